Source: an optimization exercise on an open RTL-to-GDS flow (aim: small area and a short achievable clock period). Production flows keep margins and buffers that such runs may drop. RTL that was checked went through simulation tests only; none was proved equivalent to the original. Runs are listed by start time; runs that overlapped did not see each other's results, and the first one shown may already differ from the original design. The series may have gaps, and a smaller design here may also do less where the tests do not look. For runs 4, 6 and 8 to 10, only the layout was checked, not whether the RTL still works. Power and IR drop assume default switching activity.

File: flow/design.v
module ledsr_core (
    input  wire       clk,
    input  wire       rst,         
    input  wire       en,          
    input  wire       wr_en,       
    input  wire [7:0] wr_addr,     
    input  wire [7:0] wr_data,
    input  wire       start,       
    output wire       busy,
    output reg        pin_data,
    output reg        pin_clk,
    output reg        pin_stb
);
    localparam integer C             = 8;
    localparam integer N             = 8;
    localparam integer FIFO_DEPTH    = 8;
    localparam integer SETTLE_CYCLES = 5500;    
    reg [7:0] frame [0:N*3*C-1];
    wire [2:0] wr_led  = wr_addr[7:5];
    wire [1:0] wr_chan = wr_addr[4:3];
    wire [2:0] wr_lane = wr_addr[2:0];
    always @(posedge clk) begin
        if (wr_en && wr_chan != 2'd3)
            frame[(wr_led * 3 + wr_chan) * C + wr_lane] <= wr_data;
    end
    reg [2:0] led_i;      
    reg [1:0] chan_k;     
    reg [2:0] plane_p;    
    wire [1:0] chan_sel = (chan_k == 2'd0) ? 2'd1 :
                          (chan_k == 2'd1) ? 2'd0 : 2'd2;
    reg [7:0] lane_in [0:7];
    integer j;
    always @* begin
        for (j = 0; j < 8; j = j + 1)
            lane_in[j] = frame[(led_i * 3 + chan_sel) * C + (7 - j)];
    end
    reg [7:0] plane [0:7];
    integer p, q;
    always @* begin
        for (p = 0; p < 8; p = p + 1)
            for (q = 0; q < 8; q = q + 1)
                plane[p][q] = lane_in[q][p];
    end
    wire [31:0] feed_word = {plane[plane_p], 24'd0};
    reg [31:0] fifo_mem [0:FIFO_DEPTH-1];
    reg [2:0]  fifo_wp, fifo_rp;
    reg [3:0]  fifo_count;
    wire fifo_full  = (fifo_count == FIFO_DEPTH);
    wire fifo_empty = (fifo_count == 0);
    localparam [1:0] TX_IDLE = 2'd0, TX_FEED = 2'd1, TX_SETTLE = 2'd2;
    reg [1:0]  txs;
    reg [12:0] settle_cnt;
    wire push      = (txs == TX_FEED) && !fifo_full;
    wire last_word = (led_i == N - 1) && (chan_k == 2'd2) && (plane_p == 3'd0);
    assign busy = (txs != TX_IDLE);
    always @(posedge clk) begin
        if (rst) begin
            txs        <= TX_IDLE;
            settle_cnt <= 13'd0;
            led_i      <= 3'd0;
            chan_k     <= 2'd0;
            plane_p    <= 3'd7;
        end else begin
            case (txs)
                TX_IDLE: begin
                    if (start) begin
                        txs     <= TX_FEED;
                        led_i   <= 3'd0;
                        chan_k  <= 2'd0;
                        plane_p <= 3'd7;
                    end
                end
                TX_FEED: begin
                    if (push) begin
                        if (last_word) begin
                            txs        <= TX_SETTLE;
                            settle_cnt <= SETTLE_CYCLES - 1;
                        end else if (plane_p != 3'd0) begin
                            plane_p <= plane_p - 3'd1;
                        end else begin
                            plane_p <= 3'd7;
                            if (chan_k != 2'd2) begin
                                chan_k <= chan_k + 2'd1;
                            end else begin
                                chan_k <= 2'd0;
                                led_i  <= led_i + 3'd1;
                            end
                        end
                    end
                end
                TX_SETTLE: begin
                    if (settle_cnt == 13'd0)
                        txs <= TX_IDLE;
                    else
                        settle_cnt <= settle_cnt - 13'd1;
                end
                default: txs <= TX_IDLE;
            endcase
        end
    end
    localparam [2:0] ST_HEADER = 3'd0, ST_PULL = 3'd1,
                     ST_LOOP0  = 3'd2, ST_LOOP1 = 3'd3, ST_LOOP2 = 3'd4;
    localparam PH_L = 1'b0, PH_H = 1'b1;
    reg [2:0]  st;
    reg [2:0]  cnt;
    reg        ph;
    reg [31:0] osr;
    wire pop = en && (st == ST_PULL) && !fifo_empty;
    always @(posedge clk) begin
        if (rst) begin
            fifo_wp    <= 3'd0;
            fifo_rp    <= 3'd0;
            fifo_count <= 4'd0;
        end else begin
            if (push) begin
                fifo_mem[fifo_wp] <= feed_word;
                fifo_wp <= fifo_wp + 3'd1;
            end
            if (pop)
                fifo_rp <= fifo_rp + 3'd1;
            if (push && !pop)
                fifo_count <= fifo_count + 4'd1;
            else if (pop && !push)
                fifo_count <= fifo_count - 4'd1;
        end
    end
    always @(posedge clk) begin
        if (rst) begin
            st       <= ST_HEADER;
            cnt      <= 3'd0;
            ph       <= PH_L;
            pin_data <= 1'b0;
            pin_clk  <= 1'b0;
            pin_stb  <= 1'b0;
        end else if (en) begin
            case (st)
                ST_HEADER: begin
                    pin_data <= 1'b1;
                    pin_clk  <= 1'b0;
                    pin_stb  <= 1'b1;
                    st       <= ST_PULL;
                end
                ST_PULL: begin
                    if (!fifo_empty) begin
                        osr <= fifo_mem[fifo_rp];
                        cnt <= 3'd0;
                        ph  <= PH_L;
                        st  <= ST_LOOP0;
                    end
                end
                ST_LOOP0, ST_LOOP1, ST_LOOP2: begin
                    if (ph == PH_L) begin
                        if (st == ST_LOOP0)
                            pin_data <= 1'b1;
                        else if (st == ST_LOOP1) begin
                            pin_data <= osr[31];
                            osr      <= {osr[30:0], 1'b0};
                        end else
                            pin_data <= 1'b0;
                        pin_clk <= 1'b0;
                        pin_stb <= 1'b0;
                        ph      <= PH_H;
                    end else begin
                        pin_clk <= 1'b1;
                        ph      <= PH_L;
                        if (cnt == 3'd7) begin
                            cnt <= 3'd0;
                            st  <= (st == ST_LOOP0) ? ST_LOOP1 :
                                   (st == ST_LOOP1) ? ST_LOOP2 : ST_HEADER;
                        end else begin
                            cnt <= cnt + 3'd1;
                        end
                    end
                end
                default: st <= ST_HEADER;
            endcase
        end
    end
endmodule
File: flow/run.sh
#!/bin/bash
# synth_recipe.tcl (not shown) runs the flow's synth.tcl, then flattens the netlist and writes it again
# the make line also repeats each setting of config.mk as NAME=value (left out here)
make -C /OpenROAD-flow-scripts/flow DESIGN_CONFIG=/design/flow/config.mk WORK_HOME=/design/flow/orfs CLKGATE_MAP_FILE= SYNTH_SCRIPT=/design/flow/synth_recipe.tcl finish
File: flow/config.mk
export PLATFORM = sky130hd
export DESIGN_NAME = ledsr_core
export DESIGN_NICKNAME = ledsr_core
export VERILOG_FILES = /design/flow/design.v
export SDC_FILE = /design/flow/constraint.sdc
export NUM_CORES = 4
export LEC_CHECK = 0
export CAP_MARGIN = 20
export CORE_MARGIN = 2
export CORE_UTILIZATION = 40
export SLEW_MARGIN = 20
File: flow/constraint.sdc
create_clock -name core_clock -period 7.0 [get_ports {clk}]
set_input_delay 1.4000 -clock core_clock [delete_from_list [all_inputs] [get_ports {clk}]]
set_output_delay 1.4000 -clock core_clock [all_outputs]
set_load 0.01 [all_outputs]
==> results of run 1 <==
## synthesized netlist by cell type (all sizes together) (3+ instances only)
library cell	n	area share, %
a2111oi	6	0.081
a21oi	55	0.42
a21o	3	0.035
nand3	29	0.22
o21ai	32	0.25
xnor2	8	0.11
or3	6	0.058
nand2b	11	0.11
mux2i	74	1.1
edfxtp	1608	74
dfxtp	46	1.4
a31oi	29	0.28
inv	17	0.098
nor2b	18	0.17
a22oi	10	0.12
a211oi	20	0.23
o211ai	6	0.069
fa	5	0.15
mux4	428	15
nand2	146	0.84
o31ai	3	0.042
ha	25	0.48
nor2	284	1.6
and2	4	0.038
or2	3	0.029
clkbuf	67	0.39
nor3	27	0.21
mux2	5	0.087
nor4	13	0.13
nand4	12	0.12
a221oi	4	0.054
xor2	12	0.16
buf	111	1.1
o22ai	10	0.096
and3	5	0.048
## metrics by stage
stage               hold WS, ns  setup WS, ns
detailed placement        0.453          1.10
floorplan                 0.454          2.85
finish                    0.459          1.70
global route              0.484          1.49
global placement          0.453          1.14
CTS                       0.463          1.79
## cells in the final DEF (no fill, tap or decap), drive strengths merged, types with 13 or more instances in the layout
| cell | instances |
|---|---|
| o21ai | 32 |
| buf | 82 |
| nor2 | 284 |
| mux2i | 74 |
| nor2b | 18 |
| bufinv | 20 |
| clkbuf | 198 |
| ha | 25 |
| dfxtp | 46 |
| a31oi | 29 |
| nor3 | 27 |
| nand3 | 29 |
| a21oi | 55 |
| nor4 | 13 |
| mux4 | 428 |
| clkinv | 78 |
| a211oi | 20 |
| clkdlybuf4s50 | 15 |
| nand2 | 146 |
| edfxtp | 1608 |
| inv | 21 |
## tightest hold or removal path, delay by kind of cell, from the launching register on
family | cells | cell delay, ns
AO/OA/AOI/OAI | 1 | 0.05
buffers and inverters | 1 | 0.05
flip-flops | 1 | 0.31
## cell families (layout without fill, tap and decap cells)
logic type / count (synthesis) / after routing / share of synthesized area, %
and+or+nand+nor: 573 / 573 / 3.81
AOI/OAI and AO/OA: 196 / 196 / 1.91
muxes: 507 / 507 / 16.1
DFF: 1654 / 1654 / 75.7
other: 0 / 2 / 0
adders and majority gates: 30 / 30 / 0.635
xor gates and xnor gates: 20 / 20 / 0.269
buffers and inverters: 196 / 421 / 1.62
## power by group through the flow
stage	Sequential, uW	Clock, uW	Combinational (uW)
detailed placement	11200	0	1060
CTS	11000	9160	1060
finish	11000	9000	1050
global placement	11200	0	1050
global route	11000	9540	1130
floorplan	11200	0	586
## path summary, 6_finish.rpt
| kind | slack (ns) | startpoint | to | cells after the start |
|---|---|---|---|---|
| worst max register to register | 1.70 | led_i[0] | fifo_mem[6][24] | 9 |
| worst max-delay path | 1.70 | led_i[0] | fifo_mem[6][24] | 9 |
| worst min-delay path | 0.46 | pin_clk | pin_clk | 2 |
| worst min register to register | 0.46 | pin_clk | pin_clk | 2 |
## registers in the layout (all words and copies together), names as in the netlist, named ones only
name	count
ph	1
pin_clk	1
plane_p	3
pin_data	1
txs	2
settle_cnt	13
fifo_rp	3
st	3
frame	1536
fifo_mem	64
chan_k	2
led_i	3
cnt	3
pin_stb	1
fifo_count	4
osr	8
fifo_wp	3
## cell type report
type,instances,area [sq um]
inverters,18,68.8
repair buffers,97,981
multi-input cells,1326,14900
fillers,13332,87600
flip-flops and latches,1654,49200
clock buffers,198,4420
well taps,2160,2700
clock inverters,108,1100
diodes,2,5.00
## per-layer routing
layer	GRT usage, %	share of wire (%)	vias to the layer above
li1	-	-	13221
met1	27.0	43	16733
met2	28.7	47	1293
met3	3.49	7.6	225
met4	5.44	2.5	0
met5	0	0	-
==> reports/results.txt, run 1 <==
The flow ran to the end and the layout has no timing, DRC or antenna violations. After legalization and detailed placement, the total HPWL measured 90.4 mm. The sum of internal, switching and leakage power was 21000 uW; the proportion of layout cells with a drive suffix above 1 was 23.1%. In this run, synthesis produced a sequential element count of 1654. During placement, the flow inserted port buffers numbering 24. The minimum clock period is 5.30 ns, and the peak per-stage delay on the critical path is 1.13 ns. Final wirelength: 155 mm. For this block, the via count after detailed routing is 31472. On the final layout, the worst clock skew is 0.0250 ns. The final layout contains 3314 nets. The part of the Yosys area used for sequential elements is 75.7%, and the via count normalized by instance count is 5.66.

For the via count of the first global-routing pass, the log shows 31998. The async set or reset register ratio after synthesis works out to 0%. For this run, the leading register cell type out of synthesis is sky130_fd_sc_hd__edfxtp_1. The logs give 0 for the count of nets left with antenna violations after detail routing and 73400 sq um for the total non-filler cell area in the finished layout.

The tools report the area of the mapped netlist as 65000 sq um. The tools report the hold violation total from the final report as 0. At the end of routability-driven placement, the weighted congestion stood at 0.819. The run gives 5255 as the total instance count after detailed placement. Measured on the finished design, the core utilization comes to 45.6%. The die area came out at 166000 sq um. Summed over all layers, the global routing overflow is 0. Total count of max-transition violations in the final report: 0. The min-delay analysis places its worst path in the category flip-flop to flip-flop. The critical path is of the flip-flop to flip-flop type. The floorplan step set the die width to 407 um.

In this run, the clock network consumes 42.8% of the power. The logs give 67800 sq um for the cell area after placement and 3 for the buffer depth of the longest clock path. The first global-routing pass estimated 227 mm of wire. The largest vdd supply drop is 0.254 mV. The share of the cycle needed by the critical path after routing came out at 75.7%. The cell internal power dissipation is 16600 uW, and the pin count of the biggest net entering global routing is 151. The slowest stage of the critical path belongs to the cell sky130_fd_sc_hd__fa_4. The logs give 5.0% for the combinational share of power and 64 for the distinct cell type count of the synthesized netlist. Of the total power, the share spent switching nets is 21.3%. In this run the post-CTS setup repair buffer count came out at 0.

The leakage power summed over all cells is 0.0226 uW, and the count of boundary I/O pins is 25. The tools report the nature of the critical path startpoint as a flip-flop. For the number of hold buffers added after CTS, the log shows 0.

The average detailed-routed wire length per instance came out at 27.8 um. The kind of cell with the highest combined delay on the critical path is adder cells. The finished layout holds 5563 standard cells, fillers aside. The number of maximum-capacitance constraint violations is 0, and the buffer and inverter count on the worst path is 1.

For the endpoint arrival time on the critical path, the log shows 5.73 ns. Critical path capture point type: a flip-flop. For this run, design rule violations remaining after detail routing come to 0. In this run the worst path has a maximum fanout of 61. Synthesized netlist net count: 3227. The detailed router finished its first iteration with 3547 violations.

The cell count after synthesis came out at 3176. Setup repair after global routing left no endpoint under its margin. The clock reaches the later pin of the worst-skew pair after 0.80 ns. The total power per unit cell area works out to 287 nW/um^2. The die is 407 um tall. The logs give 166 for the number of buffers added by the clock tree synthesis step and 5 for the first-pass detailed-route iteration total.

Yosys mapped a number of flops with a built-in enable equal to 1608. Once the floorplan was initialized, standard cells occupied 40.4% of the core. The site row count was 147; the clock transition at the registers of the reported paths was 0.06 ns. The initial antenna violation count is 3. Setup violations remaining at the end of the flow were counted as 0. The logs give 161000 sq um for the core outline area and 0 ns for the aggregate negative setup slack. The net switching component of the power came out at 4470 uW.

Relative to the synthesized area, the layout overhead comes to 12.8%. The signal on the critical path passes through fa_1 -> ha_4 -> fa_4 -> buf_12 -> mux4_2 -> a2111oi_0 -> a2111oi_0 -> nor4_1 -> a31oi_1. Number of warnings printed during yosys synthesis: 3.

The logs give 4 for the level count of the clock H-tree and 18.6% for the overall track demand over capacity in global routing. TritonCTS built the clock tree. For the proportion of power drawn by flip-flops and latches, the log shows 52.2%. The master cell of the clock root buffer was sky130_fd_sc_hd__clkbuf_16.

The clock net in this run drives a total of 1654 sinks. Headroom to the max-slew limit came out at 20.1%. The number of instances resized during post-cts repair was 0. The slew at the pin with the worst max-slew slack is 1.20 ns, and the required time of the critical path is 7.43 ns.

The average size of a mapped cell came out at 20.5 sq um. The most numerous cell type found on the critical path is sky130_fd_sc_hd__a2111oi_0. Based on the critical path, the design can be clocked at up to 189 MHz.
==> run 2: changes to the inputs <==
==> flow/design.v (replaced) <==
module ledsr_core (
    input  wire       clk,
    input  wire       rst,         
    input  wire       en,          
    input  wire       wr_en,       
    input  wire [7:0] wr_addr,     
    input  wire [7:0] wr_data,
    input  wire       start,       
    output reg        busy,
    output reg        pin_data,
    output reg        pin_clk,
    output reg        pin_stb
);
    reg [1535:0] fr;
    genvar gl, gc, gn;
    generate
        for (gl = 0; gl < 8; gl = gl + 1) begin : g_led
            for (gc = 0; gc < 3; gc = gc + 1) begin : g_chan
                for (gn = 0; gn < 8; gn = gn + 1) begin : g_lane
                    wire sel = wr_en && (wr_addr == {gl[2:0], gc[1:0], gn[2:0]});
                    always @(posedge clk)
                        if (sel)
                            fr[((gl * 3 + gc) * 8 + gn) * 8 +: 8] <= wr_data;
                end
            end
        end
    endgenerate
    reg [2:0] led_i;
    reg [1:0] chan_k;
    reg [2:0] plane_p;
    reg [7:0] part_r, part_g, part_b;    
    reg [1:0] k_d;
    generate
        for (gn = 0; gn < 8; gn = gn + 1) begin : g_rd
            wire [63:0] vr, vg, vb;
            for (gl = 0; gl < 8; gl = gl + 1) begin : g_rl
                assign vr[gl * 8 +: 8] = fr[((gl * 3 + 0) * 8 + gn) * 8 +: 8];
                assign vg[gl * 8 +: 8] = fr[((gl * 3 + 1) * 8 + gn) * 8 +: 8];
                assign vb[gl * 8 +: 8] = fr[((gl * 3 + 2) * 8 + gn) * 8 +: 8];
            end
            always @(posedge clk) begin
                part_r[gn] <= vr[{led_i, plane_p}];
                part_g[gn] <= vg[{led_i, plane_p}];
                part_b[gn] <= vb[{led_i, plane_p}];
            end
        end
    endgenerate
    wire [7:0] sel_part = (k_d == 2'd0) ? part_g :
                          (k_d == 2'd1) ? part_r : part_b;
    wire [7:0] word_d;
    generate
        for (gn = 0; gn < 8; gn = gn + 1) begin : g_wd
            assign word_d[7 - gn] = sel_part[gn];
        end
    endgenerate
    reg [7:0] fifo_mem [0:7];
    reg [2:0] fifo_wp, fifo_rp;
    reg [3:0] fifo_count;
    reg       push_d;
    reg [2:0] wp_d;
    wire fifo_full  = fifo_count[3];
    wire fifo_empty = (fifo_count == 4'd0);
    reg        feeding;
    reg [12:0] lfsr;
    localparam [12:0] LFSR_SEED = 13'h0001;
    localparam [12:0] LFSR_END  = 13'h1113;  
    wire [12:0] lfsr_next = {lfsr[11:0], lfsr[12] ^ lfsr[3] ^ lfsr[2] ^ lfsr[0]};
    wire push      = feeding && !fifo_full;
    wire last_word = (led_i == 3'd7) && (chan_k == 2'd2) && (plane_p == 3'd0);
    always @(posedge clk) begin
        k_d <= chan_k;
        if (rst) begin
            busy    <= 1'b0;
            feeding <= 1'b0;
            led_i   <= 3'd0;
            chan_k  <= 2'd0;
            plane_p <= 3'd7;
        end else if (!busy) begin
            if (start) begin
                busy    <= 1'b1;
                feeding <= 1'b1;
                led_i   <= 3'd0;
                chan_k  <= 2'd0;
                plane_p <= 3'd7;
            end
        end else if (feeding) begin
            if (push) begin
                if (last_word) begin
                    feeding <= 1'b0;
                    lfsr    <= LFSR_SEED;
                end else if (plane_p != 3'd0) begin
                    plane_p <= plane_p - 3'd1;
                end else begin
                    plane_p <= 3'd7;
                    if (chan_k != 2'd2) begin
                        chan_k <= chan_k + 2'd1;
                    end else begin
                        chan_k <= 2'd0;
                        led_i  <= led_i + 3'd1;
                    end
                end
            end
        end else begin
            if (lfsr == LFSR_END)
                busy <= 1'b0;
            else
                lfsr <= lfsr_next;
        end
    end
    localparam [2:0] ST_HEADER = 3'd0, ST_PULL = 3'd1,
                     ST_LOOP0  = 3'd2, ST_LOOP1 = 3'd3, ST_LOOP2 = 3'd4;
    reg [2:0] st;
    reg [2:0] cnt;
    reg       ph;
    reg [7:0] osr;
    reg       pop_d;
    reg [2:0] rp_d;
    wire pop = en && (st == ST_PULL) && !fifo_empty;
    integer j;
    always @(posedge clk) begin
        push_d <= push && !rst;
        wp_d   <= fifo_wp;
        if (push_d)
            fifo_mem[wp_d] <= word_d;
        pop_d <= pop && !rst;
        rp_d  <= fifo_rp;
        if (pop_d)
            osr <= fifo_mem[rp_d];
        if (rst) begin
            fifo_wp    <= 3'd0;
            fifo_rp    <= 3'd0;
            fifo_count <= 4'd0;
        end else begin
            if (push)
                fifo_wp <= fifo_wp + 3'd1;
            if (pop)
                fifo_rp <= fifo_rp + 3'd1;
            if (push && !pop)
                fifo_count <= fifo_count + 4'd1;
            else if (pop && !push)
                fifo_count <= fifo_count - 4'd1;
        end
    end
    always @(posedge clk) begin
        if (rst) begin
            st       <= ST_HEADER;
            cnt      <= 3'd0;
            ph       <= 1'b0;
            pin_data <= 1'b0;
            pin_clk  <= 1'b0;
            pin_stb  <= 1'b0;
        end else if (en) begin
            case (st)
                ST_HEADER: begin
                    pin_data <= 1'b1;
                    pin_clk  <= 1'b0;
                    pin_stb  <= 1'b1;
                    st       <= ST_PULL;
                end
                ST_PULL: begin
                    if (!fifo_empty) begin
                        cnt <= 3'd0;
                        ph  <= 1'b0;
                        st  <= ST_LOOP0;
                    end
                end
                ST_LOOP0, ST_LOOP1, ST_LOOP2: begin
                    if (!ph) begin
                        if (st == ST_LOOP0)
                            pin_data <= 1'b1;
                        else if (st == ST_LOOP1)
                            pin_data <= osr[~cnt];
                        else
                            pin_data <= 1'b0;
                        pin_clk <= 1'b0;
                        pin_stb <= 1'b0;
                        ph      <= 1'b1;
                    end else begin
                        pin_clk <= 1'b1;
                        ph      <= 1'b0;
                        cnt     <= cnt + 3'd1;
                        if (cnt == 3'd7)
                            st <= (st == ST_LOOP0) ? ST_LOOP1 :
                                  (st == ST_LOOP1) ? ST_LOOP2 : ST_HEADER;
                    end
                end
                default: st <= ST_HEADER;
            endcase
        end
    end
endmodule
--- a/flow/config.mk
+++ b/flow/config.mk
@@ -5,7 +5,11 @@
 export SDC_FILE = /design/flow/constraint.sdc
 export NUM_CORES = 4
 export LEC_CHECK = 0
+export ABC_CLOCK_PERIOD_IN_PS = 2700
 export CAP_MARGIN = 20
 export CORE_MARGIN = 2
-export CORE_UTILIZATION = 40
+export CORE_UTILIZATION = 60
+export CTS_BUF_LIST = sky130_fd_sc_hd__clkbuf_4 sky130_fd_sc_hd__clkbuf_8
+export PLACE_DENSITY = 0.7
+export SETUP_SLACK_MARGIN = 4.3
 export SLEW_MARGIN = 20
==> run 2 against run 1 <==
  * Still clean
  * Die area down 33%
  * Clock skew grew 0.044 ns
  * Global-route usage grew 9.5 points
  * Fmax grew 90%
  * Synthesized cell count fell by 3.6%
  * Critical endpoint is now busy
==> reports/results.txt, run 2 <==
The flow ran to the end and the layout has no timing, DRC or antenna violations. The hold violation total from the final report is 0 (unchanged). The run gives 0.0693 ns (+0.0443 ns) as the post-route clock skew. The critical path goes through buf_6. The maximum net fanout on the critical path works out to 2 (-97%). The flip-flop count of the largest register, all copies and words added is 1536 (unchanged), and the minimum clock period is 2.78 ns (-2.52 ns). The number of remaining DRC errors came out at 0 (unchanged).

The run gives 32286 (+2.6%) as the total vias in the final route. The core outline area was 107000 sq um (-33%); the layout-stage area growth over the synthesis result was 15.5%. The count of boundary I/O pins is 25 (unchanged), and the routing usage on met2 is 45.0% (+16 points). The share of Yosys cell area claimed by the top area cell type came out at 75.3% (+1.0 points). Setup repair after global routing could not meet its margin everywhere. The share of synthesized cell area in full adder, half adder and majority cells is 0.244% (-0.39 points). Proportion of layout cells with a drive suffix above 1: 35.9% (+13 points). The tools report the part of the Yosys area used for sequential elements as 77.3% (+1.6 points).

The run gives 0 (unchanged) as the number of setup violations in the final report. The count of port buffers added during placement is 24 (unchanged), and the final-stage net count is 3358 (+1.3%). The async set or reset register ratio after synthesis came out at 0% (unchanged). The cell depth of the worst hold path was 0 (-2). Register with the most flip-flops: fr.

Master of the slowest instance on the critical path: sky130_fd_sc_hd__dfxtp_4. The tools report the global-route track usage on met1 as 38.0% (+11 points). The startpoint identified for the worst register-to-register timing path is plane_p[0].

The post-synthesis xor/xnor area fraction came out at 0.163% (-0.11 points). The area share of and/or/nand/nor cells after synthesis was 2.89% (-0.93 points). In this run the most critical hold path is launched from fifo_rp[2]. The overall track demand over capacity in global routing is 28.1% (+9.5 points). The worst hold path terminates at rp_d[2]. The switching part of the total came out at 21.6% (+0.36 points). The cell internal power dissipation was 16100 uW (-2.6%); the complex-gate fraction of the synthesized area was 2.99% (+1.1 points). The buffer depth of the longest clock path is 4 (+1), and the relative contribution of the clock network to total power is 39.9% (-2.9 points). For the synthesized netlist net count, the log shows 3095 (-4.1%).

The share of the cycle needed by the critical path after routing is 39.7% (-36 points), and the final standard cell count with taps included and fillers excluded is 4929 (-11%). The number of buffers added by the clock tree synthesis step came out at 281 (+69%). First-pass detailed-route iteration total: 5 (unchanged). Critical register-to-register path endpoint: part_b[2]. The area of the mapped netlist was 64700 sq um (-0.54%). Among cell families on the critical path, the largest total delay comes from flip-flops. The number of DRC markers in iteration 0 is 3674 (+3.6%), and the wire length of the first global-routing pass is 221 mm (-2.6%). The run gives 360 MHz (+90%) as the highest clock rate. Buffer and inverter count on the worst path: 1 (unchanged). The worst slew margin relative to its limit was 25.2% (+5.1 points).

The slew at the pin with the worst max-slew slack came out at 1.11 ns (-0.0847 ns). Total power per unit cell area: 276 nW/um^2 (-3.9%). In the layout the commonest cells are 1621 x sky130_fd_sc_hd__edfxtp_1, 400 x sky130_fd_sc_hd__mux4_2, 302 x sky130_fd_sc_hd__clkbuf_8.

The run gives 5.7% (+0.7 points) as the combinational share of power. In this run the worst hold path is classified as flip-flop to flip-flop. The flip-flop and latch count after synthesis was 1685 (+1.9%). The total overflow reported by the global router was 0 (unchanged). Clock transition at the registers of the reported paths: 0.06 ns (about the same).

The nature of the critical path startpoint is a flip-flop. Routing layer with the top usage in global route: met2. In the final layout, the registers with the most flip-flops are fr (1536), fifo_mem (64), lfsr (13).

The count of mapped cells out of synthesis was 3062 (-3.6%); the peak per-stage delay on the critical path was 0.35 ns (-0.78 ns). The distinct cell type count of the synthesized netlist was 46 (-28%). Number of enable-type register cells in the synthesized netlist: 1621 (+0.81%). By area, the combinational part of the netlist is dominated by multiplexers. The run gives 4.36 ns (+2.66 ns) as the setup slack on the worst flop-to-flop path. Via count of the first global-routing pass: 33837 (+5.7%). The count of nets left with antenna violations after detail routing is 0 (unchanged), and the final wirelength is 153 mm (-1.1%). The logs give 9 (+6) for the initial antenna violation count and 0 (unchanged) for the total count of max-transition violations in the final report.

The endpoint arrival time on the critical path was 1.38 ns (-4.35 ns). The cell count of the worst reg-to-reg path was 8 (-1). For the required time of the critical path, the log shows 5.60 ns (-1.83 ns).

The tools report the master cell of the clock root buffer as sky130_fd_sc_hd__clkbuf_8. The setup path with the least slack is of type flip-flop to primary output. Via count normalized by instance count: 6.55 (+16%). The sum of internal, switching and leakage power was 20600 uW (-2.1%). By area the synthesized netlist is led by sky130_fd_sc_hd__edfxtp_1 75%, sky130_fd_sc_hd__mux4_2 14%, sky130_fd_sc_hd__dfxtp_1 2.0%, sky130_fd_sc_hd__nor2_1 1.5%, sky130_fd_sc_hd__a22oi_1 1.1%. The largest vdd supply drop came out at 0.200 mV (-21%).

Dominant cell type by area after synthesis: sky130_fd_sc_hd__edfxtp_1. The most numerous cell in the Yosys netlist was sky130_fd_sc_hd__edfxtp_1. The pin count of the biggest net entering global routing was 120 (-21%); the average detailed-routed wire length per instance was 31.0 um (+12%). The library cell used most frequently in the layout, excluding fill and tap cells, is sky130_fd_sc_hd__edfxtp_1. The number of clock sinks seen by CTS came out at 1685 (+1.9%).

Average size of a mapped cell: 21.1 sq um (+3.2%). The starting density of the core was 60.4% (+20 points). The tools report the net switching component of the power as 4450 uW (-0.49%).

The run gives 0.95 ns (+0.15 ns) as the worst-skew pair later-pin latency. The aggregate negative setup slack is 0 ns (unchanged). The site row count was 120 (-18%). For the met3 track demand over resource in global routing, the log shows 8.10% (+4.6 points). Proportion of power drawn by flip-flops and latches: 54.4% (+2.2 points). The commonest cells after synthesis are 1621 x sky130_fd_sc_hd__edfxtp_1, 400 x sky130_fd_sc_hd__mux4_2, 253 x sky130_fd_sc_hd__nor2_1. The logs give 1 (-2) for the number of warnings printed during yosys synthesis and 0.740 (-9.7%) for the placer's final routability congestion estimate. For the detailed placer's ending HPWL, the log shows 76.4 mm (-15%).

TritonCTS built the clock tree. The share of synthesized area spent on multiplexers is 15.2% (-0.84 points), and the total instance count after detailed placement is 4386 (-17%). The level count of the clock H-tree was 5 (+1). Among all flip-flop cells after synthesis, the most frequent one is sky130_fd_sc_hd__edfxtp_1. The die extent in x came out at 332 um (-18%). Leakage power summed over all cells: 0.0240 uW (+6.2%). For the die area, the log shows 110000 sq um (-33%).

The overall die height is 332 um (-18%). The worst setup path is captured at a primary output. The number of maximum-capacitance constraint violations is 0 (unchanged).
[run 2: cell families after synthesis]
group                      after synthesis
AOI/OAI and AO/OA                      256
xor gates and xnor gates                12
and+or+nand+nor                        443
adders and majority gates               12
DFF                                   1685
muxes                                  481
buffers and inverters                  173
[run 2: area by class of cell]
| type | count | area [sq um] |
|---|---|---|
| well taps | 1403 | 1760 |
| clock inverters | 94 | 514 |
| clock buffers | 387 | 4790 |
| diodes | 3 | 7.51 |
| flip-flops and latches | 1685 | 50000 |
| inverters | 9 | 36.3 |
| fillers | 6336 | 32400 |
| multi-input cells | 1204 | 15800 |
| repair buffers | 144 | 1780 |
[run 2: worst max-delay path by stage]
stage / startpoint / endpoint / cells past startpoint / slack [ns]
2_1_floorplan: wr_addr[6] / fr[24] / 4 / 4.03
3_3_place_gp: wr_addr[3] / fr[1304] / 4 / 2.61
3_5_place_dp: wr_addr[3] / fr[1307] / 4 / 2.47
4_1_cts: wr_addr[6] / fr[92] / 5 / 3.96
5_1_grt: busy / busy / 1 / 4.17
6_report: busy / busy / 1 / 4.22
[run 2: worst register-to-register path: cells and delay by family, from the launching register on]
kind	cells	cell delay (ns)
compound gates	3	0.66
flops	1	0.40
mux	2	0.78
buf+inv	3	0.69
[run 2: power by group through the flow]
stage                     clock [uW]  sequential (uW)  combinational (uW)
after global placement             0            11400                1040
after CTS                       8340            11200                1150
final                           8210            11200                1180
after global routing            8790            11200                1250
after detailed placement           0            11400                1050
after floorplan                    0            11400                 665
[run 2: metrics by stage]
| stage | util (%) | setup slack [ns] | area, sq um | hold WS (ns) |
|---|---|---|---|---|
| 2_1_floorplan | - | 4.03 | 65600 | 0.349 |
| 3_3_place_gp | 63.0 | 2.61 | 67400 | 0.359 |
| 3_5_place_dp | 63.0 | 2.47 | 67400 | 0.357 |
| 4_1_cts | 69.1 | 3.96 | 74000 | 0.348 |
| 5_1_grt | 69.8 | 4.17 | 74700 | 0.347 |
| 6_report | 69.8 | 4.22 | 74700 | 0.355 |
[run 2: repair_timing]
item | CTS | global route
pin swaps | 4 | 8
gates cloned | 5 | 2
setup buffers | 35 | 17
endpoints found under the setup margin | 1289 | 1481
resized for setup | 213 | 106
hold buffers | 0 | 0
[run 2: per-layer routing]
layer,vias up,part of all wire (%)
met5,-,0.043
met1,16903,38
li1,13344,-
met4,10,2.3
met2,1756,49
met3,273,11
==> run 3: changes to the inputs <==
==> flow/config.mk (replaced) <==
export PLATFORM = sky130hd
export DESIGN_NAME = ledsr_core
export DESIGN_NICKNAME = ledsr_core
export VERILOG_FILES = /design/flow/design.v
export SDC_FILE = /design/flow/constraint.sdc
export NUM_CORES = 4
export LEC_CHECK = 0
export CAP_MARGIN = 20
export CORE_MARGIN = 2
export CORE_UTILIZATION = 40
export SLEW_MARGIN = 20
==> run 3 against run 2 <==
  * Register-to-register slack worse by 1.1 ns
  * Cell count up 11%
  * Via count down 4.7%
  * Critical endpoint is now part_r[4]
  * Flip-flop and latch count unchanged
  * Sequential share of layout area up 1.2 points
  * Largest power group unchanged
  * Clock skew up 0.0028 ns
  * First-iteration DRC count down 9.9%
  * Critical path depth up 6
  * Largest cell class unchanged
  * Core utilization down 24 points
==> reports/results.txt, run 3 <==
The run gives 40.3% (-20 points) as the starting density of the core. The run gives 161000 sq um (+50%) as the core outline area. The final wirelength is 151 mm (-1.5%), and the clock transition at the registers of the reported paths is 0.06 ns (about the same). Required time of the critical path: 7.66 ns (+2.06 ns).

The average detailed-routed wire length per instance works out to 27.6 um (-11%). The tools report the pin count of the biggest net entering global routing as 141 (+18%). The run gives 0 (unchanged) as the hold violation total from the final report. The number of buffers inserted to repair setup after CTS was 0 (-100%); the count of nets left with antenna violations after detail routing was 0 (unchanged).

The run finished with no timing, DRC or antenna violations. Kind of cell with the highest combined delay on the critical path: compound AO/OA/AOI/OAI gates. For the total instance count after detailed placement, the log shows 5147 (+17%). For the number of buffers added by the clock tree synthesis step, the log shows 170 (-40%). Summed over all instances, the cell type with the most area after synthesis is sky130_fd_sc_hd__edfxtp_1. The minimum clock period is 3.79 ns (+1.00 ns).

The tools report the number of setup violations in the final report as 0 (unchanged). Flip-flop count of the largest register, all copies and words added: 1536 (unchanged). Setup repair after global routing left no endpoint under its margin.

The cell depth of the worst hold path is 0 (unchanged). In the final layout, the registers with the most flip-flops are fr (1536), fifo_mem (64), lfsr (13). The master cell of the clock root buffer is sky130_fd_sc_hd__clkbuf_16. The tools report the count of mapped cells out of synthesis as 3062 (unchanged). The run gives 264 MHz (-27%) as the highest clock rate. In the layout the commonest cells are 1621 x sky130_fd_sc_hd__edfxtp_1, 400 x sky130_fd_sc_hd__mux4_2, 249 x sky130_fd_sc_hd__nor2_1. The average size of a mapped cell works out to 21.1 sq um (unchanged). The number of warnings printed during yosys synthesis was 1 (unchanged); the share of Yosys cell area claimed by the top area cell type was 75.3% (unchanged). The critical path in this run is classified as flip-flop to flip-flop. The run gives 4 (-1) as the level count of the clock H-tree. The number of clock sinks seen by CTS is 1685 (unchanged), and the slew at the pin with the worst max-slew slack is 1.22 ns (+0.110 ns). For the flip-flop and latch area, the log shows 50000 sq um (about the same).

The detailed placer's ending HPWL was 76.0 mm (-0.49%); the total count of max-transition violations in the final report was 0 (unchanged). The path length in cells of the critical path was 7 (+6); the die extent in x was 406 um (+22%). The tools report the area of the mapped netlist as 64700 sq um (unchanged). The number of enable-type register cells in the synthesized netlist is 1621 (unchanged), and the number of instances resized during post-cts repair is 0 (-100%). The worst slew margin relative to its limit came out at 18.7% (-6.5 points). The share of the cycle needed by the critical path after routing was 54.1% (+14 points); the total power per unit cell area was 292 nW/um^2 (+5.9%).

The synthesized netlist net count is 3095 (unchanged), and the final-stage net count is 3194 (-4.9%). For the number of maximum-capacitance constraint violations, the log shows 0 (unchanged). The critical path goes through buf_4 -> buf_12 -> mux4_2 -> mux2i_1 -> a211o_1 -> a221oi_1 -> a221o_1.

The logs give 0 ns (unchanged) for the aggregate negative setup slack and 0 (unchanged) for the total overflow reported by the global router. The overall track demand over capacity in global routing was 18.3% (-9.8 points); the layout-stage area growth over the synthesis result was 13.4%. The cell count of the worst reg-to-reg path was 7 (-1). The final standard cell count with taps included and fillers excluded was 5466 (+11%); the via count of the first global-routing pass was 31103 (-8.1%). The async set or reset register ratio after synthesis was 0% (unchanged).

By instance count, the leading cell after synthesis is sky130_fd_sc_hd__edfxtp_1. The proportion of layout cells with a drive suffix above 1 was 23.4% (-12 points). For the total vias in the final route, the log shows 30761 (-4.7%). The run gives 0.0721 ns (+0.00284 ns) as the post-route clock skew. The logs give 21400 uW (+4.0%) for the sum of internal, switching and leakage power and 3 (-1) for the buffer depth of the longest clock path. Yosys attributes the largest share of cell area to sky130_fd_sc_hd__edfxtp_1 75%, sky130_fd_sc_hd__mux4_2 14%, sky130_fd_sc_hd__dfxtp_1 2.0%, sky130_fd_sc_hd__nor2_1 1.5%, sky130_fd_sc_hd__a22oi_1 1.1%. Largest vdd supply drop: 0.238 mV (+19%).

The overall die height is 406 um (+22%). The tools report the initial antenna violation count as 7 (-2). For the number of DRC markers in iteration 0, the log shows 3311 (-9.9%). The wire length of the first global-routing pass came out at 216 mm (-2.3%). The count of port buffers added during placement was 24 (unchanged). The placer's final routability congestion estimate was 0.720 (-2.7%); the maximum net fanout on the critical path was 75 (+73). The library cell used most frequently in the layout, excluding fill and tap cells, is sky130_fd_sc_hd__edfxtp_1. The die area came out at 165000 sq um (+49%). Total of fill cells in the finished design: 13329 (+110%). The register with the most flip-flops is fr.

The peak per-stage delay on the critical path came out at 0.91 ns (+0.56 ns). The count of boundary I/O pins is 25 (unchanged). The logs give 0 (unchanged) for the number of remaining DRC errors and 2.58 ns (+0.104 ns) for the worst slack after detailed placement.

TritonCTS built the clock tree. The least setup slack across all paths after layout is 3.21 ns (-1.00 ns), and the area taken by multi-input logic gates is 14000 sq um (-12%). The buffer and inverter count on the worst path works out to 2 (+1).

The worst setup path is captured at a flip-flop. First-pass detailed-route iteration total: 5 (unchanged). Prevailing post-synth register cell: sky130_fd_sc_hd__edfxtp_1. The site row count was 147 (+23%); the part of the Yosys area used for sequential elements was 77.3% (unchanged). The tools report the distinct cell type count of the synthesized netlist as 46 (unchanged). The leakage power summed over all cells came out at 0.0233 uW (-3.0%). The tools report the endpoint arrival time on the critical path as 4.44 ns (+3.06 ns). Via count normalized by instance count: 5.63 (-14%). The worst setup path is launched from a flip-flop. Master of the slowest instance on the critical path: sky130_fd_sc_hd__a221oi_1.

The worst hold-check path type is flip-flop to flip-flop. The flip-flop and latch count after synthesis was 1685 (unchanged); the worst-skew pair later-pin latency was 0.79 ns (-0.16 ns). By count the netlist is led by 1621 x sky130_fd_sc_hd__edfxtp_1, 400 x sky130_fd_sc_hd__mux4_2, 253 x sky130_fd_sc_hd__nor2_1. For the final cell utilization of the core, the log shows 45.7% (-24 points). The number of hold buffers added after CTS was 0 (unchanged).
==> run 3: stage by stage <==
step | instance area, sq um | hold slack, ns
finish | 73300 | 0.358
CTS | 73300 | 0.356
global placement | 67600 | 0.357
detailed placement | 67600 | 0.357
global route | 73300 | 0.376
floorplan | 64700 | 0.349
==> run 3: cells by family after synthesis <==
logic type               after synthesis  share of synthesized area, %
adder cells (fa/ha/maj)               12                         0.244
buffers and inverters                173                          1.25
multiplexers                         481                          15.2
flip-flops                          1685                          77.3
AND/OR/NAND/NOR                      443                          2.89
AO/OA/AOI/OAI                        256                          2.99
XOR/XNOR                              12                         0.163
==> run 3: final timing paths <==
path	from	endpoint	slack, ns
min	chan_k[1]	k_d[1]	0.36
min reg2reg	chan_k[1]	k_d[1]	0.36
max reg2reg	plane_p[0]	part_r[4]	3.21
max	plane_p[0]	part_r[4]	3.21
==> run 3: layout make-up <==
type,count,area share [%]
repair buffers,91,1.25
diodes,4,0.0136
well taps,2160,3.69
flip-flops and latches,1685,68.1
multi-input cells,1204,19.0
clock inverters,92,1.50
clock buffers,221,6.33
inverters,9,0.0461
==> run 3: layer usage <==
layer / global-route usage, % / vias to the layer above / share of wire [%]
met1: 25.1 / 16503 / 41
met4: 4.57 / 2 / 2.0
met3: 3.95 / 221 / 7.7
met5: 0 / - / 0.0086
met2: 29.8 / 1090 / 49
li1: - / 12945 / -
==> run 3: worst register-to-register path, stage by stage (launching register included) <==
cell and delay (ns):
sky130_fd_sc_hd__dfxtp_4 0.63, sky130_fd_sc_hd__buf_4 0.52, sky130_fd_sc_hd__buf_12 0.47, sky130_fd_sc_hd__mux4_2 0.51
sky130_fd_sc_hd__mux2i_1 0.12, sky130_fd_sc_hd__a211o_1 0.33, sky130_fd_sc_hd__a221oi_1 0.91, sky130_fd_sc_hd__a221o_1 0.23
==> run 3: power by group <==
| group | internal, uW | leakage [uW] | switching [uW] |
|---|---|---|---|
| sequential | 11100 | 0.0151 | 51.9 |
| combinational | 413 | 0.00537 | 625 |
| clock | 5370 | 0.00281 | 3810 |
==> run 4: changes to the inputs <==
--- a/flow/design.v
+++ b/flow/design.v
@@ -12,15 +12,26 @@
     output reg        pin_stb
 );
     reg [1535:0] fr;
+    reg [23:0] wq_grp_n;
+    reg [7:0]  wq_lane_n, wq_data;
+    integer wi;
+    always @(posedge clk) begin
+        for (wi = 0; wi < 24; wi = wi + 1)
+            wq_grp_n[wi] <= !((wr_addr[4:3] != 2'd3) &&
+                              ({2'd0, wr_addr[7:5]} * 5'd3 + {3'd0, wr_addr[4:3]} == wi));
+        for (wi = 0; wi < 8; wi = wi + 1)
+            wq_lane_n[wi] <= !(wr_en && (wr_addr[2:0] == wi));
+        wq_data <= wr_data;
+    end
     genvar gl, gc, gn;
     generate
         for (gl = 0; gl < 8; gl = gl + 1) begin : g_led
             for (gc = 0; gc < 3; gc = gc + 1) begin : g_chan
                 for (gn = 0; gn < 8; gn = gn + 1) begin : g_lane
-                    wire sel = wr_en && (wr_addr == {gl[2:0], gc[1:0], gn[2:0]});
+                    wire sel = !(wq_grp_n[gl * 3 + gc] || wq_lane_n[gn]);
                     always @(posedge clk)
                         if (sel)
-                            fr[((gl * 3 + gc) * 8 + gn) * 8 +: 8] <= wr_data;
+                            fr[((gl * 3 + gc) * 8 + gn) * 8 +: 8] <= wq_data;
                 end
             end
         end
@@ -28,20 +39,30 @@
     reg [2:0] led_i;
     reg [1:0] chan_k;
     reg [2:0] plane_p;
+    reg [7:0] rd_led, rd_plane;
+    reg [1:0] rd_k;
+    integer ri;
+    always @(posedge clk) begin
+        for (ri = 0; ri < 8; ri = ri + 1) begin
+            rd_led[ri]   <= (led_i == ri);
+            rd_plane[ri] <= (plane_p == ri);
+        end
+        rd_k <= chan_k;
+    end
     reg [7:0] part_r, part_g, part_b;    
     reg [1:0] k_d;
     generate
         for (gn = 0; gn < 8; gn = gn + 1) begin : g_rd
-            wire [63:0] vr, vg, vb;
+            wire [7:0] br, bg, bb;       
             for (gl = 0; gl < 8; gl = gl + 1) begin : g_rl
-                assign vr[gl * 8 +: 8] = fr[((gl * 3 + 0) * 8 + gn) * 8 +: 8];
-                assign vg[gl * 8 +: 8] = fr[((gl * 3 + 1) * 8 + gn) * 8 +: 8];
-                assign vb[gl * 8 +: 8] = fr[((gl * 3 + 2) * 8 + gn) * 8 +: 8];
+                assign br[gl] = |(fr[((gl * 3 + 0) * 8 + gn) * 8 +: 8] & rd_plane);
+                assign bg[gl] = |(fr[((gl * 3 + 1) * 8 + gn) * 8 +: 8] & rd_plane);
+                assign bb[gl] = |(fr[((gl * 3 + 2) * 8 + gn) * 8 +: 8] & rd_plane);
             end
             always @(posedge clk) begin
-                part_r[gn] <= vr[{led_i, plane_p}];
-                part_g[gn] <= vg[{led_i, plane_p}];
-                part_b[gn] <= vb[{led_i, plane_p}];
+                part_r[gn] <= |(br & rd_led);
+                part_g[gn] <= |(bg & rd_led);
+                part_b[gn] <= |(bb & rd_led);
             end
         end
     endgenerate
@@ -56,11 +77,11 @@
     reg [7:0] fifo_mem [0:7];
     reg [2:0] fifo_wp, fifo_rp;
     reg [3:0] fifo_count;
-    reg       push_d;
-    reg [2:0] wp_d;
+    reg       push_d, push_d2;
+    reg [2:0] wp_d, wp_d2;
     wire fifo_full  = fifo_count[3];
     wire fifo_empty = (fifo_count == 4'd0);
-    reg        feeding;
+    reg        feeding, settling;
     reg [12:0] lfsr;
     localparam [12:0] LFSR_SEED = 13'h0001;
     localparam [12:0] LFSR_END  = 13'h1113;  
@@ -68,14 +89,15 @@
     wire push      = feeding && !fifo_full;
     wire last_word = (led_i == 3'd7) && (chan_k == 2'd2) && (plane_p == 3'd0);
     always @(posedge clk) begin
-        k_d <= chan_k;
+        k_d <= rd_k;
         if (rst) begin
-            busy    <= 1'b0;
-            feeding <= 1'b0;
-            led_i   <= 3'd0;
-            chan_k  <= 2'd0;
-            plane_p <= 3'd7;
-        end else if (!busy) begin
+            busy     <= 1'b0;
+            feeding  <= 1'b0;
+            settling <= 1'b0;
+            led_i    <= 3'd0;
+            chan_k   <= 2'd0;
+            plane_p  <= 3'd7;
+        end else if (!feeding && !settling) begin
             if (start) begin
                 busy    <= 1'b1;
                 feeding <= 1'b1;
@@ -86,8 +108,9 @@
         end else if (feeding) begin
             if (push) begin
                 if (last_word) begin
-                    feeding <= 1'b0;
-                    lfsr    <= LFSR_SEED;
+                    feeding  <= 1'b0;
+                    settling <= 1'b1;
+                    lfsr     <= LFSR_SEED;
                 end else if (plane_p != 3'd0) begin
                     plane_p <= plane_p - 3'd1;
                 end else begin
@@ -101,9 +124,10 @@
                 end
             end
         end else begin
-            if (lfsr == LFSR_END)
-                busy <= 1'b0;
-            else
+            if (lfsr == LFSR_END) begin
+                busy     <= 1'b0;
+                settling <= 1'b0;
+            end else
                 lfsr <= lfsr_next;
         end
     end
@@ -113,19 +137,23 @@
     reg [2:0] cnt;
     reg       ph;
     reg [7:0] osr;
-    reg       pop_d;
-    reg [2:0] rp_d;
+    reg       pop_d, pop_d2;
+    reg [2:0] rp_d, rp_d2;
     wire pop = en && (st == ST_PULL) && !fifo_empty;
     integer j;
     always @(posedge clk) begin
-        push_d <= push && !rst;
-        wp_d   <= fifo_wp;
-        if (push_d)
-            fifo_mem[wp_d] <= word_d;
-        pop_d <= pop && !rst;
-        rp_d  <= fifo_rp;
-        if (pop_d)
-            osr <= fifo_mem[rp_d];
+        push_d  <= push && !rst;
+        wp_d    <= fifo_wp;
+        push_d2 <= push_d;
+        wp_d2   <= wp_d;
+        if (push_d2)
+            fifo_mem[wp_d2] <= word_d;
+        pop_d  <= pop && !rst;
+        rp_d   <= fifo_rp;
+        pop_d2 <= pop_d;
+        rp_d2  <= rp_d;
+        if (pop_d2)
+            osr <= fifo_mem[rp_d2];
         if (rst) begin
             fifo_wp    <= 3'd0;
             fifo_rp    <= 3'd0;
--- a/flow/config.mk
+++ b/flow/config.mk
@@ -7,5 +7,10 @@
 export LEC_CHECK = 0
 export CAP_MARGIN = 20
 export CORE_MARGIN = 2
-export CORE_UTILIZATION = 40
+export CORE_UTILIZATION = 60
+export CTS_BUF_LIST = sky130_fd_sc_hd__clkbuf_8 sky130_fd_sc_hd__clkbuf_16
+export CTS_CLUSTER_DIAMETER = 80
+export CTS_CLUSTER_SIZE = 25
+export PLACE_DENSITY = 0.7
+export SETUP_SLACK_MARGIN = 4.35
 export SLEW_MARGIN = 20
==> run 4 against run 3 <==
  * Still clean
  * Non-clock buffer count fell by 7
  * Clock power decreased by 43%
  * Routed wire length increased by 4.7%
  * Core utilization rose by 19 points
  * Register-to-register slack better by 1.2 ns
  * Die area decreased by 35%
  * Power fell by 17%
  * Fmax up 40%
  * Flip-flop and latch count grew 67
  * Synthesized area fell by 2.2%
  * Clock skew is 0.036 ns lower
  * Highest routed layer is now met4
==> reports/results.txt, run 4 <==
The run finished with no timing, DRC or antenna violations. The number of warnings printed during yosys synthesis is 1 (unchanged), and the number of enable-type register cells in the synthesized netlist is 1621 (unchanged). The distinct cell type count of the synthesized netlist was 54 (+17%); the final hold slack was 0.329 ns (-0.0298 ns). For the die area, the log shows 108000 sq um (-35%).

The number of setup violations in the final report came out at 0 (unchanged). The tools report the critical path capture point type as a flip-flop. The logs give 0 (unchanged) for the number of maximum-capacitance constraint violations and 3568 (+12%) for the final-stage net count.

The aggregate negative setup slack is 0 ns (unchanged), and the total count of max-transition violations in the final report is 0 (unchanged). The peak per-stage delay on the critical path was 0.56 ns (-0.35 ns). The relative contribution of the clock network to total power is 29.6% (-13 points), and the final wirelength is 158 mm (+4.7%).

The sum of internal, switching and leakage power is 17700 uW (-17%), and the layout-stage area growth over the synthesis result is 6.63%. The number of hold buffers added after CTS is 0 (unchanged), and the number of clock sinks seen by CTS is 1752 (+4.0%). The tools report the number of buffers added by the clock tree synthesis step as 80 (-53%).

Master of the slowest instance on the critical path: sky130_fd_sc_hd__fa_2. The buffer depth of the longest clock path came out at 3 (unchanged). The net switching component of the power was 3710 uW (-17%).

For this run, the leading register cell type out of synthesis is sky130_fd_sc_hd__edfxtp_1. The count of mapped cells out of synthesis is 3596 (+17%). The synthesized netlist net count was 3643 (+18%). Pin count of the biggest net entering global routing: 151 (+7.1%). The via count normalized by instance count works out to 7.02 (+25%).

The signal on the critical path passes through buf_8 -> inv_4 -> fa_2 -> inv_2 -> ha_4 -> fa_2 -> xnor2_2 -> and2_4 -> and3b_2 -> nand3_2. The critical path starts at wr_addr[6]. The logs give 76.3 mm (+0.32%) for the detailed placer's ending HPWL and 60.2% (+20 points) for the starting density of the core. The logs give 4653 (+41%) for the number of DRC markers in iteration 0 and 0.70 ns (-0.09 ns) for the worst-skew pair later-pin latency. The die extent in x was 329 um (-19%).

Reg-to-reg critical path startpoint: rd_plane[5]. The switching part of the total works out to 21.0% (+0.069 points). The clock transition at the registers of the reported paths is 0.10 ns (+0.04 ns).

Cell count of the worst reg-to-reg path: 5 (-2). The worst slack after detailed placement was 2.97 ns (+0.388 ns); the area of the mapped netlist was 63200 sq um (-2.2%). Register with the most flip-flops: fr. TritonCTS built the clock tree.

The hold violation total from the final report came out at 0 (unchanged). The leakage power summed over all cells was 0.0203 uW (-13%). The tools report the number of remaining DRC errors as 0 (unchanged).

The minimum clock period works out to 2.71 ns (-1.07 ns). The total vias in the final route came out at 34949 (+14%). Total power per unit cell area: 262 nW/um^2 (-10%).

For the site row count, the log shows 119 (-19%). The master cell of the clock root buffer was sky130_fd_sc_hd__clkbuf_16. The cell depth of the worst hold path was 0 (unchanged); the combinational share of power was 4.2% (-0.7 points).

The first-pass detailed-route iteration total came out at 7 (+2). The slew at the pin with the worst max-slew slack is 1.14 ns (-0.0790 ns). For the cell internal power dissipation, the log shows 13900 uW (-18%). The overall track demand over capacity in global routing was 29.2% (+11 points); the least setup slack across all paths after layout was 4.29 ns (+1.07 ns). The tools report the nature of the critical path startpoint as an input port.

The wire length of the first global-routing pass was 230 mm (+6.3%). The run gives 0.0357 ns (-0.0364 ns) as the post-route clock skew. In the synthesized netlist, the cells that appear most often are 1621 x sky130_fd_sc_hd__edfxtp_1, 864 x sky130_fd_sc_hd__a22oi_1, 222 x sky130_fd_sc_hd__nor2_1. The logs give 0 (unchanged) for the count of nets left with antenna violations after detail routing and 105000 sq um (-35%) for the core outline area. In the layout the commonest cells are 1621 x sky130_fd_sc_hd__edfxtp_1, 864 x sky130_fd_sc_hd__a22oi_1, 221 x sky130_fd_sc_hd__nor2_1. The worst slew margin relative to its limit was 23.8% (+5.2 points). The tools report the highest clock rate as 369 MHz (+40%). The initial antenna violation count is 3 (-4).

The share of the cycle needed by the critical path after routing was 38.7% (-15 points). The required time of the critical path was 7.58 ns (-0.08 ns); the total overflow reported by the global router was 0 (unchanged). The proportion of layout cells with a drive suffix above 1 is 6.84% (-17 points).

The critical hold path startpoint was rd_k[1]. The count of port buffers added during placement works out to 24 (unchanged). The proportion of power drawn by flip-flops and latches is 66.2% (+14 points). The cell that appears most often on the critical path is sky130_fd_sc_hd__fa_2. The flip-flop and latch count after synthesis came out at 1752 (+4.0%).

The largest registers in the layout are fr (1536), fifo_mem (64), wq_grp_n (24). The largest total area in the synthesized netlist belongs to sky130_fd_sc_hd__edfxtp_1. For the level count of the clock H-tree, the log shows 3 (-1).

The share of Yosys cell area claimed by the top area cell type works out to 77.0% (+1.7 points). Kind of critical path: input port to flip-flop. The flip-flop count of the largest register, all copies and words added was 1536 (unchanged); the overall die height was 329 um (-19%). The final cell utilization of the core came out at 64.2% (+19 points). The part of the Yosys area used for sequential elements is 81.1% (+3.9 points).

Yosys instantiated no cell more often than sky130_fd_sc_hd__edfxtp_1. The average size of a mapped cell works out to 17.6 sq um (-17%). Setup repair after global routing could not meet its margin everywhere. The count of boundary I/O pins was 25 (unchanged); the endpoint arrival time on the critical path was 3.30 ns (-1.14 ns). The tools report the via count of the first global-routing pass as 34927 (+12%). Yosys attributes the largest share of cell area to sky130_fd_sc_hd__edfxtp_1 77%, sky130_fd_sc_hd__a22oi_1 10%, sky130_fd_sc_hd__dfxtp_1 4.1%, sky130_fd_sc_hd__nand4_1 2.2%, sky130_fd_sc_hd__nor2_1 1.3%. The async set or reset register ratio after synthesis works out to 0% (unchanged). The largest vdd supply drop is 0.234 mV (-1.5%). The most common library cell in the layout ignoring fill and taps is sky130_fd_sc_hd__edfxtp_1.

The maximum net fanout on the critical path was 4 (-95%); the placer's final routability congestion estimate was 0.746 (+3.6%). The average detailed-routed wire length per instance is 31.7 um (+15%). The path class of the tightest hold or removal check is flip-flop to flip-flop.
[run 4: cells by family (layout without fill, tap and decap cells)]
family | count (synthesis) | in the layout | synth area share (%)
flops | 1752 | 1752 | 81.1
compound gates | 932 | 932 | 10.9
simple gates | 576 | 576 | 4.66
buf+inv | 260 | 246 | 1.56
mux | 41 | 41 | 1.03
fa+ha+maj | 26 | 26 | 0.550
xor+xnor | 9 | 9 | 0.125
other cells | 0 | 2 | 0
[run 4: power by group through the flow]
stage | sequential [uW] | clock [uW] | combinational [uW]
floorplan | 11900 | 0 | 433
global placement | 11900 | 0 | 703
detailed placement | 11900 | 0 | 722
CTS | 11700 | 5260 | 736
global route | 11700 | 5620 | 800
finish | 11700 | 5220 | 744
[run 4: cell type report]
class,count,area [sq um]
antenna,2,5.00
clock inverter,59,254
fill,6978,37600
multi-input combinational,1584,11100
sequential,1752,51400
timing repair buffer,84,808
tap,1391,1740
clock buffer,84,2090
inverter,19,87.6
[run 4: critical path: cells and delay by family]
kind | cells | cell delay [ns]
xor+xnor | 1 | 0.20
fa+ha+maj | 3 | 1.06
buf+inv | 3 | 0.15
simple gates | 3 | 0.48
[run 4: repair_timing]
item	CTS	global route
endpoints found under the setup margin	31	37
endpoints found under the hold margin	0	0
pin swaps	9	9
resized for setup	54	11
setup buffers	6	1
[run 4: worst paths after layout]
| path | end | slack [ns] |
|---|---|---|
| max | wq_grp_n[23] | 4.29 |
| min | k_d[1] | 0.33 |
| max reg2reg | part_r[2] | 4.43 |
| min reg2reg | k_d[1] | 0.33 |
[run 4: stage by stage]
step                std cells  area [sq um]
finish                   4975         67400
floorplan                3596         63300
detailed placement       4822         65000
global route             4973         67400
global placement         4822         65000
CTS                      4971         67400
[run 4: per-layer routing]
metal	global-route usage [%]	routed length, um	vias up
li1	-	-	14559
met1	40.9	58000	17878
met2	47.0	75500	2203
met3	5.17	18900	309
met4	10.4	5520	0
met5	0	0	-
==> run 5: changes to the inputs <==
==> flow/design.v (replaced) <==
module ledsr_core (
    input  wire       clk,
    input  wire       rst,         
    input  wire       en,          
    input  wire       wr_en,       
    input  wire [7:0] wr_addr,     
    input  wire [7:0] wr_data,
    input  wire       start,       
    output reg        busy,
    output reg        pin_data,
    output reg        pin_clk,
    output reg        pin_stb
);
    localparam [12:0] LFSR_SEED = 13'h0001;
    localparam [12:0] LFSR_END  = 13'h1113;    
    reg [1535:0] fr;
    wire [2:0] wr_led  = wr_addr[7:5];
    wire [1:0] wr_chan = wr_addr[4:3];
    wire [2:0] wr_lane = wr_addr[2:0];
    genvar gl, gc, gn;
    generate
        for (gl = 0; gl < 8; gl = gl + 1) begin : g_led
            for (gc = 0; gc < 3; gc = gc + 1) begin : g_chan
                wire grp = (wr_led == gl) && (wr_chan == gc);
                for (gn = 0; gn < 8; gn = gn + 1) begin : g_lane
                    wire sel = grp && wr_en && (wr_lane == gn);
                    always @(posedge clk)
                        if (sel)
                            fr[((gl * 3 + gc) * 8 + gn) * 8 +: 8] <= wr_data;
                end
            end
        end
    endgenerate
    reg [7:0] led_oh;      
    reg [2:0] k_oh;        
    reg [7:0] plane_oh;    
    reg [7:0] part_r, part_g, part_b;    
    reg [2:0] k_d;
    generate
        for (gn = 0; gn < 8; gn = gn + 1) begin : g_rd
            wire [7:0] br, bg, bb;       
            for (gl = 0; gl < 8; gl = gl + 1) begin : g_rl
                assign br[gl] = |(fr[((gl * 3 + 0) * 8 + gn) * 8 +: 8] & plane_oh);
                assign bg[gl] = |(fr[((gl * 3 + 1) * 8 + gn) * 8 +: 8] & plane_oh);
                assign bb[gl] = |(fr[((gl * 3 + 2) * 8 + gn) * 8 +: 8] & plane_oh);
            end
            always @(posedge clk) begin
                part_r[gn] <= |(br & led_oh);
                part_g[gn] <= |(bg & led_oh);
                part_b[gn] <= |(bb & led_oh);
            end
        end
    endgenerate
    wire [7:0] sel_part = ({8{k_d[0]}} & part_g) |
                          ({8{k_d[1]}} & part_r) |
                          ({8{k_d[2]}} & part_b);
    wire [7:0] word_d;
    generate
        for (gn = 0; gn < 8; gn = gn + 1) begin : g_wd
            assign word_d[7 - gn] = sel_part[gn];
        end
    endgenerate
    reg [7:0] fifo_mem [0:7];
    reg [2:0] fifo_wp, fifo_rp;
    reg [3:0] fifo_count;
    reg       push_d;
    reg [2:0] wp_d;
    wire fifo_full  = fifo_count[3];
    wire fifo_empty = (fifo_count == 4'd0);
    reg        feeding, settling;
    reg [12:0] lfsr;       
    wire [12:0] lfsr_next = {lfsr[11:0], lfsr[12] ^ lfsr[3] ^ lfsr[2] ^ lfsr[0]};
    wire push      = feeding && !fifo_full;
    wire last_word = led_oh[7] && k_oh[2] && plane_oh[0];
    always @(posedge clk) begin
        k_d <= k_oh;
        if (rst) begin
            busy     <= 1'b0;
            feeding  <= 1'b0;
            settling <= 1'b0;
        end else if (!feeding && !settling) begin
            if (start) begin
                busy     <= 1'b1;
                feeding  <= 1'b1;
                led_oh   <= 8'h01;
                k_oh     <= 3'b001;
                plane_oh <= 8'h80;
            end
        end else if (feeding) begin
            if (push) begin
                if (last_word) begin
                    feeding  <= 1'b0;
                    settling <= 1'b1;
                    lfsr     <= LFSR_SEED;
                end else begin
                    plane_oh <= {plane_oh[0], plane_oh[7:1]};
                    if (plane_oh[0]) begin
                        k_oh <= {k_oh[1:0], k_oh[2]};
                        if (k_oh[2])
                            led_oh <= {led_oh[6:0], led_oh[7]};
                    end
                end
            end
        end else begin
            if (lfsr == LFSR_END) begin
                busy     <= 1'b0;
                settling <= 1'b0;
            end else begin
                lfsr <= lfsr_next;
            end
        end
    end
    localparam [2:0] ST_HEADER = 3'd0, ST_PULL = 3'd1,
                     ST_LOOP0  = 3'd2, ST_LOOP1 = 3'd3, ST_LOOP2 = 3'd4;
    reg [2:0] st;
    reg [2:0] cnt;
    reg       ph;
    reg [7:0] osr;
    reg       pop_d;
    reg [2:0] rp_d;
    wire pop = en && (st == ST_PULL) && !fifo_empty;
    always @(posedge clk) begin
        push_d <= push && !rst;
        wp_d   <= fifo_wp;
        if (push_d)
            fifo_mem[wp_d] <= word_d;
        pop_d <= pop && !rst;
        rp_d  <= fifo_rp;
        if (pop_d)
            osr <= fifo_mem[rp_d];
        if (rst) begin
            fifo_wp    <= 3'd0;
            fifo_rp    <= 3'd0;
            fifo_count <= 4'd0;
        end else begin
            if (push)
                fifo_wp <= fifo_wp + 3'd1;
            if (pop)
                fifo_rp <= fifo_rp + 3'd1;
            if (push && !pop)
                fifo_count <= fifo_count + 4'd1;
            else if (pop && !push)
                fifo_count <= fifo_count - 4'd1;
        end
    end
    always @(posedge clk) begin
        if (rst) begin
            st       <= ST_HEADER;
            cnt      <= 3'd0;
            ph       <= 1'b0;
            pin_data <= 1'b0;
            pin_clk  <= 1'b0;
            pin_stb  <= 1'b0;
        end else if (en) begin
            case (st)
                ST_HEADER: begin
                    pin_data <= 1'b1;
                    pin_clk  <= 1'b0;
                    pin_stb  <= 1'b1;
                    st       <= ST_PULL;
                end
                ST_PULL: begin
                    if (!fifo_empty) begin
                        cnt <= 3'd0;
                        ph  <= 1'b0;
                        st  <= ST_LOOP0;
                    end
                end
                ST_LOOP0, ST_LOOP1, ST_LOOP2: begin
                    if (!ph) begin
                        if (st == ST_LOOP0)
                            pin_data <= 1'b1;
                        else if (st == ST_LOOP1)
                            pin_data <= osr[~cnt];
                        else
                            pin_data <= 1'b0;
                        pin_clk <= 1'b0;
                        pin_stb <= 1'b0;
                        ph      <= 1'b1;
                    end else begin
                        pin_clk <= 1'b1;
                        ph      <= 1'b0;
                        cnt     <= cnt + 3'd1;
                        if (cnt == 3'd7)
                            st <= (st == ST_LOOP0) ? ST_LOOP1 :
                                  (st == ST_LOOP1) ? ST_LOOP2 : ST_HEADER;
                    end
                end
                default: st <= ST_HEADER;
            endcase
        end
    end
endmodule
==> run 5 against run 4 <==
  * Flip-flop and latch count decreased by 54
  * Fmax rose by 1.7%
  * Clock-buffer cell count decreased by 2
  * Via count shrank 1.5%
  * Power about the same
  * Non-clock buffer count up 13
  * Register-to-register slack got worse by 0.08 ns
  * Design area grew 0.65%
  * Critical path type unchanged
  * Critical endpoint is now fr[699]
  * Largest cell class unchanged
  * Highest routed layer is now met5
==> reports/results.txt, run 5 <==
Master of the slowest instance on the critical path: sky130_fd_sc_hd__clkdlybuf4s50_1. The tools report the total count of max-transition violations in the final report as 0 (unchanged). The required time of the critical path was 7.35 ns (-0.23 ns); the sum of internal, switching and leakage power was 17700 uW (about the same). The clock transition at the registers of the reported paths was 0.10 ns (about the same); the core outline area was 102000 sq um (-2.7%). The aggregate negative setup slack was 0 ns (unchanged). The pin count of the biggest net entering global routing was 159 (+5.3%); the flip-flop count of the largest register, all copies and words added was 1536 (unchanged).

The worst hold path belongs to the class flip-flop to flip-flop. The library cells used most frequently in the layout, excluding fill and tap cells, are 1640 x sky130_fd_sc_hd__edfxtp_1, 864 x sky130_fd_sc_hd__a22oi_1, 217 x sky130_fd_sc_hd__nand4_1. The logs give 0 (unchanged) for the hold violation total from the final report and 3960 uW (+6.6%) for the net switching component of the power. Ranked by instance count, the synthesized netlist is headed by 1640 x sky130_fd_sc_hd__edfxtp_1, 864 x sky130_fd_sc_hd__a22oi_1, 217 x sky130_fd_sc_hd__nand4_1, 217 x sky130_fd_sc_hd__nor2_1, 131 x sky130_fd_sc_hd__clkbuf_1. For the via count of the first global-routing pass, the log shows 34513 (-1.2%). Dominant cell type by area after synthesis: sky130_fd_sc_hd__edfxtp_1. The synthesized netlist net count is 3502 (-3.9%). For the proportion of power drawn by flip-flops and latches, the log shows 63.8% (-2.4 points). For the wire length of the first global-routing pass, the log shows 228 mm (-0.79%). For the starting density of the core, the log shows 60.7% (+0.46 points).

Count of mapped cells out of synthesis: 3473 (-3.4%). The count of port buffers added during placement was 24 (unchanged); the layout-stage area growth over the synthesis result was 9.42%. The die extent in x was 325 um (-0.95%); the count of nets left with antenna violations after detail routing was 0 (unchanged). The tools report the total vias in the final route as 34442 (-1.5%). Peak per-stage delay on the critical path: 0.49 ns (-0.07 ns).

The register with the most flip-flops in the final layout is fr. Walking the worst path, the cells encountered are clkdlybuf4s50_1 -> and3b_4 -> buf_12 -> nand2_4 -> nor2_4. The total power per unit cell area was 260 nW/um^2 (-0.62%); the overall track demand over capacity in global routing was 29.5% (+0.26 points). The tools report the worst-skew pair later-pin latency as 0.68 ns (-0.02 ns).

The most used flip-flop cell after synthesis is sky130_fd_sc_hd__edfxtp_1. The tools report the post-route clock skew as 0.0289 ns (-0.00679 ns). TritonCTS built the clock tree. The logs give 0.756 (+1.4%) for the placer's final routability congestion estimate and 0 (unchanged) for the number of setup violations in the final report.

The number of hold buffers added after CTS was 0 (unchanged). The share of Yosys cell area claimed by the top area cell type was 79.4% (+2.4 points); the number of enable-type register cells in the synthesized netlist was 1640 (+1.2%). The average size of a mapped cell was 17.9 sq um (+1.6%); the number of clock sinks seen by CTS was 1698 (-3.1%). The number of remaining DRC errors is 0 (unchanged), and the minimum clock period is 2.67 ns (-0.0442 ns).

The average detailed-routed wire length per instance was 32.6 um (+2.7%); the final-stage net count was 3442 (-3.5%). For the initial antenna violation count, the log shows 5 (+2). The async set or reset register ratio after synthesis works out to 0% (unchanged). The part of the Yosys area used for sequential elements was 81.3% (+0.15 points); the relative contribution of the clock network to total power was 28.7% (-0.9 points). The nature of the critical path startpoint is an input port. For the site row count, the log shows 117 (-1.7%). The run gives 7 (unchanged) as the first-pass detailed-route iteration total. The logs give 3 (unchanged) for the buffer depth of the longest clock path and 0.364 ns (+0.0353 ns) for the final hold slack. The run gives 25.0% (+1.2 points) as the worst slew margin relative to its limit.

Setup repair after global routing could not meet its margin everywhere. The number of maximum-capacitance constraint violations came out at 0 (unchanged). The proportion of layout cells with a drive suffix above 1 works out to 12.5% (+5.7 points). The level count of the clock H-tree is 3 (unchanged), and the die area is 106000 sq um (-1.9%).

The share of the cycle needed by the critical path after routing works out to 38.1% (-0.63 points). Via count normalized by instance count: 7.11 (+1.3%). For the leakage power summed over all cells, the log shows 0.0207 uW (+1.6%).

The run finished with no timing, DRC or antenna violations. Flip-flop and latch count after synthesis: 1698 (-3.1%). The number of warnings printed during yosys synthesis is 1 (unchanged).

For the cell internal power dissipation, the log shows 13700 uW (-1.7%). The logs give 0 (unchanged) for the total overflow reported by the global router and 158 mm (about the same) for the final wirelength. The run gives 25 (unchanged) as the count of boundary I/O pins. The detailed placer's ending HPWL is 75.3 mm (-1.3%), and the switching part of the total is 22.4% (+1.4 points).

The slew at the pin with the worst max-slew slack is 1.13 ns (-0.0158 ns). The tools report the critical path capture point type as a flip-flop. The overall die height came out at 325 um (-0.95%). The endpoint arrival time on the critical path is 3.02 ns (-0.28 ns). Kind of critical path: input port to flip-flop. Largest vdd supply drop: 0.203 mV (-13%). The tools report the highest clock rate as 375 MHz (+1.7%).

The run gives 62000 sq um (-1.9%) as the area of the mapped netlist. Master cell of the clock root buffer: sky130_fd_sc_hd__clkbuf_16. For the distinct cell type count of the synthesized netlist, the log shows 56 (+3.7%).

After synthesis, the cell types taking the most area are sky130_fd_sc_hd__edfxtp_1 79%, sky130_fd_sc_hd__a22oi_1 10%, sky130_fd_sc_hd__nand4_1 2.2%, sky130_fd_sc_hd__dfxtp_1 1.9%, sky130_fd_sc_hd__nor2_1 1.3%. sky130_fd_sc_hd__edfxtp_1 is the most common cell in the netlist. For the number of DRC markers in iteration 0, the log shows 5263 (+13%).

The largest registers in the layout are fr (1536), fifo_mem (64), lfsr (13). The combinational share of power is 7.4% (+3.2 points). The number of buffers added by the clock tree synthesis step is 78 (-2.5%). The maximum net fanout on the critical path came out at 8 (+4). Leaving out fill and tap cells, the most frequent cell in the layout is sky130_fd_sc_hd__edfxtp_1.
-- run 5: changes by cell type after synthesis, moves of 16 or more --
| cell | before | now |
|---|---|---|
| sky130_fd_sc_hd__ha_1 | 23 | 7 |
| sky130_fd_sc_hd__edfxtp_1 | 1621 | 1640 |
| sky130_fd_sc_hd__buf_2 | 6 | 62 |
| sky130_fd_sc_hd__dfxtp_1 | 131 | 58 |
| sky130_fd_sc_hd__clkbuf_1 | 203 | 131 |
-- run 5: final cells by class --
class / count / area [sq um]
inverter: 15 / 58.8
multi-input combinational: 1523 / 12300
antenna: 2 / 5.00
sequential: 1698 / 50400
timing repair buffer: 97 / 1020
clock buffer: 82 / 2050
fill: 6636 / 34300
tap: 1368 / 1710
clock inverter: 57 / 254
-- run 5: timing repair --
action | in CTS | in global routing
resized for setup | 204 | 13
pin swaps | 12 | 6
setup endpoints to repair | 1544 | 457
endpoints found under the hold margin | 0 | 0
setup buffers | 14 | 0
cloned | 1 | 0
-- run 5: power groups by stage --
stage                     clock network, uW  registers, uW  logic [uW]
after floorplan                           0          11500         722
final                                  5080          11300        1310
after detailed placement                  0          11500        1260
after CTS                              5140          11300        1300
after global placement                    0          11500        1250
after global routing                   5480          11300        1380
-- run 5: through the flow --
step	setup slack (ns)	cells	cell area, sq um	utilization, %
6_report	4.33	4842	67900	66.4
4_1_cts	4.35	4840	67800	66.3
5_1_grt	4.29	4840	67900	66.4
3_5_place_dp	2.60	4686	64600	63.2
2_1_floorplan	4.10	3473	63200	-
3_3_place_gp	2.69	4686	64600	63.2
-- run 5: cells by family (layout without fill, tap and decap cells) --
group           count (synthesis)  count (layout)  share of synthesized area, %
flops                        1698            1698                          81.3
simple gates                  563             564                          4.75
buf+inv                       253             251                          1.71
other cells                     0               2                             0
fa+ha+maj                       8               8                         0.174
compound gates                911             911                          11.0
xor+xnor                        9               9                         0.127
mux                            31              31                         0.973
-- run 5: critical path, delay by kind of cell --
family	cells	cell delay [ns]
buf+inv	2	0.67
simple gates	3	0.93
-- run 5: worst paths after layout --
kind	slack (ns)	depth (start not counted)	endpoint	startpoint
min reg2reg	0.36	0	k_d[0]	k_oh[0]
min	0.36	0	k_d[0]	k_oh[0]
max reg2reg	4.35	6	part_g[0]	plane_oh[1]
max	4.33	5	fr[699]	wr_addr[4]
-- run 5: layer usage --
layer  vias to the layer above  wire, um  GRT usage [%]
met2                      2136     76500           47.5
met4                         4      4880           10.4
met1                     17791     59300           41.1
met5                         -        21              0
li1                      14261         -              -
met3                       250     17100           5.46
==> run 6: changes to the inputs <==
==> flow/design.v (replaced) <==
module ledsr_core (
    input  wire       clk,
    input  wire       rst,         
    input  wire       en,          
    input  wire       wr_en,       
    input  wire [7:0] wr_addr,     
    input  wire [7:0] wr_data,
    input  wire       start,       
    output reg        busy,
    output reg        pin_data,
    output reg        pin_clk,
    output reg        pin_stb
);
    reg [1535:0] fr;
    reg [23:0] wq_grp_n;
    reg [7:0]  wq_lane_n, wq_data;
    integer wi;
    always @(posedge clk) begin
        for (wi = 0; wi < 24; wi = wi + 1)
            wq_grp_n[wi] <= !((wr_addr[7:5] == wi / 3) && (wr_addr[4:3] == wi % 3));
        for (wi = 0; wi < 8; wi = wi + 1)
            wq_lane_n[wi] <= !(wr_en && (wr_addr[2:0] == wi));
        wq_data <= wr_data;
    end
    genvar gl, gc, gn;
    generate
        for (gl = 0; gl < 8; gl = gl + 1) begin : g_led
            for (gc = 0; gc < 3; gc = gc + 1) begin : g_chan
                for (gn = 0; gn < 8; gn = gn + 1) begin : g_lane
                    wire sel = !(wq_grp_n[gl * 3 + gc] || wq_lane_n[gn]);
                    always @(posedge clk)
                        if (sel)
                            fr[((gl * 3 + gc) * 8 + gn) * 8 +: 8] <= wq_data;
                end
            end
        end
    endgenerate
    reg [2:0] led_i;
    reg [1:0] chan_k;
    reg [2:0] plane_p;
    reg [2:0] plane_c0, plane_c1, plane_c2, plane_c3;
    reg [7:0] rd_led;
    reg [7:0] rd_plane [0:3];    
    reg [1:0] rd_k;
    integer ri;
    always @(posedge clk) begin
        for (ri = 0; ri < 8; ri = ri + 1) begin
            rd_led[ri]      <= (led_i == ri);
            rd_plane[0][ri] <= (plane_c0 == ri);
            rd_plane[1][ri] <= (plane_c1 == ri);
            rd_plane[2][ri] <= (plane_c2 == ri);
            rd_plane[3][ri] <= (plane_c3 == ri);
        end
        rd_k <= chan_k;
    end
    reg [7:0] part_r, part_g, part_b;    
    reg [1:0] k_d;
    generate
        for (gn = 0; gn < 8; gn = gn + 1) begin : g_rd
            wire [7:0] br, bg, bb;       
            for (gl = 0; gl < 8; gl = gl + 1) begin : g_rl
                assign br[gl] = |(fr[((gl * 3 + 0) * 8 + gn) * 8 +: 8] & rd_plane[gn / 2]);
                assign bg[gl] = |(fr[((gl * 3 + 1) * 8 + gn) * 8 +: 8] & rd_plane[gn / 2]);
                assign bb[gl] = |(fr[((gl * 3 + 2) * 8 + gn) * 8 +: 8] & rd_plane[gn / 2]);
            end
            always @(posedge clk) begin
                part_r[gn] <= |(br & rd_led);
                part_g[gn] <= |(bg & rd_led);
                part_b[gn] <= |(bb & rd_led);
            end
        end
    endgenerate
    wire [7:0] sel_part = (k_d == 2'd0) ? part_g :
                          (k_d == 2'd1) ? part_r : part_b;
    wire [7:0] word_d;
    generate
        for (gn = 0; gn < 8; gn = gn + 1) begin : g_wd
            assign word_d[7 - gn] = sel_part[gn];
        end
    endgenerate
    reg [7:0] fifo_mem [0:7];
    reg [2:0] fifo_wp, fifo_rp;
    reg [3:0] fifo_count;
    reg       push_d, push_d2;
    reg [2:0] wp_d, wp_d2;
    wire [3:0] count_inc = fifo_count + 4'd1;
    wire [3:0] count_dec = fifo_count - 4'd1;
    wire fifo_full  = fifo_count[3];
    wire fifo_empty = (fifo_count == 4'd0);
    reg        feeding, settling;
    reg [12:0] lfsr;
    localparam [12:0] LFSR_SEED = 13'h0001;
    localparam [12:0] LFSR_END  = 13'h1113;  
    wire [12:0] lfsr_next = {lfsr[11:0], lfsr[12] ^ lfsr[3] ^ lfsr[2] ^ lfsr[0]};
    wire push      = feeding && !fifo_full;
    wire last_word = (led_i == 3'd7) && (chan_k == 2'd2) && (plane_p == 3'd0);
    always @(posedge clk) begin
        k_d <= rd_k;
        if (rst) begin
            busy     <= 1'b0;
            feeding  <= 1'b0;
            settling <= 1'b0;
            led_i    <= 3'd0;
            chan_k   <= 2'd0;
            plane_p  <= 3'd7;
        end else if (!feeding && !settling) begin
            if (start) begin
                busy    <= 1'b1;
                feeding <= 1'b1;
                led_i    <= 3'd0;
                chan_k   <= 2'd0;
                plane_p  <= 3'd7;
                plane_c0 <= 3'd7;
                plane_c1 <= 3'd7;
                plane_c2 <= 3'd7;
                plane_c3 <= 3'd7;
            end
        end else if (feeding) begin
            if (push) begin
                if (last_word) begin
                    feeding  <= 1'b0;
                    settling <= 1'b1;
                    lfsr     <= LFSR_SEED;
                end else if (plane_p != 3'd0) begin
                    plane_p  <= plane_p - 3'd1;
                    plane_c0 <= plane_c0 - 3'd1;
                    plane_c1 <= plane_c1 - 3'd1;
                    plane_c2 <= plane_c2 - 3'd1;
                    plane_c3 <= plane_c3 - 3'd1;
                end else begin
                    plane_p  <= 3'd7;
                    plane_c0 <= 3'd7;
                    plane_c1 <= 3'd7;
                    plane_c2 <= 3'd7;
                    plane_c3 <= 3'd7;
                    if (chan_k != 2'd2) begin
                        chan_k <= chan_k + 2'd1;
                    end else begin
                        chan_k <= 2'd0;
                        led_i  <= led_i + 3'd1;
                    end
                end
            end
        end else begin
            if (lfsr == LFSR_END) begin
                busy     <= 1'b0;
                settling <= 1'b0;
            end else
                lfsr <= lfsr_next;
        end
    end
    localparam [2:0] ST_HEADER = 3'd0, ST_PULL = 3'd1,
                     ST_LOOP0  = 3'd2, ST_LOOP1 = 3'd3, ST_LOOP2 = 3'd4;
    reg [2:0] st;
    reg [2:0] cnt;
    reg       ph;
    reg [7:0] osr;
    reg       pop_d, pop_d2;
    reg [2:0] rp_d, rp_d2;
    wire pop = en && (st == ST_PULL) && !fifo_empty;
    integer j;
    always @(posedge clk) begin
        push_d  <= push && !rst;
        wp_d    <= fifo_wp;
        push_d2 <= push_d;
        wp_d2   <= wp_d;
        if (push_d2)
            fifo_mem[wp_d2] <= word_d;
        pop_d  <= pop && !rst;
        rp_d   <= fifo_rp;
        pop_d2 <= pop_d;
        rp_d2  <= rp_d;
        if (pop_d2)
            osr <= fifo_mem[rp_d2];
        if (rst) begin
            fifo_wp    <= 3'd0;
            fifo_rp    <= 3'd0;
            fifo_count <= 4'd0;
        end else begin
            if (push)
                fifo_wp <= fifo_wp + 3'd1;
            if (pop)
                fifo_rp <= fifo_rp + 3'd1;
            if (push != pop)
                fifo_count <= push ? count_inc : count_dec;
        end
    end
    always @(posedge clk) begin
        if (rst) begin
            st       <= ST_HEADER;
            cnt      <= 3'd0;
            ph       <= 1'b0;
            pin_data <= 1'b0;
            pin_clk  <= 1'b0;
            pin_stb  <= 1'b0;
        end else if (en) begin
            case (st)
                ST_HEADER: begin
                    pin_data <= 1'b1;
                    pin_clk  <= 1'b0;
                    pin_stb  <= 1'b1;
                    st       <= ST_PULL;
                end
                ST_PULL: begin
                    if (!fifo_empty) begin
                        cnt <= 3'd0;
                        ph  <= 1'b0;
                        st  <= ST_LOOP0;
                    end
                end
                ST_LOOP0, ST_LOOP1, ST_LOOP2: begin
                    if (!ph) begin
                        if (st == ST_LOOP0)
                            pin_data <= 1'b1;
                        else if (st == ST_LOOP1)
                            pin_data <= osr[~cnt];
                        else
                            pin_data <= 1'b0;
                        pin_clk <= 1'b0;
                        pin_stb <= 1'b0;
                        ph      <= 1'b1;
                    end else begin
                        pin_clk <= 1'b1;
                        ph      <= 1'b0;
                        cnt     <= cnt + 3'd1;
                        if (cnt == 3'd7)
                            st <= (st == ST_LOOP0) ? ST_LOOP1 :
                                  (st == ST_LOOP1) ? ST_LOOP2 : ST_HEADER;
                    end
                end
                default: st <= ST_HEADER;
            endcase
        end
    end
endmodule
--- a/flow/config.mk
+++ b/flow/config.mk
@@ -12,5 +12,5 @@
 export CTS_CLUSTER_DIAMETER = 80
 export CTS_CLUSTER_SIZE = 25
 export PLACE_DENSITY = 0.7
-export SETUP_SLACK_MARGIN = 4.35
+export SETUP_SLACK_MARGIN = 4.45
 export SLEW_MARGIN = 20
==> run 6 against run 5 <==
  * Still clean on timing, DRC and antenna
  * Worst setup slack improved by 0.12 ns
  * Die area increased by 3.7%
  * Fmax increased by 4.6%
  * Core utilization decreased by 2.2 points
  * Synthesized area increased by 3.7%
  * Combinational power decreased by 44%
  * Global-route usage decreased by 1.1 points
  * Via count increased by 2.5%
==> reports/results.txt, run 6 <==
The run gives 0 (unchanged) as the number of setup violations in the final report. The count of boundary I/O pins is 25 (unchanged). The tools report the highest clock rate as 392 MHz (+4.6%). The largest registers in the layout are fr (1536), fifo_mem (64), rd_plane (32). The average detailed-routed wire length per instance was 31.1 um (-4.6%). The logs give 0 ns (unchanged) for the aggregate negative setup slack and 0.0208 uW (+0.79%) for the leakage power summed over all cells. The flip-flop and latch area was 52200 sq um (+3.6%); the first-pass detailed-route iteration total was 6 (-1).

The maximum net fanout on the critical path was 2 (-6). The via count normalized by instance count was 6.95 (-2.2%). TritonCTS built the clock tree. The number of enable-type register cells in the synthesized netlist came out at 1633 (-0.43%). The critical hold path startpoint was rp_d[1].

The kind of critical path was flip-flop to primary output. The share of Yosys cell area claimed by the top area cell type was 76.2% (-3.2 points); the site row count was 120 (+2.6%). The run gives 82 (+5.1%) as the number of buffers added by the clock tree synthesis step. The peak per-stage delay on the critical path is 0.36 ns (-0.13 ns), and the buffer depth of the longest clock path is 3 (unchanged). The proportion of layout cells with a drive suffix above 1 is 6.94% (-5.6 points), and the average size of a mapped cell is 17.5 sq um (-1.9%). The worst setup path is launched from a flip-flop. Synthesized netlist net count: 3729 (+6.5%).

The required time of the critical path is 5.60 ns (-1.75 ns), and the distinct cell type count of the synthesized netlist is 52 (-7.1%). The level count of the clock H-tree is 3 (unchanged), and the setup slack on the worst flop-to-flop path is 4.60 ns (+0.25 ns). The overall track demand over capacity in global routing was 28.5% (-1.1 points); the overall die height was 331 um (+1.8%). By area the synthesized netlist is led by sky130_fd_sc_hd__edfxtp_1 76%, sky130_fd_sc_hd__a22oi_1 10%, sky130_fd_sc_hd__dfxtp_1 4.8%, sky130_fd_sc_hd__nand4_1 2.1%, sky130_fd_sc_hd__nor2_1 1.3%.

The worst hold-check path type is flip-flop to flip-flop. The tools report the part of the Yosys area used for sequential elements as 81.1% (-0.21 points). The largest vdd supply drop was 0.196 mV (-3.1%); the final cell utilization of the core was 64.2% (-2.2 points). The tools report the number of remaining DRC errors as 0 (unchanged). The final wirelength is 158 mm (about the same), and the layout-stage area growth over the synthesis result is 6.55%.

The area taken by multi-input logic gates came out at 11200 sq um (-8.9%). Reg-to-reg critical path startpoint: feeding. Dominant cell type by area after synthesis: sky130_fd_sc_hd__edfxtp_1.

The commonest cells after synthesis are 1633 x sky130_fd_sc_hd__edfxtp_1, 864 x sky130_fd_sc_hd__a22oi_1, 223 x sky130_fd_sc_hd__nor2_1. The tools report the starting density of the core as 60.2% (-0.44 points). Leaving out fill and tap cells, the most frequent cells in the layout are 1633 x sky130_fd_sc_hd__edfxtp_1, 864 x sky130_fd_sc_hd__a22oi_1, 222 x sky130_fd_sc_hd__nor2_1.

Core outline area: 107000 sq um (+4.5%). The run gives 110000 sq um (+3.7%) as the die area. The logs give 0 (unchanged) for the number of maximum-capacitance constraint violations and 0.0367 ns (+0.00776 ns) for the post-route clock skew. Ranked by flip-flop count, first place goes to fr. The count of mapped cells out of synthesis was 3673 (+5.8%); the minimum clock period was 2.55 ns (-0.116 ns).

The critical path starts at pin_clk. The number of DRC markers in iteration 0 was 4527 (-14%). The total overflow reported by the global router was 0 (unchanged); the number of warnings printed during yosys synthesis was 2 (+1). The tools report the worst slack after detailed placement as 3.69 ns (+1.09 ns). For the number of hold buffers added after CTS, the log shows 0 (unchanged). Broken down by cell family, the worst path's largest delay share belongs to flip-flops. The slowest stage of the critical path is the sky130_fd_sc_hd__dfxtp_2 cell. For the least setup slack across all paths after layout, the log shows 4.45 ns (+0.116 ns). Area of the mapped netlist: 64300 sq um (+3.7%). The hold violation total from the final report came out at 0 (unchanged).

The worst setup path is captured at a primary output. The run gives 34703 (+0.55%) as the via count of the first global-routing pass. The root buffer cell chosen for the clock tree is sky130_fd_sc_hd__clkbuf_16. In the post-synthesis netlist, the cell with the most instances is sky130_fd_sc_hd__edfxtp_1.

The tools report the worst-skew pair later-pin latency as 0.69 ns (about the same). The endpoint arrival time on the critical path is 1.15 ns (-1.87 ns). Setup repair after global routing could not meet its margin everywhere. The logs give 0 (unchanged) for the total count of max-transition violations in the final report and 3666 (+6.5%) for the final-stage net count.

The count of port buffers added during placement works out to 24 (unchanged). The run finished with no timing, DRC or antenna violations. Walking the worst path, the cells encountered are buf_6. For the initial antenna violation count, the log shows 5 (unchanged).

The most common library cell in the layout ignoring fill and taps was sky130_fd_sc_hd__edfxtp_1. The wire length of the first global-routing pass was 229 mm (+0.42%). Buffer and inverter count on the worst path: 1 (-1). Flip-flop and latch count after synthesis: 1788 (+5.3%).

The diode insertion count for antenna repair came out at 0 (-2). For the detailed placer's ending HPWL, the log shows 74.4 mm (-1.2%). Slew at the pin with the worst max-slew slack: 1.24 ns (+0.118 ns). The share of the cycle needed by the critical path after routing was 36.4% (-1.7 points); the total vias in the final route was 35302 (+2.5%).

Total power per unit cell area: 261 nW/um^2 (+0.41%). The placer's final routability congestion estimate was 0.762 (+0.79%); the flip-flop count of the largest register, all copies and words added was 1536 (unchanged). The total of fill cells in the finished design is 7028 (+5.9%).

Die extent in x: 331 um (+1.8%). The tools report the count of nets left with antenna violations after detail routing as 0 (unchanged). The clock transition at the registers of the reported paths is 0.10 ns (about the same), and the number of clock sinks seen by CTS is 1788 (+5.3%). Prevailing post-synth register cell: sky130_fd_sc_hd__edfxtp_1. The worst slew margin relative to its limit was 17.0% (-7.9 points); the pin count of the biggest net entering global routing was 159 (unchanged).

The async set or reset register ratio after synthesis came out at 0% (unchanged).
## run 6: area by class of cell
cell class / instances / area share, %
repair buffers: 90 / 1.20
multi-input cells: 1630 / 16.4
flip-flops and latches: 1788 / 76.2
well taps: 1403 / 2.56
clock buffers: 85 / 3.10
clock inverters: 62 / 0.398
inverters: 18 / 0.0986
## run 6: path summary, 6_finish.rpt
path / end / cells past startpoint
setup / recovery: pin_clk / 1
hold / removal: rp_d2[1] / 0
setup reg to reg: fifo_count[3] / 7
hold reg to reg: rp_d2[1] / 0
## run 6: through the flow
stage | power (uW) | instances | instance area (sq um) | hold WS (ns)
2_1_floorplan | 12500 | 3673 | 64300 | 0.310
3_3_place_gp | 12800 | 4925 | 66000 | 0.314
3_5_place_dp | 12800 | 4925 | 66000 | 0.314
4_1_cts | 18000 | 5075 | 68500 | 0.337
5_1_grt | 18400 | 5076 | 68500 | 0.340
6_report | 17900 | 5076 | 68500 | 0.335
## run 6: metal layers
metal | global-route usage [%] | up-vias | wire (um)
met5 | 0 | - | 17
met4 | 8.92 | 2 | 4860
met3 | 5.00 | 275 | 18400
met2 | 45.5 | 2258 | 74700
met1 | 40.6 | 17977 | 59900
li1 | - | 14790 | -
## run 6: cells by family (layout without fill, tap and decap cells)
| family | Yosys count | in the layout | synth area share [%] |
|---|---|---|---|
| multiplexers | 41 | 41 | 1.00 |
| XOR/XNOR | 13 | 13 | 0.177 |
| AND/OR/NAND/NOR | 624 | 624 | 4.97 |
| buffers and inverters | 255 | 255 | 1.50 |
| AO/OA/AOI/OAI | 917 | 917 | 10.6 |
| flip-flops | 1788 | 1788 | 81.1 |
| adder cells (fa/ha/maj) | 35 | 35 | 0.693 |
## run 6: where the power goes
group / switching (uW) / leakage [uW] / internal [uW]
logic: 517 / 0.00348 / 222
clock network: 3090 / 0.00138 / 2230
registers: 129 / 0.0160 / 11700
total: 3740 / 0.0208 / 14200
## run 6: repair_timing
| action | 4_1_cts | 5_1_grt |
|---|---|---|
| gates resized for setup | 26 | 8 |
| setup buffers | 3 | 1 |
| endpoints found under the setup margin | 28 | 36 |
==> run 7: changes to the inputs <==
--- a/flow/design.v
+++ b/flow/design.v
@@ -88,65 +88,66 @@
     wire fifo_full  = fifo_count[3];
     wire fifo_empty = (fifo_count == 4'd0);
     reg        feeding, settling;
-    reg [12:0] lfsr;
-    localparam [12:0] LFSR_SEED = 13'h0001;
-    localparam [12:0] LFSR_END  = 13'h1113;  
-    wire [12:0] lfsr_next = {lfsr[11:0], lfsr[12] ^ lfsr[3] ^ lfsr[2] ^ lfsr[0]};
-    wire push      = feeding && !fifo_full;
-    wire last_word = (led_i == 3'd7) && (chan_k == 2'd2) && (plane_p == 3'd0);
+    reg [4:0]  settle_hi;
+    wire push     = feeding && !fifo_full;
+    wire pos_last = (led_i == 3'd7) && (chan_k == 2'd2) && (plane_p == 3'd0);
+    wire settle_done = (settle_hi == 5'd28) && (led_i == 3'd5) &&
+                       (chan_k == 2'd0) && (plane_p == 3'd4);
+    wire advance  = push || settling;
     always @(posedge clk) begin
         k_d <= rd_k;
         if (rst) begin
             busy     <= 1'b0;
             feeding  <= 1'b0;
             settling <= 1'b0;
+        end else if (!feeding && !settling) begin
+            if (start) begin
+                busy     <= 1'b1;
+                feeding  <= 1'b1;
+            end
+        end else begin
+            if (push && pos_last) begin
+                feeding   <= 1'b0;
+                settling  <= 1'b1;
+                settle_hi <= 5'd0;
+            end
+            if (settling) begin
+                if (settle_done) begin
+                    busy     <= 1'b0;
+                    settling <= 1'b0;
+                end
+                if (pos_last)
+                    settle_hi <= settle_hi + 5'd1;
+            end
+        end
+        if (!feeding && !settling) begin
             led_i    <= 3'd0;
             chan_k   <= 2'd0;
             plane_p  <= 3'd7;
-        end else if (!feeding && !settling) begin
-            if (start) begin
-                busy    <= 1'b1;
-                feeding <= 1'b1;
-                led_i    <= 3'd0;
-                chan_k   <= 2'd0;
+            plane_c0 <= 3'd7;
+            plane_c1 <= 3'd7;
+            plane_c2 <= 3'd7;
+            plane_c3 <= 3'd7;
+        end else if (advance) begin
+            if (plane_p != 3'd0) begin
+                plane_p  <= plane_p - 3'd1;
+                plane_c0 <= plane_c0 - 3'd1;
+                plane_c1 <= plane_c1 - 3'd1;
+                plane_c2 <= plane_c2 - 3'd1;
+                plane_c3 <= plane_c3 - 3'd1;
+            end else begin
                 plane_p  <= 3'd7;
                 plane_c0 <= 3'd7;
                 plane_c1 <= 3'd7;
                 plane_c2 <= 3'd7;
                 plane_c3 <= 3'd7;
-            end
-        end else if (feeding) begin
-            if (push) begin
-                if (last_word) begin
-                    feeding  <= 1'b0;
-                    settling <= 1'b1;
-                    lfsr     <= LFSR_SEED;
-                end else if (plane_p != 3'd0) begin
-                    plane_p  <= plane_p - 3'd1;
-                    plane_c0 <= plane_c0 - 3'd1;
-                    plane_c1 <= plane_c1 - 3'd1;
-                    plane_c2 <= plane_c2 - 3'd1;
-                    plane_c3 <= plane_c3 - 3'd1;
+                if (chan_k != 2'd2) begin
+                    chan_k <= chan_k + 2'd1;
                 end else begin
-                    plane_p  <= 3'd7;
-                    plane_c0 <= 3'd7;
-                    plane_c1 <= 3'd7;
-                    plane_c2 <= 3'd7;
-                    plane_c3 <= 3'd7;
-                    if (chan_k != 2'd2) begin
-                        chan_k <= chan_k + 2'd1;
-                    end else begin
-                        chan_k <= 2'd0;
-                        led_i  <= led_i + 3'd1;
-                    end
-                end
-            end
-        end else begin
-            if (lfsr == LFSR_END) begin
-                busy     <= 1'b0;
-                settling <= 1'b0;
-            end else
-                lfsr <= lfsr_next;
+                    chan_k <= 2'd0;
+                    led_i  <= led_i + 3'd1;
+                end
+            end
         end
     end
     localparam [2:0] ST_HEADER = 3'd0, ST_PULL = 3'd1,
--- a/flow/config.mk
+++ b/flow/config.mk
@@ -12,5 +12,5 @@
 export CTS_CLUSTER_DIAMETER = 80
 export CTS_CLUSTER_SIZE = 25
 export PLACE_DENSITY = 0.7
-export SETUP_SLACK_MARGIN = 4.45
+export SETUP_SLACK_MARGIN = 4.5
 export SLEW_MARGIN = 20
==> run 7 against run 6 <==
  * Critical path type unchanged
  * Power decreased by 0.11%
  * Largest power group unchanged
  * Worst setup slack improved by 0.030 ns
  * Routed wire length grew 2.8%
  * Via count is 1.3% higher
  * Still clean
  * Synthesized area is 0.33% lower
==> reports/results.txt, run 7 <==
Traced cell by cell, the critical path runs through buf_6. The flip-flop count of the largest register, all copies and words added works out to 1536 (unchanged). The number of hold buffers added after CTS was 0 (unchanged). The endpoint arrival time on the critical path is 1.12 ns (-0.03 ns). The level count of the clock H-tree came out at 3 (unchanged). For the placer's final routability congestion estimate, the log shows 0.788 (+3.5%). The worst hold-check path type was flip-flop to flip-flop. The run gives 0 (unchanged) as the number of setup violations in the final report. The proportion of layout cells with a drive suffix above 1 is 7.46% (+0.52 points). The number of DRC markers in iteration 0 came out at 5024 (+11%). The kind of cell with the highest combined delay along the critical path is flip-flops.

The tools report the pin count of the biggest net entering global routing as 155 (-2.5%). The top cell types in the final layout, fill and taps aside, are 1613 x sky130_fd_sc_hd__edfxtp_1, 864 x sky130_fd_sc_hd__a22oi_1, 219 x sky130_fd_sc_hd__nand4_1. The post-route clock skew was 0.0292 ns (-0.00755 ns); the final-stage net count was 3693 (+0.74%). The final cell utilization of the core was 64.8% (+0.59 points).

The tree is rooted in a sky130_fd_sc_hd__clkbuf_16. The initial antenna violation count was 7 (+2). The routing usage on met2 is 47.5% (+2.0 points), and the total non-filler cell area in the finished layout is 68400 sq um (-0.21%). Area of the mapped netlist: 64100 sq um (-0.33%). Counting instances in the post-synthesis netlist gives the leading cell types as 1613 x sky130_fd_sc_hd__edfxtp_1, 864 x sky130_fd_sc_hd__a22oi_1, 219 x sky130_fd_sc_hd__nand4_1.

The count of port buffers added during placement is 24 (unchanged), and the average size of a mapped cell is 17.4 sq um (-0.63%). The prevailing post-synth register cell was sky130_fd_sc_hd__edfxtp_1. The largest vdd supply drop was 0.178 mV (-9.3%); the wire length of the first global-routing pass was 234 mm (+2.1%).

The library cell used most frequently in the layout, excluding fill and tap cells, is sky130_fd_sc_hd__edfxtp_1. The total count of max-transition violations in the final report was 0 (unchanged); the peak per-stage delay on the critical path was 0.33 ns (-0.03 ns). The starting density of the core is 60.7% (+0.48 points), and the worst-skew pair later-pin latency is 0.70 ns (about the same).

The clock transition at the registers of the reported paths was 0.10 ns (about the same). Die area: 109000 sq um (-0.33%). Most numerous cell in the Yosys netlist: sky130_fd_sc_hd__edfxtp_1.

Setup repair after global routing could not meet its margin everywhere. The number of remaining DRC errors came out at 0 (unchanged). The master of the slowest instance on the critical path was sky130_fd_sc_hd__dfxtp_2.

The layout-stage area growth over the synthesis result came out at 6.68%. The detailed placer's ending HPWL is 77.3 mm (+3.9%), and the async set or reset register ratio after synthesis is 0% (unchanged). The hold violation total from the final report is 0 (unchanged), and the die extent in x is 331 um (-0.16%). The total overflow reported by the global router came out at 0 (unchanged). The tools report the synthesized netlist net count as 3742 (+0.35%). The tools report the buffer depth of the longest clock path as 3 (unchanged). Ranked by total cell area, the synthesized netlist is headed by sky130_fd_sc_hd__edfxtp_1 76%, sky130_fd_sc_hd__a22oi_1 10%, sky130_fd_sc_hd__dfxtp_1 5.2%, sky130_fd_sc_hd__nand4_1 2.1%, sky130_fd_sc_hd__nor2_1 1.3%. The total vias in the final route was 35761 (+1.3%).

The number of buffers added by the clock tree synthesis step was 83 (+1.2%); the total of fill cells in the finished design was 6944 (-1.2%). The via count of the first global-routing pass is 35370 (+1.9%), and the total instance count after detailed placement is 4937 (+0.24%). The highest clock rate was 397 MHz (+1.2%); the overall die height was 331 um (-0.16%). The minimum clock period was 2.52 ns (-0.0301 ns).

The run finished with no timing, DRC or antenna violations. The buffer and inverter count on the worst path was 1 (unchanged); the number of enable-type register cells in the synthesized netlist was 1613 (-1.2%). The overall track demand over capacity in global routing was 29.7% (+1.2 points); the slew at the pin with the worst max-slew slack was 1.26 ns (+0.0176 ns). The maximum net fanout on the critical path was 2 (unchanged). For the number of maximum-capacitance constraint violations, the log shows 0 (unchanged).

The share of the cycle needed by the critical path after routing was 36.0% (-0.43 points). The routing layer with the top usage in global route was met2. The run gives 80.8% (-0.29 points) as the part of the Yosys area used for sequential elements. The average detailed-routed wire length per instance came out at 31.9 um (+2.5%). The largest registers in the layout are fr (1536), fifo_mem (64), rd_plane (32). STA classifies the critical path endpoint as a primary output. The tools report the count of mapped cells out of synthesis as 3684 (+0.30%). The flip-flop and latch count after synthesis was 1780 (-0.45%); the final wirelength was 162 mm (+2.8%).

Site row count: 119 (-0.83%). The tools report the cell area after placement as 65900 sq um (-0.26%). The worst slew margin relative to its limit is 15.9% (-1.2 points), and the first-pass detailed-route iteration total is 6 (unchanged). The tools report the nature of the critical path startpoint as a flip-flop. The required time of the critical path came out at 5.60 ns (about the same).

The leakage power summed over all cells is 0.0208 uW (+0.13%), and the worst slack after detailed placement is 3.76 ns (+0.0679 ns). The run gives 60 (+15%) as the distinct cell type count of the synthesized netlist. Total power per unit cell area: 262 nW/um^2 (about the same).

TritonCTS built the clock tree. The run gives 0 ns (unchanged) as the aggregate negative setup slack. The run gives 5.83% (+0.83 points) as the met3 track demand over resource in global routing. The final standard cell count with taps included and fillers excluded is 5091 (+0.30%).

The via count normalized by instance count was 7.02 (+1.0%). The count of boundary I/O pins is 25 (unchanged), and the count of nets left with antenna violations after detail routing is 0 (unchanged). The core outline area is 106000 sq um (-1.1%).

More flip-flops sit in one register than any other, and that register is fr. The least setup slack across all paths after layout was 4.48 ns (+0.0301 ns). The share of Yosys cell area claimed by the top area cell type was 75.6% (-0.68 points); the global-route track usage on met1 was 41.6% (+1.0 points).

The critical path is of the flip-flop to primary output type. The diode insertion count for antenna repair was 0 (unchanged). Dominant cell type by area after synthesis: sky130_fd_sc_hd__edfxtp_1. The number of warnings printed during yosys synthesis came out at 2 (unchanged). The tools report the number of clock sinks seen by CTS as 1780 (-0.45%).
==> run 7: timing repair <==
item	in CTS	in global routing
gates cloned	0	0
setup buffers	4	0
endpoints found under the setup margin	13	13
pin swaps	0	0
resized for setup	26	3
==> run 7: worst reg2reg max path: cells and delay by family (launching register included) <==
kind	cells	cell delay (ns)
DFF	1	1.02
AOI/OAI and AO/OA	1	0.76
muxes	1	0.33
==> run 7: layout make-up <==
cell class              instances  area (sq um)  share of cell area (%)
repair buffers                105           893                    1.31
clock buffers                  85          2130                    3.11
flip-flops and latches       1780         51900                    75.9
inverters                      19          71.3                   0.104
clock inverters                65           317                   0.463
multi-input cells            1646         11400                    16.6
well taps                    1391          1740                    2.55
==> run 7: layer usage <==
layer,wire length [um],vias to the layer above,share of wire [%]
met1,60200,18279,37
met4,5140,6,3.2
met2,77300,2288,48
met5,35,-,0.022
met3,19600,304,12
li1,-,14884,-
==> run 7: logic make-up after synthesis <==
| logic type | synth area share (%) |
|---|---|
| buf+inv | 1.53 |
| xor+xnor | 0.219 |
| fa+ha+maj | 0.734 |
| mux | 0.964 |
| simple gates | 4.88 |
| compound gates | 10.9 |
| flops | 80.8 |
==> run 7: worst paths after layout <==
kind                               from  slack (ns)  cells after the start             end
worst max-delay path               busy        4.48                      1            busy
worst min-delay path            rp_d[0]        0.33                      0        rp_d2[0]
worst max register to register   k_d[0]        4.58                      2  fifo_mem[7][5]
worst min register to register  rp_d[0]        0.33                      0        rp_d2[0]
==> run 7: per-stage QoR <==
| stage | total power (uW) | hold slack [ns] |
|---|---|---|
| after floorplan | 12400 | 0.310 |
| after global placement | 12700 | 0.314 |
| after detailed placement | 12700 | 0.312 |
| after CTS | 17900 | 0.342 |
| after global routing | 18400 | 0.351 |
| final | 17900 | 0.335 |
==> run 7: where the power goes <==
group | switching, uW | internal, uW | total [uW]
clock network | 3140 | 2250 | 5390
registers | 125 | 11600 | 11800
logic | 514 | 218 | 732
total | 3780 | 14100 | 17900
==> run 8: changes to the inputs <==
--- a/flow/design.v
+++ b/flow/design.v
@@ -38,9 +38,9 @@
     reg [2:0] led_i;
     reg [1:0] chan_k;
     reg [2:0] plane_p;
-    reg [2:0] plane_c0, plane_c1, plane_c2, plane_c3;
+    reg [2:0] plane_c0, plane_c1;
     reg [7:0] rd_led;
-    reg [7:0] rd_plane [0:3];    
+    reg [7:0] rd_plane [0:1];    
     reg [1:0] rd_k;
     integer ri;
     always @(posedge clk) begin
@@ -48,8 +48,6 @@
             rd_led[ri]      <= (led_i == ri);
             rd_plane[0][ri] <= (plane_c0 == ri);
             rd_plane[1][ri] <= (plane_c1 == ri);
-            rd_plane[2][ri] <= (plane_c2 == ri);
-            rd_plane[3][ri] <= (plane_c3 == ri);
         end
         rd_k <= chan_k;
     end
@@ -59,9 +57,9 @@
         for (gn = 0; gn < 8; gn = gn + 1) begin : g_rd
             wire [7:0] br, bg, bb;       
             for (gl = 0; gl < 8; gl = gl + 1) begin : g_rl
-                assign br[gl] = |(fr[((gl * 3 + 0) * 8 + gn) * 8 +: 8] & rd_plane[gn / 2]);
-                assign bg[gl] = |(fr[((gl * 3 + 1) * 8 + gn) * 8 +: 8] & rd_plane[gn / 2]);
-                assign bb[gl] = |(fr[((gl * 3 + 2) * 8 + gn) * 8 +: 8] & rd_plane[gn / 2]);
+                assign br[gl] = |(fr[((gl * 3 + 0) * 8 + gn) * 8 +: 8] & rd_plane[gn / 4]);
+                assign bg[gl] = |(fr[((gl * 3 + 1) * 8 + gn) * 8 +: 8] & rd_plane[gn / 4]);
+                assign bb[gl] = |(fr[((gl * 3 + 2) * 8 + gn) * 8 +: 8] & rd_plane[gn / 4]);
             end
             always @(posedge clk) begin
                 part_r[gn] <= |(br & rd_led);
@@ -126,21 +124,15 @@
             plane_p  <= 3'd7;
             plane_c0 <= 3'd7;
             plane_c1 <= 3'd7;
-            plane_c2 <= 3'd7;
-            plane_c3 <= 3'd7;
         end else if (advance) begin
             if (plane_p != 3'd0) begin
                 plane_p  <= plane_p - 3'd1;
                 plane_c0 <= plane_c0 - 3'd1;
                 plane_c1 <= plane_c1 - 3'd1;
-                plane_c2 <= plane_c2 - 3'd1;
-                plane_c3 <= plane_c3 - 3'd1;
             end else begin
                 plane_p  <= 3'd7;
                 plane_c0 <= 3'd7;
                 plane_c1 <= 3'd7;
-                plane_c2 <= 3'd7;
-                plane_c3 <= 3'd7;
                 if (chan_k != 2'd2) begin
                     chan_k <= chan_k + 2'd1;
                 end else begin
--- a/flow/config.mk
+++ b/flow/config.mk
@@ -7,10 +7,10 @@
 export LEC_CHECK = 0
 export CAP_MARGIN = 20
 export CORE_MARGIN = 2
-export CORE_UTILIZATION = 60
+export CORE_UTILIZATION = 72
 export CTS_BUF_LIST = sky130_fd_sc_hd__clkbuf_8 sky130_fd_sc_hd__clkbuf_16
-export CTS_CLUSTER_DIAMETER = 80
-export CTS_CLUSTER_SIZE = 25
-export PLACE_DENSITY = 0.7
+export CTS_CLUSTER_DIAMETER = 90
+export CTS_CLUSTER_SIZE = 30
+export PLACE_DENSITY = 0.8
 export SETUP_SLACK_MARGIN = 4.5
 export SLEW_MARGIN = 20
==> run 8 against run 7 <==
  * Power is 4.3% lower
  * Synthesized cell count is 1.5% lower
  * Via count fell by 0.49%
  * Clock-buffer cell count decreased by 15
  * Sequential power is essentially flat
==> reports/results.txt, run 8 <==
The total power per unit cell area is 257 nW/um^2 (-1.9%). The run gives 0 (unchanged) as the number of hold buffers added after CTS. Setup repair after global routing could not meet its margin everywhere. The tools report the highest clock rate as 397 MHz (about the same). Most numerous cell in the Yosys netlist: sky130_fd_sc_hd__edfxtp_1. The maximum net fanout on the critical path is 2 (unchanged).

The run gives 35152 (-0.62%) as the via count of the first global-routing pass. The nature of the critical path startpoint is a flip-flop. The detailed placer's ending HPWL was 76.0 mm (-1.6%); the flip-flop count of the largest register, all copies and words added was 1536 (unchanged). The most used flip-flop cell after synthesis is sky130_fd_sc_hd__edfxtp_1. For the core outline area, the log shows 87000 sq um (-18%).

Count of port buffers added during placement: 24 (unchanged). The number of enable-type register cells in the synthesized netlist was 1613 (unchanged); the proportion of layout cells with a drive suffix above 1 was 5.74% (-1.7 points). For the count of nets left with antenna violations after detail routing, the log shows 0 (unchanged). The die extent in x came out at 301 um (-9.1%). The largest registers in the layout are fr (1536), fifo_mem (64), wq_grp_n (24).

The post-synthesis xor/xnor area fraction works out to 0.166% (-0.053 points). The synthesized netlist net count is 3676 (-1.8%), and the area share of and/or/nand/nor cells after synthesis is 4.76% (-0.12 points). The via count normalized by instance count works out to 7.53 (+7.2%). The overall track demand over capacity in global routing was 34.3% (+4.6 points). Kind of critical path: flip-flop to primary output. The endpoint arrival time on the critical path came out at 1.12 ns (about the same). The share of Yosys cell area claimed by the top area cell type is 76.4% (+0.82 points), and the level count of the clock H-tree is 3 (unchanged).

For the part of the Yosys area used for sequential elements, the log shows 81.0% (+0.18 points). After synthesis, the cell types taking the most area are sky130_fd_sc_hd__edfxtp_1 76%, sky130_fd_sc_hd__a22oi_1 10%, sky130_fd_sc_hd__dfxtp_1 4.6%, sky130_fd_sc_hd__nand4_1 2.2%, sky130_fd_sc_hd__nor2_1 1.3%. The average size of a mapped cell is 17.5 sq um (+0.46%), and the leakage power summed over all cells is 0.0201 uW (-3.6%). The final wirelength came out at 154 mm (-4.9%). The share of synthesized area spent on multiplexers is 1.03% (+0.062 points). The path with the worst hold slack has its endpoint at k_d[1]. The minimum clock period came out at 2.52 ns (+0.000770 ns). The largest total area in the synthesized netlist belongs to sky130_fd_sc_hd__edfxtp_1. The final-stage net count is 3567 (-3.4%), and the slew at the pin with the worst max-slew slack is 1.23 ns (-0.0317 ns). The die area came out at 90500 sq um (-17%). TritonCTS built the clock tree.

The number of warnings printed during yosys synthesis was 2 (unchanged). For the count of boundary I/O pins, the log shows 25 (unchanged). The tools report the critical register-to-register path endpoint as part_r[5].

The logs give 0 (unchanged) for the hold violation total from the final report and 69 (-17%) for the number of buffers added by the clock tree synthesis step. The commonest cells after synthesis are 1613 x sky130_fd_sc_hd__edfxtp_1, 864 x sky130_fd_sc_hd__a22oi_1, 219 x sky130_fd_sc_hd__nand4_1. The number of remaining DRC errors was 0 (unchanged).

Tracing the worst setup path back leads to its startpoint at busy. The cell count of the worst reg-to-reg path was 5 (+3). Number of setup violations in the final report: 0 (unchanged). The run finished with no timing, DRC or antenna violations.

The critical hold path startpoint is rd_k[1]. The overall die height came out at 301 um (-9.1%). The site row count is 108 (-9.2%), and the distinct cell type count of the synthesized netlist is 61 (+1.7%). The master cell of the clock root buffer was sky130_fd_sc_hd__clkbuf_16. The number of maximum-capacitance constraint violations was 0 (unchanged); the initial antenna violation count was 4 (-3). The layout-stage area growth over the synthesis result was 5.20%; the aggregate negative setup slack was 0 ns (unchanged). The peak per-stage delay on the critical path is 0.36 ns (+0.03 ns). The worst hold-check path type was flip-flop to flip-flop.

The required time of the critical path is 5.60 ns (about the same). The register with the most flip-flops was fr. The tools report the post-route clock skew as 0.0274 ns (-0.00174 ns). Among all stages on the critical path, the largest delay is contributed by sky130_fd_sc_hd__dfxtp_2.

The wire length of the first global-routing pass came out at 225 mm (-3.9%). The starting density of the core is 72.9% (+12 points). The final hold slack came out at 0.334 ns (-0.000588 ns).

The worst setup path is captured at a primary output. The logs give 5727 (+14%) for the number of DRC markers in iteration 0 and 3 (unchanged) for the buffer depth of the longest clock path. The cell depth of the worst hold path came out at 0 (unchanged). The sum of internal, switching and leakage power was 17100 uW (-4.3%); the share of synthesized cell area in full adder, half adder and majority cells was 0.545% (-0.19 points). The worst slew margin relative to its limit is 18.0% (+2.1 points), and the total vias in the final route is 35586 (-0.49%). The flip-flop and latch count after synthesis is 1758 (-1.2%). In the layout the commonest cells are 1613 x sky130_fd_sc_hd__edfxtp_1, 864 x sky130_fd_sc_hd__a22oi_1, 219 x sky130_fd_sc_hd__nand4_1. After synthesis, the largest family of logic cells by area is compound AO/OA/AOI/OAI gates. The clock transition at the registers of the reported paths came out at 0.11 ns (about the same). The kind of cell with the highest combined delay on the critical path is flip-flops. The library cell used most frequently in the layout, excluding fill and tap cells, is sky130_fd_sc_hd__edfxtp_1. The buffer and inverter count on the worst path works out to 1 (unchanged). The number of clock sinks seen by CTS is 1758 (-1.2%).

The largest vdd supply drop is 0.306 mV (+72%). The average detailed-routed wire length per instance was 32.6 um (+2.4%); the pin count of the biggest net entering global routing was 169 (+9.0%). The logs give 8 (+2) for the first-pass detailed-route iteration total and 0 (unchanged) for the total count of max-transition violations in the final report.

The complex-gate fraction of the synthesized area came out at 10.9% (about the same). The startpoint identified for the worst register-to-register timing path is rd_plane[1][7]. The count of mapped cells out of synthesis was 3628 (-1.5%). The tools report the total overflow reported by the global router as 0 (unchanged). The setup slack on the worst flop-to-flop path is 4.51 ns (-0.07 ns).

The worst-skew pair later-pin latency was 0.68 ns (-0.02 ns). The share of the cycle needed by the critical path after routing works out to 36.0% (about the same). The tools report the placer's final routability congestion estimate as 0.771 (-2.1%). The async set or reset register ratio after synthesis works out to 0% (unchanged). The signal on the critical path passes through buf_6. The area of the mapped netlist is 63400 sq um (-1.1%).
-- run 8: power by group --
group	total, uW	switching, uW	internal [uW]	leakage [uW]
Combinational	608	412	196	0.00325
Clock	4830	2950	1880	0.00114
Sequential	11700	181	11500	0.0157
-- run 8: cells by family (layout without fill, tap and decap cells) --
family                   Yosys count  after routing
flip-flops                      1758           1758
multiplexers                      41             41
buffers and inverters            269            211
adder cells (fa/ha/maj)           27             27
XOR/XNOR                          12             12
AND/OR/NAND/NOR                  590            590
other                              0              2
AO/OA/AOI/OAI                    931            931
-- run 8: final cells by class --
type                       instances  area, sq um
antenna                            2         5.00
clock buffer                      70         1750
clock inverter                    52          263
fill                            4594        20300
inverter                          15         56.3
multi-input combinational       1601        11000
sequential                      1758        51400
tap                             1155         1450
timing repair buffer              74          722
-- run 8: how the worst max path moves through the flow --
stage                          to  slack (ns)  cells after the start
finish                       busy        4.48                      1
global placement    fifo_count[3]        3.71                      5
global route                 busy        4.45                      1
floorplan           fifo_count[3]        4.59                      4
CTS                       pin_clk        4.45                      1
detailed placement  fifo_count[3]        3.70                      5
-- run 8: timing repair --
| item | CTS | global route |
|---|---|---|
| setup buffers | 3 | 1 |
| resized for setup | 26 | 13 |
| setup endpoints to repair | 11 | 67 |
-- run 8: layer usage --
metal,vias to the layer above,global-route usage [%],wire [um]
li1,14559,-,-
met1,17732,48.3,53300
met2,2876,54.5,73200
met3,413,6.74,21600
met4,6,12.8,6110
met5,-,0,41
-- run 8: metrics by stage --
step / cells / worst slack (ns) / instance area (sq um) / util [%]
after global routing: 4725 / 4.45 / 66700 / 76.7
after global placement: 4599 / 3.71 / 64600 / 74.2
after CTS: 4724 / 4.45 / 66600 / 76.6
after detailed placement: 4599 / 3.70 / 64600 / 74.2
final: 4727 / 4.48 / 66700 / 76.7
after floorplan: 3628 / 4.59 / 63400 / -
==> run 9: changes to the inputs <==
--- a/flow/design.v
+++ b/flow/design.v
@@ -12,16 +12,24 @@
     output reg        pin_stb
 );
     reg [1535:0] fr;
-    reg [23:0] wq_grp_n;
-    reg [7:0]  wq_lane_n, wq_data;
-    integer wi;
-    always @(posedge clk) begin
-        for (wi = 0; wi < 24; wi = wi + 1)
-            wq_grp_n[wi] <= !((wr_addr[7:5] == wi / 3) && (wr_addr[4:3] == wi % 3));
-        for (wi = 0; wi < 8; wi = wi + 1)
-            wq_lane_n[wi] <= !(wr_en && (wr_addr[2:0] == wi));
+    reg       wq_en;
+    reg [7:0] wq_addr, wq_data;
+    always @(posedge clk) begin
+        wq_en   <= wr_en;
+        wq_addr <= wr_addr;
         wq_data <= wr_data;
     end
+    wire [23:0] wq_grp_n;
+    wire [7:0]  wq_lane_n;
+    genvar gi;
+    generate
+        for (gi = 0; gi < 24; gi = gi + 1) begin : g_wgrp
+            assign wq_grp_n[gi] = !((wq_addr[7:5] == gi / 3) && (wq_addr[4:3] == gi % 3));
+        end
+        for (gi = 0; gi < 8; gi = gi + 1) begin : g_wlane
+            assign wq_lane_n[gi] = !(wq_en && (wq_addr[2:0] == gi));
+        end
+    endgenerate
     genvar gl, gc, gn;
     generate
         for (gl = 0; gl < 8; gl = gl + 1) begin : g_led
@@ -77,10 +85,9 @@
         end
     endgenerate
     reg [7:0] fifo_mem [0:7];
-    reg [2:0] fifo_wp, fifo_rp;
     reg [3:0] fifo_count;
     reg       push_d, push_d2;
-    reg [2:0] wp_d, wp_d2;
+    reg [2:0] wp_dat;        
     wire [3:0] count_inc = fifo_count + 4'd1;
     wire [3:0] count_dec = fifo_count - 4'd1;
     wire fifo_full  = fifo_count[3];
@@ -149,31 +156,30 @@
     reg       ph;
     reg [7:0] osr;
     reg       pop_d, pop_d2;
-    reg [2:0] rp_d, rp_d2;
+    reg [2:0] rp_dat;        
     wire pop = en && (st == ST_PULL) && !fifo_empty;
     integer j;
     always @(posedge clk) begin
         push_d  <= push && !rst;
-        wp_d    <= fifo_wp;
-        push_d2 <= push_d;
-        wp_d2   <= wp_d;
+        push_d2 <= push_d && !rst;
         if (push_d2)
-            fifo_mem[wp_d2] <= word_d;
+            fifo_mem[wp_dat] <= word_d;
         pop_d  <= pop && !rst;
-        rp_d   <= fifo_rp;
-        pop_d2 <= pop_d;
-        rp_d2  <= rp_d;
+        pop_d2 <= pop_d && !rst;
         if (pop_d2)
-            osr <= fifo_mem[rp_d2];
-        if (rst) begin
-            fifo_wp    <= 3'd0;
-            fifo_rp    <= 3'd0;
+            osr <= fifo_mem[rp_dat];
+        if (rst) begin
+            wp_dat <= 3'd0;
+            rp_dat <= 3'd0;
+        end else begin
+            if (push_d2)
+                wp_dat <= wp_dat + 3'd1;
+            if (pop_d2)
+                rp_dat <= rp_dat + 3'd1;
+        end
+        if (rst) begin
             fifo_count <= 4'd0;
         end else begin
-            if (push)
-                fifo_wp <= fifo_wp + 3'd1;
-            if (pop)
-                fifo_rp <= fifo_rp + 3'd1;
             if (push != pop)
                 fifo_count <= push ? count_inc : count_dec;
         end
==> run 9 against run 8 <==
  * Global-route usage is 0.38 points lower
  * Via count is 1.0% lower
  * First-iteration DRC count is 0.70% higher
  * Clock power is 2% lower
  * Routed wire length is 1.2% lower
  * Clock-buffer cell count stayed put
  * Register-to-register slack worse by 0.41 ns
  * Non-clock buffer count is 3 higher
  * Synthesized area is 1.3% lower
  * Worst setup slack worse by 0.38 ns
  * Cell count is 0.91% lower
  * Design area is 0.52% lower
  * Critical path type is now flip-flop to flip-flop
  * Largest cell class unchanged
==> reports/results.txt, run 9 <==
The flow ran to the end and the layout has no timing, DRC or antenna violations. The tools report the highest clock rate as 345 MHz (-13%). The slew at the pin with the worst max-slew slack is 1.14 ns (-0.0881 ns), and the buffer depth of the longest clock path is 3 (unchanged).

The die area is 89300 sq um (-1.2%), and the number of maximum-capacitance constraint violations is 0 (unchanged). The number of enable-type register cells in the synthesized netlist was 1613 (unchanged). The synthesized design spends more area on one cell type than any other, namely sky130_fd_sc_hd__edfxtp_1. The logs give 3566 (-1.7%) for the count of mapped cells out of synthesis and 0.0198 uW (-1.6%) for the leakage power summed over all cells. Share of the cycle needed by the critical path after routing: 41.5% (+5.4 points). The average detailed-routed wire length per instance is 32.5 um (-0.27%).

The most common library cell in the layout ignoring fill and taps is sky130_fd_sc_hd__edfxtp_1. From synthesis to final layout, the design area changed by 6.00%. The number of remaining DRC errors was 0 (unchanged); the proportion of power drawn by flip-flops and latches was 67.7% (-0.5 points).

The placer's final routability congestion estimate is 0.763 (-1.1%), and the switching part of the total is 21.0% (+0.32 points). The nature of the critical path startpoint was a flip-flop. Register with the most flip-flops: fr. The number of clock sinks seen by CTS was 1723 (-2.0%). The logs give 76.7% (+0.080 points) for the final cell utilization of the core and 23.8% (+5.8 points) for the worst slew margin relative to its limit. The final hold slack is 0.341 ns (+0.00653 ns). The tools report the post-route clock skew as 0.0324 ns (+0.00499 ns). The largest registers in the layout are fr (1536), fifo_mem (64), rd_plane (16). The cell internal power dissipation is 13400 uW (-1.4%). The share of Yosys cell area claimed by the top area cell type works out to 77.4% (+0.98 points). The net switching component of the power was 3560 uW (+0.49%).

The proportion of layout cells with a drive suffix above 1 was 10.2% (+4.5 points). The required time of the critical path came out at 7.31 ns (+1.71 ns). The final-stage net count was 3532 (-0.98%).

The die extent in x was 299 um (-0.63%). The total vias in the final route was 35226 (-1.0%); the endpoint arrival time on the critical path was 3.21 ns (+2.09 ns). The tools report the via count of the first global-routing pass as 34900 (-0.72%). The number of hold buffers added after CTS was 0 (unchanged). The site row count is 108 (unchanged), and the clock transition at the registers of the reported paths is 0.11 ns (about the same).

Flip-flop and latch count after synthesis: 1723 (-2.0%). The critical path capture point type was a flip-flop. The worst-skew pair later-pin latency is 0.67 ns (about the same). The overall die height is 299 um (-0.63%). The run gives 0.290 mV (-5.3%) as the largest vdd supply drop. The run gives 4.3% (+0.8 points) as the combinational share of power. The logs give 3614 (-1.7%) for the synthesized netlist net count and 5767 (+0.70%) for the number of DRC markers in iteration 0.

TritonCTS built the clock tree. The core outline area is 86500 sq um (-0.62%), and the cell count of the worst reg-to-reg path is 3 (-2). The run gives 152 mm (-1.2%) as the final wirelength. The most numerous cell in the Yosys netlist is sky130_fd_sc_hd__edfxtp_1. The tools report the part of the Yosys area used for sequential elements as 80.9% (-0.082 points). In this run the clock root is driven by a sky130_fd_sc_hd__clkbuf_16.

The min-delay analysis places its worst path in the category flip-flop to flip-flop. The initial antenna violation count is 2 (-2), and the count of port buffers added during placement is 24 (unchanged). The total count of max-transition violations in the final report is 0 (unchanged), and the cell depth of the worst hold path is 0 (unchanged).

By count the netlist is led by 1613 x sky130_fd_sc_hd__edfxtp_1, 866 x sky130_fd_sc_hd__a22oi_1, 221 x sky130_fd_sc_hd__nand4_1. The number of setup violations in the final report came out at 0 (unchanged). The distinct cell type count of the synthesized netlist is 60 (-1.6%). The count of nets left with antenna violations after detail routing came out at 0 (unchanged).

Kind of critical path: flip-flop to flip-flop. In the post-synthesis netlist, the biggest area contributors are sky130_fd_sc_hd__edfxtp_1 77%, sky130_fd_sc_hd__a22oi_1 10%, sky130_fd_sc_hd__dfxtp_1 3.5%, sky130_fd_sc_hd__nand4_1 2.2%, sky130_fd_sc_hd__nor2_1 1.3%. The starting density of the core is 72.4% (-0.47 points), and the wire length of the first global-routing pass is 222 mm (-1.3%).

Number of buffers added by the clock tree synthesis step: 67 (-2.9%). Setup repair after global routing could not meet its margin everywhere. Relative contribution of the clock network to total power: 28.0% (-0.2 points). Leaving out fill and tap cells, the most frequent cells in the layout are 1613 x sky130_fd_sc_hd__edfxtp_1, 866 x sky130_fd_sc_hd__a22oi_1, 221 x sky130_fd_sc_hd__nand4_1. The logs give 0 (-2) for the diode insertion count for antenna repair and 74.3 mm (-2.3%) for the detailed placer's ending HPWL. Among all flip-flop cells after synthesis, the most frequent one is sky130_fd_sc_hd__edfxtp_1. Via count normalized by instance count: 7.52 (-0.10%).

The average size of a mapped cell came out at 17.6 sq um (+0.45%). The async set or reset register ratio after synthesis works out to 0% (unchanged). The minimum clock period was 2.90 ns (+0.381 ns); the area of the mapped netlist was 62600 sq um (-1.3%).

The total of fill cells in the finished design came out at 4522 (-1.6%). Number of warnings printed during yosys synthesis: 2 (unchanged). The tools report the overall track demand over capacity in global routing as 33.9% (-0.38 points).

Maximum net fanout on the critical path: 8 (+6). The first-pass detailed-route iteration total was 6 (-2); the count of boundary I/O pins was 25 (unchanged). Level count of the clock H-tree: 3 (unchanged). Aggregate negative setup slack: 0 ns (unchanged). The total power per unit cell area came out at 255 nW/um^2 (-0.51%). The pin count of the biggest net entering global routing was 161 (-4.7%); the flip-flop count of the largest register, all copies and words added was 1536 (unchanged). The run gives 0 (unchanged) as the hold violation total from the final report.

The tools report the total overflow reported by the global router as 0 (unchanged).
==> run 9: cell types whose count changed after synthesis, sizes merged, moves of 4 or more <==
cell	before	now
dfxtp	145	110
buf	89	71
o21ai	18	29
clkbuf	165	157
a22o	5	1
nor4	4	0
==> run 9: metal layers <==
metal  vias to the layer above  global-route usage (%)  wire length [um]
li1                      14454                       -                 -
met1                     17593                    47.4             51800
met2                      2827                    54.0             73400
met3                       352                    7.52             21800
met4                         0                    12.1              5330
met5                         -                       0                 0
==> run 9: final timing paths <==
kind | startpoint | to | slack, ns
worst max-delay path | wq_addr[6] | fr[518] | 4.10
worst max register to register | wq_addr[6] | fr[518] | 4.10
worst min register to register | rd_k[0] | k_d[0] | 0.34
worst min-delay path | rd_k[0] | k_d[0] | 0.34
==> run 9: cells by family after synthesis <==
| family | after synthesis | synth area share [%] |
|---|---|---|
| simple gates | 589 | 4.83 |
| fa+ha+maj | 27 | 0.552 |
| buf+inv | 243 | 1.54 |
| compound gates | 933 | 11.0 |
| flops | 1723 | 80.9 |
| mux | 40 | 1.02 |
| xor+xnor | 11 | 0.154 |
==> run 9: through the flow <==
| stage | total power (uW) | instance area, sq um | std cells | setup slack [ns] |
|---|---|---|---|---|
| after detailed placement | 12400 | 63900 | 4565 | 3.96 |
| after global placement | 12400 | 63900 | 4565 | 3.98 |
| final | 17000 | 66400 | 4684 | 4.10 |
| after global routing | 17300 | 66400 | 4684 | 4.07 |
| after CTS | 16900 | 66100 | 4681 | 4.25 |
| after floorplan | 12100 | 62600 | 3566 | 4.59 |
==> run 9: worst max-delay path: stages, from the launching register on <==
cell	delay, ns
sky130_fd_sc_hd__dfxtp_1	0.47
sky130_fd_sc_hd__nor3b_1	0.54
sky130_fd_sc_hd__nand2_1	0.79
sky130_fd_sc_hd__nor2_1	0.75
==> run 9: power groups by stage <==
stage	Combinational [uW]	Clock (uW)	Sequential (uW)
6_report	725	4750	11500
2_1_floorplan	418	0	11600
3_3_place_gp	676	0	11700
3_5_place_dp	695	0	11700
4_1_cts	705	4740	11500
5_1_grt	771	5090	11500
==> run 9: area by class of cell <==
| cell class | instances | area (sq um) | share of cell area (%) |
|---|---|---|---|
| Sequential cell | 1723 | 50700 | 76.4 |
| Multi-Input combinational cell | 1600 | 11400 | 17.2 |
| Clock buffer | 70 | 1750 | 2.64 |
| Tap cell | 1155 | 1450 | 2.18 |
| Timing Repair Buffer | 77 | 721 | 1.09 |
| Clock inverter | 44 | 216 | 0.326 |
| Inverter | 15 | 56.3 | 0.0848 |
==> run 9: what timing repair did <==
action                     CTS  global route
setup buffers                2             3
cloned                       0             0
resized for setup          106            78
setup endpoints to repair  931          1338
==> run 10: changes to the inputs <==
--- a/flow/config.mk
+++ b/flow/config.mk
@@ -13,4 +13,4 @@
 export CTS_CLUSTER_SIZE = 30
 export PLACE_DENSITY = 0.8
 export SETUP_SLACK_MARGIN = 4.5
-export SLEW_MARGIN = 20
+export SLEW_MARGIN = 60
==> run 10 against run 9 <==
  * Synthesized area did not move
  * Fmax rose by 15%
  * Worst hold slack improved by 0.0026 ns
  * Sequential share of layout area fell by 1.8 points
  * Routed wire length rose by 2.0%
  * Core utilization rose by 1.9 points
  * Flip-flop and latch count did not move
  * Critical path type is now flip-flop to primary output
  * Critical endpoint is now busy
  * Largest cell class unchanged
==> reports/results.txt, run 10 <==
Core outline area: 86500 sq um (unchanged). Routing usage on met2: 54.8% (+0.84 points). The part of the Yosys area used for sequential elements is 80.9% (unchanged). The run gives 17100 uW (+0.59%) as the sum of internal, switching and leakage power. The number of DRC markers in iteration 0 is 6108 (+5.9%). The logs give 13400 uW (+0.33%) for the cell internal power dissipation and 3614 (unchanged) for the synthesized netlist net count. The flip-flop and latch count after synthesis is 1723 (unchanged). sky130_fd_sc_hd__edfxtp_1 is the most common cell in the netlist. Pin count of the biggest net entering global routing: 68 (-58%). The tools report the total of fill cells in the finished design as 4268 (-5.6%).

The via count normalized by instance count works out to 7.53 (about the same). Post-route clock skew: 0.0251 ns (-0.00728 ns). The reg-to-reg critical path startpoint was wq_addr[7]. The logs give 2 (unchanged) for the number of warnings printed during yosys synthesis and 65500 sq um (+2.5%) for the cell area after placement.

The met3 track demand over resource in global routing was 8.03% (+0.50 points); the count of boundary I/O pins was 25 (unchanged). For the count of nets left with antenna violations after detail routing, the log shows 0 (unchanged). The level count of the clock H-tree is 3 (unchanged), and the least setup slack across all paths after layout is 4.48 ns (+0.384 ns). The largest vdd supply drop was 0.288 mV (-0.71%); the share of the cycle needed by the critical path after routing was 36.0% (-5.5 points).

Number of enable-type register cells in the synthesized netlist: 1613 (unchanged). Total vias in the final route: 35633 (+1.2%). The first-pass detailed-route iteration total is 6 (unchanged).

The global-route track usage on met1 is 48.8% (+1.4 points). The buffer depth of the longest clock path is 3 (unchanged), and the initial antenna violation count is 0 (-2). Setup repair after global routing could not meet its margin everywhere.

The buffer and inverter count on the worst path is 1 (+1), and the maximum net fanout on the critical path is 2 (-6). Traced cell by cell, the critical path runs through buf_6. The flip-flop count of the largest register, all copies and words added works out to 1536 (unchanged).

The area taken by multi-input logic gates is 11700 sq um (+2.6%). TritonCTS built the clock tree. Master of the slowest instance on the critical path: sky130_fd_sc_hd__dfxtp_2. The area of the mapped netlist was 62600 sq um (unchanged); the detailed placer's ending HPWL was 82.9 mm (+12%). Placer's final routability congestion estimate: 0.763 (unchanged). The critical path is of the flip-flop to primary output type. In the synthesized netlist the dominant register cell turns out to be sky130_fd_sc_hd__edfxtp_1. The final cell utilization of the core came out at 78.7% (+1.9 points). The count of port buffers added during placement was 24 (unchanged).

Slew at the pin with the worst max-slew slack: 0.620 ns (-0.521 ns). The minimum clock period was 2.52 ns (-0.384 ns); the die extent in x was 299 um (unchanged). Grouping stages by cell kind, the critical path spends the most delay in flip-flops.

The dominant cell type by area after synthesis was sky130_fd_sc_hd__edfxtp_1. Total non-filler cell area in the finished layout: 68000 sq um (+2.5%). The clock transition at the registers of the reported paths works out to 0.11 ns (about the same). The library cell used most frequently in the layout, excluding fill and tap cells, is sky130_fd_sc_hd__edfxtp_1.

The proportion of power drawn by flip-flops and latches was 66.8% (-0.9 points). In the synthesized netlist, the cells that appear most often are 1613 x sky130_fd_sc_hd__edfxtp_1, 866 x sky130_fd_sc_hd__a22oi_1, 221 x sky130_fd_sc_hd__nand4_1. The cell count of the worst reg-to-reg path was 4 (+1); the total overflow reported by the global router was 0 (unchanged). Required time of the critical path: 5.60 ns (-1.71 ns).

The tools report the count of mapped cells out of synthesis as 3566 (unchanged). In the layout the commonest cells are 1613 x sky130_fd_sc_hd__edfxtp_1, 866 x sky130_fd_sc_hd__a22oi_1, 221 x sky130_fd_sc_hd__nand4_1. For the number of setup violations in the final report, the log shows 0 (unchanged).

The worst hold-check path type is flip-flop to flip-flop. The largest registers in the layout are fr (1536), fifo_mem (64), rd_plane (16). The final-stage net count is 3582 (+1.4%). The run gives 58.6% (+35 points) as the worst slew margin relative to its limit. The path length in cells of the critical path is 1 (-2).

The leakage power summed over all cells is 0.0205 uW (+3.5%). After synthesis, the cell types taking the most area are sky130_fd_sc_hd__edfxtp_1 77%, sky130_fd_sc_hd__a22oi_1 10%, sky130_fd_sc_hd__dfxtp_1 3.5%, sky130_fd_sc_hd__nand4_1 2.2%, sky130_fd_sc_hd__nor2_1 1.3%. The average detailed-routed wire length per instance was 32.8 um (+0.93%); the aggregate negative setup slack was 0 ns (unchanged). The number of remaining DRC errors was 0 (unchanged); the setup slack on the worst flop-to-flop path was 4.62 ns (+0.52 ns). For the total count of max-transition violations in the final report, the log shows 0 (unchanged). The logs give 89300 sq um (unchanged) for the die area and 3.97 ns (+0.00737 ns) for the worst slack after detailed placement. The async set or reset register ratio after synthesis was 0% (unchanged). The worst-skew pair later-pin latency was 0.67 ns (about the same).

The total power per unit cell area was 251 nW/um^2 (-1.9%). The routing layer with the top usage in global route was met2. Average size of a mapped cell: 17.6 sq um (unchanged).

STA classifies the critical path endpoint as a primary output. For the endpoint arrival time on the critical path, the log shows 1.12 ns (-2.09 ns). The overall die height is 299 um (unchanged), and the via count of the first global-routing pass is 35606 (+2.0%).

Highest clock rate: 397 MHz (+15%). For the number of clock sinks seen by CTS, the log shows 1723 (unchanged). The tools report the master cell of the clock root buffer as sky130_fd_sc_hd__clkbuf_16.

For the flip-flop and latch area, the log shows 50700 sq um (about the same). The area growth from synthesis to layout is 8.64%. More flip-flops sit in one register than any other, and that register is fr. Number of buffers added by the clock tree synthesis step: 67 (unchanged). The distinct cell type count of the synthesized netlist was 60 (unchanged). The critical path launch point is busy.

The run gives 72.4% (unchanged) as the starting density of the core. The hold violation total from the final report was 0 (unchanged); the peak per-stage delay on the critical path was 0.34 ns (-0.45 ns). The critical path ends at busy. The share of Yosys cell area claimed by the top area cell type was 77.4% (unchanged). The switching part of the total was 21.2% (+0.21 points); the wire length of the first global-routing pass was 228 mm (+2.8%). Overall track demand over capacity in global routing: 34.9% (+1.0 points). The flow ran to the end and the layout has no timing, DRC or antenna violations.

The logs give 3620 uW (+1.6%) for the net switching component of the power and 0 (unchanged) for the number of maximum-capacitance constraint violations. Nature of the critical path startpoint: a flip-flop. The combinational share of power was 5.4% (+1.1 points); the site row count was 108 (unchanged).

The endpoint identified for the worst register-to-register timing path is fr[1225]. The proportion of layout cells with a drive suffix above 1 came out at 13.9% (+3.7 points). The relative contribution of the clock network to total power was 27.8% (-0.2 points). The tools report the final wirelength as 155 mm (+2.0%).
-- run 10: power groups by stage --
stage | clock network (uW) | logic (uW) | registers [uW]
floorplan | 0 | 418 | 11600
global placement | 0 | 676 | 11700
detailed placement | 0 | 869 | 11600
CTS | 4720 | 879 | 11400
global route | 5050 | 961 | 11400
finish | 4750 | 916 | 11400
-- run 10: worst min path at each step --
| stage | from | end | slack [ns] | cells after the start |
|---|---|---|---|---|
| final | rd_k[0] | k_d[0] | 0.34 | 0 |
| after global routing | rd_k[0] | k_d[0] | 0.35 | 0 |
| after CTS | rd_k[0] | k_d[0] | 0.35 | 0 |
| after detailed placement | rd_k[1] | k_d[1] | 0.32 | 0 |
| after global placement | rd_k[0] | k_d[0] | 0.32 | 0 |
| after floorplan | rd_k[0] | k_d[0] | 0.31 | 0 |
-- run 10: what timing repair did --
item / CTS / global route
setup buffers: 2 / 0
pin swaps: 0 / 0
setup endpoints to repair: 108 / 5
hold buffers: 0 / 0
gates resized for setup: 30 / 2
-- run 10: layout make-up --
class	instances	share of cell area (%)
sequential	1723	74.6
multi-input combinational	1600	17.3
timing repair buffer	127	3.07
clock buffer	69	2.54
tap	1155	2.12
clock inverter	44	0.322
inverter	15	0.0828
antenna	1	0.00368
-- run 10: logic make-up after synthesis --
family | synth area share, %
DFF | 80.9
AOI/OAI and AO/OA | 11.0
and+or+nand+nor | 4.83
muxes | 1.02
adders and majority gates | 0.552
xor gates and xnor gates | 0.154
buffers and inverters | 1.54
-- run 10: per-stage QoR --
step | instances | hold slack [ns]
2_1_floorplan | 3566 | 0.310
3_3_place_gp | 4565 | 0.316
3_5_place_dp | 4614 | 0.321
4_1_cts | 4729 | 0.346
5_1_grt | 4733 | 0.348
6_report | 4734 | 0.343
-- run 10: layer usage --
| metal | vias to the layer above | wire, um |
|---|---|---|
| li1 | 14548 | - |
| met2 | 3102 | 73700 |
| met5 | - | 0 |
| met3 | 390 | 23300 |
| met4 | 0 | 5950 |
| met1 | 17593 | 52500 |
==> run 11: changes to the inputs <==
==> flow/design.v: back to that of run 7 <==
--- a/flow/config.mk
+++ b/flow/config.mk
@@ -9,8 +9,8 @@
 export CORE_MARGIN = 2
 export CORE_UTILIZATION = 72
 export CTS_BUF_LIST = sky130_fd_sc_hd__clkbuf_8 sky130_fd_sc_hd__clkbuf_16
-export CTS_CLUSTER_DIAMETER = 90
-export CTS_CLUSTER_SIZE = 30
+export CTS_CLUSTER_DIAMETER = 80
+export CTS_CLUSTER_SIZE = 25
 export PLACE_DENSITY = 0.8
 export SETUP_SLACK_MARGIN = 4.5
-export SLEW_MARGIN = 60
+export SLEW_MARGIN = 20
==> run 11 against run 10 <==
  * Sequential share of layout area grew 1.7 points
  * Critical endpoint is now pin_stb
  * Clock skew grew 0.0057 ns
  * Synthesized cell count grew 3.3%
==> reports/results.txt, run 11 <==
Switching part of the total: 20.9% (-0.32 points). In the layout the commonest cells are 1613 x sky130_fd_sc_hd__edfxtp_1, 864 x sky130_fd_sc_hd__a22oi_1, 219 x sky130_fd_sc_hd__nand4_1. The master cell of the clock root buffer is sky130_fd_sc_hd__clkbuf_16. The count of nets left with antenna violations after detail routing was 0 (unchanged); the count of boundary I/O pins was 25 (unchanged). The relative contribution of the clock network to total power was 29.6% (+1.8 points). In this run the critical register-to-register path is captured at fr[1318].

The highest clock rate was 398 MHz (+0.33%); the number of setup violations in the final report was 0 (unchanged). The total overflow reported by the global router is 0 (unchanged), and the async set or reset register ratio after synthesis is 0% (unchanged). For the buffer depth of the longest clock path, the log shows 3 (unchanged). The area of the mapped netlist is 64100 sq um (+2.4%).

TritonCTS built the clock tree. The share of Yosys cell area claimed by the top area cell type was 75.6% (-1.8 points). The worst hold path belongs to the class flip-flop to flip-flop.

Die extent in x: 302 um (+1.2%). The area growth from synthesis to layout is 5.99%. Buffer and inverter count on the worst path: 1 (unchanged). The logs give 34.7% (-0.22 points) for the overall track demand over capacity in global routing and 0.0309 ns (+0.00573 ns) for the post-route clock skew.

The register with the most flip-flops in the final layout is fr. The tools report the sum of internal, switching and leakage power as 17800 uW (+4.1%). The run finished with no timing, DRC or antenna violations. The worst slew margin relative to its limit is 17.2% (-41 points). The initial antenna violation count came out at 2 (+2). The share of synthesized cell area in full adder, half adder and majority cells is 0.734% (+0.18 points), and the total count of max-transition violations in the final report is 0 (unchanged).

The number of enable-type register cells in the synthesized netlist came out at 1613 (unchanged). The tools report the timing endpoint of the critical path as pin_stb. The average size of a mapped cell was 17.4 sq um (-0.91%); the number of hold buffers added after CTS was 0 (unchanged). The count of port buffers added during placement was 24 (unchanged); the proportion of layout cells with a drive suffix above 1 was 6.92% (-7.0 points). The via count normalized by instance count was 7.49 (-0.52%); the endpoint arrival time on the critical path was 1.11 ns (about the same). The tools report the level count of the clock H-tree as 3 (unchanged). The tools report the nature of the critical path startpoint as a flip-flop. The clock transition at the registers of the reported paths works out to 0.10 ns (about the same). The net switching component of the power came out at 3710 uW (+2.5%). The setup slack on the worst flop-to-flop path is 4.63 ns (about the same). Walking the worst path, the cells encountered are buf_6. The worst setup path is captured at a primary output. The run gives 0 (unchanged) as the number of maximum-capacitance constraint violations.

The area share of and/or/nand/nor cells after synthesis was 4.88% (+0.048 points). The via count of the first global-routing pass came out at 36021 (+1.2%). For the number of buffers added by the clock tree synthesis step, the log shows 81 (+21%). Site row count: 109 (+0.93%). The critical path in this run is classified as flip-flop to primary output.

The logs give 36339 (+2.0%) for the total vias in the final route and 230 mm (+0.67%) for the wire length of the first global-routing pass. The run gives 0.297 mV (+2.9%) as the largest vdd supply drop. The final hold slack was 0.330 ns (-0.0131 ns).

The worst-skew pair later-pin latency came out at 0.69 ns (+0.02 ns). Dominant cell type by area after synthesis: sky130_fd_sc_hd__edfxtp_1. The tools report the synthesized netlist net count as 3742 (+3.5%). The tools report the first-pass detailed-route iteration total as 6 (unchanged). The number of DRC markers in iteration 0 is 5601 (-8.3%), and the leakage power summed over all cells is 0.0208 uW (+1.4%).

The post-synthesis xor/xnor area fraction is 0.219% (+0.065 points), and the average detailed-routed wire length per instance is 32.5 um (-1.0%). The part of the Yosys area used for sequential elements came out at 80.8% (-0.095 points). Most common library cell in the layout ignoring fill and taps: sky130_fd_sc_hd__edfxtp_1.

Distinct cell type count of the synthesized netlist: 60 (unchanged). The tools report the total non-filler cell area in the finished layout as 67900 sq um (-0.12%). For the die area, the log shows 91400 sq um (+2.3%).

The run gives 0.808 (+5.9%) as the placer's final routability congestion estimate. The tools report the final-stage net count as 3679 (+2.7%). The run gives 3.71 ns (-0.256 ns) as the worst slack after detailed placement. The peak per-stage delay on the critical path is 0.34 ns (about the same), and the share of synthesized area spent on multiplexers is 0.964% (-0.053 points). The master of the slowest instance on the critical path was sky130_fd_sc_hd__dfxtp_2.

The share of the cycle needed by the critical path after routing works out to 35.9% (-0.12 points). The complex-gate fraction of the synthesized area is 10.9% (-0.14 points). The run gives 5.60 ns (about the same) as the required time of the critical path. The path length in cells of the critical path was 1 (unchanged); the core outline area was 88200 sq um (+2.0%). The flip-flop count of the largest register, all copies and words added is 1536 (unchanged), and the total power per unit cell area is 261 nW/um^2 (+4.2%).

The startpoint identified for the worst register-to-register timing path is wq_data[6]. Combinational family with the most area after synthesis: compound AO/OA/AOI/OAI gates. The minimum clock period was 2.51 ns (-0.00832 ns). The cell area after placement was 65500 sq um (about the same); the cell count of the worst reg-to-reg path was 2 (-2). Setup repair after global routing could not meet its margin everywhere. The tools report the combinational share of power as 4.1% (-1.3 points).

The commonest cells after synthesis are 1613 x sky130_fd_sc_hd__edfxtp_1, 864 x sky130_fd_sc_hd__a22oi_1, 219 x sky130_fd_sc_hd__nand4_1. The flip-flop and latch count after synthesis works out to 1780 (+3.3%). The detailed placer's ending HPWL was 76.8 mm (-7.3%); the final wirelength was 158 mm (+1.4%). The number of warnings printed during yosys synthesis came out at 2 (unchanged). Tracing the worst setup path back leads to its startpoint at pin_stb. The starting density of the core is 72.6% (+0.24 points).

The largest registers in the layout are fr (1536), fifo_mem (64), rd_plane (32). Among cell families on the critical path, the largest total delay comes from flip-flops. In the synthesized netlist the dominant register cell turns out to be sky130_fd_sc_hd__edfxtp_1. The run gives 3684 (+3.3%) as the count of mapped cells out of synthesis.

Cell internal power dissipation: 14000 uW (+4.5%). The run gives 1780 (+3.3%) as the number of clock sinks seen by CTS. The least setup slack across all paths after layout was 4.49 ns (+0.00832 ns). The hold violation total from the final report is 0 (unchanged), and the overall die height is 302 um (+1.2%). The tools report the proportion of power drawn by flip-flops and latches as 66.3% (-0.5 points). The slew at the pin with the worst max-slew slack is 1.24 ns (+0.621 ns).

The maximum net fanout on the critical path works out to 2 (unchanged). The tools report the number of remaining DRC errors as 0 (unchanged). Ranked by total cell area, the synthesized netlist is headed by sky130_fd_sc_hd__edfxtp_1 76%, sky130_fd_sc_hd__a22oi_1 10%, sky130_fd_sc_hd__dfxtp_1 5.2%, sky130_fd_sc_hd__nand4_1 2.1%, sky130_fd_sc_hd__nor2_1 1.3%. The pin count of the biggest net entering global routing is 157 (+130%). In the post-synthesis netlist, the cell with the most instances is sky130_fd_sc_hd__edfxtp_1. The aggregate negative setup slack was 0 ns (unchanged).
-- run 11: cell types whose count changed after synthesis, moves of 4 or more --
cell / change
sky130_fd_sc_hd__a22o_1: +4
sky130_fd_sc_hd__buf_1: +9
sky130_fd_sc_hd__ha_1: +10
sky130_fd_sc_hd__and2_1: +7
sky130_fd_sc_hd__clkbuf_1: +26
sky130_fd_sc_hd__dfxtp_1: +57
sky130_fd_sc_hd__nand3_1: +5
sky130_fd_sc_hd__nand2_1: +8
sky130_fd_sc_hd__nor2b_1: +9
sky130_fd_sc_hd__buf_2: -20
-- run 11: how the worst min path moves through the flow --
| stage | from | end | slack (ns) | cells after the start |
|---|---|---|---|---|
| after floorplan | rd_k[0] | k_d[0] | 0.31 | 0 |
| after global routing | wp_d[2] | wp_d2[2] | 0.34 | 0 |
| after CTS | wp_d[2] | wp_d2[2] | 0.33 | 0 |
| final | wp_d[2] | wp_d2[2] | 0.33 | 0 |
| after global placement | wp_d[2] | wp_d2[2] | 0.32 | 0 |
| after detailed placement | wp_d[2] | wp_d2[2] | 0.32 | 0 |
-- run 11: layer usage --
metal | share of wire [%] | up-vias | wire (um) | track usage (%)
met2 | 48 | 2965 | 75300 | 55.0
met4 | 3.7 | 0 | 5880 | 13.0
met3 | 15 | 416 | 23300 | 7.91
li1 | - | 14866 | - | -
met1 | 34 | 18092 | 53200 | 48.3
met5 | 0 | - | 0 | 0
-- run 11: cell families after synthesis --
logic type	Yosys count
mux	38
xor+xnor	16
simple gates	612
fa+ha+maj	37
compound gates	943
flops	1780
buf+inv	258
-- run 11: per-stage QoR --
step / std cells / util, %
5_1_grt: 4848 / 77.0
3_3_place_gp: 4699 / 74.2
2_1_floorplan: 3684 / -
3_5_place_dp: 4699 / 74.2
6_report: 4853 / 77.0
4_1_cts: 4847 / 77.0
-- run 11: power groups by stage --
stage / Combinational [uW] / Clock [uW] / Sequential (uW)
6_report: 734 / 5250 / 11800
5_1_grt: 776 / 5610 / 11800
4_1_cts: 716 / 5260 / 11800
3_5_place_dp: 709 / 0 / 12000
3_3_place_gp: 690 / 0 / 12000
2_1_floorplan: 390 / 0 / 12000
-- run 11: timing repair --
item                                    4_1_cts  5_1_grt
setup buffers                                 3        1
pin swaps                                     0        0
endpoints found under the setup margin        5       60
hold endpoints to repair                      0        0
gates resized for setup                      26        3
-- run 11: cell type report --
| class | count | area, sq um |
|---|---|---|
| clock inverter | 62 | 298 |
| sequential | 1780 | 51900 |
| clock buffer | 83 | 2070 |
| antenna | 5 | 12.5 |
| multi-input combinational | 1646 | 11300 |
| tap | 1165 | 1460 |
| fill | 4591 | 20300 |
| inverter | 19 | 71.3 |
| timing repair buffer | 93 | 835 |
==> run 12: changes to the inputs <==
--- a/flow/design.v
+++ b/flow/design.v
@@ -38,7 +38,7 @@
     reg [2:0] led_i;
     reg [1:0] chan_k;
     reg [2:0] plane_p;
-    reg [2:0] plane_c0, plane_c1, plane_c2, plane_c3;
+    reg [2:0] plane_c1, plane_c2, plane_c3;
     reg [7:0] rd_led;
     reg [7:0] rd_plane [0:3];    
     reg [1:0] rd_k;
@@ -46,7 +46,7 @@
     always @(posedge clk) begin
         for (ri = 0; ri < 8; ri = ri + 1) begin
             rd_led[ri]      <= (led_i == ri);
-            rd_plane[0][ri] <= (plane_c0 == ri);
+            rd_plane[0][ri] <= (plane_p == ri);
             rd_plane[1][ri] <= (plane_c1 == ri);
             rd_plane[2][ri] <= (plane_c2 == ri);
             rd_plane[3][ri] <= (plane_c3 == ri);
@@ -79,10 +79,9 @@
         end
     endgenerate
     reg [7:0] fifo_mem [0:7];
-    reg [2:0] fifo_wp, fifo_rp;
     reg [3:0] fifo_count;
     reg       push_d, push_d2;
-    reg [2:0] wp_d, wp_d2;
+    reg [2:0] wp_dat;        
     wire [3:0] count_inc = fifo_count + 4'd1;
     wire [3:0] count_dec = fifo_count - 4'd1;
     wire fifo_full  = fifo_count[3];
@@ -124,20 +123,17 @@
             led_i    <= 3'd0;
             chan_k   <= 2'd0;
             plane_p  <= 3'd7;
-            plane_c0 <= 3'd7;
             plane_c1 <= 3'd7;
             plane_c2 <= 3'd7;
             plane_c3 <= 3'd7;
         end else if (advance) begin
             if (plane_p != 3'd0) begin
                 plane_p  <= plane_p - 3'd1;
-                plane_c0 <= plane_c0 - 3'd1;
                 plane_c1 <= plane_c1 - 3'd1;
                 plane_c2 <= plane_c2 - 3'd1;
                 plane_c3 <= plane_c3 - 3'd1;
             end else begin
                 plane_p  <= 3'd7;
-                plane_c0 <= 3'd7;
                 plane_c1 <= 3'd7;
                 plane_c2 <= 3'd7;
                 plane_c3 <= 3'd7;
@@ -157,31 +153,30 @@
     reg       ph;
     reg [7:0] osr;
     reg       pop_d, pop_d2;
-    reg [2:0] rp_d, rp_d2;
+    reg [2:0] rp_dat;        
     wire pop = en && (st == ST_PULL) && !fifo_empty;
     integer j;
     always @(posedge clk) begin
         push_d  <= push && !rst;
-        wp_d    <= fifo_wp;
-        push_d2 <= push_d;
-        wp_d2   <= wp_d;
+        push_d2 <= push_d && !rst;
         if (push_d2)
-            fifo_mem[wp_d2] <= word_d;
+            fifo_mem[wp_dat] <= word_d;
         pop_d  <= pop && !rst;
-        rp_d   <= fifo_rp;
-        pop_d2 <= pop_d;
-        rp_d2  <= rp_d;
+        pop_d2 <= pop_d && !rst;
         if (pop_d2)
-            osr <= fifo_mem[rp_d2];
-        if (rst) begin
-            fifo_wp    <= 3'd0;
-            fifo_rp    <= 3'd0;
+            osr <= fifo_mem[rp_dat];
+        if (rst) begin
+            wp_dat <= 3'd0;
+            rp_dat <= 3'd0;
+        end else begin
+            if (push_d2)
+                wp_dat <= wp_dat + 3'd1;
+            if (pop_d2)
+                rp_dat <= rp_dat + 3'd1;
+        end
+        if (rst) begin
             fifo_count <= 4'd0;
         end else begin
-            if (push)
-                fifo_wp <= fifo_wp + 3'd1;
-            if (pop)
-                fifo_rp <= fifo_rp + 3'd1;
             if (push != pop)
                 fifo_count <= push ? count_inc : count_dec;
         end
--- a/flow/config.mk
+++ b/flow/config.mk
@@ -9,8 +9,8 @@
 export CORE_MARGIN = 2
 export CORE_UTILIZATION = 72
 export CTS_BUF_LIST = sky130_fd_sc_hd__clkbuf_8 sky130_fd_sc_hd__clkbuf_16
-export CTS_CLUSTER_DIAMETER = 80
-export CTS_CLUSTER_SIZE = 25
+export CTS_CLUSTER_DIAMETER = 90
+export CTS_CLUSTER_SIZE = 30
 export PLACE_DENSITY = 0.8
 export SETUP_SLACK_MARGIN = 4.5
 export SLEW_MARGIN = 20
==> run 12 against run 11 <==
  * Critical path type unchanged
  * Still clean on timing, DRC and antenna
  * Synthesized cell count shrank 1.0%
  * Worst hold slack gained 0.030 ns
  * Sequential share of layout area grew 0.42 points
  * Highest routed layer unchanged
  * Core utilization shrank 0.62 points
  * Clock skew grew 0.0031 ns
  * Routed wire length grew 0.10%
  * Die area shrank 0.64%
==> reports/results.txt, run 12 <==
For the initial antenna violation count, the log shows 3 (+1). The tools report the wire length of the first global-routing pass as 228 mm (-0.62%). Setup repair after global routing could not meet its margin everywhere.

The final-stage net count is 3636 (-1.2%). Flip-flop and latch count after synthesis: 1765 (-0.84%). The routing usage on met2 is 54.4% (-0.67 points), and the slew at the pin with the worst max-slew slack is 1.23 ns (-0.00710 ns). The average detailed-routed wire length per instance came out at 32.9 um (+1.1%).

The run gives 72.4% (-0.25 points) as the starting density of the core. For the hold violation total from the final report, the log shows 0 (unchanged). The distinct cell type count of the synthesized netlist is 57 (-5.0%). The count of mapped cells out of synthesis is 3646 (-1.0%). In the post-synthesis netlist, the biggest area contributors are sky130_fd_sc_hd__edfxtp_1 76%, sky130_fd_sc_hd__a22oi_1 10%, sky130_fd_sc_hd__dfxtp_1 4.8%, sky130_fd_sc_hd__nand4_1 2.2%, sky130_fd_sc_hd__nor2_1 1.3%.

The clock transition at the registers of the reported paths was 0.11 ns (about the same); the peak per-stage delay on the critical path was 0.34 ns (about the same). The die extent in x was 301 um (-0.32%). CTS placed an instance of sky130_fd_sc_hd__clkbuf_16 at the clock tree root.

The minimum clock period was 2.53 ns (+0.0163 ns). The total count of max-transition violations in the final report came out at 0 (unchanged). The tools report the total vias in the final route as 35898 (-1.2%). Placer's final routability congestion estimate: 0.808 (about the same).

The most used flip-flop cell after synthesis is sky130_fd_sc_hd__edfxtp_1. The cell count of the worst reg-to-reg path was 1 (-1). The total non-filler cell area in the finished layout is 67200 sq um (-1.1%). Most common library cell in the layout ignoring fill and taps: sky130_fd_sc_hd__edfxtp_1. The layer flagged by global routing as most heavily used is met2. The run gives 3.91 ns (+0.197 ns) as the worst slack after detailed placement. Total overflow reported by the global router: 0 (unchanged).

The number of remaining DRC errors came out at 0 (unchanged). For the cell area after placement, the log shows 65100 sq um (-0.61%). The flow ran to the end and the layout has no timing, DRC or antenna violations. The number of buffers added by the clock tree synthesis step was 69 (-15%). The register with the most flip-flops was fr. The commonest cells after synthesis are 1613 x sky130_fd_sc_hd__edfxtp_1, 867 x sky130_fd_sc_hd__a22oi_1, 222 x sky130_fd_sc_hd__nand4_1. The site row count was 109 (unchanged); the largest vdd supply drop was 0.231 mV (-22%). The async set or reset register ratio after synthesis works out to 0% (unchanged). The maximum net fanout on the critical path is 2 (unchanged), and the total of fill cells in the finished design is 4679 (+1.9%). Die area: 90800 sq um (-0.64%). The logs give 2 (unchanged) for the number of warnings printed during yosys synthesis and 0.0340 ns (+0.00312 ns) for the post-route clock skew. The least setup slack across all paths after layout was 4.47 ns (-0.0163 ns).

STA classifies the critical path endpoint as a primary output. The sum of internal, switching and leakage power was 17300 uW (-2.7%). TritonCTS built the clock tree. The proportion of layout cells with a drive suffix above 1 came out at 6.99% (+0.068 points). Layout-stage area growth over the synthesis result: 5.51%. The tools report the number of clock sinks seen by CTS as 1765 (-0.84%). For the aggregate negative setup slack, the log shows 0 ns (unchanged).

The number of setup violations in the final report is 0 (unchanged), and the buffer and inverter count on the worst path is 1 (unchanged). The path length in cells of the critical path is 1 (unchanged), and the overall track demand over capacity in global routing is 34.9% (+0.22 points). For hold timing, the worst endpoint is k_d[1]. The met3 track demand over resource in global routing came out at 7.83% (-0.084 points). The run gives 1.13 ns (+0.02 ns) as the endpoint arrival time on the critical path. The tools report the worst slew margin relative to its limit as 17.7% (+0.47 points). For the leakage power summed over all cells, the log shows 0.0204 uW (-1.8%).

The final wirelength is 158 mm (+0.10%). Global-route track usage on met1: 49.1% (+0.82 points). The run gives 396 MHz (-0.64%) as the highest clock rate. The synthesized design spends more area on one cell type than any other, namely sky130_fd_sc_hd__edfxtp_1. The total power per unit cell area is 257 nW/um^2 (-1.6%). The logs give 0.69 ns (about the same) for the worst-skew pair later-pin latency and 88000 sq um (-0.31%) for the core outline area. For the level count of the clock H-tree, the log shows 3 (unchanged). The run gives 105 (-33%) as the pin count of the biggest net entering global routing.

The number of DRC markers in iteration 0 is 5661 (+1.1%). Leaving out fill and tap cells, the most frequent cells in the layout are 1613 x sky130_fd_sc_hd__edfxtp_1, 867 x sky130_fd_sc_hd__a22oi_1, 222 x sky130_fd_sc_hd__nand4_1. For the count of nets left with antenna violations after detail routing, the log shows 0 (unchanged). The share of the cycle needed by the critical path after routing was 36.1% (+0.23 points). Synthesized netlist net count: 3702 (-1.1%). The number of enable-type register cells in the synthesized netlist is 1613 (unchanged). The count of boundary I/O pins was 25 (unchanged).

The reg-to-reg critical path startpoint is wq_data[3]. The count of port buffers added during placement is 24 (unchanged). The buffer depth of the longest clock path is 3 (unchanged), and the flip-flop count of the largest register, all copies and words added is 1536 (unchanged). The cell depth of the worst hold path came out at 0 (unchanged). Number of hold buffers added after CTS: 0 (unchanged).

The setup path with the least slack is of type flip-flop to primary output. The worst setup path is launched from a flip-flop. sky130_fd_sc_hd__edfxtp_1 is the most common cell in the netlist.

The run gives 80.8% (about the same) as the part of the Yosys area used for sequential elements. The worst hold path begins at rd_k[1]. The tools report the first-pass detailed-route iteration total as 9 (+3). The via count normalized by instance count works out to 7.47 (-0.23%).

The detailed placer's ending HPWL was 76.8 mm (about the same); the required time of the critical path was 5.60 ns (about the same). The tools report the via count of the first global-routing pass as 35648 (-1.0%). Setup slack on the worst flop-to-flop path: 4.64 ns (about the same).

The signal on the critical path passes through buf_6. The worst hold-check path type was flip-flop to flip-flop. The run gives 0 (unchanged) as the number of maximum-capacitance constraint violations. In the final layout, the registers with the most flip-flops are fr (1536), fifo_mem (64), rd_plane (32).

The critical register-to-register path endpoint was fr[1099]. The share of Yosys cell area claimed by the top area cell type works out to 76.1% (+0.50 points). The slowest stage of the critical path belongs to the cell sky130_fd_sc_hd__dfxtp_2. The average size of a mapped cell works out to 17.5 sq um (+0.38%). The overall die height is 301 um (-0.32%). The area of the mapped netlist was 63700 sq um (-0.65%). Broken down by cell family, the worst path's largest delay share belongs to flip-flops.
## run 12: changes by cell type in the layout (fill, tap and decap cells not counted), sizes merged, moves of 4 or more
cell    change
nand3       -4
o21ai       +5
inv         -6
nand2      -10
buf         +7
clkbuf     -12
a21oi       -6
dfxtp      -15
a22o        -5
## run 12: cells by family after synthesis
kind of cell               Yosys count  share of synthesized area [%]
DFF                               1765                           80.8
AOI/OAI and AO/OA                  935                           10.9
and+or+nand+nor                    602                           4.87
buffers and inverters              256                           1.55
muxes                               39                          0.982
adders and majority gates           35                          0.699
xor gates and xnor gates            14                          0.193
## run 12: how the worst max path moves through the flow
stage,start,end,slack (ns)
after floorplan,en,fifo_count[3],4.69
final,busy,busy,4.47
after global routing,busy,busy,4.44
after global placement,en,pin_data,3.98
after CTS,pin_stb,pin_stb,4.44
after detailed placement,en,fifo_count[0],3.91
## run 12: report_power, final
group | leakage [uW] | total [uW] | internal [uW] | switching, uW
Sequential | 0.0158 | 11700 | 11600 | 113
Combinational | 0.00347 | 770 | 221 | 549
Clock | 0.00114 | 4840 | 1860 | 2980
Total | 0.0204 | 17300 | 13600 | 3640
## run 12: repair_timing
action | CTS | global route
endpoints found under the setup margin | 29 | 51
setup buffers | 2 | 0
gates resized for setup | 26 | 3
## run 12: cell type report
type,instances,area [sq um],share of cell area [%]
multi-input cells,1625,11200,16.7
clock buffers,70,1740,2.59
diodes,7,17.5,0.0261
clock inverters,54,264,0.393
repair buffers,101,852,1.27
inverters,18,67.6,0.101
flip-flops and latches,1765,51600,76.8
well taps,1165,1460,2.17
## run 12: metal layers
metal  vias to the layer above  routed length (um)
met4                         0                6240
met2                      2869               74600
li1                      14722                   -
met3                       409               22900
met1                     17898               54200
met5                         -                   0
## run 12: through the flow
stage          hold WS [ns]  cells  util, %
3_5_place_dp          0.316   4671     74.0
4_1_cts               0.356   4797     76.3
6_report              0.361   4805     76.4
3_3_place_gp          0.320   4671     74.0
2_1_floorplan         0.310   3646        -
5_1_grt               0.361   4798     76.4
==> run 13: changes to the inputs <==
--- a/flow/config.mk
+++ b/flow/config.mk
@@ -7,10 +7,10 @@
 export LEC_CHECK = 0
 export CAP_MARGIN = 20
 export CORE_MARGIN = 2
-export CORE_UTILIZATION = 72
+export CORE_UTILIZATION = 78
 export CTS_BUF_LIST = sky130_fd_sc_hd__clkbuf_8 sky130_fd_sc_hd__clkbuf_16
 export CTS_CLUSTER_DIAMETER = 90
 export CTS_CLUSTER_SIZE = 30
-export PLACE_DENSITY = 0.8
+export PLACE_DENSITY = 0.85
 export SETUP_SLACK_MARGIN = 4.5
 export SLEW_MARGIN = 20
==> run 13 against run 12 <==
  * Still clean on timing, DRC and antenna
  * Via count rose by 1.2%
  * Die area decreased by 7.6%
  * Flip-flop and latch count did not move
  * Synthesized area unchanged
  * Worst setup slack better by 0.0050 ns
  * Cell count down 2.5%
  * Clock skew fell by 0.013 ns
  * Routed wire length is 0.75% lower
  * Clock-buffer cell count stayed put
  * Register-to-register slack gained 0.02 ns
==> reports/results.txt, run 13 <==
The maximum net fanout on the critical path was 2 (unchanged). Traced cell by cell, the critical path runs through buf_6. Sorting the synthesized cells by area gives the leading types as sky130_fd_sc_hd__edfxtp_1 76%, sky130_fd_sc_hd__a22oi_1 10%, sky130_fd_sc_hd__dfxtp_1 4.8%, sky130_fd_sc_hd__nand4_1 2.2%, sky130_fd_sc_hd__nor2_1 1.3%.

Number of maximum-capacitance constraint violations: 0 (unchanged). The root buffer cell chosen for the clock tree is sky130_fd_sc_hd__clkbuf_16. The pin count of the biggest net entering global routing is 193 (+84%), and the starting density of the core is 78.9% (+6.5 points). The run gives 3 (unchanged) as the level count of the clock H-tree. Prevailing post-synth register cell: sky130_fd_sc_hd__edfxtp_1. Proportion of layout cells with a drive suffix above 1: 6.69% (-0.30 points). TritonCTS built the clock tree. The initial antenna violation count is 4 (+1), and the share of Yosys cell area claimed by the top area cell type is 76.1% (unchanged). The via count of the first global-routing pass came out at 36042 (+1.1%).

The number of enable-type register cells in the synthesized netlist was 1613 (unchanged). The slew at the pin with the worst max-slew slack came out at 1.29 ns (+0.0560 ns). The count of port buffers added during placement was 24 (unchanged); the worst slew margin relative to its limit was 13.9% (-3.7 points).

The area of the mapped netlist was 63700 sq um (unchanged); the die extent in x was 290 um (-3.9%). Leaving out fill and tap cells, the most frequent cell in the layout is sky130_fd_sc_hd__edfxtp_1. Worst hold-check path type: flip-flop to flip-flop. The tools report the number of DRC markers in iteration 0 as 5636 (-0.44%). The top cell types in the final layout, fill and taps aside, are 1613 x sky130_fd_sc_hd__edfxtp_1, 867 x sky130_fd_sc_hd__a22oi_1, 222 x sky130_fd_sc_hd__nand4_1. Flip-flop count of the largest register, all copies and words added: 1536 (unchanged). The tools report the number of clock sinks seen by CTS as 1765 (unchanged).

The via count normalized by instance count was 7.75 (+3.8%). The average size of a mapped cell is 17.5 sq um (unchanged). By instance count, the leading cell after synthesis is sky130_fd_sc_hd__edfxtp_1.

The layout-stage area growth over the synthesis result was 5.26%. The endpoint arrival time on the critical path is 1.12 ns (about the same), and the worst-skew pair later-pin latency is 0.68 ns (about the same). Total vias in the final route: 36322 (+1.2%). The run gives 7 (-2) as the first-pass detailed-route iteration total. The run finished with no timing, DRC or antenna violations. The tools report the count of mapped cells out of synthesis as 3646 (unchanged). The buffer and inverter count on the worst path works out to 1 (unchanged). The kind of cell with the highest combined delay along the critical path is flip-flops. Among all stages on the critical path, the largest delay is contributed by sky130_fd_sc_hd__dfxtp_2. Site row count: 104 (-4.6%). The logs give 83900 sq um (-7.6%) for the die area and 0 (unchanged) for the total count of max-transition violations in the final report.

The largest vdd supply drop was 0.253 mV (+9.5%). Hold violation total from the final report: 0 (unchanged). The required time of the critical path is 5.60 ns (about the same), and the number of remaining DRC errors is 0 (unchanged). The number of warnings printed during yosys synthesis is 2 (unchanged). The total power per unit cell area is 258 nW/um^2 (+0.26%), and the async set or reset register ratio after synthesis is 0% (unchanged). The logs give 397 MHz (+0.20%) for the highest clock rate and 3 (unchanged) for the buffer depth of the longest clock path. The logs give 80700 sq um (-8.3%) for the core outline area and 3624 (-0.33%) for the final-stage net count. The run gives 0 (unchanged) as the number of setup violations in the final report.

The worst setup path is of the flip-flop to primary output kind. More flip-flops sit in one register than any other, and that register is fr. The final wirelength was 157 mm (-0.75%); the aggregate negative setup slack was 0 ns (unchanged).

The share of the cycle needed by the critical path after routing is 36.0% (-0.072 points). The largest registers in the layout are fr (1536), fifo_mem (64), rd_plane (32). The logs give 0 (unchanged) for the total overflow reported by the global router and 17300 uW (about the same) for the sum of internal, switching and leakage power. The placer's final routability congestion estimate is 0.781 (-3.4%). The tools report the count of boundary I/O pins as 25 (unchanged).

For the synthesized netlist net count, the log shows 3702 (unchanged). The average detailed-routed wire length per instance was 33.5 um (+1.8%). The part of the Yosys area used for sequential elements was 80.8% (unchanged).

The overall die height is 290 um (-3.9%). The detailed placer's ending HPWL was 75.2 mm (-2.1%). By count the netlist is led by 1613 x sky130_fd_sc_hd__edfxtp_1, 867 x sky130_fd_sc_hd__a22oi_1, 222 x sky130_fd_sc_hd__nand4_1.

The wire length of the first global-routing pass was 227 mm (-0.41%). The critical path capture point type is a primary output. Dominant cell type by area after synthesis: sky130_fd_sc_hd__edfxtp_1. Clock transition at the registers of the reported paths: 0.11 ns (about the same).

Setup repair after global routing could not meet its margin everywhere. The number of buffers added by the clock tree synthesis step was 68 (-1.4%); the number of hold buffers added after CTS was 0 (unchanged). The overall track demand over capacity in global routing is 37.7% (+2.8 points), and the count of nets left with antenna violations after detail routing is 0 (unchanged). The peak per-stage delay on the critical path came out at 0.34 ns (about the same). The flip-flop and latch count after synthesis was 1765 (unchanged); the distinct cell type count of the synthesized netlist was 57 (unchanged).

The minimum clock period came out at 2.52 ns (-0.00503 ns). Post-route clock skew: 0.0215 ns (-0.0125 ns). Nature of the critical path startpoint: a flip-flop.

The leakage power summed over all cells was 0.0203 uW (-0.19%).
## run 13: cell count changes in the layout (fill, tap and decap cells not counted), moves of 2 or more
| cell | before | now |
|---|---|---|
| sky130_fd_sc_hd__buf_12 | 2 | 7 |
| sky130_fd_sc_hd__buf_4 | 73 | 59 |
| sky130_fd_sc_hd__inv_1 | 63 | 61 |
| sky130_fd_sc_hd__inv_6 | 6 | 4 |
## run 13: path summary, 6_finish.rpt
kind         startpoint            end  slack [ns]  cells past startpoint
min reg2reg     rd_k[1]         k_d[1]        0.33                      0
max            pin_data       pin_data        4.48                      1
min             rd_k[1]         k_d[1]        0.33                      0
max reg2reg     feeding  fifo_count[3]        4.66                      8
## run 13: power by group
group	internal, uW	total, uW	leakage, uW	switching [uW]
combinational	220	761	0.00344	541
clock	1900	4840	0.00113	2950
sequential	11600	11700	0.0158	118
## run 13: timing repair
action                                  in CTS  in global routing
resized for setup                           26                  3
setup buffers                                2                  0
endpoints found under the setup margin      11                 24
pin swaps                                    0                  0
## run 13: area by class of cell
class                   instances  area (sq um)
diodes                          7          17.5
clock buffers                  70          1750
clock inverters                49           243
fillers                      3468         13700
inverters                      18          67.6
multi-input cells            1625         11200
flip-flops and latches       1765         51600
well taps                    1060          1330
repair buffers                 90           827
## run 13: logic make-up after synthesis
kind of cell | synth area share, %
xor gates and xnor gates | 0.193
muxes | 0.982
buffers and inverters | 1.55
DFF | 80.8
AOI/OAI and AO/OA | 10.9
and+or+nand+nor | 4.87
adders and majority gates | 0.699
## run 13: through the flow
stage	hold WS (ns)	std cells	area (sq um)	setup slack, ns	utilization [%]
finish	0.330	4684	67000	4.48	83.1
global route	0.339	4677	67000	4.44	83.1
CTS	0.329	4677	67000	4.45	83.0
global placement	0.313	4556	65000	3.83	80.5
detailed placement	0.312	4556	65000	3.68	80.5
floorplan	0.310	3646	63700	4.69	-
## run 13: per-layer routing
metal | vias up | routed length, um | GRT usage (%) | part of all wire (%)
met5 | - | 82 | 0 | 0.052
met4 | 12 | 7150 | 17.1 | 4.6
met3 | 494 | 24600 | 8.78 | 16
met2 | 3247 | 73100 | 58.3 | 47
met1 | 17880 | 51800 | 52.7 | 33
li1 | 14689 | - | - | -

==> separate check: timing with driven ports <==
The flow's constraints put no driver on any port. The routed layouts listed below were extracted and timed again, unchanged, in two steps.
Step 1: set_driving_cell puts a clkbuf_16 on clk and a buf_2 on each other input, an assumption about the parent block.
Step 2 times the ports against the registers' clock, not the clock port: input delays grow and output delays shrink by t, the midpoint of the rising clock arrivals with the driver on.
Slacks: ideal ports / drivers / drivers and shift; pairs: ideal ports / drivers.
| run | t, ns | setup slack, ns | slew at the worst register clock pin (ns) |
|---|---|---|---|
| run 1 | 0.872 | 1.703 / 1.703 / 1.002 | 0.07 / 0.07 |
| run 2 | 0.976 | 4.219 / 4.150 / 3.332 | 0.07 / 0.07 |
| run 3 | 0.833 | 3.214 / 3.214 / 2.432 | 0.07 / 0.07 |
| run 4 | 0.752 | 4.289 / 4.303 / 3.551 | 0.10 / 0.10 |
| run 5 | 0.742 | 4.333 / 4.319 / 3.596 | 0.10 / 0.10 |
| run 6 | 0.754 | 4.450 / 4.371 / 3.719 | 0.10 / 0.10 |
| run 7 | 0.752 | 4.480 / 4.410 / 3.836 | 0.10 / 0.10 |
| run 8 | 0.734 | 4.479 / 4.408 / 3.953 | 0.11 / 0.11 |
| run 9 | 0.730 | 4.098 / 4.098 / 4.098 | 0.11 / 0.11 |
| run 10 | 0.735 | 4.482 / 4.410 / 3.882 | 0.12 / 0.12 |
| run 11 | 0.744 | 4.490 / 4.416 / 3.938 | 0.10 / 0.10 |
| run 12 | 0.750 | 4.474 / 4.400 / 3.913 | 0.12 / 0.12 |
| run 13 | 0.736 | 4.479 / 4.410 / 3.898 | 0.11 / 0.11 |
After both steps setup and hold are still met in every run listed. The setup slack of run 2, which loses most, moves by -0.069 ns with the drivers and by -0.887 ns with both steps.
